This is an optimization exercise on Yosys and OpenROAD, whose aim is small area and a short achievable clock period, not a production implementation.
RTL that was checked went through simulation tests only; none was proved equivalent to the original.
The runs stand in the order in which they began. Some may have run side by side, so a run need not build on the results above it, and the first need not be the original design.
Not every run is shown, and edits may drop behaviour that the tests do not exercise.
Function not checked in runs 1 and 2: the RTL went through the layout flow alone.
Power is estimated from default activity; no workload was simulated.

$ cat design/flow/run.sh
#!/bin/bash
# synth_recipe.tcl (not shown) runs the flow's synth.tcl, then flattens the netlist and writes it again
# the make line also repeats each setting of config.mk as NAME=value (left out here)
make -C /OpenROAD-flow-scripts/flow DESIGN_CONFIG=/design/flow/config.mk WORK_HOME=/design/flow/orfs CLKGATE_MAP_FILE= SYNTH_SCRIPT=/design/flow/synth_recipe.tcl finish
$ cat design/flow/config.mk
export PLATFORM = sky130hd
export DESIGN_NAME = pfc
export DESIGN_NICKNAME = pfc
export VERILOG_FILES = /design/flow/design.v
export SDC_FILE = /design/flow/constraint.sdc
export NUM_CORES = 4
export LEC_CHECK = 0
export CAP_MARGIN = 20
export CORE_MARGIN = 2
export CORE_UTILIZATION = 25
export PLACE_DENSITY = 0.3
export SLEW_MARGIN = 20
$ cat design/flow/constraint.sdc
create_clock -name core_clock -period 12.0 [get_ports {clk}]
set_input_delay 2.4000 -clock core_clock [delete_from_list [all_inputs] [get_ports {clk}]]
set_output_delay 2.4000 -clock core_clock [all_outputs]
set_load 0.01 [all_outputs]
$ cat design/flow/design.v
module pfc (
    input  wire        clk,
    input  wire        rst,
    input  wire        rx_valid,
    input  wire [7:0]  rx_data,
    input  wire        rx_closed,
    input  wire        tick,
    input  wire        h_we,
    input  wire        h_re,
    input  wire [7:0]  h_addr,
    input  wire [31:0] h_wdata,
    output reg  [31:0] h_rdata,
    output reg         o_raw_valid,
    output reg  [31:0] o_raw,
    output reg         o_ev_valid,
    output reg         o_ev_layout,
    output reg         o_ev_type,
    output reg  [1:0]  o_ev_code,
    output reg  [4:0]  o_ev_zone,
    output reg  [15:0] o_ev_key,
    output reg  [4:0]  o_ev_hours,
    output reg  [5:0]  o_ev_minutes,
    output reg         o_int_valid,
    output reg         o_int_kind,
    output reg  [15:0] o_int_chan,
    output reg  [15:0] o_int_payl,
    output reg  [5:0]  o_int_idx,
    output reg         o_timeout,
    output reg         o_part_valid,
    output reg  [1:0]  o_part_len,
    output reg  [23:0] o_part_bytes,
    output reg         o_fatal_valid,
    output reg  [1:0]  o_fatal_code,
    output wire [1:0]  o_run
);
    localparam integer N_RULES = 32;
    localparam [1:0] STARTING = 2'd0;
    localparam [1:0] RUNNING  = 2'd1;
    localparam [1:0] STOPPED  = 2'd2;
    reg  [1:0]  run;
    reg         stop_req;
    reg  [1:0]  cnt;
    reg  [7:0]  buf0, buf1, buf2;
    reg  [7:0]  tmo_cnt;
    reg         layout;
    reg  [7:0]  tmo_reload;
    reg                cam_valid [0:N_RULES-1];
    reg  [15:0]        cam_key   [0:N_RULES-1];
    reg  [15:0]        cam_chan  [0:N_RULES-1];
    reg  [15:0]        cam_payl  [0:N_RULES-1];
    assign o_run = run;
    wire [31:0] frame = {buf0, buf1, buf2, rx_data};
    wire [15:0] w0    = frame[31:16];
    /*verilator lint_off UNUSEDSIGNAL*/
    wire [15:0] w1    = frame[15:0];
    /*verilator lint_on UNUSEDSIGNAL*/
    wire        f_type    = w0[12];
    wire [1:0]  f_code    = w0[11:10];
    wire [4:0]  f_zone    = w0[8:4];
    wire [4:0]  f_hours   = w1[15:11];
    wire [5:0]  f_minutes = w1[9:4];
    wire zone_ok = (f_type == 1'b0) && (f_code <= 2'd1) &&
                   (f_zone >= 5'd1) && (f_zone <= 5'd8);
    reg         cam_hit;
    reg  [5:0]  cam_idx;
    reg  [15:0] cam_hit_chan;
    reg  [15:0] cam_hit_payl;
    integer     i;
    always @(*) begin
        cam_hit      = 1'b0;
        cam_idx      = 6'd0;
        cam_hit_chan = 16'd0;
        cam_hit_payl = 16'd0;
        for (i = N_RULES - 1; i >= 0; i = i - 1) begin
            if (cam_valid[i] && (cam_key[i] == w0)) begin
                cam_hit      = 1'b1;
                cam_idx      = i[5:0];
                cam_hit_chan = cam_chan[i];
                cam_hit_payl = cam_payl[i];
            end
        end
    end
    /*verilator lint_off UNUSEDSIGNAL*/
    wire [7:0] cam_off  = h_addr - 8'h40;
    /*verilator lint_on UNUSEDSIGNAL*/
    wire       cam_sel  = (h_addr >= 8'h40) && (h_addr < 8'h80);
    wire [4:0] rd_entry = cam_off[5:1];
    reg  [31:0] rd_value;
    always @(*) begin
        rd_value = 32'd0;
        if (cam_sel) begin
            if (h_addr[0] == 1'b0)
                rd_value = {cam_valid[rd_entry], 15'd0, cam_key[rd_entry]};
            else
                rd_value = {cam_chan[rd_entry], cam_payl[rd_entry]};
        end else begin
            case (h_addr)
                8'h01: rd_value = {16'd0, tmo_cnt, 3'd0, stop_req, cnt, run};
                8'h02: rd_value = {31'd0, layout};
                8'h03: rd_value = {24'd0, tmo_reload};
                8'h04: rd_value = {buf0, buf1, buf2, 8'd0};
                8'h05: rd_value = 32'h00000400 | N_RULES;
                default: rd_value = 32'd0;
            endcase
        end
    end
    reg  [1:0]  n_run;
    reg         n_stop_req;
    reg  [1:0]  n_cnt;
    reg  [7:0]  n_buf0, n_buf1, n_buf2;
    reg  [7:0]  n_tmo_cnt;
    always @(*) begin
        n_run      = run;
        n_stop_req = stop_req;
        n_cnt      = cnt;
        n_buf0     = buf0;
        n_buf1     = buf1;
        n_buf2     = buf2;
        n_tmo_cnt  = tmo_cnt;
        o_raw_valid   = 1'b0;
        o_raw         = 32'd0;
        o_ev_valid    = 1'b0;
        o_ev_layout   = 1'b0;
        o_ev_type     = 1'b0;
        o_ev_code     = 2'd0;
        o_ev_zone     = 5'd0;
        o_ev_key      = 16'd0;
        o_ev_hours    = 5'd0;
        o_ev_minutes  = 6'd0;
        o_int_valid   = 1'b0;
        o_int_kind    = 1'b0;
        o_int_chan    = 16'd0;
        o_int_payl    = 16'd0;
        o_int_idx     = 6'd0;
        o_timeout     = 1'b0;
        o_part_valid  = 1'b0;
        o_part_len    = 2'd0;
        o_part_bytes  = 24'd0;
        o_fatal_valid = 1'b0;
        o_fatal_code  = 2'd0;
        h_rdata       = 32'd0;
        if (!rst) begin
            if (h_re)
                h_rdata = rd_value;
            if (n_run == RUNNING && rx_valid) begin
                if (n_cnt == 2'd3) begin
                    o_raw_valid  = 1'b1;
                    o_raw        = frame;
                    o_ev_valid   = 1'b1;
                    o_ev_layout  = layout;
                    o_ev_hours   = f_hours;
                    o_ev_minutes = f_minutes;
                    if (layout == 1'b0) begin
                        o_ev_type = f_type;
                        o_ev_code = f_code;
                        o_ev_zone = f_zone;
                        if (zone_ok) begin
                            o_int_valid = 1'b1;
                            o_int_kind  = 1'b0;
                            o_int_chan  = {11'd0, f_zone};
                            o_int_payl  = {14'd0, f_code};
                            o_int_idx   = 6'd0;
                        end
                    end else begin
                        o_ev_key = w0;
                        if (cam_hit) begin
                            o_int_valid = 1'b1;
                            o_int_kind  = 1'b1;
                            o_int_chan  = cam_hit_chan;
                            o_int_payl  = cam_hit_payl;
                            o_int_idx   = cam_idx;
                        end
                    end
                    n_cnt  = 2'd0;
                    n_buf0 = 8'd0;
                    n_buf1 = 8'd0;
                    n_buf2 = 8'd0;
                    if (n_stop_req) begin
                        n_run      = STOPPED;
                        n_stop_req = 1'b0;
                        n_tmo_cnt  = 8'd0;
                    end else begin
                        n_tmo_cnt  = tmo_reload;
                    end
                end else begin
                    case (n_cnt)
                        2'd0:    n_buf0 = rx_data;
                        2'd1:    n_buf1 = rx_data;
                        default: n_buf2 = rx_data;
                    endcase
                    if (n_cnt == 2'd0)
                        n_tmo_cnt = tmo_reload;
                    n_cnt = n_cnt + 2'd1;
                end
            end
            if (n_run == RUNNING && rx_closed) begin
                if (n_cnt != 2'd0) begin
                    o_part_valid = 1'b1;
                    o_part_len   = n_cnt;
                    o_part_bytes = {n_buf0, n_buf1, n_buf2};
                end
                o_fatal_valid = 1'b1;
                o_fatal_code  = 2'd3;
                n_cnt      = 2'd0;
                n_buf0     = 8'd0;
                n_buf1     = 8'd0;
                n_buf2     = 8'd0;
                n_run      = STOPPED;
                n_stop_req = 1'b0;
                n_tmo_cnt  = 8'd0;
            end
            if (n_run == RUNNING && tick) begin
                if (n_tmo_cnt > 8'd1) begin
                    n_tmo_cnt = n_tmo_cnt - 8'd1;
                end else begin
                    if (n_cnt == 2'd0) begin
                        o_timeout = 1'b1;
                    end else begin
                        o_part_valid = 1'b1;
                        o_part_len   = n_cnt;
                        o_part_bytes = {n_buf0, n_buf1, n_buf2};
                    end
                    n_cnt  = 2'd0;
                    n_buf0 = 8'd0;
                    n_buf1 = 8'd0;
                    n_buf2 = 8'd0;
                    if (n_stop_req) begin
                        n_run      = STOPPED;
                        n_stop_req = 1'b0;
                        n_tmo_cnt  = 8'd0;
                    end else begin
                        n_tmo_cnt  = tmo_reload;
                    end
                end
            end
            if (h_we && h_addr == 8'h00) begin
                if (h_wdata[1]) begin
                    if (n_run == STARTING)
                        n_run = STOPPED;
                    else if (n_run == RUNNING)
                        n_stop_req = 1'b1;
                end else if (h_wdata[0]) begin
                    if (n_run == STARTING) begin
                        n_run     = RUNNING;
                        n_tmo_cnt = tmo_reload;
                    end
                end
            end
        end
    end
    wire cfg_we = h_we && (run == STARTING);
    always @(posedge clk) begin
        if (rst) begin
            run        <= STARTING;
            stop_req   <= 1'b0;
            cnt        <= 2'd0;
            buf0       <= 8'd0;
            buf1       <= 8'd0;
            buf2       <= 8'd0;
            tmo_cnt    <= 8'd0;
            layout     <= 1'b0;
            tmo_reload <= 8'd1;
        end else begin
            run        <= n_run;
            stop_req   <= n_stop_req;
            cnt        <= n_cnt;
            buf0       <= n_buf0;
            buf1       <= n_buf1;
            buf2       <= n_buf2;
            tmo_cnt    <= n_tmo_cnt;
            if (cfg_we && h_addr == 8'h02)
                layout <= h_wdata[0];
            if (cfg_we && h_addr == 8'h03)
                tmo_reload <= (h_wdata[7:0] == 8'd0) ? 8'd1 : h_wdata[7:0];
        end
    end
    integer k;
    always @(posedge clk) begin
        for (k = 0; k < N_RULES; k = k + 1) begin
            if (rst) begin
                cam_valid[k] <= 1'b0;
                cam_key[k]   <= 16'd0;
                cam_chan[k]  <= 16'd0;
                cam_payl[k]  <= 16'd0;
            end else if (cfg_we && cam_sel && rd_entry == k[4:0]) begin
                if (h_addr[0] == 1'b0) begin
                    cam_valid[k] <= h_wdata[31];
                    cam_key[k]   <= h_wdata[15:0];
                end else begin
                    cam_chan[k]  <= h_wdata[31:16];
                    cam_payl[k]  <= h_wdata[15:0];
                end
            end
        end
    end
endmodule
==> results of run 1 <==
report_power, final:
part	internal (W)	switching, W
registers	0.00536	0.0000122
clock network	0.00414	0.00291
logic	0.0000881	0.000526
total	0.00959	0.00345
final cells by class:
type,instances,area share (%)
diodes,73,0.184
clock buffers,314,6.35
clock inverters,76,1.08
inverters,46,0.175
multi-input cells,8772,48.3
flip-flops and latches,1614,32.6
well taps,4387,5.53
repair buffers,660,5.81
how the worst max path moves through the flow:
stage                          from                to  cells after the start
after floorplan            rx_valid  o_part_bytes[13]                     14
after global placement    h_addr[2]       h_rdata[14]                     13
after detailed placement  h_addr[2]       h_rdata[14]                     13
after CTS                 h_addr[2]       h_rdata[14]                     13
after global routing      h_addr[2]       h_rdata[12]                     13
final                     h_addr[2]       h_rdata[12]                     13
metal layers:
| layer | track usage [%] | part of all wire (%) |
|---|---|---|
| met3 | 11.1 | 9.2 |
| met4 | 39.6 | 11 |
| met5 | 0 | 0.031 |
| met1 | 50.8 | 37 |
| met2 | 65.7 | 43 |
per-stage QoR:
stage,hold slack [ps],std cells,instance area [sq um]
2_1_floorplan,436,11544,83900
3_3_place_gp,446,15471,91500
3_5_place_dp,452,15479,91700
4_1_cts,460,15869,99100
5_1_grt,483,15882,99100
6_report,457,15942,99300
sequential cells by signal, summed over array words and instances (netlist names):
register    cells
cam_valid      32
stop_req        1
cam_payl      512
cam_chan      512
tmo_reload      8
buf0            8
buf2            8
cam_key       512
tmo_cnt         8
layout          1
cnt             2
run             2
buf1            8
cell usage in the layout, fill, tap and decap left out, drive strengths merged, types with 100 or more instances in the layout:
master and n:
nand4 131, xnor2 299, nand2 3533, a221oi 246, o211ai 106, a21oi 1808, o21ai 296, mux2i 148
a22o 199, xor2 211, dfxtp 1614, nand3 100, nor2 487, clkbuf 314, clkdlybuf4s50 205, buf 455
a22oi 193
tightest hold or removal path, stage by stage (launching register included):
cell	delay, ps
dfxtp_1	310
nand2_1	50
a21oi_1	50
cell families after synthesis:
logic type               synth area share [%]
buffers and inverters                    5.71
flip-flops                               38.5
AO/OA/AOI/OAI                            25.6
AND/OR/NAND/NOR                          22.7
XOR/XNOR                                 5.33
multiplexers                             2.03
other                                 0.00447
adder cells (fa/ha/maj)                0.0745
==> summary.txt, run 1 <==
Crit-path cells: clkdlybuf4s50_1 > buf_4 > nor2b_1 > nand2_1 > nor2_4 > buf_12 > a221oi_1 > o2111ai_1 > o221ai_1 > o21ai_1 > a222oi_1 > nor2_1 > clkdlybuf4s50_1
Hold Crit Start: cam_payl[23][0]
Post-CTS Resized: 0
Post-Syn Area: 83900 sq um
Max_slew headroom: 13.6%
Die Y: 583 um
Starting Density: 25.1%
CTS H-tree depth: 4
Row cnt: 212
R2r endpoint: cnt[0]
Final Skew: 54.1 ps
Worst-path maximum fanout: 28
Setup_tns: 0 ps
Yosys warnings: 5
Post-synth top area cell: dfxtp_1
Initial DRT Pass Iterations: 9
Post-synth top cells: nand2_1, a21oi_1, dfxtp_1, clkbuf_1, nor2_1
Vias in the first global route: 91.0k
Full die area: 340000 sq um
Routability Congestion: 0.989
Postcts setup bufs: 0
Final Worst Setup Slack: 887 ps
CTS tree: built
Main flop type after synthesis: dfxtp_1
Worst R2R Start: cnt[0]
Iter 0 DRT Violations: 14.8k
Design Power: 0.0130 W
WL final: 771000 um
Number of fill cells: 36.0k
Fmax: 90.0 MHz
Worst Path Required: 9600 ps
Synth-to-Final Area Change: 18.2%
Final critical-path share of the clock period: 92.6%
Clk latency of the worst-skew pair: 980 ps
CP peak stage delay: 920 ps
I/O Buffers: 228
Final Net Count: 11.4k
Yosys top cell area share: 38.5%
Final antenna-violating net count: 0
First-pass GRT wire length: 977000 um
Flops & latches, synth: 1614
PwrDens: 131 nW/um^2
Synth area leaders: dfxtp_1, nand2_1, a21oi_1, clkbuf_1, xnor2_1
Slew at the pin closest to its max-slew limit: 1300 ps
Worst path most repeated cell: clkdlybuf4s50_1
CP delay by family, top: simple AND/OR/NAND/NOR gates
CTS Buf Count: 213
DRC errors left: 0
Critical path's slowest cell: o21ai_1
Critical path class: input pin to primary output
Status: timing/DRC/antenna clean
Chip width: 583 um
Worst Setup Start Kind: input pin
Min-delay worst type: flip-flop to flip-flop
Max-slew violations: 0
Most common cell in the netlist: nand2_1
Sink Count: 1614
Clock-pin slew on the worst setup and hold paths: 60 ps
Routed via count: 99.4k
Syn Nets: 11.6k
Clock root buffer master: clkbuf_16
Crit end category: primary output
Leak: 33.4 nW
Multi-input logic area: 47900 sq um
Total grt overflow: 0
IR drop worst, VDD: 0.103 mV
Utilization after layout: 29.7%
Mean post-synth cell area: 7.27 sq um
Avg WL per Cell: 48.4 um
Io pins: 230
Clk buf depth: 4
Hold EP: cam_payl[23][0]
Initial antenna violation count: 105
Post-synthesis cell count: 11.5k
Post-synth EDFFs: 0
Final hold vios: 0
Final Setup Violations: 0
Overall Global Routing Usage: 43.6%
Vias per Instance: 6.23
Worst setup slack after placement: 1150 ps
Post-synthesis sequential area ratio: 38.5%
Arrival time at the worst endpoint: 8710 ps
Shortest period the worst path allows: 11110 ps
RSZ-0062 raised after global routing: no
WP buf/inv: 4
Async S/R FF share, synth: 0%
Synth unique cells: 86
Maxcap violations: 0
DPL Wire Length: 525000 um
Core area: 334000 sq um
Cell count of the worst reg-to-reg path: 10
Largest net degree at the start of global routing: 183
FF+latch area: 32400 sq um
Hold path depth: 2
Cts hold-fix bufs: 0
R2r setup slk: 7670 ps
Share of layout cells above drive strength 1: 9.48%
==> run 2: changes to the inputs <==
--- a/design/flow/design.v
+++ b/design/flow/design.v
@@ -46,3 +46,3 @@
     reg  [7:0]  tmo_reload;
-    reg                cam_valid [0:N_RULES-1];
+    reg  [N_RULES-1:0] cam_valid;
     reg  [15:0]        cam_key   [0:N_RULES-1];
@@ -50,8 +50,42 @@
     reg  [15:0]        cam_payl  [0:N_RULES-1];
+    reg         m_hit;
+    reg  [4:0]  m_idx;
     assign o_run = run;
+    integer i;
+    wire [15:0] lk_key = {buf0, buf1};
+    reg  [N_RULES-1:0] eq;
+    always @(*) begin
+        for (i = 0; i < N_RULES; i = i + 1)
+            eq[i] = cam_valid[i] && (cam_key[i] == lk_key);
+    end
+    reg        lk_hit;
+    reg [4:0]  lk_idx;
+    always @(*) begin
+        lk_hit = 1'b0;
+        lk_idx = 5'd0;
+        for (i = N_RULES - 1; i >= 0; i = i - 1) begin
+            if (eq[i]) begin
+                lk_hit = 1'b1;
+                lk_idx = i[4:0];
+            end
+        end
+    end
+    always @(posedge clk) begin
+        m_hit <= lk_hit;
+        m_idx <= lk_idx;
+    end
+    reg [15:0] hit_chan, hit_payl;
+    always @(*) begin
+        hit_chan = 16'd0;
+        hit_payl = 16'd0;
+        for (i = 0; i < N_RULES; i = i + 1) begin
+            if (m_idx == i[4:0]) begin
+                hit_chan = hit_chan | cam_chan[i];
+                hit_payl = hit_payl | cam_payl[i];
+            end
+        end
+    end
     wire [31:0] frame = {buf0, buf1, buf2, rx_data};
     wire [15:0] w0    = frame[31:16];
-    /*verilator lint_off UNUSEDSIGNAL*/
     wire [15:0] w1    = frame[15:0];
-    /*verilator lint_on UNUSEDSIGNAL*/
     wire        f_type    = w0[12];
@@ -61,20 +95,16 @@
     wire [5:0]  f_minutes = w1[9:4];
-    wire zone_ok = (f_type == 1'b0) && (f_code <= 2'd1) &&
-                   (f_zone >= 5'd1) && (f_zone <= 5'd8);
-    reg         cam_hit;
-    reg  [5:0]  cam_idx;
-    reg  [15:0] cam_hit_chan;
-    reg  [15:0] cam_hit_payl;
-    integer     i;
-    always @(*) begin
-        cam_hit      = 1'b0;
-        cam_idx      = 6'd0;
-        cam_hit_chan = 16'd0;
-        cam_hit_payl = 16'd0;
-        for (i = N_RULES - 1; i >= 0; i = i - 1) begin
-            if (cam_valid[i] && (cam_key[i] == w0)) begin
-                cam_hit      = 1'b1;
-                cam_idx      = i[5:0];
-                cam_hit_chan = cam_chan[i];
-                cam_hit_payl = cam_payl[i];
+    wire zone_ok = (f_type == 1'b0) && (f_code[1] == 1'b0) &&
+                   (f_zone != 5'd0) && (f_zone[4:3] == 2'd0 || f_zone == 5'd8);
+    wire        rd_en   = h_re && !rst;
+    wire        cam_sel = (h_addr[7:6] == 2'b01);
+    wire [4:0]  rd_entry = h_addr[5:1];
+    reg  [31:0] rd_cam;
+    always @(*) begin
+        rd_cam = 32'd0;
+        for (i = 0; i < N_RULES; i = i + 1) begin
+            if (rd_entry == i[4:0]) begin
+                if (h_addr[0])
+                    rd_cam = rd_cam | {cam_chan[i], cam_payl[i]};
+                else
+                    rd_cam = rd_cam | {cam_valid[i], 15'd0, cam_key[i]};
             end
@@ -82,26 +112,14 @@
     end
-    /*verilator lint_off UNUSEDSIGNAL*/
-    wire [7:0] cam_off  = h_addr - 8'h40;
-    /*verilator lint_on UNUSEDSIGNAL*/
-    wire       cam_sel  = (h_addr >= 8'h40) && (h_addr < 8'h80);
-    wire [4:0] rd_entry = cam_off[5:1];
-    reg  [31:0] rd_value;
-    always @(*) begin
-        rd_value = 32'd0;
-        if (cam_sel) begin
-            if (h_addr[0] == 1'b0)
-                rd_value = {cam_valid[rd_entry], 15'd0, cam_key[rd_entry]};
-            else
-                rd_value = {cam_chan[rd_entry], cam_payl[rd_entry]};
-        end else begin
-            case (h_addr)
-                8'h01: rd_value = {16'd0, tmo_cnt, 3'd0, stop_req, cnt, run};
-                8'h02: rd_value = {31'd0, layout};
-                8'h03: rd_value = {24'd0, tmo_reload};
-                8'h04: rd_value = {buf0, buf1, buf2, 8'd0};
-                8'h05: rd_value = 32'h00000400 | N_RULES;
-                default: rd_value = 32'd0;
-            endcase
-        end
+    reg  [31:0] rd_reg;
+    always @(*) begin
+        case (h_addr[2:0])
+            3'd1: rd_reg = {16'd0, tmo_cnt, 3'd0, stop_req, cnt, run};
+            3'd2: rd_reg = {31'd0, layout};
+            3'd3: rd_reg = {24'd0, tmo_reload};
+            3'd4: rd_reg = {buf0, buf1, buf2, 8'd0};
+            3'd5: rd_reg = 32'h00000420;
+            default: rd_reg = 32'd0;
+        endcase
     end
+    wire low_sel = (h_addr[7:3] == 5'd0);
     reg  [1:0]  n_run;
@@ -140,6 +158,4 @@
         o_fatal_code  = 2'd0;
-        h_rdata       = 32'd0;
+        h_rdata = ({32{rd_en & cam_sel}} & rd_cam) | ({32{rd_en & low_sel}} & rd_reg);
         if (!rst) begin
-            if (h_re)
-                h_rdata = rd_value;
             if (n_run == RUNNING && rx_valid) begin
@@ -165,8 +181,8 @@
                         o_ev_key = w0;
-                        if (cam_hit) begin
+                        if (m_hit) begin
                             o_int_valid = 1'b1;
                             o_int_kind  = 1'b1;
-                            o_int_chan  = cam_hit_chan;
-                            o_int_payl  = cam_hit_payl;
-                            o_int_idx   = cam_idx;
+                            o_int_chan  = hit_chan;
+                            o_int_payl  = hit_payl;
+                            o_int_idx   = {1'b0, m_idx};
                         end
@@ -276,2 +292,11 @@
     end
+    wire [31:0] cam_wd  = h_wdata & {32{~rst}};
+    wire        cam_we  = cfg_we && cam_sel;
+    reg  [N_RULES-1:0] we_key, we_data;
+    always @(*) begin
+        for (i = 0; i < N_RULES; i = i + 1) begin
+            we_key[i]  = rst | (cam_we && rd_entry == i[4:0] && !h_addr[0]);
+            we_data[i] = rst | (cam_we && rd_entry == i[4:0] &&  h_addr[0]);
+        end
+    end
     integer k;
@@ -279,15 +304,9 @@
         for (k = 0; k < N_RULES; k = k + 1) begin
-            if (rst) begin
-                cam_valid[k] <= 1'b0;
-                cam_key[k]   <= 16'd0;
-                cam_chan[k]  <= 16'd0;
-                cam_payl[k]  <= 16'd0;
-            end else if (cfg_we && cam_sel && rd_entry == k[4:0]) begin
-                if (h_addr[0] == 1'b0) begin
-                    cam_valid[k] <= h_wdata[31];
-                    cam_key[k]   <= h_wdata[15:0];
-                end else begin
-                    cam_chan[k]  <= h_wdata[31:16];
-                    cam_payl[k]  <= h_wdata[15:0];
-                end
+            if (we_key[k]) begin
+                cam_valid[k] <= cam_wd[31];
+                cam_key[k]   <= cam_wd[15:0];
+            end
+            if (we_data[k]) begin
+                cam_chan[k]  <= cam_wd[31:16];
+                cam_payl[k]  <= cam_wd[15:0];
             end
==> run 2 against run 1 <==
Effect of this change:
- critical path type unchanged
- clock power is 12% lower
- register-to-register slack worse by 540 ps
- fmax is 8.9% higher
- clock-buffer cell count is 69 lower
- worst setup slack better by 910 ps
- still clean
- synthesized cell count is 53% lower
==> summary.txt, run 2 <==
Status: timing/DRC/antenna clean
Synth unique cells: 80 (-7.0%)
Initial antenna violation count: 66 (-37%)
Final critical-path share of the clock period: 85.0% (-7.6 points)
Flops & latches, synth: 1620 (+0.37%)
Finished Layout Cells: 9751 (-39%)
Inst Count DP: 9366 (-39%)
Main flop type after synthesis: edfxtp_1
Top Registers: cam_chan (512), cam_key (512), cam_payl (512)
Async S/R FF share, synth: 0% (unchanged)
Clk pwr share: 42.7% (-11 points)
Starting Density: 25.2% (+0.031 points)
Worst path most repeated cell: a222oi_1
Sequential group share of total power: 49.6% (+8.4 points)
Leak: 28.4 nW (-15%)
Final Net Count: 5727 (-50%)
I/O Buffers: 228 (unchanged)
Io pins: 230 (unchanged)
Post-synth top cells: edfxtp_1, a22oi_1, nand2_1, xnor2_1, clkbuf_1
Synth-to-Final Area Change: 20.3%
Total grt overflow: 0 (unchanged)
Most common cell after layout, fill and taps aside: edfxtp_1
Core area: 291000 sq um (-13%)
Max_slew headroom: 12.4% (-1.2 points)
Final Setup Violations: 0 (unchanged)
RSZ-0062 raised after global routing: no
Switch Pwr: 0.00398 W (+16%)
Clock root buffer master: clkbuf_16
Vias in the first global route: 57.2k (-37%)
Shortest period the worst path allows: 10200 ps (-911 ps)
Full die area: 298000 sq um (-13%)
Net Sw Frac: 27.5% (+1.1 points)
WP buf/inv: 3 (-1)
DPL Wire Length: 333000 um (-37%)
Max-slew violations: 0 (unchanged)
Slew at the pin closest to its max-slew limit: 1310 ps (+10.8 ps)
Final hold vios: 0 (unchanged)
Worst Path Required: 9600 ps (about the same)
Cts hold-fix bufs: 0 (unchanged)
Most common cell in the netlist: edfxtp_1
CP delay by family, top: buffers and inverters
Critical path's slowest cell: buf_4
Final Skew: 74.7 ps (+20.7 ps)
Min-delay worst type: flip-flop to flip-flop
Design Power: 0.0145 W (+11%)
Yosys warnings: 4 (-1)
Fmax: 98.0 MHz (+8.9%)
Final antenna-violating net count: 0 (unchanged)
Post-synthesis sequential area ratio: 65.6% (+27 points)
Postcts setup bufs: 0 (unchanged)
WL final: 521000 um (-32%)
CTS H-tree depth: 4 (unchanged)
IR drop worst, VDD: 0.126 mV (+22%)
PwrDens: 164 nW/um^2 (+25%)
Post-DP Area: 81700 sq um (-11%)
Syn Nets: 5457 (-53%)
Iter 0 DRT Violations: 10.5k (-29%)
Worst-path maximum fanout: 32 (+14%)
Yosys top cell area share: 64.2% (+26 points)
CTS Buf Count: 199 (-6.6%)
Comb pwr share: 7.7% (+3.0 points)
First-pass GRT wire length: 654000 um (-33%)
Vias per Instance: 6.24 (about the same)
Die Y: 546 um (-6.5%)
Post-synth EDFFs: 1568 (+1568)
Internal power: 0.0105 W (+9.5%)
Crit-path cells: buf_2 > or3b_1 > nor2_4 > buf_4 > a222oi_1 > nand3_1 > a222oi_1 > o21a_1 > o21ai_1 > clkdlybuf4s50_1
Initial DRT Pass Iterations: 11 (+2)
Setup_tns: 0 ps (unchanged)
Share of layout cells above drive strength 1: 13.0% (+3.5 points)
CTS tree: built
Worst Setup Start Kind: input pin
Post-CTS Resized: 0 (unchanged)
Routability Congestion: 0.950 (-3.9%)
Routed via count: 60.8k (-39%)
Critical path class: input pin to primary output
Row cnt: 198 (-6.6%)
Post-synth top area cell: edfxtp_1
Clock-pin slew on the worst setup and hold paths: 60 ps (about the same)
Overall Global Routing Usage: 33.8% (-9.8 points)
Maxcap violations: 0 (unchanged)
Crit end category: primary output
Number of fill cells: 29.4k (-18%)
Clk buf depth: 4 (unchanged)
Sink Count: 1620 (+0.37%)
Chip width: 546 um (-6.5%)
Largest net degree at the start of global routing: 75 (-59%)
Arrival time at the worst endpoint: 7800 ps (-910 ps)
Commonest cells after routing, fill and taps aside: edfxtp_1, a22oi_1, xnor2_1, nand2_1, buf_4
Post-Syn Area: 73300 sq um (-13%)
Mean post-synth cell area: 13.6 sq um (+87%)
Post-synthesis cell count: 5397 (-53%)
CP peak stage delay: 990 ps (+70 ps)
DRC errors left: 0 (unchanged)
Synth area leaders: edfxtp_1, a22oi_1, xnor2_1, a221oi_1, a22o_1
Clk latency of the worst-skew pair: 940 ps (-40 ps)
Final instance area: 88200 sq um (-11%)
Avg WL per Cell: 53.4 um (+10%)
Hold WS: 629 ps (+172 ps)
run 2: changes by cell type in the layout (fill, tap and decap cells not counted), sizes merged, moves of 67 or more:
cell / delta
mux2i: -95
clkbuf: -69
edfxtp: +1568
o221ai: -72
nand4: +69
a22oi: +444
nor2: -267
dfxtp: -1562
a21oi: -1722
nand2: -3189
o21ai: -245
buf: -193
nand3: +67
o211ai: -100
run 2: layout make-up:
class,count,area (sq um),area share [%]
Sequential cell,1620,48200,54.6
Antenna cell,26,65.1,0.0738
Inverter,17,68.8,0.0780
Tap cell,3900,4880,5.53
Timing Repair Buffer,483,4240,4.80
Clock inverter,114,1010,1.15
Multi-Input combinational cell,3346,24400,27.7
Clock buffer,245,5360,6.08
run 2: worst register-to-register path, stage by stage (launching register included):
cell and delay (ps):
dfxtp_4 560, buf_4 450, buf_4 600, xor2_1 220
nor4_1 510, nand4_1 160, nor4_1 910, nor3_1 210
a211o_1 310, a21boi_1 750
run 2: power by group through the flow:
stage / Sequential (W) / Combinational [W] / Clock, W
floorplan: 0.00701 / 0.000440 / 0
global placement: 0.00731 / 0.00109 / 0
detailed placement: 0.00728 / 0.00108 / 0
CTS: 0.00717 / 0.00108 / 0.00622
global route: 0.00720 / 0.00111 / 0.00641
finish: 0.00719 / 0.00111 / 0.00618
run 2: logic make-up (layout without fill, tap and decap cells):
logic type	count (synthesis)	after routing	synth area share [%]
buffers and inverters	431	859	2.63
AO/OA/AOI/OAI	1453	1453	15.5
flip-flops	1620	1620	65.6
adder cells (fa/ha/maj)	5	5	0.0853
multiplexers	79	79	1.12
XOR/XNOR	513	513	6.13
AND/OR/NAND/NOR	1295	1295	8.89
other	1	27	0.00511
run 2: worst paths after layout:
path | startpoint | to | slack (ps) | cells past startpoint
setup reg to reg | buf1[6] | m_idx[2] | 7130 | 9
hold reg to reg | tmo_reload[6] | tmo_cnt[6] | 630 | 2
hold / removal | tmo_reload[6] | tmo_cnt[6] | 630 | 2
setup / recovery | h_addr[4] | h_rdata[6] | 1800 | 10
run 2: metrics by stage:
stage	worst slack, ps	util, %
after detailed placement	2000	28.1
after global placement	1360	28.0
after global routing	1870	30.3
final	1800	30.3
after floorplan	4920	-
after CTS	1980	30.2
run 2: metal layers:
layer / track usage [%] / vias up / share of wire [%]
met3: 6.21 / 1148 / 8.4
met4: 18.1 / 18 / 6.3
met5: 0 / - / 0.023
li1: - / 22474 / -
met2: 52.6 / 4615 / 45
met1: 44.4 / 32544 / 40
==> run 3: changes to the inputs <==
==> design/flow/design.v (replaced) <==
module pfc (
    input  wire        clk,
    input  wire        rst,
    input  wire        rx_valid,
    input  wire [7:0]  rx_data,
    input  wire        rx_closed,
    input  wire        tick,
    input  wire        h_we,
    input  wire        h_re,
    input  wire [7:0]  h_addr,
    input  wire [31:0] h_wdata,
    output reg  [31:0] h_rdata,
    output reg         o_raw_valid,
    output reg  [31:0] o_raw,
    output reg         o_ev_valid,
    output reg         o_ev_layout,
    output reg         o_ev_type,
    output reg  [1:0]  o_ev_code,
    output reg  [4:0]  o_ev_zone,
    output reg  [15:0] o_ev_key,
    output reg  [4:0]  o_ev_hours,
    output reg  [5:0]  o_ev_minutes,
    output reg         o_int_valid,
    output reg         o_int_kind,
    output reg  [15:0] o_int_chan,
    output reg  [15:0] o_int_payl,
    output reg  [5:0]  o_int_idx,
    output reg         o_timeout,
    output reg         o_part_valid,
    output reg  [1:0]  o_part_len,
    output reg  [23:0] o_part_bytes,
    output reg         o_fatal_valid,
    output reg  [1:0]  o_fatal_code,
    output wire [1:0]  o_run
);
    localparam integer N_RULES = 32;
    localparam [1:0] STARTING = 2'd0;
    localparam [1:0] RUNNING  = 2'd1;
    localparam [1:0] STOPPED  = 2'd2;
    reg  [1:0]  run;
    reg         stop_req;
    reg  [1:0]  cnt;
    reg  [7:0]  buf0, buf1, buf2;
    reg  [7:0]  tmo_cnt;
    reg         layout;
    reg  [7:0]  tmo_reload;
    reg  [N_RULES-1:0] cam_valid;
    reg  [15:0]        cam_key   [0:N_RULES-1];
    reg  [15:0]        cam_chan  [0:N_RULES-1];
    reg  [15:0]        cam_payl  [0:N_RULES-1];
    reg         m_kind;
    reg  [4:0]  m_idx;
    assign o_run = run;
    integer i;
    genvar gj, ge;
    wire [15:0] lk_key = {buf0, buf1};
    reg  [N_RULES-1:0] eq;
    always @(*) begin
        for (i = 0; i < N_RULES; i = i + 1)
            eq[i] = cam_valid[i] && (cam_key[i] == lk_key);
    end
    reg        lk_hit;
    reg [4:0]  lk_idx;
    always @(*) begin
        lk_hit = 1'b0;
        lk_idx = 5'd0;
        for (i = N_RULES - 1; i >= 0; i = i - 1) begin
            if (eq[i]) begin
                lk_hit = 1'b1;
                lk_idx = i[4:0];
            end
        end
    end
    always @(posedge clk) begin
        m_kind <= lk_hit & layout;
        m_idx  <= lk_idx;
    end
    reg [N_RULES-1:0] dsel;
    always @(*) begin
        for (i = 0; i < N_RULES; i = i + 1)
            dsel[i] = m_kind & (m_idx == i[4:0]);
    end
    wire [31:0] hit_n;                      
    generate
        for (gj = 0; gj < 32; gj = gj + 1) begin : g_disp
            wire [N_RULES-1:0] dcol;
            for (ge = 0; ge < N_RULES; ge = ge + 1) begin : g_e
                if (gj >= 16) begin : g_c
                    assign dcol[ge] = cam_chan[ge][gj-16];
                end else begin : g_p
                    assign dcol[ge] = cam_payl[ge][gj];
                end
            end
            pfc_selor32 u_or (.s(dsel), .d(dcol), .y_n(hit_n[gj]));
        end
    endgenerate
    wire [15:0] hit_chan = ~hit_n[31:16];
    wire [15:0] hit_payl = ~hit_n[15:0];
    wire        rd_en    = h_re && !rst;
    wire        cam_sel  = (h_addr[7:6] == 2'b01);
    wire [4:0]  rd_entry = h_addr[5:1];
    wire        rd_cam_en = rd_en & cam_sel;
    reg  [N_RULES-1:0] sel_k, sel_d;
    always @(*) begin
        for (i = 0; i < N_RULES; i = i + 1) begin
            sel_k[i] = rd_cam_en & (rd_entry == i[4:0]) & !h_addr[0];
            sel_d[i] = rd_cam_en & (rd_entry == i[4:0]) &  h_addr[0];
        end
    end
    wire [31:0] rdc_n;
    generate
        for (gj = 0; gj < 32; gj = gj + 1) begin : g_rd
            wire [N_RULES-1:0] dcol, kcol;
            for (ge = 0; ge < N_RULES; ge = ge + 1) begin : g_e
                if (gj >= 16) begin : g_c
                    assign dcol[ge] = cam_chan[ge][gj-16];
                end else begin : g_p
                    assign dcol[ge] = cam_payl[ge][gj];
                    assign kcol[ge] = cam_key[ge][gj];
                end
            end
            if (gj < 16) begin : g_lo
                pfc_selor64 u_or (.s({sel_k, sel_d}), .d({kcol, dcol}), .y_n(rdc_n[gj]));
            end else if (gj == 31) begin : g_v
                pfc_selor64 u_or (.s({sel_k, sel_d}), .d({cam_valid, dcol}), .y_n(rdc_n[gj]));
            end else begin : g_hi
                pfc_selor32 u_or (.s(sel_d), .d(dcol), .y_n(rdc_n[gj]));
            end
        end
    endgenerate
    reg  [31:0] rd_reg;
    always @(*) begin
        case (h_addr[2:0])
            3'd1: rd_reg = {16'd0, tmo_cnt, 3'd0, stop_req, cnt, run};
            3'd2: rd_reg = {31'd0, layout};
            3'd3: rd_reg = {24'd0, tmo_reload};
            3'd4: rd_reg = {buf0, buf1, buf2, 8'd0};
            3'd5: rd_reg = 32'h00000420;
            default: rd_reg = 32'd0;
        endcase
    end
    wire low_sel = (h_addr[7:3] == 5'd0);
    always @(*)
        h_rdata = ~rdc_n | ({32{rd_en & low_sel}} & rd_reg);
    wire is_start = (run == STARTING);
    wire is_run   = (run == RUNNING);
    wire c0 = (cnt == 2'd0);
    wire c1 = (cnt == 2'd1);
    wire c2 = (cnt == 2'd2);
    wire c3 = (cnt == 2'd3);
    wire b   = is_run & rx_valid;           
    wire f   = b & c3;                      
    wire s_f = f & stop_req;                
    wire [1:0] cnt1 = b ? cnt + 2'd1 : cnt;
    wire       nz1  = b ? !c3 : !c0;        
    wire [7:0] buf0_1 = (b & c0) ? rx_data : buf0;
    wire [7:0] buf1_1 = (b & c1) ? rx_data : buf1;
    wire [7:0] buf2_1 = (b & c2) ? rx_data : buf2;
    wire       rl1    = b & (c0 | c3);
    wire [7:0] tmo1   = rl1 ? tmo_reload : tmo_cnt;
    wire       dec    = rl1 ? (tmo_reload[7:1] != 7'd0) : (tmo_cnt[7:1] != 7'd0);
    wire cl  = is_run & rx_closed & !s_f;
    wire tk2 = is_run & tick & !rx_closed & !s_f;
    wire exp = tk2 & !dec;                  
    wire s_t = exp & stop_req;
    wire stops = s_f | cl | s_t;
    wire clr   = f | cl | exp;              
    wire we0       = h_we & (h_addr == 8'h00);
    wire stop_cmd  = we0 & h_wdata[1];
    wire start_cmd = we0 & !h_wdata[1] & h_wdata[0];
    wire fire = !rst & f;
    wire lay1 = fire & layout;
    wire lay0 = fire & !layout;
    wire [15:0] w0 = {buf0, buf1};
    wire [4:0]  zone = w0[8:4];
    wire [1:0]  code = w0[11:10];
    wire zone_ok = !layout && (w0[12] == 1'b0) && (code[1] == 1'b0) &&
                   (zone != 5'd0) && (zone[4:3] == 2'd0 || zone == 5'd8);
    wire part = !rst & is_run & nz1 & (rx_closed | (tick & !dec));
    always @(*) begin
        o_raw_valid   = fire;
        o_raw         = {32{fire}} & {buf0, buf1, buf2, rx_data};
        o_ev_valid    = fire;
        o_ev_layout   = lay1;
        o_ev_type     = lay0 & w0[12];
        o_ev_code     = {2{lay0}} & code;
        o_ev_zone     = {5{lay0}} & zone;
        o_ev_key      = {16{lay1}} & w0;
        o_ev_hours    = {5{fire}} & buf2[7:3];
        o_ev_minutes  = {6{fire}} & {buf2[1:0], rx_data[7:4]};
        o_int_valid   = fire & (m_kind | zone_ok);
        o_int_kind    = fire & m_kind;
        o_int_chan    = {16{fire}} & (hit_chan | ({16{zone_ok}} & {11'd0, zone}));
        o_int_payl    = {16{fire}} & (hit_payl | ({16{zone_ok}} & {14'd0, code}));
        o_int_idx     = {6{fire & m_kind}} & {1'b0, m_idx};
        o_timeout     = !rst & exp & !nz1;
        o_part_valid  = part;
        o_part_len    = {2{part}} & cnt1;
        o_part_bytes  = {24{part}} & {buf0_1, buf1_1, buf2_1};
        o_fatal_valid = !rst & cl;
        o_fatal_code  = {2{!rst & cl}};
    end
    wire cfg_we = h_we && is_start;
    always @(posedge clk) begin
        if (rst) begin
            run        <= STARTING;
            stop_req   <= 1'b0;
            cnt        <= 2'd0;
            buf0       <= 8'd0;
            buf1       <= 8'd0;
            buf2       <= 8'd0;
            tmo_cnt    <= 8'd0;
            layout     <= 1'b0;
            tmo_reload <= 8'd1;
        end else begin
            if (is_start) begin
                if (stop_cmd)
                    run <= STOPPED;
                else if (start_cmd) begin
                    run     <= RUNNING;
                    tmo_cnt <= tmo_reload;
                end
            end
            if (is_run) begin
                if (stops) begin
                    run      <= STOPPED;
                    stop_req <= 1'b0;
                    tmo_cnt  <= 8'd0;
                end else begin
                    if (stop_cmd)
                        stop_req <= 1'b1;
                    if (tk2)
                        tmo_cnt <= dec ? tmo1 - 8'd1 : tmo_reload;
                    else
                        tmo_cnt <= tmo1;
                end
                cnt  <= clr ? 2'd0 : cnt1;
                buf0 <= clr ? 8'd0 : buf0_1;
                buf1 <= clr ? 8'd0 : buf1_1;
                buf2 <= clr ? 8'd0 : buf2_1;
            end
            if (cfg_we && h_addr == 8'h02)
                layout <= h_wdata[0];
            if (cfg_we && h_addr == 8'h03)
                tmo_reload <= (h_wdata[7:0] == 8'd0) ? 8'd1 : h_wdata[7:0];
        end
    end
    wire [31:0] cam_wd  = h_wdata & {32{~rst}};
    wire        cam_we  = cfg_we && cam_sel;
    reg  [N_RULES-1:0] we_key, we_data;
    always @(*) begin
        for (i = 0; i < N_RULES; i = i + 1) begin
            we_key[i]  = rst | (cam_we && rd_entry == i[4:0] && !h_addr[0]);
            we_data[i] = rst | (cam_we && rd_entry == i[4:0] &&  h_addr[0]);
        end
    end
    integer k;
    always @(posedge clk) begin
        for (k = 0; k < N_RULES; k = k + 1) begin
            if (we_key[k]) begin
                cam_valid[k] <= cam_wd[31];
                cam_key[k]   <= cam_wd[15:0];
            end
            if (we_data[k]) begin
                cam_chan[k]  <= cam_wd[31:16];
                cam_payl[k]  <= cam_wd[15:0];
            end
        end
    end
endmodule
module pfc_or8 (input wire [7:0] s, input wire [7:0] d, output wire y);
    assign y = |(s & d);
endmodule
module pfc_selor32 (input wire [31:0] s, input wire [31:0] d, output wire y_n);
    wire [3:0] o;
    genvar g;
    generate
        for (g = 0; g < 4; g = g + 1) begin : g_o
            pfc_or8 u (.s(s[8*g+7:8*g]), .d(d[8*g+7:8*g]), .y(o[g]));
        end
    endgenerate
    assign y_n = ~|o;
endmodule
module pfc_selor64 (input wire [63:0] s, input wire [63:0] d, output wire y_n);
    wire [7:0] o;
    genvar g;
    generate
        for (g = 0; g < 8; g = g + 1) begin : g_o
            pfc_or8 u (.s(s[8*g+7:8*g]), .d(d[8*g+7:8*g]), .y(o[g]));
        end
    endgenerate
    assign y_n = ~|o;
endmodule
--- a/design/flow/config.mk
+++ b/design/flow/config.mk
@@ -9,4 +9,8 @@
 export CORE_MARGIN = 2
-export CORE_UTILIZATION = 25
-export PLACE_DENSITY = 0.3
+export CORE_UTILIZATION = 45
+export CTS_CLUSTER_DIAMETER = 80
+export CTS_CLUSTER_SIZE = 30
+export PLACE_DENSITY = 0.55
+export SETUP_SLACK_MARGIN = 5
 export SLEW_MARGIN = 20
+export SYNTH_HIERARCHICAL = 1
==> run 3 against run 2 <==
Effect of this change:
- sequential share of layout area up 1.2 points
- sequential power fell by 2.9%
- still clean
- clock skew shrank 34 ps
==> summary.txt, run 3 <==
Routed via count: 55.0k (-9.5%)
Sink Count: 1620 (unchanged)
Main flop type after synthesis: edfxtp_1
Commonest cells after routing, fill and taps aside: edfxtp_1, a22oi_1, nand4_1, xnor2_1, buf_4
RSZ-0062 raised after global routing: yes
Full die area: 162000 sq um (-45%)
CP peak stage delay: 840 ps (-150 ps)
Total grt overflow: 0 (unchanged)
I/O Buffers: 228 (unchanged)
Post-synth top area cell: edfxtp_1
CTS H-tree depth: 3 (-1)
Initial DRT Pass Iterations: 9 (-2)
Worst Path Required: 9600 ps (about the same)
PwrDens: 129 nW/um^2 (-21%)
Post-synth EDFFs: 1568 (unchanged)
First-pass GRT wire length: 415000 um (-37%)
Clk latency of the worst-skew pair: 770 ps (-170 ps)
Synth unique cells: 57 (-29%)
Hold Crit Start: buf0[5]
Adder-cell share of the synthesized area: 0.0873% (+0.0020 points)
Syn Nets: 5068 (-7.1%)
Post-DP Area: 78400 sq um (-4.1%)
Iter 0 DRT Violations: 9089 (-14%)
Leak: 27.4 nW (-3.3%)
Top Registers: cam_chan (512), cam_key (512), cam_payl (512)
Mean post-synth cell area: 14.3 sq um (+5.3%)
Io pins: 230 (unchanged)
DPL Wire Length: 188000 um (-43%)
Clock root buffer master: clkbuf_16
Final hold vios: 0 (unchanged)
Final instance area: 86300 sq um (-2.1%)
Final Skew: 40.5 ps (-34.2 ps)
Post-synth top cells: edfxtp_1, a22oi_1, nand4_1, xnor2_1, nor2_1
Max_slew headroom: 10.3% (-2.1 points)
Most common cell after layout, fill and taps aside: edfxtp_1
Setup_tns: 0 ps (unchanged)
Multiplexer area fraction after synthesis: 0.182% (-0.94 points)
Flops & latches, synth: 1620 (unchanged)
Crit end category: primary output
Share of layout cells above drive strength 1: 20.4% (+7.3 points)
Clk buf depth: 3 (-1)
WL final: 305000 um (-42%)
Maxcap violations: 0 (unchanged)
Crit path launch: h_addr[0]
Worst path most repeated cell: buf_12
Max-slew violations: 0 (unchanged)
Worst R2R Start: buf0[3]
Worst-path maximum fanout: 8 (-75%)
Crit-path cells: buf_6 > buf_12 > nor2b_4 > nand2_2 > buf_12 > nor2_4 > buf_12 > a22oi_2 > nand4_1 > or4_4 > nor2_4 > o31ai_4 > buf_2
CTS tree: built
Yosys top cell area share: 65.7% (+1.5 points)
Shortest period the worst path allows: 7880 ps (-2320 ps)
Min-delay worst type: flip-flop to flip-flop
Final Setup Violations: 0 (unchanged)
Yosys warnings: 10 (+6)
Routability Congestion: 0.993 (+4.5%)
Post-synthesis cell count: 5008 (-7.2%)
Initial antenna violation count: 28 (-58%)
Row cnt: 146 (-26%)
Synth area leaders: edfxtp_1, a22oi_1, xnor2_1, nand4_1, xor2_1
Status: timing/DRC/antenna clean
Final Net Count: 5696 (-0.54%)
Clock-pin slew on the worst setup and hold paths: 110 ps (+50 ps)
Final critical-path share of the clock period: 65.7% (-19 points)
Critical path's slowest cell: or4_4
Async S/R FF share, synth: 0% (unchanged)
Die Y: 403 um (-26%)
Post-Syn Area: 71600 sq um (-2.3%)
Synth-to-Final Area Change: 20.5%
Core area: 158000 sq um (-46%)
Fmax: 127 MHz (+29%)
Vias in the first global route: 51.0k (-11%)
Final antenna-violating net count: 0 (unchanged)
Starting Density: 45.3% (+20 points)
IR drop worst, VDD: 0.112 mV (-11%)
CP delay by family, top: simple AND/OR/NAND/NOR gates
Avg WL per Cell: 39.2 um (-27%)
Most common cell in the netlist: edfxtp_1
Critical path class: input pin to primary output
Post-synthesis sequential area ratio: 67.2% (+1.5 points)
Largest net degree at the start of global routing: 65 (-13%)
Post-synthesis compound-gate area fraction: 15.7% (+0.21 points)
WP buf/inv: 5 (+2)
Chip width: 403 um (-26%)
Main combinational cell family by area after synthesis: compound AO/OA/AOI/OAI gates
Simple-gate portion of the synthesized area: 9.29% (+0.39 points)
Overall Global Routing Usage: 36.5% (+2.8 points)
Vias per Instance: 7.07 (+13%)
Slew at the pin closest to its max-slew limit: 1330 ps (+28.2 ps)
DRC errors left: 0 (unchanged)
XOR/XNOR Fraction of Synth Area: 6.28% (+0.16 points)
CTS Buf Count: 84 (-58%)
Arrival time at the worst endpoint: 5480 ps (-2320 ps)
Worst Setup Start Kind: input pin
==> run 3: worst paths after layout <==
| path | slack [ps] | to | cells past startpoint |
|---|---|---|---|
| worst min-delay path | 520 | buf0[5] | 2 |
| worst max register to register | 8220 | m_idx[2] | 10 |
| worst min register to register | 520 | buf0[5] | 2 |
| worst max-delay path | 4120 | h_rdata[10] | 13 |
==> run 3: modules after synthesis (local to each module, per instance) <==
module / cell area, sq um / flip-flops and latches / cells inside / copies in the design
pfc: 59000 / 1620 / 3290 / 1
pfc_selor32: 12.5 / 0 / 1 / 47
pfc_selor64: 18.8 / 0 / 3 / 17
pfc_or8: 36.3 / 0 / 5 / 324
==> run 3: metrics by stage <==
stage / utilization (%) / hold slack (ps) / setup slack [ps] / std cells / power, W
CTS: 53.9 / 521 / 4310 / 7719 / 0.0112
finish: 54.6 / 520 / 4120 / 7781 / 0.0112
floorplan: - / 490 / 5000 / 5008 / 0.00728
global placement: 49.5 / 485 / 2020 / 7359 / 0.00761
global route: 54.6 / 538 / 4210 / 7776 / 0.0114
detailed placement: 49.6 / 496 / 2000 / 7360 / 0.00762
==> run 3: area by class of cell <==
cell class                 instances  area (sq um)
antenna                            5          12.5
clock buffer                      86          2110
clock inverter                    68           912
fill                           12969         71900
inverter                          13          63.8
multi-input combinational       3242         25500
sequential                      1620         48200
tap                             2072          2590
timing repair buffer             674          6970
timing repair inverter             1          8.76
==> run 3: power breakdown <==
| group | switching (W) | internal, W | total [W] |
|---|---|---|---|
| registers | 0.000283 | 0.00669 | 0.00698 |
| logic | 0.000400 | 0.000186 | 0.000587 |
| clock network | 0.00209 | 0.00152 | 0.00361 |
| total | 0.00277 | 0.00840 | 0.0112 |
==> run 3: per-layer routing <==
metal  share of wire, %  up-vias  track usage, %
met5              0.053        -               0
met4                6.7       24            20.2
met3                 12      771            8.03
met2                 43     4209            54.6
met1                 38    27918            49.7
li1                   -    22079               -
==> run 3: tightest hold or removal path, cell delays in order (launching register included) <==
cell and delay (ps):
dfxtp_2 340, a22oi_1 70, nor2_1 80
==> run 3: kinds of logic after synthesis <==
| logic type | after synthesis |
|---|---|
| xor+xnor | 514 |
| buf+inv | 161 |
| simple gates | 1165 |
| other cells | 1 |
| fa+ha+maj | 5 |
| mux | 13 |
| flops | 1620 |
| compound gates | 1529 |
==> run 3: repair_timing <==
item	in CTS	in global routing
gates cloned	28	7
pin swaps	223	150
hold buffers	0	0
endpoints found under the setup margin	172	66
setup buffers	177	50
resized for setup	626	156
==> run 4: changes to the inputs <==
--- a/design/flow/design.v
+++ b/design/flow/design.v
@@ -273,4 +273,16 @@
 endmodule
+module pfc_nor16 (input wire [15:0] s, input wire [15:0] d, output wire y_n);
+    wire a, b;
+    pfc_or8 u0 (.s(s[7:0]),  .d(d[7:0]),  .y(a));
+    pfc_or8 u1 (.s(s[15:8]), .d(d[15:8]), .y(b));
+    assign y_n = ~(a | b);
+endmodule
 module pfc_selor32 (input wire [31:0] s, input wire [31:0] d, output wire y_n);
-    wire [3:0] o;
+    wire [1:0] o_n;
+    pfc_nor16 u0 (.s(s[15:0]),  .d(d[15:0]),  .y_n(o_n[0]));
+    pfc_nor16 u1 (.s(s[31:16]), .d(d[31:16]), .y_n(o_n[1]));
+    assign y_n = o_n[0] & o_n[1];
+endmodule
+module pfc_selor64 (input wire [63:0] s, input wire [63:0] d, output wire y_n);
+    wire [3:0] o_n;
     genvar g;
@@ -278,16 +290,6 @@
         for (g = 0; g < 4; g = g + 1) begin : g_o
-            pfc_or8 u (.s(s[8*g+7:8*g]), .d(d[8*g+7:8*g]), .y(o[g]));
+            pfc_nor16 u (.s(s[16*g+15:16*g]), .d(d[16*g+15:16*g]), .y_n(o_n[g]));
         end
     endgenerate
-    assign y_n = ~|o;
-endmodule
-module pfc_selor64 (input wire [63:0] s, input wire [63:0] d, output wire y_n);
-    wire [7:0] o;
-    genvar g;
-    generate
-        for (g = 0; g < 8; g = g + 1) begin : g_o
-            pfc_or8 u (.s(s[8*g+7:8*g]), .d(d[8*g+7:8*g]), .y(o[g]));
-        end
-    endgenerate
-    assign y_n = ~|o;
-endmodule
+    assign y_n = &o_n;
+endmodule
==> run 4 against run 3 <==
Effect of this change:
- still clean on timing, DRC and antenna
- final area up 3.3%
- clock-buffer cell count up 7
- via count up 1.9%
- utilization up 1.7 points
- first-iteration DRC count up 2.1%
- worst setup slack better by 440 ps
- clock power up 9.1%
- area after synthesis up 0.20%
- register-to-register slack worse by 460 ps
- critical path type unchanged
==> summary.txt, run 4 <==
Status: timing/DRC/antenna clean
Setup_tns: 0 ps (unchanged)
Worst R2R Start: buf0[2]
Arrival time at the worst endpoint: 5040 ps (-440 ps)
Yosys top cell area share: 65.6% (-0.13 points)
Adder-cell share of the synthesized area: 0.0871% (-0.00018 points)
First-pass GRT wire length: 415000 um (about the same)
Simple-gate portion of the synthesized area: 9.47% (+0.18 points)
Fmax: 134 MHz (+5.9%)
Worst setup slack after placement: 1810 ps (-186 ps)
Routability Congestion: 0.943 (-5.1%)
Clock root buffer master: clkbuf_16
Flops & latches, synth: 1620 (unchanged)
Sink Count: 1620 (unchanged)
Final hold vios: 0 (unchanged)
Synth area leaders: edfxtp_1, a22oi_1, xnor2_1, nand4_1, nor2_1
Leak: 28.8 nW (+4.9%)
Hold path depth: 2 (unchanged)
Cell count of the worst reg-to-reg path: 10 (unchanged)
Post-synthesis compound-gate area fraction: 15.7% (-0.031 points)
Maxcap violations: 0 (unchanged)
Most common cell in the netlist: edfxtp_1
Largest net degree at the start of global routing: 65 (unchanged)
Busiest grt layer: met2
Min-delay worst type: flip-flop to flip-flop
Synth unique cells: 58 (+1.8%)
Die Y: 403 um (about the same)
Most common cell after layout, fill and taps aside: edfxtp_1
CTS Buf Count: 91 (+8.3%)
Final Setup Violations: 0 (unchanged)
Switch Pwr: 0.00292 W (+5.4%)
Top Registers: cam_chan (512), cam_key (512), cam_payl (512)
WL final: 305000 um (about the same)
Core area: 158000 sq um (+0.12%)
Synth-to-Final Area Change: 24.2%
Vias per Instance: 6.93 (-1.9%)
Final Worst Setup Slack: 4560 ps (+441 ps)
Sequential group share of total power: 60.6% (-1.9 points)
Async S/R FF share, synth: 0% (unchanged)
R2r setup slk: 7760 ps (-460 ps)
Number of fill cells: 12.6k (-2.6%)
Critical path class: input pin to primary output
Inst Count DP: 7460 (+1.4%)
Clk buf depth: 3 (unchanged)
Initial DRT Pass Iterations: 6 (-3)
PwrDens: 129 nW/um^2 (-0.36%)
Yosys warnings: 10 (unchanged)
Commonest cells after routing, fill and taps aside: edfxtp_1, a22oi_1, nand4_1, buf_4, xnor2_1
Io pins: 230 (unchanged)
Clk latency of the worst-skew pair: 770 ps (about the same)
Met1 Use GR: 48.9% (-0.72 points)
Chip width: 403 um (about the same)
R2r endpoint: m_idx[1]
DPL Wire Length: 177000 um (-5.8%)
Clock-pin slew on the worst setup and hold paths: 110 ps (about the same)
Post-synth top cells: edfxtp_1, a22oi_1, nand4_1, xnor2_1, nor2_1
Global Route met3 Usage: 9.45% (+1.4 points)
Shortest period the worst path allows: 7440 ps (-441 ps)
Post-synth EDFFs: 1568 (unchanged)
Vias in the first global route: 52.4k (+2.6%)
Avg WL per Cell: 37.7 um (-3.8%)
CTS tree: built
Finished Layout Cells: 8088 (+3.9%)
Final critical-path share of the clock period: 62.0% (-3.7 points)
Post-synth top area cell: edfxtp_1
Internal power: 0.00857 W (+2.1%)
Routed via count: 56.1k (+1.9%)
Mean post-synth cell area: 14.0 sq um (-2.3%)
Final Net Count: 5995 (+5.2%)
Max-slew violations: 0 (unchanged)
Post-Syn Area: 71800 sq um (+0.20%)
Comb pwr share: 5.1% (-0.2 points)
Net Sw Frac: 25.4% (+0.61 points)
I/O Buffers: 228 (unchanged)
Max_slew headroom: 20.1% (+9.8 points)
Row cnt: 146 (unchanged)
Iter 0 DRT Violations: 9279 (+2.1%)
RSZ-0062 raised after global routing: yes
Hold Crit Start: tmo_cnt[7]
Worst-path maximum fanout: 7 (-1)
Worst Path Required: 9600 ps (about the same)
Main flop type after synthesis: edfxtp_1
Slew at the pin closest to its max-slew limit: 1200 ps (-136 ps)
Multiplexer area fraction after synthesis: 0.181% (-0.00036 points)
Total grt overflow: 0 (unchanged)
XOR/XNOR Fraction of Synth Area: 6.27% (-0.013 points)
Initial antenna violation count: 5 (-82%)
Hold EP: tmo_cnt[7]
Overall Global Routing Usage: 36.3% (-0.24 points)
IR drop worst, VDD: 0.134 mV (+20%)
Post-synthesis sequential area ratio: 67.0% (-0.13 points)
Main combinational cell family by area after synthesis: compound AO/OA/AOI/OAI gates
Final Skew: 34.3 ps (-6.26 ps)
Full die area: 163000 sq um (+0.20%)
Starting Density: 45.3% (about the same)
Cts hold-fix bufs: 0 (unchanged)
Met2 usage: 55.1% (+0.56 points)
Post-synthesis cell count: 5136 (+2.6%)
Final antenna-violating net count: 0 (unchanged)
Share of layout cells above drive strength 1: 22.4% (+2.1 points)
Worst Setup Start Kind: input pin
CTS H-tree depth: 3 (unchanged)
Clk pwr share: 34.2% (+1.9 points)
DRC errors left: 0 (unchanged)
Syn Nets: 5196 (+2.5%)
Crit end category: primary output
==> run 4: changes by cell type after synthesis <==
cell / change
nor2_1: +145
and4_1: +17
nor4_2: -47
or4_1: -34
and2_1: +47
==> run 4: worst max-delay path: stages <==
cell	delay, ps
buf_8	100
nor4bb_4	150
buf_6	140
nand3_4	170
buf_16	210
nor2_4	80
buf_12	140
buf_6	120
a22oi_2	280
nand4_1	390
nor2_4	320
and4_4	310
o21ai_2	70
buf_6	150
==> run 4: kinds of logic after synthesis <==
group           Yosys count
compound gates         1529
fa+ha+maj                 5
simple gates           1293
flops                  1620
other cells               1
mux                      13
xor+xnor                514
buf+inv                 161
==> run 4: power groups by stage <==
| stage | logic [W] | registers (W) | clock network [W] |
|---|---|---|---|
| 2_1_floorplan | 0.000278 | 0.00701 | 0 |
| 3_3_place_gp | 0.000532 | 0.00706 | 0 |
| 3_5_place_dp | 0.000537 | 0.00707 | 0 |
| 4_1_cts | 0.000579 | 0.00695 | 0.00395 |
| 5_1_grt | 0.000609 | 0.00701 | 0.00414 |
| 6_report | 0.000590 | 0.00697 | 0.00394 |
==> run 4: layer usage <==
| metal | vias to the layer above | wire [um] |
|---|---|---|
| li1 | 22736 | - |
| met1 | 28578 | 115000 |
| met2 | 4065 | 136000 |
| met3 | 681 | 37500 |
| met4 | 0 | 16600 |
| met5 | - | 0 |
==> run 4: cell type report <==
class                   count  area [sq um]  area share [%]
diodes                      4          10.0          0.0112
clock buffers              93          2310            2.59
clock inverters            77          1210            1.35
inverters                  13          55.1          0.0617
multi-input cells        3392         26100            29.3
flip-flops and latches   1620         48200            54.0
well taps                2072          2590            2.91
repair buffers            817          8740            9.80
==> run 4: how the worst max path moves through the flow <==
stage	startpoint	end	slack [ps]	cells after the start
detailed placement	h_addr[2]	h_rdata[5]	1810	11
CTS	h_re	h_rdata[1]	4670	14
floorplan	rst	h_rdata[11]	5010	9
global placement	h_addr[2]	h_rdata[5]	1860	11
global route	h_addr[6]	h_rdata[9]	4610	14
finish	h_addr[6]	h_rdata[1]	4560	14
==> run 4: stage by stage <==
stage	total power, W	hold slack (ps)	cell area (sq um)	util (%)
after floorplan	0.00728	490	72100	-
after global placement	0.00759	517	78300	49.4
after detailed placement	0.00761	521	78400	49.5
after CTS	0.0115	540	88000	55.6
after global routing	0.0118	584	89200	56.3
final	0.0115	548	89200	56.3
==> run 4: timing repair <==
| item | 4_1_cts | 5_1_grt |
|---|---|---|
| endpoints found under the setup margin | 172 | 109 |
| cloned | 47 | 6 |
| setup buffers | 346 | 55 |
| resized for setup | 763 | 118 |
| pin swaps | 280 | 99 |
==> run 4: Yosys stat by module, one instance, submodules excluded <==
module	flops+latches	copies in the design
pfc_nor16	0	162
pfc_or8	0	324
pfc	1620	1
pfc_selor32	0	47
pfc_selor64	0	17
==> run 5: changes to the inputs <==
--- a/design/flow/design.v
+++ b/design/flow/design.v
@@ -273,23 +273,21 @@
 endmodule
-module pfc_nor16 (input wire [15:0] s, input wire [15:0] d, output wire y_n);
-    wire a, b;
-    pfc_or8 u0 (.s(s[7:0]),  .d(d[7:0]),  .y(a));
-    pfc_or8 u1 (.s(s[15:8]), .d(d[15:8]), .y(b));
-    assign y_n = ~(a | b);
-endmodule
 module pfc_selor32 (input wire [31:0] s, input wire [31:0] d, output wire y_n);
-    wire [1:0] o_n;
-    pfc_nor16 u0 (.s(s[15:0]),  .d(d[15:0]),  .y_n(o_n[0]));
-    pfc_nor16 u1 (.s(s[31:16]), .d(d[31:16]), .y_n(o_n[1]));
-    assign y_n = o_n[0] & o_n[1];
+    wire [3:0] o;
+    genvar g;
+    generate
+        for (g = 0; g < 4; g = g + 1) begin : g_o
+            pfc_or8 u (.s(s[8*g+7:8*g]), .d(d[8*g+7:8*g]), .y(o[g]));
+        end
+    endgenerate
+    assign y_n = ~|o;
 endmodule
 module pfc_selor64 (input wire [63:0] s, input wire [63:0] d, output wire y_n);
-    wire [3:0] o_n;
+    wire [7:0] o;
     genvar g;
     generate
-        for (g = 0; g < 4; g = g + 1) begin : g_o
-            pfc_nor16 u (.s(s[16*g+15:16*g]), .d(d[16*g+15:16*g]), .y_n(o_n[g]));
-        end
-    endgenerate
-    assign y_n = &o_n;
-endmodule
+        for (g = 0; g < 8; g = g + 1) begin : g_o
+            pfc_or8 u (.s(s[8*g+7:8*g]), .d(d[8*g+7:8*g]), .y(o[g]));
+        end
+    endgenerate
+    assign y_n = ~|o;
+endmodule
--- a/design/flow/config.mk
+++ b/design/flow/config.mk
@@ -13,3 +13,3 @@
 export PLACE_DENSITY = 0.55
-export SETUP_SLACK_MARGIN = 5
+export SETUP_SLACK_MARGIN = 4.3
 export SLEW_MARGIN = 20
==> run 5 against run 4 <==
Effect of this change:
- cell count fell by 4.1%
- synthesized cell count shrank 2.5%
- critical path type unchanged
- routed wire length down 2.8%
- hold slack improved by 30 ps
- critical endpoint is now h_rdata[2]
==> summary.txt, run 5 <==
Simple-gate portion of the synthesized area: 9.29% (-0.18 points)
Crit path launch: h_re
Clk latency of the worst-skew pair: 770 ps (about the same)
Arrival time at the worst endpoint: 5410 ps (+370 ps)
Status: timing/DRC/antenna clean
Clock root buffer master: clkbuf_16
Synth-to-Final Area Change: 18.8%
Main combinational cell family by area after synthesis: compound AO/OA/AOI/OAI gates
Sink Count: 1620 (unchanged)
Overall Global Routing Usage: 35.2% (-1.1 points)
Post-synth EDFFs: 1568 (unchanged)
Chip width: 403 um (about the same)
Cell count of the worst reg-to-reg path: 10 (unchanged)
Final critical-path share of the clock period: 65.1% (+3.0 points)
Mean post-synth cell area: 14.3 sq um (+2.4%)
PwrDens: 134 nW/um^2 (+3.6%)
Post-synthesis cell count: 5008 (-2.5%)
Final Setup Violations: 0 (unchanged)
Core area: 158000 sq um (-0.11%)
Main flop type after synthesis: edfxtp_1
Most common cell after layout, fill and taps aside: edfxtp_1
Clk buf depth: 3 (unchanged)
I/O Buffers: 228 (unchanged)
Multi-input logic area: 24700 sq um (-5.3%)
Async S/R FF share, synth: 0% (unchanged)
Design Power: 0.0114 W (-1.1%)
Syn Nets: 5068 (-2.5%)
Switch Pwr: 0.00287 W (-1.9%)
Comb pwr share: 5.0% (about the same)
Final Skew: 41.6 ps (+7.30 ps)
Routability Congestion: 1.03 (+9.0%)
Hold EP: tmo_cnt[5]
Yosys top cell area share: 65.7% (+0.13 points)
Share of layout cells above drive strength 1: 17.3% (-5.2 points)
Sequential group share of total power: 61.2% (+0.6 points)
Worst-path maximum fanout: 6 (-1)
Worst Path Required: 9600 ps (about the same)
Vias per Instance: 6.98 (+0.77%)
Initial DRT Pass Iterations: 6 (unchanged)
Internal power: 0.00850 W (-0.84%)
Maxcap violations: 0 (unchanged)
Min-delay worst type: flip-flop to flip-flop
Number of fill cells: 13.1k (+3.8%)
Yosys warnings: 10 (unchanged)
WL final: 296000 um (-2.8%)
Io pins: 230 (unchanged)
Multiplexer area fraction after synthesis: 0.182% (+0.00036 points)
Post-Syn Area: 71600 sq um (-0.20%)
Vias in the first global route: 49.9k (-4.6%)
FF+latch area: 48200 sq um (about the same)
Crit end category: primary output
Final Net Count: 5675 (-5.3%)
DPL Wire Length: 180000 um (+1.6%)
Clock-pin slew on the worst setup and hold paths: 80 ps (-30 ps)
Synth area leaders: edfxtp_1, a22oi_1, xnor2_1, nand4_1, xor2_1
Final hold vios: 0 (unchanged)
Most common cell in the netlist: edfxtp_1
Routed via count: 54.2k (-3.3%)
Post-synthesis compound-gate area fraction: 15.7% (+0.031 points)
R2r endpoint: m_idx[1]
Crit-path cells: buf_6 > nor4bb_4 > buf_6 > nand2_4 > buf_12 > buf_12 > buf_16 > buf_6 > nor2_4 > buf_12 > a22oi_2 > nand4_1 > or4_4 > nor2_4 > o21ai_2 > buf_2
Initial antenna violation count: 10 (+5)
Critical path's slowest cell: or4_4
WP buf/inv: 8 (+2)
DRC errors left: 0 (unchanged)
Hold path depth: 2 (unchanged)
Flops & latches, synth: 1620 (unchanged)
Row cnt: 146 (unchanged)
Max_slew headroom: 12.5% (-7.6 points)
CP delay by family, top: simple AND/OR/NAND/NOR gates
Shortest period the worst path allows: 7810 ps (+363 ps)
Total grt overflow: 0 (unchanged)
Leak: 26.9 nW (-6.5%)
Iter 0 DRT Violations: 8665 (-6.6%)
Clk pwr share: 33.8% (-0.4 points)
Setup_tns: 0 ps (unchanged)
Post-synth top area cell: edfxtp_1
Synth unique cells: 57 (-1.7%)
Post-synthesis sequential area ratio: 67.2% (+0.13 points)
Hold Crit Start: tmo_cnt[5]
IR drop worst, VDD: 0.134 mV (+0.42%)
CTS H-tree depth: 3 (unchanged)
CTS Buf Count: 91 (unchanged)
R2r setup slk: 7780 ps (+20 ps)
Critical path class: input pin to primary output
Net Sw Frac: 25.2% (-0.20 points)
CTS tree: built
Max-slew violations: 0 (unchanged)
Final antenna-violating net count: 0 (unchanged)
Starting Density: 45.3% (about the same)
XOR/XNOR Fraction of Synth Area: 6.28% (+0.013 points)
Largest net degree at the start of global routing: 65 (unchanged)
Cts hold-fix bufs: 0 (unchanged)
Worst R2R Start: buf1[0]
CP peak stage delay: 750 ps (+360 ps)
Top Registers: cam_chan (512), cam_key (512), cam_payl (512)
Fmax: 128 MHz (-4.6%)
First-pass GRT wire length: 401000 um (-3.3%)
Slew at the pin closest to its max-slew limit: 1310 ps (+111 ps)
Worst Setup Start Kind: input pin
Post-synth top cells: edfxtp_1, a22oi_1, nand4_1, xnor2_1, nor2_1
Die Y: 403 um (about the same)
RSZ-0062 raised after global routing: yes
Commonest cells after routing, fill and taps aside: edfxtp_1, a22oi_1, nand4_1, xnor2_1, buf_4
Avg WL per Cell: 38.2 um (+1.3%)
Adder-cell share of the synthesized area: 0.0873% (+0.00018 points)
Full die area: 162000 sq um (-0.20%)
Worst setup slack after placement: 1960 ps (+147 ps)
Final Worst Setup Slack: 4190 ps (-363 ps)
run 5: cell type report:
class / instances / area share (%)
Clock inverter: 71 / 1.21
Timing Repair Buffer: 633 / 7.29
Clock buffer: 94 / 2.74
Sequential cell: 1620 / 56.6
Tap cell: 2072 / 3.05
Multi-Input combinational cell: 3256 / 29.0
Inverter: 13 / 0.0573
Antenna cell: 1 / 0.00294
run 5: routing by layer:
layer | wire, um | global-route usage (%)
met4 | 16200 | 14.8
met2 | 131000 | 53.5
met3 | 34800 | 7.09
met1 | 115000 | 49.2
met5 | 45 | 0
run 5: power by group through the flow:
| stage | clock, W | combinational [W] | sequential (W) |
|---|---|---|---|
| floorplan | 0 | 0.000275 | 0.00701 |
| global placement | 0 | 0.000524 | 0.00706 |
| detailed placement | 0 | 0.000529 | 0.00707 |
| CTS | 0.00386 | 0.000554 | 0.00694 |
| global route | 0.00405 | 0.000587 | 0.00700 |
| finish | 0.00385 | 0.000564 | 0.00696 |
run 5: how the worst max path moves through the flow:
stage / cells after the start / end
after detailed placement: 12 / h_rdata[11]
final: 16 / h_rdata[2]
after global routing: 16 / h_rdata[6]
after global placement: 12 / h_rdata[11]
after floorplan: 10 / h_rdata[11]
after CTS: 16 / h_rdata[31]
run 5: repair_timing:
| item | in CTS | in global routing |
|---|---|---|
| pin swaps | 125 | 88 |
| setup endpoints to repair | 155 | 43 |
| hold endpoints to repair | 0 | 0 |
| cloned | 25 | 10 |
| gates resized for setup | 330 | 106 |
| setup buffers | 144 | 40 |
run 5: worst register-to-register path, stage by stage, from the launching register on:
cell and delay, ps:
dfxtp_2 730, buf_4 680, xnor2_1 260, nand4_1 170, nor4_1 500, nand3_1 300
and3_1 240, o21ai_1 260, a21oi_1 160, o311ai_1 640, a211oi_1 160
run 5: metrics by stage:
step                area, sq um  hold WS [ps]  util (%)  instances
floorplan                 71600           490         -       5008
global placement          78300           545      49.5       7367
detailed placement        78400           554      49.5       7369
CTS                       84200           568      53.2       7703
global route              85100           598      53.8       7759
finish                    85100           578      53.8       7760
run 5: logic make-up (layout without fill, tap and decap cells):
kind of cell	count (synthesis)	after routing
and+or+nand+nor	1165	1194
other	1	2
adders and majority gates	5	5
DFF	1620	1620
AOI/OAI and AO/OA	1529	1529
xor gates and xnor gates	514	514
muxes	13	13
buffers and inverters	161	811
run 5: modules after synthesis (local to each module, per instance):
module,copies in the design,area [sq um],cells inside
pfc,1,59000,3290
pfc_selor64,17,18.8,3
pfc_or8,324,36.3,5
pfc_selor32,47,12.5,1
==> run 6: changes to the inputs <==
--- a/design/flow/design.v
+++ b/design/flow/design.v
@@ -273,4 +273,16 @@
 endmodule
+module pfc_nor16 (input wire [15:0] s, input wire [15:0] d, output wire y_n);
+    wire a, b;
+    pfc_or8 u0 (.s(s[7:0]),  .d(d[7:0]),  .y(a));
+    pfc_or8 u1 (.s(s[15:8]), .d(d[15:8]), .y(b));
+    assign y_n = ~(a | b);
+endmodule
 module pfc_selor32 (input wire [31:0] s, input wire [31:0] d, output wire y_n);
-    wire [3:0] o;
+    wire [1:0] o_n;
+    pfc_nor16 u0 (.s(s[15:0]),  .d(d[15:0]),  .y_n(o_n[0]));
+    pfc_nor16 u1 (.s(s[31:16]), .d(d[31:16]), .y_n(o_n[1]));
+    assign y_n = o_n[0] & o_n[1];
+endmodule
+module pfc_selor64 (input wire [63:0] s, input wire [63:0] d, output wire y_n);
+    wire [3:0] o_n;
     genvar g;
@@ -278,16 +290,6 @@
         for (g = 0; g < 4; g = g + 1) begin : g_o
-            pfc_or8 u (.s(s[8*g+7:8*g]), .d(d[8*g+7:8*g]), .y(o[g]));
+            pfc_nor16 u (.s(s[16*g+15:16*g]), .d(d[16*g+15:16*g]), .y_n(o_n[g]));
         end
     endgenerate
-    assign y_n = ~|o;
-endmodule
-module pfc_selor64 (input wire [63:0] s, input wire [63:0] d, output wire y_n);
-    wire [7:0] o;
-    genvar g;
-    generate
-        for (g = 0; g < 8; g = g + 1) begin : g_o
-            pfc_or8 u (.s(s[8*g+7:8*g]), .d(d[8*g+7:8*g]), .y(o[g]));
-        end
-    endgenerate
-    assign y_n = ~|o;
-endmodule
+    assign y_n = &o_n;
+endmodule
--- a/design/flow/config.mk
+++ b/design/flow/config.mk
@@ -9,7 +9,7 @@
 export CORE_MARGIN = 2
-export CORE_UTILIZATION = 45
+export CORE_UTILIZATION = 55
 export CTS_CLUSTER_DIAMETER = 80
 export CTS_CLUSTER_SIZE = 30
-export PLACE_DENSITY = 0.55
-export SETUP_SLACK_MARGIN = 4.3
+export PLACE_DENSITY = 0.65
+export SETUP_SLACK_MARGIN = 5
 export SLEW_MARGIN = 20
==> run 6 against run 5 <==
Effect of this change:
- global-route usage up 7.3 points
- combinational power is 3.9% higher
- critical path depth shrank 2
- area after synthesis increased by 0.20%
- clock skew decreased by 1.4 ps
- total power fell by 4.7%
- clock power down 15%
- routed wire length down 2.0%
- die area fell by 18%
- largest power group unchanged
==> summary.txt, run 6 <==
WP buf/inv: 6 (-2)
Design Power: 0.0108 W (-4.7%)
CP peak stage delay: 380 ps (-370 ps)
Yosys warnings: 10 (unchanged)
Status: timing/DRC/antenna clean
Final antenna-violating net count: 0 (unchanged)
Main flop type after synthesis: edfxtp_1
First-pass GRT wire length: 396000 um (-1.3%)
Largest net degree at the start of global routing: 125 (+92%)
Final critical-path share of the clock period: 62.2% (-2.9 points)
Row cnt: 132 (-9.6%)
Most common cell after layout, fill and taps aside: edfxtp_1
CTS Buf Count: 75 (-18%)
Switch Pwr: 0.00260 W (-9.1%)
Post-Syn Area: 71800 sq um (+0.20%)
Shortest period the worst path allows: 7460 ps (-347 ps)
Full die area: 133000 sq um (-18%)
Final Setup Violations: 0 (unchanged)
Clk buf depth: 3 (unchanged)
Arrival time at the worst endpoint: 5060 ps (-350 ps)
Mean post-synth cell area: 14.0 sq um (-2.3%)
Total grt overflow: 0 (unchanged)
Post-synth top cells: edfxtp_1, a22oi_1, nand4_1, xnor2_1, nor2_1
Initial DRT Pass Iterations: 8 (+2)
Leak: 28.0 nW (+3.9%)
Core area: 129000 sq um (-18%)
Clock-pin slew on the worst setup and hold paths: 100 ps (+20 ps)
PwrDens: 124 nW/um^2 (-7.3%)
Final Net Count: 5950 (+4.8%)
CTS H-tree depth: 3 (unchanged)
Post-synthesis sequential area ratio: 67.0% (-0.13 points)
Slew at the pin closest to its max-slew limit: 1200 ps (-112 ps)
Async S/R FF share, synth: 0% (unchanged)
CTS tree: built
Routability Congestion: 0.962 (-6.4%)
Post-synthesis cell count: 5136 (+2.6%)
Clk latency of the worst-skew pair: 730 ps (-40 ps)
Critical path class: input pin to primary output
Worst path most repeated cell: buf_12
Internal power: 0.00823 W (-3.2%)
Sink Count: 1620 (unchanged)
RSZ-0062 raised after global routing: yes
Max_slew headroom: 20.2% (+7.7 points)
Synth-to-Final Area Change: 21.9%
Setup_tns: 0 ps (unchanged)
Io pins: 230 (unchanged)
Comb pwr share: 5.4% (+0.4 points)
Chip width: 365 um (-9.4%)
Final hold vios: 0 (unchanged)
Iter 0 DRT Violations: 10.4k (+20%)
Final Skew: 40.1 ps (-1.44 ps)
Overall Global Routing Usage: 42.5% (+7.3 points)
Post-synth EDFFs: 1568 (unchanged)
Worst-path maximum fanout: 6 (unchanged)
Crit end category: primary output
Die Y: 365 um (-9.4%)
Commonest cells after routing, fill and taps aside: edfxtp_1, a22oi_1, nand4_1, buf_4, xnor2_1
Syn Nets: 5196 (+2.5%)
Vias per Instance: 7.40 (+5.9%)
Min-delay worst type: flip-flop to flip-flop
DRC errors left: 0 (unchanged)
Worst Setup Start Kind: input pin
Synth area leaders: edfxtp_1, a22oi_1, xnor2_1, nand4_1, nor2_1
WL final: 290000 um (-2.0%)
Top Registers: cam_chan (512), cam_key (512), cam_payl (512)
I/O Buffers: 228 (unchanged)
Fmax: 134 MHz (+4.6%)
Post-DP Area: 77800 sq um (-0.69%)
Clock root buffer master: clkbuf_16
Worst Path Required: 9600 ps (about the same)
Most common cell in the netlist: edfxtp_1
Max-slew violations: 0 (unchanged)
Starting Density: 55.4% (+10 points)
Flops & latches, synth: 1620 (unchanged)
Clk pwr share: 30.3% (-3.5 points)
Maxcap violations: 0 (unchanged)
Routed via count: 56.9k (+4.9%)
Hold WS: 543 ps (-35.1 ps)
Avg WL per Cell: 37.7 um (-1.1%)
Yosys top cell area share: 65.6% (-0.13 points)
Crit-path cells: buf_6 > nor4bb_4 > buf_12 > nand3_4 > buf_12 > buf_16 > nor2_4 > buf_12 > a22oi_1 > nand4_1 > nor2_4 > and4_4 > o21ai_0 > buf_2
Critical path's slowest cell: nand4_1
Sequential group share of total power: 64.3% (+3.1 points)
IR drop worst, VDD: 0.134 mV (-0.55%)
CP delay by family, top: simple AND/OR/NAND/NOR gates
Post-synth top area cell: edfxtp_1
Net Sw Frac: 24.0% (-1.2 points)
Synth unique cells: 58 (+1.8%)
Share of layout cells above drive strength 1: 21.3% (+4.1 points)
Final instance area: 87500 sq um (+2.8%)
DPL Wire Length: 166000 um (-8.0%)
Initial antenna violation count: 8 (-2)
Cts hold-fix bufs: 0 (unchanged)
Vias in the first global route: 52.6k (+5.3%)
run 6: repair_timing:
action | CTS | global route
gates resized for setup | 685 | 127
setup buffers | 330 | 46
gates cloned | 58 | 4
pin swaps | 290 | 118
endpoints found under the setup margin | 169 | 90
run 6: logic make-up (layout without fill, tap and decap cells):
group,count (synthesis),in the layout,share of synthesized area [%]
other,1,8,0.00522
adders and majority gates,5,5,0.0871
AOI/OAI and AO/OA,1529,1529,15.7
DFF,1620,1620,67.0
xor gates and xnor gates,514,514,6.27
and+or+nand+nor,1293,1339,9.47
buffers and inverters,161,917,1.27
muxes,13,13,0.181
run 6: final timing paths:
| kind | end | slack, ps | from | cells after the start |
|---|---|---|---|---|
| hold reg to reg | tmo_cnt[7] | 540 | tmo_cnt[7] | 2 |
| setup / recovery | h_rdata[3] | 4540 | h_re | 14 |
| hold / removal | tmo_cnt[7] | 540 | tmo_cnt[7] | 2 |
| setup reg to reg | m_idx[1] | 7450 | buf1[6] | 10 |
run 6: worst register-to-register path: stages (launching register included):
cell and delay [ps]:
dfxtp_2 960, buf_4 720, xor2_1 170, nor4_1 250
nand4_1 180, nor4_1 760, nor2_1 140, o21ai_1 130
a21oi_1 140, o311ai_1 760, a211oi_1 170
run 6: stage by stage:
step | utilization (%) | instances | worst slack, ps
floorplan | - | 5136 | 5010
global placement | 60.1 | 7114 | 2470
detailed placement | 60.1 | 7115 | 2400
CTS | 66.7 | 7628 | 4790
global route | 67.6 | 7680 | 4630
finish | 67.6 | 7687 | 4540
run 6: area by class of cell:
type	instances	area (sq um)
antenna	7	17.5
inverter	13	52.6
multi-input combinational	3401	26200
clock buffer	81	1940
timing repair buffer	779	8400
tap	1742	2180
sequential	1620	48200
fill	9095	42000
clock inverter	44	598
run 6: power groups by stage:
stage          clock network [W]  logic (W)  registers [W]
2_1_floorplan                  0   0.000278        0.00701
3_3_place_gp                   0   0.000518        0.00704
3_5_place_dp                   0   0.000524        0.00707
4_1_cts                  0.00326   0.000561        0.00694
5_1_grt                  0.00346   0.000600        0.00701
6_report                 0.00328   0.000586        0.00696
run 6: modules after synthesis (local to each module, per instance):
module       copies in the design  cell area (sq um)  cells
pfc                             1              59000   3290
pfc_or8                       324               36.3      5
pfc_selor64                    17               8.76      1
pfc_selor32                    47               6.26      1
pfc_nor16                     162               3.75      1
run 6: layer usage:
metal  wire, um  GRT usage (%)
met2     125000           62.4
met3      43900           12.7
met4      23100           26.2
met1      98300           55.6
met5        151          0.290
==> run 7: changes to the inputs <==
==> design/flow/flow/run.sh (new file) <==
#!/bin/bash
# Standard layout (standard.sh), with plain minimum-size buffers on
# the ports and power/area recovery on paths with positive slack.
export BUFFER_PORTS_ARGS="-buffer_cell sky130_fd_sc_hd__buf_1"
export RECOVER_POWER=100
bash standard.sh > standard.log 2>&1
==> design/flow/standard.sh (new file) <==
#!/bin/bash
# synth_recipe.tcl (not shown) runs the flow's synth.tcl, then flattens the netlist and writes it again
# the make line also repeats each setting of config.mk as NAME=value (left out here)
make -C /OpenROAD-flow-scripts/flow DESIGN_CONFIG=/design/flow/config.mk WORK_HOME=/design/flow/orfs CLKGATE_MAP_FILE= SYNTH_SCRIPT=/design/flow/synth_recipe.tcl "${@:-finish}"
--- a/design/flow/config.mk
+++ b/design/flow/config.mk
@@ -9,6 +9,6 @@
 export CORE_MARGIN = 2
-export CORE_UTILIZATION = 55
+export CORE_UTILIZATION = 45
 export CTS_CLUSTER_DIAMETER = 80
 export CTS_CLUSTER_SIZE = 30
-export PLACE_DENSITY = 0.65
+export PLACE_DENSITY = 0.55
 export SETUP_SLACK_MARGIN = 5
removed: design/flow/run.sh
==> run 7 against run 6 <==
Effect of this change:
- the layout now fails its checks (capacitance limit, slew limit)
- combinational power shrank 6.8%
- clock power rose by 21%
- via count shrank 4.1%
- critical path depth down 8
- first-iteration DRC count fell by 17%
- register-to-register slack got worse by 1700 ps
- clock skew decreased by 2.6 ps
- largest cell class unchanged
- highest routed layer unchanged
==> summary.txt, run 7 <==
R2r setup slk: 5760 ps (-1690 ps)
RSZ-0062 raised after global routing: yes
Max_slew headroom: -213% (-230 points)
Routability Congestion: 0.931 (-3.2%)
Sink Count: 1620 (unchanged)
Synth area leaders: edfxtp_1, a22oi_1, xnor2_1, nand4_1, nor2_1
R2r endpoint: m_idx[1]
Worst Setup Start Kind: input pin
Die Y: 403 um (+10%)
Final Setup Violations: 0 (unchanged)
Utilization after layout: 53.8% (-14 points)
Mean post-synth cell area: 14.0 sq um (unchanged)
Yosys top cell area share: 65.6% (unchanged)
Share of layout cells above drive strength 1: 16.9% (-4.5 points)
Leak: 26.2 nW (-6.4%)
Io pins: 230 (unchanged)
Clk buf depth: 3 (unchanged)
Adder-cell share of the synthesized area: 0.0871% (unchanged)
Post-Syn Area: 71800 sq um (unchanged)
Flops & latches, synth: 1620 (unchanged)
Synth unique cells: 58 (unchanged)
CTS H-tree depth: 3 (unchanged)
Multiplexer area fraction after synthesis: 0.181% (unchanged)
First-pass GRT wire length: 395000 um (-0.17%)
Crit-path cells: clkbuf_1 > clkbuf_1 > clkbuf_1 > clkbuf_1 > o21bai_2 > clkbuf_1
Avg WL per Cell: 36.6 um (-2.9%)
Top Registers: cam_chan (512), cam_key (512), cam_payl (512)
Total grt overflow: 0 (unchanged)
DRC errors left: 0 (unchanged)
Fmax: 106 MHz (-21%)
Worst-path maximum fanout: 58 (+52)
Cts hold-fix bufs: 0 (unchanged)
Cell count of the worst reg-to-reg path: 9 (-1)
PwrDens: 135 nW/um^2 (+8.8%)
Shortest period the worst path allows: 9480 ps (+2020 ps)
I/O Buffers: 228 (unchanged)
Worst setup slack after placement: 2950 ps (+549 ps)
Crit end category: flip-flop
Simple-gate portion of the synthesized area: 9.47% (unchanged)
Most common cell in the netlist: edfxtp_1
CTS Buf Count: 93 (+24%)
Final antenna-violating net count: 0 (unchanged)
Post-synth top cells: edfxtp_1, a22oi_1, nand4_1, xnor2_1, nor2_1
Vias in the first global route: 50.5k (-4.0%)
IR drop worst, VDD: 0.120 mV (-10%)
Initial antenna violation count: 7 (-1)
Design Power: 0.0115 W (+6.0%)
Chip width: 403 um (+10%)
Worst Path Required: 12320 ps (+2720 ps)
Overall Global Routing Usage: 34.5% (-8.0 points)
Slew at the pin closest to its max-slew limit: 4700 ps (+3500 ps)
Hold Crit Start: tmo_cnt[0]
Core area: 158000 sq um (+22%)
Final hold vios: 0 (unchanged)
Maxcap violations: 72 (+72)
CP peak stage delay: 2130 ps (+1750 ps)
Syn Nets: 5196 (unchanged)
Final Worst Setup Slack: 2520 ps (-2020 ps)
Post-synthesis compound-gate area fraction: 15.7% (unchanged)
XOR/XNOR Fraction of Synth Area: 6.27% (unchanged)
Clk latency of the worst-skew pair: 790 ps (+60 ps)
Final critical-path share of the clock period: 79.0% (+17 points)
Async S/R FF share, synth: 0% (unchanged)
Max-slew violations: 2621 (+2621)
Critical path class: input pin to flip-flop
Main combinational cell family by area after synthesis: compound AO/OA/AOI/OAI gates
Largest net degree at the start of global routing: 65 (-48%)
Min-delay worst type: flip-flop to flip-flop
WL final: 290000 um (about the same)
Vias per Instance: 6.89 (-6.9%)
DPL Wire Length: 173000 um (+4.2%)
CTS tree: built
Hold EP: tmo_cnt[0]
Full die area: 163000 sq um (+22%)
Most common cell after layout, fill and taps aside: edfxtp_1
Routed via count: 54.5k (-4.1%)
Post-synth top area cell: edfxtp_1
Post-synth EDFFs: 1568 (unchanged)
Worst R2R Start: buf1[0]
Synth-to-Final Area Change: 18.7%
Status: failed layout checks
Crit path launch: rst
Setup_tns: 0 ps (unchanged)
Worst path most repeated cell: clkbuf_1
Final Net Count: 5823 (-2.1%)
Hold path depth: 2 (unchanged)
Row cnt: 146 (+11%)
Starting Density: 45.3% (-10 points)
Clock root buffer master: clkbuf_16
Failing Checks: capacitance limit, slew limit
Iter 0 DRT Violations: 8679 (-17%)
Final Skew: 37.6 ps (-2.58 ps)
Critical path's slowest cell: clkbuf_1
Initial DRT Pass Iterations: 8 (unchanged)
Main flop type after synthesis: edfxtp_1
Clock-pin slew on the worst setup and hold paths: 110 ps (about the same)
Arrival time at the worst endpoint: 9800 ps (+4740 ps)
Post-synthesis cell count: 5136 (unchanged)
Hold WS: 551 ps (+8.12 ps)
Commonest cells after routing, fill and taps aside: edfxtp_1, a22oi_1, nand4_1, xnor2_1, nor2_1
Yosys warnings: 10 (unchanged)
Post-synthesis sequential area ratio: 67.0% (unchanged)
==> run 7: changes by cell type in the layout (fill, tap and decap cells not counted), moves of 24 or more <==
| cell | change |
|---|---|
| clkbuf_1 | +96 |
| o21bai_2 | +24 |
| nor2_1 | +25 |
| buf_4 | -196 |
| and2_0 | +29 |
| clkdlybuf4s50_1 | -159 |
| buf_1 | +186 |
| buf_12 | -38 |
| o21bai_4 | -32 |
==> run 7: worst max-delay path by stage <==
| stage | slack (ps) | cells past startpoint | end |
|---|---|---|---|
| CTS | 4750 | 15 | h_rdata[4] |
| global route | 2430 | 6 | cam_chan[13][14] |
| global placement | 2960 | 11 | h_rdata[2] |
| detailed placement | 2950 | 11 | h_rdata[5] |
| finish | 2520 | 6 | cam_chan[7][8] |
| floorplan | 5010 | 9 | h_rdata[11] |
==> run 7: cells by family after synthesis <==
family | Yosys count
flops | 1620
mux | 13
other cells | 1
xor+xnor | 514
compound gates | 1529
fa+ha+maj | 5
buf+inv | 161
simple gates | 1293
==> run 7: metrics by stage <==
step	std cells	area [sq um]
2_1_floorplan	5136	72100
3_3_place_gp	7449	76800
3_5_place_dp	7461	77100
4_1_cts	7874	85500
5_1_grt	7912	85200
6_report	7915	85200
==> run 7: critical path: cells and delay by family <==
| kind | cells | cell delay, ps |
|---|---|---|
| buffers and inverters | 5 | 6810 |
| AOI/OAI and AO/OA | 1 | 370 |
==> run 7: repair_timing <==
| action | CTS | global route |
|---|---|---|
| gates resized for setup | 547 | 50 |
| setup endpoints to repair | 148 | 58 |
| cloned | 40 | 5 |
| setup buffers | 201 | 30 |
| pin swaps | 254 | 89 |
==> run 7: layer usage <==
layer	share of wire, %	vias to the layer above	GRT usage (%)
met4	6.1	10	17.1
met3	12	652	7.41
li1	-	22367	-
met2	44	3845	51.8
met5	0.023	-	0
met1	38	27646	47.4
==> run 7: power breakdown <==
part	internal [W]	switching (W)	total, W
Clock	0.00170	0.00226	0.00396
Combinational	0.000153	0.000394	0.000546
Sequential	0.00672	0.000257	0.00697
==> run 7: cell type report <==
cell class	count	area [sq um]
antenna	3	7.51
inverter	13	50.0
tap	2072	2590
sequential	1620	48200
clock buffer	99	2410
clock inverter	73	1140
fill	13114	73200
timing repair buffer	653	5580
multi-input combinational	3382	25300
==> run 7: modules after synthesis (local to each module, per instance) <==
module | copies in the design | cells | flip-flops and latches
pfc_or8 | 324 | 5 | 0
pfc_selor32 | 47 | 1 | 0
pfc_selor64 | 17 | 1 | 0
pfc | 1 | 3290 | 1620
pfc_nor16 | 162 | 1 | 0
==> run 8: changes to the inputs <==
==> design/flow/flow/run.sh (replaced) <==
#!/bin/bash
# Standard layout (standard.sh), with plain minimum-size buffers on
# the ports instead of the default delay-cell port buffers.
export BUFFER_PORTS_ARGS="-buffer_cell sky130_fd_sc_hd__buf_1"
bash standard.sh > standard.log 2>&1
--- a/design/flow/config.mk
+++ b/design/flow/config.mk
@@ -9,6 +9,6 @@
 export CORE_MARGIN = 2
-export CORE_UTILIZATION = 45
+export CORE_UTILIZATION = 55
 export CTS_CLUSTER_DIAMETER = 80
 export CTS_CLUSTER_SIZE = 30
-export PLACE_DENSITY = 0.55
+export PLACE_DENSITY = 0.65
 export SETUP_SLACK_MARGIN = 5
==> run 8 against run 7 <==
Effect of this change:
- cell count is 3.7% lower
- largest power group unchanged
- critical path type is now input pin to primary output
- largest cell class unchanged
- worst setup slack better by 2000 ps
- critical path depth is 9 higher
- critical endpoint is now h_rdata[31]
- highest routed layer unchanged
- still fails the layout checks on capacitance limit, slew limit
- hold slack worse by 4.3 ps
==> summary.txt, run 8 <==
Synth unique cells: 58 (unchanged)
Sink Count: 1620 (unchanged)
Crit path launch: h_addr[6]
Crit end category: primary output
Most common cell after layout, fill and taps aside: edfxtp_1
Synth area leaders: edfxtp_1, a22oi_1, xnor2_1, nand4_1, nor2_1
Critical path class: input pin to primary output
Cell count of the worst reg-to-reg path: 9 (unchanged)
Async S/R FF share, synth: 0% (unchanged)
Yosys warnings: 10 (unchanged)
Finished Layout Cells: 7625 (-3.7%)
Post-synthesis cell count: 5136 (unchanged)
Largest net degree at the start of global routing: 68 (+4.6%)
Max-slew violations: 13 (-99.5%)
Vias in the first global route: 52.0k (+3.0%)
Yosys top cell area share: 65.6% (unchanged)
Inst Count DP: 7118 (-4.6%)
IR drop worst, VDD: 0.113 mV (-5.2%)
R2r setup slk: 7780 ps (+2020 ps)
Setup_tns: 0 ps (unchanged)
Clock root buffer master: clkbuf_16
Failing Checks: capacitance limit, slew limit
Worst Setup Start Kind: input pin
DPL Wire Length: 165000 um (-4.4%)
Routability Congestion: 1.00 (+7.5%)
Mean post-synth cell area: 14.0 sq um (unchanged)
Commonest cells after routing, fill and taps aside: edfxtp_1, a22oi_1, nand4_1, xnor2_1, buf_4
FF+latch area: 48200 sq um (about the same)
Cts hold-fix bufs: 0 (unchanged)
Chip width: 365 um (-9.5%)
Final Skew: 25.3 ps (-12.3 ps)
Synth-to-Final Area Change: 19.5%
Maxcap violations: 1 (-99%)
Final hold vios: 0 (unchanged)
Leak: 26.8 nW (+2.5%)
Final Setup Violations: 0 (unchanged)
Design Power: 0.0107 W (-6.8%)
Post-synth EDFFs: 1568 (unchanged)
CTS Buf Count: 74 (-20%)
Top Registers: cam_chan (512), cam_key (512), cam_payl (512)
Clk latency of the worst-skew pair: 710 ps (-80 ps)
Worst-path maximum fanout: 7 (-88%)
Worst Path Required: 9600 ps (-2720 ps)
Syn Nets: 5196 (unchanged)
Final Net Count: 5887 (+1.1%)
R2r endpoint: m_idx[0]
Multi-input logic area: 26100 sq um (+3.1%)
Final critical-path share of the clock period: 62.0% (-17 points)
CTS H-tree depth: 3 (unchanged)
Max_slew headroom: -1.27% (+210 points)
Fmax: 134 MHz (+27%)
Post-synth top cells: edfxtp_1, a22oi_1, nand4_1, xnor2_1, nor2_1
Post-synthesis sequential area ratio: 67.0% (unchanged)
Initial antenna violation count: 14 (+7)
Hold WS: 546 ps (-4.34 ps)
Initial DRT Pass Iterations: 7 (-1)
Number of fill cells: 9296 (-29%)
Clock-pin slew on the worst setup and hold paths: 110 ps (about the same)
Clk buf depth: 3 (unchanged)
Full die area: 133000 sq um (-18%)
Worst R2R Start: buf0[2]
Overall Global Routing Usage: 41.9% (+7.4 points)
RSZ-0062 raised after global routing: yes
Avg WL per Cell: 37.9 um (+3.4%)
Routed via count: 56.6k (+3.8%)
Main flop type after synthesis: edfxtp_1
Most common cell in the netlist: edfxtp_1
Min-delay worst type: flip-flop to flip-flop
First-pass GRT wire length: 392000 um (-0.92%)
Core area: 129000 sq um (-18%)
End of the critical path: h_rdata[31]
Status: failed layout checks
I/O Buffers: 228 (unchanged)
Row cnt: 132 (-9.6%)
Total grt overflow: 0 (unchanged)
Arrival time at the worst endpoint: 5040 ps (-4760 ps)
Iter 0 DRT Violations: 10.7k (+23%)
Flops & latches, synth: 1620 (unchanged)
Die Y: 365 um (-9.5%)
Post-synth top area cell: edfxtp_1
Share of layout cells above drive strength 1: 20.5% (+3.6 points)
Shortest period the worst path allows: 7440 ps (-2030 ps)
PwrDens: 125 nW/um^2 (-7.4%)
Vias per Instance: 7.42 (+7.8%)
Final antenna-violating net count: 0 (unchanged)
CTS tree: built
DRC errors left: 0 (unchanged)
Slew at the pin closest to its max-slew limit: 1520 ps (-3180 ps)
Post-Syn Area: 71800 sq um (unchanged)
WL final: 289000 um (-0.41%)
Io pins: 230 (unchanged)
Starting Density: 55.4% (+10 points)
[run 8: cell types whose count changed in the layout (fill, tap and decap cells not counted), moves of 23 or more]
cell,change
buf_12,+23
o21bai_2,-23
buf_4,+136
clkbuf_1,-93
o21bai_4,+32
nor2_1,-26
and2_0,-29
[run 8: metrics by stage]
stage          cell area (sq um)  util, %  setup slack [ps]
2_1_floorplan              72100        -              5010
3_3_place_gp               76300     58.9              2680
3_5_place_dp               76600     59.2              2970
4_1_cts                    84600     65.3              4790
5_1_grt                    85800     66.2              4670
6_report                   85800     66.3              4560
[run 8: power breakdown]
part | internal (W) | leakage [nW] | switching (W)
Clock | 0.00125 | 1.15 | 0.00190
Sequential | 0.00670 | 15.5 | 0.000271
Combinational | 0.000178 | 10.1 | 0.000402
[run 8: routing by layer]
| metal | track usage, % | vias up | wire, um |
|---|---|---|---|
| met5 | 0.472 | - | 162 |
| met4 | 25.7 | 16 | 23200 |
| met3 | 12.8 | 1050 | 43500 |
| met2 | 61.8 | 5003 | 124000 |
| met1 | 54.4 | 28067 | 98200 |
| li1 | - | 22472 | - |
[run 8: cell type report]
type	instances	share of cell area, %
Antenna cell	11	0.0321
Clock buffer	84	2.28
Clock inverter	37	0.489
Inverter	13	0.0642
Multi-Input combinational cell	3387	30.4
Sequential cell	1620	56.1
Tap cell	1742	2.54
Timing Repair Buffer	731	8.08
[run 8: cells by family after synthesis]
family	after synthesis	synth area share [%]
other	1	0.00522
muxes	13	0.181
AOI/OAI and AO/OA	1529	15.7
and+or+nand+nor	1293	9.47
DFF	1620	67.0
buffers and inverters	161	1.27
xor gates and xnor gates	514	6.27
adders and majority gates	5	0.0871
[run 8: worst min-delay path by stage]
| stage | from | to | slack, ps | cells past startpoint |
|---|---|---|---|---|
| 3_5_place_dp | tmo_cnt[0] | tmo_cnt[0] | 520 | 2 |
| 3_3_place_gp | tmo_cnt[0] | tmo_cnt[0] | 520 | 2 |
| 2_1_floorplan | tmo_cnt[0] | tmo_cnt[0] | 490 | 2 |
| 4_1_cts | tmo_cnt[0] | tmo_cnt[0] | 540 | 2 |
| 6_report | tmo_cnt[0] | tmo_cnt[0] | 550 | 2 |
| 5_1_grt | tmo_cnt[0] | tmo_cnt[0] | 560 | 2 |
[run 8: repair_timing]
| action | in CTS | in global routing |
|---|---|---|
| endpoints found under the setup margin | 151 | 75 |
| setup buffers | 270 | 47 |
| gates cloned | 38 | 15 |
| resized for setup | 548 | 97 |
| pin swaps | 246 | 141 |
| endpoints found under the hold margin | 0 | 0 |
[run 8: critical path, cell delays in order]
cell and delay [ps]:
buf_8 100, nor4bb_4 160, buf_6 160, nand3_4 120, buf_12 150, buf_12 170, buf_12 120, nor2_4 40
buf_6 140, a22oi_2 220, nand4_1 370, nor2_2 360, and4_4 300, nand2_8 80, buf_6 130
[run 8: Yosys stat by module (local to each module, per instance)]
module,area [sq um],copies in the design,cells,flops+latches
pfc_selor32,6.26,47,1,0
pfc_or8,36.3,324,5,0
pfc_selor64,8.76,17,1,0
pfc_nor16,3.75,162,1,0
pfc,59000,1,3290,1620
==> run 9: changes to the inputs <==
--- a/design/flow/design.v
+++ b/design/flow/design.v
@@ -105,4 +105,4 @@
         for (i = 0; i < N_RULES; i = i + 1) begin
-            sel_k[i] = rd_cam_en & (rd_entry == i[4:0]) & !h_addr[0];
-            sel_d[i] = rd_cam_en & (rd_entry == i[4:0]) &  h_addr[0];
+            sel_k[i] = (rd_entry == i[4:0]) & !h_addr[0];
+            sel_d[i] = (rd_entry == i[4:0]) &  h_addr[0];
         end
@@ -143,3 +143,3 @@
     always @(*)
-        h_rdata = ~rdc_n | ({32{rd_en & low_sel}} & rd_reg);
+        h_rdata = ({32{rd_cam_en}} & ~rdc_n) | ({32{rd_en & low_sel}} & rd_reg);
     wire is_start = (run == STARTING);
==> run 9 against run 8 <==
Effect of this change:
- now clean on timing, DRC and antenna
- largest cell class unchanged
- combinational power up 28%
- non-clock buffer count fell by 89
- critical path depth fell by 4
- clock skew grew 12 ps
- clock power increased by 3%
- total power up 0.35%
- worst setup slack better by 210 ps
- area after synthesis decreased by 0.29%
- via count shrank 0.49%
- utilization down 0.92 points
- critical path type unchanged
- sequential share of layout area is 0.86 points higher
==> summary.txt, run 9 <==
Critical path class: input pin to primary output
Final critical-path share of the clock period: 60.3% (-1.7 points)
Worst Setup Start Kind: input pin
Io pins: 230 (unchanged)
Simple-gate portion of the synthesized area: 9.39% (-0.080 points)
Initial antenna violation count: 10 (-4)
Avg WL per Cell: 39.3 um (+3.8%)
Maxcap violations: 0 (-1)
Max_slew headroom: 18.6% (+20 points)
Inst Count DP: 7114 (-0.056%)
Core area: 129000 sq um (-0.13%)
Vias in the first global route: 51.1k (-1.6%)
CTS H-tree depth: 3 (unchanged)
Clk pwr share: 30.3% (+0.9 points)
Routed via count: 56.3k (-0.49%)
Leak: 27.7 nW (+3.2%)
Starting Density: 55.3% (-0.093 points)
Routability Congestion: 1.03 (+2.8%)
Iter 0 DRT Violations: 10.2k (-5.2%)
Comb pwr share: 6.9% (+1.5 points)
Main flop type after synthesis: edfxtp_1
R2r endpoint: m_idx[0]
Final antenna-violating net count: 0 (unchanged)
Arrival time at the worst endpoint: 4830 ps (-210 ps)
Stages on worst setup path: 11 (-4)
Number of fill cells: 9386 (+0.97%)
WL final: 296000 um (+2.5%)
Post-synth top cells: edfxtp_1, a22oi_1, nand4_1, nor2_1, xnor2_1
Syn Nets: 5172 (-0.46%)
Final Net Count: 5792 (-1.6%)
Post-synth top area cell: edfxtp_1
Cell count of the worst reg-to-reg path: 9 (unchanged)
Synth area leaders: edfxtp_1, a22oi_1, xnor2_1, nand4_1, nor2_1
WP buf/inv: 4 (-3)
Sequential group share of total power: 62.7% (-2.4 points)
Overall Global Routing Usage: 42.6% (+0.79 points)
Net Sw Frac: 24.9% (+0.82 points)
Crit-path cells: buf_12 > nor3b_4 > buf_6 > and3_4 > buf_4 > a22oi_1 > nand4_1 > nor2_4 > and4_4 > o22ai_2 > buf_2
Final Skew: 37.4 ps (+12.2 ps)
Fmax: 138 MHz (+2.9%)
First-pass GRT wire length: 396000 um (+1.1%)
Post-Syn Area: 71600 sq um (-0.29%)
Final hold vios: 0 (unchanged)
Worst-path maximum fanout: 5 (-2)
Internal power: 0.00806 W (-0.73%)
Hold WS: 556 ps (+9.59 ps)
Post-synthesis cell count: 5112 (-0.47%)
DRC errors left: 0 (unchanged)
Main combinational cell family by area after synthesis: compound AO/OA/AOI/OAI gates
RSZ-0062 raised after global routing: yes
Crit end category: primary output
DPL Wire Length: 166000 um (+0.55%)
Commonest cells after routing, fill and taps aside: edfxtp_1, a22oi_1, nand4_1, xnor2_1, buf_4
Largest net degree at the start of global routing: 65 (-4.4%)
PwrDens: 127 nW/um^2 (+1.9%)
Most common cell in the netlist: edfxtp_1
Initial DRT Pass Iterations: 7 (unchanged)
Async S/R FF share, synth: 0% (unchanged)
Shortest period the worst path allows: 7230 ps (-209 ps)
Clk buf depth: 3 (unchanged)
Share of layout cells above drive strength 1: 18.9% (-1.6 points)
Clock-pin slew on the worst setup and hold paths: 100 ps (about the same)
Post-synthesis compound-gate area fraction: 15.2% (-0.46 points)
Post-synthesis sequential area ratio: 67.2% (+0.20 points)
Die Y: 365 um (-0.15%)
Clock root buffer master: clkbuf_16
Slew at the pin closest to its max-slew limit: 1220 ps (-294 ps)
Full die area: 133000 sq um (-0.29%)
End of the critical path: h_rdata[11]
CTS tree: built
Most common cell after layout, fill and taps aside: edfxtp_1
Final Setup Violations: 0 (unchanged)
Vias per Instance: 7.48 (+0.75%)
Flops & latches, synth: 1620 (unchanged)
CP peak stage delay: 470 ps (+100 ps)
Multiplexer area fraction after synthesis: 0.561% (+0.38 points)
Switch Pwr: 0.00267 W (+3.8%)
Clk latency of the worst-skew pair: 760 ps (+50 ps)
Worst Path Required: 9600 ps (about the same)
CP delay by family, top: simple AND/OR/NAND/NOR gates
Finished Layout Cells: 7531 (-1.2%)
Critical path's slowest cell: nor2_4
Status: timing/DRC/antenna clean
Post-synth EDFFs: 1568 (unchanged)
CTS Buf Count: 76 (+2.7%)
Total grt overflow: 0 (unchanged)
XOR/XNOR Fraction of Synth Area: 6.29% (+0.019 points)
Row cnt: 132 (unchanged)
Sink Count: 1620 (unchanged)
Crit path launch: h_addr[4]
Top Registers: cam_chan (512), cam_key (512), cam_payl (512)
I/O Buffers: 228 (unchanged)
Yosys warnings: 10 (unchanged)
Min-delay worst type: flip-flop to flip-flop
Design Power: 0.0107 W (+0.35%)
Worst R2R Start: buf0[6]
Setup_tns: 0 ps (unchanged)
Adder-cell share of the synthesized area: 0.0874% (+0.00026 points)
R2r setup slk: 7540 ps (-240 ps)
Hold path depth: 1 (-1)
Synth-to-Final Area Change: 18.0%
Chip width: 365 um (-0.15%)
Yosys top cell area share: 65.8% (+0.19 points)
IR drop worst, VDD: 0.162 mV (+43%)
Max-slew violations: 0 (-13)
Synth unique cells: 60 (+3.4%)
Cts hold-fix bufs: 0 (unchanged)
Mean post-synth cell area: 14.0 sq um (+0.17%)
run 9: worst register-to-register path, stage by stage, from the launching register on:
cell and delay (ps):
dfxtp_2 840, buf_4 660, xor2_1 160, nor4_1 510
nand4_1 190, nor4_1 630, nor3_1 210, o221ai_1 190
a41oi_1 330, o22ai_1 600
run 9: power groups by stage:
stage	clock, W	combinational, W	sequential (W)
after floorplan	0	0.000288	0.00682
after global placement	0	0.000586	0.00683
after detailed placement	0	0.000592	0.00685
after CTS	0.00324	0.000693	0.00673
after global routing	0.00342	0.000747	0.00677
final	0.00325	0.000744	0.00674
run 9: how the worst min path moves through the flow:
| stage | from | endpoint |
|---|---|---|
| after floorplan | stop_req | run[0] |
| after global placement | stop_req | run[0] |
| after detailed placement | stop_req | run[0] |
| after CTS | stop_req | run[0] |
| after global routing | stop_req | run[0] |
| final | stop_req | run[0] |
run 9: logic make-up after synthesis:
group / Yosys count
xor+xnor: 514
compound gates: 1495
flops: 1620
fa+ha+maj: 5
buf+inv: 168
other cells: 1
mux: 40
simple gates: 1269
run 9: per-module statistics from Yosys (local to each module, per instance):
module | copies in the design | cells | flip-flops and latches
pfc_selor32 | 47 | 1 | 0
pfc_selor64 | 17 | 1 | 0
pfc_nor16 | 162 | 1 | 0
pfc | 1 | 3266 | 1620
pfc_or8 | 324 | 5 | 0
run 9: per-stage QoR:
| stage | utilization [%] | setup slack [ps] | area (sq um) |
|---|---|---|---|
| global route | 65.3 | 4830 | 84500 |
| CTS | 63.9 | 4870 | 82700 |
| finish | 65.3 | 4770 | 84500 |
| global placement | 58.8 | 3140 | 76100 |
| floorplan | - | 5000 | 71600 |
| detailed placement | 58.8 | 3100 | 76100 |
run 9: metal layers:
metal  up-vias  track usage [%]  wire length, um
met1     27769             55.8            99900
met2      5125             62.6           127000
met4         6             24.9            22800
li1      22298                -                -
met5         -                0               31
met3      1134             13.7            46300
run 9: area by class of cell:
class | count | area, sq um | share of cell area (%)
flip-flops and latches | 1620 | 48100 | 57.0
multi-input cells | 3376 | 25700 | 30.5
clock inverters | 48 | 616 | 0.729
diodes | 8 | 20.0 | 0.0237
repair inverters | 2 | 16.3 | 0.0193
repair buffers | 642 | 5780 | 6.84
inverters | 14 | 80.1 | 0.0948
clock buffers | 79 | 1910 | 2.26
well taps | 1742 | 2180 | 2.58
run 9: timing repair:
item | 4_1_cts | 5_1_grt
hold endpoints to repair | 0 | 0
resized for setup | 572 | 115
pin swaps | 186 | 128
endpoints found under the setup margin | 169 | 70
gates cloned | 60 | 31
setup buffers | 103 | 80
==> run 10: changes to the inputs <==
--- a/design/flow/config.mk
+++ b/design/flow/config.mk
@@ -13,3 +13,3 @@
 export PLACE_DENSITY = 0.65
-export SETUP_SLACK_MARGIN = 5
+export SETUP_SLACK_MARGIN = 4.8
 export SLEW_MARGIN = 20
==> run 10 against run 9 <==
Effect of this change:
- worst setup slack got worse by 130 ps
- synthesized cell count stayed put
- fmax is 1.8% lower
- critical path type unchanged
- combinational power decreased by 11%
- critical path depth grew 1
- cell count shrank 2.6%
- sequential power about the same
==> summary.txt, run 10 <==
Number of fill cells: 9858 (+5.0%)
Routed via count: 53.6k (-4.8%)
Crit-path cells: buf_4 > nor2_2 > buf_8 > nand2_1 > nor2_1 > buf_4 > a22oi_1 > nand4_1 > nor2_1 > and4_4 > o22ai_1 > buf_2
Synth unique cells: 60 (unchanged)
Row cnt: 132 (unchanged)
CTS Buf Count: 76 (unchanged)
Starting Density: 55.3% (unchanged)
Flops & latches, synth: 1620 (unchanged)
Initial antenna violation count: 12 (+2)
Post-synth top cells: edfxtp_1, a22oi_1, nand4_1, nor2_1, xnor2_1
Max_slew headroom: 16.7% (-1.9 points)
Slew at the pin closest to its max-slew limit: 1250 ps (+25.8 ps)
Final Setup Violations: 0 (unchanged)
Post-DP Area: 76200 sq um (about the same)
Total grt overflow: 0 (unchanged)
Share of layout cells above drive strength 1: 13.5% (-5.3 points)
Clk latency of the worst-skew pair: 720 ps (-40 ps)
Most common cell in the netlist: edfxtp_1
Commonest cells after routing, fill and taps aside: edfxtp_1, a22oi_1, nand4_1, xnor2_1, nor2_1
Setup_tns: 0 ps (unchanged)
I/O Buffers: 228 (unchanged)
Critical path class: input pin to primary output
Yosys top cell area share: 65.8% (unchanged)
Final Net Count: 5601 (-3.3%)
CTS H-tree depth: 3 (unchanged)
Multi-input logic area: 24400 sq um (-5.0%)
DPL Wire Length: 164000 um (-1.1%)
Syn Nets: 5172 (unchanged)
Max-slew violations: 0 (unchanged)
PwrDens: 132 nW/um^2 (+3.8%)
Main flop type after synthesis: edfxtp_1
Shortest period the worst path allows: 7360 ps (+130 ps)
CP peak stage delay: 400 ps (-70 ps)
Most common cell after layout, fill and taps aside: edfxtp_1
Initial DRT Pass Iterations: 13 (+6)
Synth area leaders: edfxtp_1, a22oi_1, xnor2_1, nand4_1, nor2_1
Post-synth top area cell: edfxtp_1
Full die area: 133000 sq um (unchanged)
Final hold vios: 0 (unchanged)
Critical path's slowest cell: nand4_1
Worst-path maximum fanout: 17 (+12)
Fmax: 136 MHz (-1.8%)
Worst Path Required: 9600 ps (about the same)
Cts hold-fix bufs: 0 (unchanged)
Clock root buffer master: clkbuf_16
Chip width: 365 um (unchanged)
Overall Global Routing Usage: 39.5% (-3.1 points)
FF+latch area: 48100 sq um (about the same)
DRC errors left: 0 (unchanged)
Yosys warnings: 10 (unchanged)
Crit end category: primary output
WL final: 268000 um (-9.5%)
Post-synthesis sequential area ratio: 67.2% (unchanged)
Inst Count DP: 7118 (+0.056%)
Min-delay worst type: flip-flop to flip-flop
First-pass GRT wire length: 371000 um (-6.4%)
Status: timing/DRC/antenna clean
Iter 0 DRT Violations: 9476 (-6.6%)
Avg WL per Cell: 36.6 um (-7.0%)
Vias in the first global route: 49.5k (-3.2%)
Top Registers: cam_chan (512), cam_key (512), cam_payl (512)
Worst Setup Start Kind: input pin
Routability Congestion: 0.989 (-3.9%)
Leak: 26.4 nW (-4.6%)
Largest net degree at the start of global routing: 65 (unchanged)
Core area: 129000 sq um (unchanged)
Sink Count: 1620 (unchanged)
IR drop worst, VDD: 0.122 mV (-25%)
Final antenna-violating net count: 0 (unchanged)
Maxcap violations: 0 (unchanged)
Post-Syn Area: 71600 sq um (unchanged)
Async S/R FF share, synth: 0% (unchanged)
Clock-pin slew on the worst setup and hold paths: 90 ps (about the same)
Mean post-synth cell area: 14.0 sq um (unchanged)
Io pins: 230 (unchanged)
Synth-to-Final Area Change: 13.4%
RSZ-0062 raised after global routing: yes
Post-synthesis cell count: 5112 (unchanged)
Finished Layout Cells: 7333 (-2.6%)
Final critical-path share of the clock period: 61.4% (+1.1 points)
Vias per Instance: 7.31 (-2.2%)
Die Y: 365 um (unchanged)
Arrival time at the worst endpoint: 4960 ps (+130 ps)
Clk buf depth: 3 (unchanged)
Final instance area: 81200 sq um (-3.9%)
CTS tree: built
Post-synth EDFFs: 1568 (unchanged)
Final Skew: 30.8 ps (-6.67 ps)
-- run 10: cell types whose count changed in the layout (fill, tap and decap cells not counted), moves of 28 or more --
| cell | change |
|---|---|
| a22oi_1 | +81 |
| a22oi_2 | -81 |
| buf_4 | -52 |
| buf_12 | -44 |
| nor2_4 | -28 |
| and3_4 | -33 |
-- run 10: report_power, final --
part | switching [W] | internal [W]
Clock | 0.00193 | 0.00139
Combinational | 0.000482 | 0.000179
Sequential | 0.000176 | 0.00655
Total | 0.00258 | 0.00812
-- run 10: logic make-up after synthesis --
kind of cell    after synthesis  synth area share (%)
flops                      1620                  67.2
simple gates               1269                  9.39
mux                          40                 0.561
buf+inv                     168                  1.21
fa+ha+maj                     5                0.0874
xor+xnor                    514                  6.29
other cells                   1               0.00524
compound gates             1495                  15.2
-- run 10: final cells by class --
type,count,share of cell area [%]
diodes,1,0.00308
well taps,1742,2.68
inverters,14,0.0786
repair buffers,503,4.62
clock buffers,85,2.54
multi-input cells,3326,30.1
flip-flops and latches,1620,59.3
clock inverters,42,0.672
-- run 10: critical path, delay by kind of cell --
kind,cells,cell delay [ps]
simple gates,6,1310
compound gates,2,490
buf+inv,4,760
-- run 10: worst paths after layout --
path	from	to	slack, ps	depth (start not counted)
setup / recovery	h_addr[1]	h_rdata[14]	4640	12
hold / removal	tmo_cnt[7]	tmo_cnt[7]	560	2
setup reg to reg	buf1[5]	m_idx[0]	7800	10
hold reg to reg	tmo_cnt[7]	tmo_cnt[7]	560	2
-- run 10: repair_timing --
action | 4_1_cts | 5_1_grt
setup buffers | 57 | 14
cloned | 5 | 1
gates resized for setup | 308 | 76
pin swaps | 81 | 53
setup endpoints to repair | 68 | 71
-- run 10: modules after synthesis, one instance, submodules excluded --
module | area (sq um) | copies in the design | cells
pfc | 58800 | 1 | 3266
pfc_or8 | 36.3 | 324 | 5
pfc_selor64 | 8.76 | 17 | 1
pfc_selor32 | 6.26 | 47 | 1
pfc_nor16 | 3.75 | 162 | 1
-- run 10: through the flow --
step | setup slack, ps | utilization (%) | hold slack [ps] | total power [W]
after floorplan | 4810 | - | 470 | 0.00710
after global placement | 3160 | 58.8 | 516 | 0.00742
after detailed placement | 3120 | 58.9 | 528 | 0.00744
after CTS | 4710 | 62.3 | 550 | 0.0107
after global routing | 4670 | 62.8 | 601 | 0.0109
final | 4640 | 62.8 | 560 | 0.0107
-- run 10: routing by layer --
| layer | global-route usage [%] | up-vias | share of wire [%] |
|---|---|---|---|
| met5 | 0 | - | 0.021 |
| met4 | 23.0 | 10 | 7.2 |
| met3 | 8.94 | 807 | 13 |
| met2 | 59.7 | 4280 | 45 |
| met1 | 52.7 | 26712 | 35 |
| li1 | - | 21816 | - |
==> run 11: changes to the inputs <==
--- a/design/flow/config.mk
+++ b/design/flow/config.mk
@@ -13,3 +13,3 @@
 export PLACE_DENSITY = 0.65
-export SETUP_SLACK_MARGIN = 4.8
+export SETUP_SLACK_MARGIN = 4.5
 export SLEW_MARGIN = 20
==> run 11 against run 10 <==
Effect of this change:
- clock power fell by 4%
- highest routed layer unchanged
- non-clock buffer count shrank 36
- utilization fell by 1.2 points
==> summary.txt, run 11 <==
Status: timing/DRC/antenna clean
Arrival time at the worst endpoint: 5270 ps (+310 ps)
Vias per Instance: 7.29 (-0.25%)
Post-synthesis sequential area ratio: 67.2% (unchanged)
Min-delay worst type: flip-flop to flip-flop
FF+latch area: 48100 sq um (unchanged)
Shortest period the worst path allows: 7670 ps (+306 ps)
R2r setup slk: 7980 ps (+180 ps)
Post-Syn Area: 71600 sq um (unchanged)
Flops & latches, synth: 1620 (unchanged)
CTS tree: built
Routed via count: 53.2k (-0.82%)
Synth-to-Final Area Change: 11.4%
IR drop worst, VDD: 0.126 mV (+3.2%)
Core area: 129000 sq um (unchanged)
Switch Pwr: 0.00254 W (-1.8%)
Yosys top cell area share: 65.8% (unchanged)
First-pass GRT wire length: 370000 um (-0.18%)
Maxcap violations: 0 (unchanged)
Design Power: 0.0105 W (-1.7%)
Starting Density: 55.3% (unchanged)
Internal power: 0.00798 W (-1.7%)
Multi-input logic area: 24000 sq um (-1.9%)
Hold path depth: 1 (-1)
Final critical-path share of the clock period: 63.9% (+2.6 points)
Final Skew: 33.8 ps (+3.01 ps)
Worst Setup Start Kind: input pin
DRT met1 WL: 95700 um (+1.0%)
Final antenna-violating net count: 0 (unchanged)
Largest net degree at the start of global routing: 65 (unchanged)
Syn Nets: 5172 (unchanged)
Iter 0 DRT Violations: 9386 (-0.95%)
Setup_tns: 0 ps (unchanged)
Clk pwr share: 30.1% (-0.9 points)
Max_slew headroom: 17.4% (+0.73 points)
Overall Global Routing Usage: 39.6% (+0.086 points)
RSZ-0062 raised after global routing: yes
DRC errors left: 0 (unchanged)
Sequential group share of total power: 63.9% (+1.0 points)
Sink Count: 1620 (unchanged)
PwrDens: 132 nW/um^2 (about the same)
Vias in the first global route: 49.4k (-0.31%)
Die Y: 365 um (unchanged)
WL final: 268000 um (about the same)
Final Net Count: 5563 (-0.68%)
Max-slew violations: 0 (unchanged)
Slew at the pin closest to its max-slew limit: 1240 ps (-10.9 ps)
Avg WL per Cell: 36.8 um (+0.66%)
Clock-pin slew on the worst setup and hold paths: 100 ps (about the same)
Main flop type after synthesis: edfxtp_1
Met3 routed WL: 33100 um (-2.9%)
Clock root buffer master: clkbuf_16
DR top layer: met5
Total grt overflow: 0 (unchanged)
Number of fill cells: 9903 (+0.46%)
Initial DRT Pass Iterations: 9 (-4)
Initial antenna violation count: 23 (+11)
Worst-path maximum fanout: 29 (+12)
Async S/R FF share, synth: 0% (unchanged)
Routability Congestion: 1.03 (+3.8%)
Full die area: 133000 sq um (unchanged)
Mean post-synth cell area: 14.0 sq um (unchanged)
Crit end category: primary output
CTS Buf Count: 73 (-3.9%)
Routed met2 length: 120000 um (-0.32%)
Post-synth EDFFs: 1568 (unchanged)
Net Sw Frac: 24.1% (about the same)
Leak: 25.7 nW (-2.6%)
Post-synth top cells: edfxtp_1, a22oi_1, nand4_1, nor2_1, xnor2_1
Top Registers: cam_chan (512), cam_key (512), cam_payl (512)
Share of layout cells above drive strength 1: 10.8% (-2.7 points)
Most common cell after layout, fill and taps aside: edfxtp_1
Post-synth top area cell: edfxtp_1
CTS H-tree depth: 3 (unchanged)
Clk buf depth: 3 (unchanged)
Clk latency of the worst-skew pair: 770 ps (+50 ps)
Worst Path Required: 9600 ps (about the same)
Most common cell in the netlist: edfxtp_1
Commonest cells after routing, fill and taps aside: edfxtp_1, a22oi_1, nand4_1, xnor2_1, nor2_1
Synth area leaders: edfxtp_1, a22oi_1, xnor2_1, nand4_1, nor2_1
Synth unique cells: 60 (unchanged)
Yosys warnings: 10 (unchanged)
Comb pwr share: 6.0% (-0.2 points)
Io pins: 230 (unchanged)
Cell count of the worst reg-to-reg path: 9 (-1)
Chip width: 365 um (unchanged)
I/O Buffers: 228 (unchanged)
Critical path class: input pin to primary output
Post-synthesis cell count: 5112 (unchanged)
Fmax: 130 MHz (-4.0%)
Row cnt: 132 (unchanged)
Final Setup Violations: 0 (unchanged)
DPL Wire Length: 165000 um (+0.53%)
Final hold vios: 0 (unchanged)
-- run 11: cell types whose count changed in the layout (fill, tap and decap cells not counted), sizes merged --
cell / previous run / this run
clkinvlp: 3 / 5
bufinv: 3 / 2
bufbuf: 2 / 0
clkbuf: 86 / 87
inv: 34 / 28
nand3: 30 / 31
clkinv: 16 / 12
diode: 1 / 4
buf: 500 / 464
-- run 11: worst paths after layout --
check / start / to
setup reg to reg: buf1[3] / m_idx[1]
hold reg to reg: stop_req / run[0]
setup / recovery: h_addr[0] / h_rdata[1]
hold / removal: stop_req / run[0]
-- run 11: modules after synthesis, one instance, submodules excluded --
module | area, sq um | cells | copies in the design
pfc | 58800 | 3266 | 1
pfc_or8 | 36.3 | 5 | 324
pfc_selor64 | 8.76 | 1 | 17
pfc_selor32 | 6.26 | 1 | 47
pfc_nor16 | 3.75 | 1 | 162
-- run 11: what timing repair did --
action	CTS	global route
pin swaps	17	8
setup buffers	19	10
endpoints found under the setup margin	113	56
hold buffers	0	0
gates resized for setup	141	30
cloned	3	0
-- run 11: power by group through the flow --
stage / clock, W / combinational [W] / sequential (W)
floorplan: 0 / 0.000287 / 0.00682
global placement: 0 / 0.000583 / 0.00683
detailed placement: 0 / 0.000588 / 0.00685
CTS: 0.00315 / 0.000605 / 0.00672
global route: 0.00333 / 0.000640 / 0.00676
finish: 0.00317 / 0.000626 / 0.00672
-- run 11: area by class of cell --
| type | count | share of cell area (%) |
|---|---|---|
| Clock buffer | 84 | 2.42 |
| Inverter | 14 | 0.0895 |
| Tap cell | 1742 | 2.73 |
| Sequential cell | 1620 | 60.4 |
| Clock inverter | 33 | 0.575 |
| Multi-Input combinational cell | 3327 | 30.1 |
| Antenna cell | 4 | 0.0126 |
| Timing Repair Buffer | 467 | 3.69 |
-- run 11: cells by family after synthesis --
family          synth area share (%)
xor+xnor                        6.29
simple gates                    9.39
flops                           67.2
buf+inv                         1.21
fa+ha+maj                     0.0874
compound gates                  15.2
other cells                  0.00524
mux                            0.561
-- run 11: through the flow --
stage | setup WS, ps | std cells | instance area [sq um] | hold slack, ps | utilization (%)
floorplan | 4720 | 5112 | 71600 | 470 | -
global placement | 3140 | 7130 | 76200 | 534 | 58.9
detailed placement | 3090 | 7132 | 76200 | 549 | 58.9
CTS | 4490 | 7271 | 79300 | 552 | 61.3
global route | 4440 | 7287 | 79700 | 573 | 61.6
finish | 4330 | 7291 | 79700 | 554 | 61.6
-- run 11: metal layers --
metal  track usage (%)  vias up
met2              59.6     4162
met1              52.9    26485
met4              23.7       20
met3              8.71      799
li1                  -    21720
met5                 0        -
-- run 11: critical path: stages --
cell and delay [ps]:
clkbuf_8 270, or3_1 480, nor2_4 140, buf_4 240
a22oi_1 320, nand4_1 430, nor2_2 310, and4_2 350
o22ai_1 110, buf_1 170
==> run 12: changes to the inputs <==
--- a/design/flow/design.v
+++ b/design/flow/design.v
@@ -93,3 +93,3 @@
             end
-            pfc_selor32 u_or (.s(dsel), .d(dcol), .y_n(hit_n[gj]));
+            pfc_dselor32 u_or (.s(dsel), .d(dcol), .y_n(hit_n[gj]));
         end
@@ -126,3 +126,3 @@
             end else begin : g_hi
-                pfc_selor32 u_or (.s(sel_d), .d(dcol), .y_n(rdc_n[gj]));
+                pfc_dselor32 u_or (.s(sel_d), .d(dcol), .y_n(rdc_n[gj]));
             end
@@ -295 +295,21 @@
 endmodule
+module pfc_aoi222 (input wire [2:0] s, input wire [2:0] d, output wire y);
+    assign y = ~((s[0] & d[0]) | (s[1] & d[1]) | (s[2] & d[2]));
+endmodule
+module pfc_or12 (input wire [11:0] s, input wire [11:0] d, output wire y);
+    wire [3:0] a;
+    genvar g;
+    generate
+        for (g = 0; g < 4; g = g + 1) begin : g_a
+            pfc_aoi222 u (.s(s[3*g+2:3*g]), .d(d[3*g+2:3*g]), .y(a[g]));
+        end
+    endgenerate
+    assign y = ~&a;
+endmodule
+module pfc_dselor32 (input wire [31:0] s, input wire [31:0] d, output wire y_n);
+    wire a, b, c;
+    pfc_or12 u0 (.s(s[11:0]),  .d(d[11:0]),  .y(a));
+    pfc_or12 u1 (.s(s[23:12]), .d(d[23:12]), .y(b));
+    pfc_or8  u2 (.s(s[31:24]), .d(d[31:24]), .y(c));
+    assign y_n = ~(a | b | c);
+endmodule
--- a/design/flow/config.mk
+++ b/design/flow/config.mk
@@ -13,3 +13,3 @@
 export PLACE_DENSITY = 0.65
-export SETUP_SLACK_MARGIN = 4.5
+export SETUP_SLACK_MARGIN = 4.8
 export SLEW_MARGIN = 20
==> run 12 against run 11 <==
Effect of this change:
- non-clock buffer count grew 100
- fmax grew 2.5%
- sequential share of layout area shrank 0.82 points
- total power grew 2.4%
- critical endpoint is now h_rdata[19]
- largest cell class unchanged
- highest routed layer unchanged
==> summary.txt, run 12 <==
Status: timing/DRC/antenna clean
Async S/R FF share, synth: 0% (unchanged)
Commonest cells after routing, fill and taps aside: edfxtp_1, a22oi_1, a222oi_1, xnor2_1, nand4_1
Hold WS: 569 ps (+15.3 ps)
Most common cell in the netlist: edfxtp_1
Die Y: 362 um (-0.65%)
Overall Global Routing Usage: 43.2% (+3.7 points)
Yosys warnings: 10 (unchanged)
Full die area: 131000 sq um (-1.3%)
Avg WL per Cell: 41.8 um (+14%)
Initial antenna violation count: 16 (-30%)
Vias in the first global route: 50.4k (+2.1%)
WL final: 293000 um (+9.2%)
DRC errors left: 0 (unchanged)
Final antenna-violating net count: 0 (unchanged)
Finished Layout Cells: 7007 (-3.9%)
Initial DRT Pass Iterations: 10 (+1)
Syn Nets: 4843 (-6.4%)
RSZ-0062 raised after global routing: yes
Arrival time at the worst endpoint: 5080 ps (-190 ps)
Shortest period the worst path allows: 7480 ps (-189 ps)
Busiest grt layer: met2
Number of fill cells: 9623 (-2.8%)
Flops & latches, synth: 1620 (unchanged)
Core area: 128000 sq um (-1.4%)
Final Skew: 30.9 ps (-2.84 ps)
Routed via count: 54.7k (+2.8%)
Top Registers: cam_chan (512), cam_key (512), cam_payl (512)
Io pins: 230 (unchanged)
Multi-input logic area: 23300 sq um (-2.7%)
Chip width: 362 um (-0.65%)
Met2 usage: 63.8% (+4.2 points)
Inst Count DP: 6729 (-5.7%)
Starting Density: 55.4% (about the same)
Share of layout cells above drive strength 1: 15.5% (+4.6 points)
Maxcap violations: 0 (unchanged)
Synth area leaders: edfxtp_1, a22oi_1, a222oi_1, xnor2_1, nand4_1
First-pass GRT wire length: 395000 um (+6.9%)
Total grt overflow: 0 (unchanged)
Final hold vios: 0 (unchanged)
Synth unique cells: 62 (+3.3%)
Met1 Use GR: 56.8% (+3.8 points)
Cts hold-fix bufs: 0 (unchanged)
Fmax: 134 MHz (+2.5%)
Largest net degree at the start of global routing: 65 (unchanged)
Post-synthesis sequential area ratio: 68.1% (+0.90 points)
DPL Wire Length: 177000 um (+7.5%)
Final instance area: 80800 sq um (+1.4%)
Slew at the pin closest to its max-slew limit: 1270 ps (+34.9 ps)
Final critical-path share of the clock period: 62.3% (-1.6 points)
Worst Path Required: 9600 ps (about the same)
Yosys top cell area share: 66.7% (+0.88 points)
Vias per Instance: 7.80 (+6.9%)
PwrDens: 133 nW/um^2 (+0.97%)
Iter 0 DRT Violations: 11.8k (+26%)
Leak: 26.6 nW (+3.3%)
Post-synthesis cell count: 4783 (-6.4%)
Row cnt: 131 (-0.76%)
IR drop worst, VDD: 0.145 mV (+15%)
Max_slew headroom: 15.2% (-2.2 points)
Setup_tns: 0 ps (unchanged)
Most common cell after layout, fill and taps aside: edfxtp_1
CTS Buf Count: 77 (+5.5%)
Utilization after layout: 63.4% (+1.7 points)
Worst Setup Start Kind: input pin
Main flop type after synthesis: edfxtp_1
Max-slew violations: 0 (unchanged)
Final Setup Violations: 0 (unchanged)
CTS H-tree depth: 3 (unchanged)
Clk buf depth: 3 (unchanged)
Worst-path maximum fanout: 16 (-45%)
Mean post-synth cell area: 14.8 sq um (+5.5%)
Global Route met3 Usage: 10.6% (+1.9 points)
CTS tree: built
Final Net Count: 5342 (-4.0%)
Critical path class: input pin to primary output
Post-synth top cells: edfxtp_1, a22oi_1, a222oi_1, nand4_1, xnor2_1
FF+latch area: 48100 sq um (unchanged)
I/O Buffers: 228 (unchanged)
Clock root buffer master: clkbuf_16
Clk latency of the worst-skew pair: 730 ps (-40 ps)
Min-delay worst type: flip-flop to flip-flop
Crit end category: primary output
Post-synth EDFFs: 1568 (unchanged)
Synth-to-Final Area Change: 14.4%
Clock-pin slew on the worst setup and hold paths: 100 ps (about the same)
Post-DP Area: 75200 sq um (-1.4%)
Post-Syn Area: 70600 sq um (-1.3%)
Post-synth top area cell: edfxtp_1
Sink Count: 1620 (unchanged)
Routability Congestion: 0.996 (-2.9%)
[run 12: cell count changes after synthesis, sizes merged]
cell,previous run,this run
a222oi,0,376
a22oi,1303,739
and2,90,43
nand4,413,366
nor2,367,273
nor3,23,70
[run 12: logic make-up after synthesis]
kind of cell / count (synthesis) / synth area share, %
AND/OR/NAND/NOR: 1128 / 8.85
buffers and inverters: 168 / 1.22
flip-flops: 1620 / 68.1
AO/OA/AOI/OAI: 1307 / 14.8
XOR/XNOR: 514 / 6.37
multiplexers: 40 / 0.569
adder cells (fa/ha/maj): 5 / 0.0886
other: 1 / 0.00531
[run 12: critical path: stages]
cell and delay (ps):
buf_12 110, nor2b_4 140, buf_12 130, buf_12 150, and3_4 210, buf_12 180, a222oi_1 310, nand4_1 660
nor3_2 430, o21ai_4 140, buf_6 180
[run 12: layout make-up]
cell class | count | area share (%)
repair buffers | 567 | 5.60
clock inverters | 43 | 0.736
flip-flops and latches | 1620 | 59.6
clock buffers | 90 | 2.53
multi-input cells | 3001 | 28.8
well taps | 1662 | 2.57
repair inverters | 1 | 0.00619
inverters | 14 | 0.0898
diodes | 9 | 0.0279
[run 12: routing by layer]
metal	wire length, um	vias up
met5	24	-
met4	25800	4
met3	43500	1002
met2	126000	5226
met1	97700	27118
li1	-	21306
[run 12: per-module statistics from Yosys, one instance, submodules excluded]
module	copies in the design	area, sq um
pfc_aoi222	376	10.0
pfc_or12	94	6.26
pfc	1	58800
pfc_dselor32	47	10.0
pfc_nor16	68	3.75
pfc_or8	183	36.3
pfc_selor64	17	8.76
[run 12: what timing repair did]
action                                  in CTS  in global routing
gates resized for setup                    268                 99
setup buffers                               66                 42
cloned                                      16                 10
endpoints found under the setup margin     135                 60
pin swaps                                   48                 62
[run 12: metrics by stage]
| step | total power, W | worst slack [ps] |
|---|---|---|
| 3_5_place_dp | 0.00745 | 3020 |
| 3_3_place_gp | 0.00743 | 3010 |
| 2_1_floorplan | 0.00710 | 4810 |
| 5_1_grt | 0.0110 | 4520 |
| 4_1_cts | 0.0107 | 4780 |
| 6_report | 0.0108 | 4520 |
[run 12: where the power goes]
part           internal [W]  total [W]  switching, W
Clock               0.00139    0.00335       0.00197
Combinational      0.000180   0.000674      0.000494
Sequential          0.00655    0.00674      0.000184
[run 12: final timing paths]
check	from	endpoint	slack, ps	depth (start not counted)
worst max register to register	buf0[2]	m_idx[4]	7820	9
worst min register to register	stop_req	run[0]	570	1
worst min-delay path	stop_req	run[0]	570	1
worst max-delay path	h_addr[1]	h_rdata[19]	4520	11
==> run 13: changes to the inputs <==
--- a/design/flow/design.v
+++ b/design/flow/design.v
@@ -286,3 +286,3 @@
 module pfc_selor64 (input wire [63:0] s, input wire [63:0] d, output wire y_n);
-    wire [3:0] o_n;
+    wire [5:0] o;
     genvar g;
@@ -290,6 +290,8 @@
         for (g = 0; g < 4; g = g + 1) begin : g_o
-            pfc_nor16 u (.s(s[16*g+15:16*g]), .d(d[16*g+15:16*g]), .y_n(o_n[g]));
+            pfc_or12 u (.s(s[12*g+11:12*g]), .d(d[12*g+11:12*g]), .y(o[g]));
         end
     endgenerate
-    assign y_n = &o_n;
+    pfc_or8 u4 (.s(s[55:48]), .d(d[55:48]), .y(o[4]));
+    pfc_or8 u5 (.s(s[63:56]), .d(d[63:56]), .y(o[5]));
+    assign y_n = ~|o;
 endmodule
==> run 13 against run 12 <==
Effect of this change:
- still clean
- routed wire length shrank 0.63%
- cell count shrank 4.5%
- synthesized cell count shrank 4.6%
- clock-buffer cell count shrank 7
- register-to-register slack lost 70 ps
- fmax shrank 6.1%
- via count shrank 1.8%
- sequential power is essentially flat
- critical path depth grew 1
- critical path type unchanged
- critical endpoint is now h_rdata[5]
==> summary.txt, run 13 <==
Full die area: 130000 sq um (-0.92%)
Inst Count DP: 6493 (-3.5%)
Shortest period the worst path allows: 7970 ps (+488 ps)
Top Registers: cam_chan (512), cam_key (512), cam_payl (512)
Max_slew headroom: 16.9% (+1.7 points)
IR drop worst, VDD: 0.126 mV (-13%)
Clk buf depth: 3 (unchanged)
Leak: 26.0 nW (-2.0%)
Met3 routed WL: 48900 um (+12%)
Commonest cells after routing, fill and taps aside: edfxtp_1, a222oi_1, xnor2_1, nand4_1, a22oi_1
Post-synth top area cell: edfxtp_1
Share of layout cells above drive strength 1: 14.9% (-0.58 points)
Io pins: 230 (unchanged)
DPL Wire Length: 174000 um (-2.1%)
Design Power: 0.0106 W (-1.5%)
Utilization after layout: 62.8% (-0.58 points)
R2r setup slk: 7750 ps (-70 ps)
Vias in the first global route: 48.8k (-3.2%)
Iter 0 DRT Violations: 13.8k (+16%)
Clock-pin slew on the worst setup and hold paths: 110 ps (about the same)
Final critical-path share of the clock period: 66.4% (+4.1 points)
DRT met1 WL: 94700 um (-3.1%)
Syn Nets: 4622 (-4.6%)
Hold Crit Start: buf0[7]
Slew at the pin closest to its max-slew limit: 1240 ps (-25.9 ps)
Starting Density: 55.6% (+0.19 points)
Final hold vios: 0 (unchanged)
Post-synthesis cell count: 4562 (-4.6%)
CTS H-tree depth: 3 (unchanged)
Routed via count: 53.7k (-1.8%)
Die Y: 361 um (-0.46%)
Avg WL per Cell: 43.5 um (+4.0%)
Critical path class: input pin to primary output
Worst R2R Start: buf0[5]
Row cnt: 130 (-0.76%)
PwrDens: 134 nW/um^2 (+0.68%)
Main flop type after synthesis: edfxtp_1
Hold path depth: 2 (+1)
Total grt overflow: 0 (unchanged)
Clock root buffer master: clkbuf_16
Async S/R FF share, synth: 0% (unchanged)
Largest net degree at the start of global routing: 65 (unchanged)
Most common cell in the netlist: edfxtp_1
Crit end category: primary output
WL final: 291000 um (-0.63%)
Mean post-synth cell area: 15.3 sq um (+3.9%)
Worst Setup Start Kind: input pin
Chip width: 361 um (-0.46%)
CTS Buf Count: 75 (-2.6%)
Routed met2 length: 123000 um (-3.0%)
First-pass GRT wire length: 390000 um (-1.4%)
Setup_tns: 0 ps (unchanged)
Post-synth top cells: edfxtp_1, a222oi_1, xnor2_1, nand4_1, a22oi_1
I/O Buffers: 228 (unchanged)
Finished Layout Cells: 6694 (-4.5%)
CTS tree: built
Yosys warnings: 10 (unchanged)
Final Net Count: 5060 (-5.3%)
Max-slew violations: 0 (unchanged)
Post-synth EDFFs: 1568 (unchanged)
DR top layer: met5
RSZ-0062 raised after global routing: yes
Synth unique cells: 61 (-1.6%)
Hold EP: buf0[7]
Final antenna-violating net count: 0 (unchanged)
Worst-path maximum fanout: 17 (+1)
Core area: 126000 sq um (-1.3%)
Overall Global Routing Usage: 42.8% (-0.41 points)
Clk latency of the worst-skew pair: 750 ps (+20 ps)
Fmax: 125 MHz (-6.1%)
Arrival time at the worst endpoint: 5570 ps (+490 ps)
Vias per Instance: 8.02 (+2.8%)
DRC errors left: 0 (unchanged)
Routability Congestion: 1.09 (+9.0%)
Number of fill cells: 9422 (-2.1%)
Final Setup Violations: 0 (unchanged)
Synth area leaders: edfxtp_1, a222oi_1, xnor2_1, a22oi_1, nand4_1
Final Skew: 47.0 ps (+16.0 ps)
Final Worst Setup Slack: 4030 ps (-488 ps)
R2r endpoint: m_idx[3]
Maxcap violations: 0 (unchanged)
Post-Syn Area: 70000 sq um (-0.93%)
Post-synthesis sequential area ratio: 68.8% (+0.64 points)
Initial antenna violation count: 15 (-1)
Status: timing/DRC/antenna clean
Synth-to-Final Area Change: 12.9%
Flops & latches, synth: 1620 (unchanged)
Yosys top cell area share: 67.3% (+0.63 points)
Worst Path Required: 9600 ps (about the same)
Initial DRT Pass Iterations: 13 (+3)
Cell count of the worst reg-to-reg path: 9 (unchanged)
Sink Count: 1620 (unchanged)
Worst setup slack after placement: 3050 ps (+28.0 ps)
Most common cell after layout, fill and taps aside: edfxtp_1
Min-delay worst type: flip-flop to flip-flop
==> run 13: where the power goes <==
part	total [W]	leakage [nW]	switching [W]	internal, W
logic	0.000683	8.27	0.000502	0.000180
registers	0.00675	16.6	0.000193	0.00655
clock network	0.00317	1.17	0.00192	0.00126
total	0.0106	26.0	0.00261	0.00799
==> run 13: modules after synthesis (local to each module, per instance) <==
| module | flops+latches | times used | cells inside | area [sq um] |
|---|---|---|---|---|
| pfc | 1620 | 1 | 3266 | 58800 |
| pfc_or8 | 0 | 81 | 5 | 36.3 |
| pfc_selor64 | 0 | 17 | 2 | 17.5 |
| pfc_aoi222 | 0 | 648 | 1 | 10.0 |
| pfc_dselor32 | 0 | 47 | 1 | 10.0 |
| pfc_or12 | 0 | 162 | 1 | 6.26 |
==> run 13: worst max-delay path by stage <==
| stage | startpoint | cells after the start | endpoint | slack [ps] |
|---|---|---|---|---|
| after global placement | h_addr[1] | 11 | h_rdata[1] | 3140 |
| after CTS | h_addr[2] | 12 | h_rdata[9] | 4260 |
| after global routing | h_addr[2] | 12 | h_rdata[10] | 4150 |
| final | h_addr[2] | 12 | h_rdata[5] | 4030 |
| after floorplan | h_addr[1] | 9 | h_rdata[0] | 4820 |
| after detailed placement | h_addr[1] | 11 | h_rdata[1] | 3050 |
==> run 13: critical path, stage by stage <==
cell and delay [ps]:
buf_12 110, nor2_1 50, buf_4 210, nand2_4 130, nor2_1 40, buf_4 190
a222oi_1 800, nand4_1 380, or4_4 630, nor3_4 270, o22ai_4 160, buf_2 180
==> run 13: through the flow <==
stage	cell area (sq um)	hold WS [ps]
after CTS	78100	541
after floorplan	70000	470
final	79000	547
after detailed placement	74600	507
after global placement	74500	501
after global routing	79000	578
==> run 13: what timing repair did <==
action,CTS,global route
hold buffers,0,0
gates resized for setup,214,96
pin swaps,93,88
setup buffers,30,25
cloned,5,15
endpoints found under the hold margin,0,0
setup endpoints to repair,110,34
==> run 13: cell families after synthesis <==
| family | after synthesis | share of synthesized area, % |
|---|---|---|
| buf+inv | 168 | 1.24 |
| fa+ha+maj | 5 | 0.0894 |
| other cells | 1 | 0.00536 |
| xor+xnor | 514 | 6.43 |
| mux | 40 | 0.574 |
| compound gates | 1171 | 14.4 |
| flops | 1620 | 68.8 |
| simple gates | 1043 | 8.47 |
==> run 13: layout make-up <==
cell class	instances	area (sq um)	area share, %
inverter	14	75.1	0.0950
antenna	5	12.5	0.0158
timing repair buffer	509	3690	4.66
clock inverter	33	420	0.532
sequential	1620	48200	60.9
clock buffer	83	1960	2.48
tap	1650	2060	2.61
multi-input combinational	2780	22700	28.7
==> run 13: metal layers <==
metal | track usage, % | vias to the layer above
li1 | - | 20709
met1 | 56.7 | 26358
met3 | 11.2 | 1068
met4 | 27.5 | 16
met5 | 0 | -
met2 | 63.1 | 5520
==> run 14: changes to the inputs <==
--- a/design/flow/design.v
+++ b/design/flow/design.v
@@ -126,3 +126,3 @@
             end else begin : g_hi
-                pfc_dselor32 u_or (.s(sel_d), .d(dcol), .y_n(rdc_n[gj]));
+                pfc_selor32 u_or (.s(sel_d), .d(dcol), .y_n(rdc_n[gj]));
             end
@@ -286,3 +286,3 @@
 module pfc_selor64 (input wire [63:0] s, input wire [63:0] d, output wire y_n);
-    wire [5:0] o;
+    wire [3:0] o_n;
     genvar g;
@@ -290,8 +290,6 @@
         for (g = 0; g < 4; g = g + 1) begin : g_o
-            pfc_or12 u (.s(s[12*g+11:12*g]), .d(d[12*g+11:12*g]), .y(o[g]));
+            pfc_nor16 u (.s(s[16*g+15:16*g]), .d(d[16*g+15:16*g]), .y_n(o_n[g]));
         end
     endgenerate
-    pfc_or8 u4 (.s(s[55:48]), .d(d[55:48]), .y(o[4]));
-    pfc_or8 u5 (.s(s[63:56]), .d(d[63:56]), .y(o[5]));
-    assign y_n = ~|o;
+    assign y_n = &o_n;
 endmodule
==> run 14 against run 13 <==
Effect of this change:
- first-iteration DRC count down 14%
- die area up 1.4%
- critical path depth is 1 lower
- combinational power fell by 2%
- utilization down 0.053 points
- total power grew 0.26%
- clock skew shrank 0.91 ps
- fmax is 8.6% higher
==> summary.txt, run 14 <==
Hold path depth: 1 (-1)
Final critical-path share of the clock period: 61.1% (-5.3 points)
I/O Buffers: 228 (unchanged)
Overall Global Routing Usage: 43.3% (+0.47 points)
CTS tree: built
Most common cell after layout, fill and taps aside: edfxtp_1
Hold WS: 545 ps (-2.07 ps)
Row cnt: 131 (+0.77%)
Hold EP: run[0]
Post-synthesis cell count: 4888 (+7.1%)
Critical path class: input pin to primary output
IR drop worst, VDD: 0.115 mV (-8.8%)
Routed via count: 54.9k (+2.2%)
CTS Buf Count: 75 (unchanged)
Vias in the first global route: 50.1k (+2.6%)
PwrDens: 133 nW/um^2 (-1.2%)
WP buf/inv: 4 (unchanged)
Multiplexer area fraction after synthesis: 0.566% (-0.0078 points)
Clock root buffer master: clkbuf_16
Final Net Count: 5390 (+6.5%)
CTS H-tree depth: 3 (unchanged)
Sink Count: 1620 (unchanged)
Crit end category: primary output
Full die area: 132000 sq um (+1.4%)
First-pass GRT wire length: 399000 um (+2.3%)
Setup_tns: 0 ps (unchanged)
Die Y: 363 um (+0.68%)
Largest net degree at the start of global routing: 65 (unchanged)
Main flop type after synthesis: edfxtp_1
Worst Setup Start Kind: input pin
DRT met1 WL: 98800 um (+4.4%)
Total grt overflow: 0 (unchanged)
Post-DP Area: 75400 sq um (+1.1%)
Cell count of the worst reg-to-reg path: 10 (+1)
Met3 routed WL: 43600 um (-11%)
DPL Wire Length: 179000 um (+3.0%)
Initial antenna violation count: 24 (+9)
Final hold vios: 0 (unchanged)
Crit-path cells: buf_4 > nor2b_1 > buf_6 > and3_4 > buf_8 > a22oi_1 > nand4_1 > nor2_1 > and2_1 > o21ai_1 > buf_1
Io pins: 230 (unchanged)
Commonest cells after routing, fill and taps aside: edfxtp_1, a22oi_1, nand4_1, xnor2_1, a222oi_1
Final Skew: 46.1 ps (-0.909 ps)
Cts hold-fix bufs: 0 (unchanged)
Routability Congestion: 1.01 (-7.1%)
DRC errors left: 0 (unchanged)
Synth unique cells: 62 (+1.6%)
Initial DRT Pass Iterations: 10 (-3)
Clk buf depth: 3 (unchanged)
Vias per Instance: 7.78 (-2.9%)
Final Worst Setup Slack: 4660 ps (+633 ps)
Maxcap violations: 0 (unchanged)
CP peak stage delay: 410 ps (-390 ps)
Clk latency of the worst-skew pair: 750 ps (about the same)
Worst-path maximum fanout: 22 (+5)
Starting Density: 55.5% (-0.098 points)
Adder-cell share of the synthesized area: 0.0882% (-0.0012 points)
Arrival time at the worst endpoint: 4940 ps (-630 ps)
Yosys top cell area share: 66.4% (-0.91 points)
Iter 0 DRT Violations: 11.8k (-14%)
Avg WL per Cell: 41.6 um (-4.4%)
R2r endpoint: m_idx[0]
Hold Crit Start: stop_req
Share of layout cells above drive strength 1: 15.0% (+0.10 points)
WL final: 293000 um (+0.68%)
Synth area leaders: edfxtp_1, a22oi_1, xnor2_1, a222oi_1, nand4_1
Main combinational cell family by area after synthesis: compound AO/OA/AOI/OAI gates
Top Registers: cam_chan (512), cam_key (512), cam_payl (512)
Max-slew violations: 0 (unchanged)
RSZ-0062 raised after global routing: yes
Crit path launch: h_addr[2]
Leak: 26.2 nW (+0.45%)
Flops & latches, synth: 1620 (unchanged)
Mean post-synth cell area: 14.5 sq um (-5.4%)
Post-synth top area cell: edfxtp_1
R2r setup slk: 7670 ps (-80 ps)
Post-synth EDFFs: 1568 (unchanged)
Worst setup slack after placement: 2750 ps (-291 ps)
Post-synthesis sequential area ratio: 67.8% (-0.93 points)
Worst Path Required: 9600 ps (about the same)
Worst R2R Start: buf0[2]
Fmax: 136 MHz (+8.6%)
Min-delay worst type: flip-flop to flip-flop
Syn Nets: 4948 (+7.1%)
Final instance area: 80200 sq um (+1.5%)
Post-synth top cells: edfxtp_1, a22oi_1, nand4_1, xnor2_1, nor2_1
Synth-to-Final Area Change: 13.0% (about the same)
Routed met2 length: 127000 um (+3.7%)
Post-Syn Area: 70900 sq um (+1.4%)
Chip width: 363 um (+0.68%)
Post-synthesis compound-gate area fraction: 14.9% (+0.50 points)
Clock-pin slew on the worst setup and hold paths: 100 ps (about the same)
CP delay by family, top: simple AND/OR/NAND/NOR gates
Final Setup Violations: 0 (unchanged)
XOR/XNOR Fraction of Synth Area: 6.35% (-0.087 points)
Yosys warnings: 10 (unchanged)
Core area: 128000 sq um (+1.6%)
Critical path's slowest cell: and3_4
Shortest period the worst path allows: 7340 ps (-633 ps)
Max_slew headroom: 18.3% (+1.4 points)
Simple-gate portion of the synthesized area: 9.02% (+0.55 points)
Most common cell in the netlist: edfxtp_1
DR top layer: met5
Async S/R FF share, synth: 0% (unchanged)
Final antenna-violating net count: 0 (unchanged)
Slew at the pin closest to its max-slew limit: 1230 ps (-19.5 ps)
Status: timing/DRC/antenna clean
run 14: worst register-to-register path: stages (launching register included):
cell,delay [ps]
dfxtp_2,390
buf_4,520
buf_4,550
xor2_1,170
nor4_1,410
nand4_1,190
nor4_2,960
nor3_1,150
o221ai_1,140
a41oi_1,240
o22ai_1,500
run 14: cell families (layout without fill, tap and decap cells):
kind of cell / count (synthesis) / after routing
AOI/OAI and AO/OA: 1367 / 1367
xor gates and xnor gates: 514 / 514
adders and majority gates: 5 / 5
buffers and inverters: 168 / 648
DFF: 1620 / 1620
muxes: 40 / 40
other: 1 / 11
and+or+nand+nor: 1173 / 1182
run 14: through the flow:
stage / cells / total power (W) / utilization [%]
finish: 7049 / 0.0106 / 62.7
global route: 7041 / 0.0108 / 62.7
CTS: 6998 / 0.0106 / 62.1
detailed placement: 6832 / 0.00746 / 59.0
global placement: 6832 / 0.00745 / 59.0
floorplan: 4888 / 0.00710 / -
run 14: worst max-delay path by stage:
stage / end / cells after the start / slack [ps]
global route: h_rdata[1] / 12 / 4710
global placement: h_rdata[6] / 10 / 2850
detailed placement: h_rdata[6] / 10 / 2750
finish: h_rdata[18] / 11 / 4660
CTS: h_rdata[7] / 12 / 4750
floorplan: h_rdata[0] / 9 / 4810
run 14: power by group:
| group | total (W) | internal, W | switching [W] |
|---|---|---|---|
| Combinational | 0.000667 | 0.000175 | 0.000493 |
| Sequential | 0.00675 | 0.00656 | 0.000194 |
| Clock | 0.00321 | 0.00127 | 0.00194 |
run 14: what timing repair did:
action	in CTS	in global routing
resized for setup	321	100
setup buffers	38	28
cloned	4	12
pin swaps	63	59
endpoints found under the setup margin	137	56
run 14: area by class of cell:
cell class              instances  area, sq um
repair buffers                510         3600
inverters                      14         71.3
clock buffers                  85         1950
flip-flops and latches       1620        48100
fillers                      9505        47700
multi-input cells            3109        23800
clock inverters                39          498
well taps                    1662         2080
diodes                         10         25.0
run 14: modules after synthesis, one instance, submodules excluded:
| module | flip-flops and latches | copies in the design | cell area, sq um | cells inside |
|---|---|---|---|---|
| pfc_or12 | 0 | 64 | 6.26 | 1 |
| pfc_or8 | 0 | 228 | 36.3 | 5 |
| pfc | 1620 | 1 | 58800 | 3266 |
| pfc_selor32 | 0 | 15 | 6.26 | 1 |
| pfc_aoi222 | 0 | 256 | 10.0 | 1 |
| pfc_selor64 | 0 | 17 | 8.76 | 1 |
| pfc_dselor32 | 0 | 32 | 10.0 | 1 |
| pfc_nor16 | 0 | 98 | 3.75 | 1 |
run 14: routing by layer:
layer | vias up | global-route usage (%)
met5 | - | 0
met4 | 22 | 27.6
met3 | 1010 | 11.8
met2 | 5191 | 64.0
met1 | 27275 | 56.8
li1 | 21378 | -

-- separate check: timing with driven ports --
The results above use ideal ports. As a check the final layouts listed here were re-extracted and re-timed, cells and wires unchanged. Step 1 (the two cells are an assumption about what drives the block):
set clk [get_ports {clk}]
set_driving_cell -lib_cell sky130_fd_sc_hd__clkbuf_16 $clk
set_driving_cell -lib_cell sky130_fd_sc_hd__buf_2 [delete_from_list [all_inputs] $clk]
Step 2 adds t to the input delays and takes it off the output delays; t is the mean of the earliest and latest rising clock arrival at the registers after step 1. Input paths then give back, and output paths get back, about the clock's delay inside the block. Slacks: no drivers / after step 1 / after step 2; pairs: no drivers / after step 1.
| run | t (ns) | setup WS [ns] | slew at the worst register clock pin (ns) |
|---|---|---|---|
| run 1 | 1.064 | 0.887 / 0.857 / 0.857 | 0.07 / 0.07 |
| run 2 | 1.002 | 1.798 / 1.772 / 1.772 | 0.07 / 0.07 |
| run 3 | 0.821 | 4.115 / 4.044 / 4.044 | 0.11 / 0.11 |
| run 4 | 0.851 | 4.556 / 4.404 / 4.404 | 0.12 / 0.12 |
| run 5 | 0.835 | 4.193 / 3.981 / 3.981 | 0.12 / 0.12 |
| run 6 | 0.787 | 4.540 / 4.373 / 4.373 | 0.12 / 0.12 |
| run 7 | 0.859 | 2.522 / 2.581 / 1.722 | 0.12 / 0.12 |
| run 8 | 0.790 | 4.557 / 4.455 / 4.455 | 0.12 / 0.12 |
| run 9 | 0.823 | 4.767 / 4.609 / 4.609 | 0.12 / 0.12 |
| run 10 | 0.794 | 4.637 / 4.534 / 4.534 | 0.12 / 0.12 |
| run 11 | 0.825 | 4.330 / 4.293 / 4.293 | 0.12 / 0.12 |
| run 12 | 0.803 | 4.519 / 4.444 / 4.444 | 0.12 / 0.12 |
| run 13 | 0.809 | 4.031 / 3.903 / 3.903 | 0.12 / 0.12 |
| run 14 | 0.801 | 4.664 / 4.465 / 4.465 | 0.12 / 0.12 |
The setup slack of run 7, which loses most, moves by +0.059 ns with the drivers and by -0.800 ns with both steps.
